What follows belongs to an exercise in optimizing a design on an open flow for small area; a production flow would make more cautious choices. RTL that was checked went through simulation tests only; none was proved equivalent to the original. Order is by start time. A run may have started before the one above it ended, and the first run may already hold edits. Some runs may be left out. An edit can pass the tests and still lose a function that they never use. For run 1, only the layout was checked, not whether the RTL still works. The clock port is modelled as an ideal driver; clocking choices that lean on that would not hold on a real chip.

==> design/flow/design.v <==
module fsync_crc8_rom (
    input  wire [7:0] addr,
    output reg  [7:0] data
);
  function automatic [7:0] crc_rom(input [7:0] a);
    case (a)
      8'h00: crc_rom = 8'h00;
      8'h01: crc_rom = 8'hD5;
      8'h02: crc_rom = 8'h7F;
      8'h03: crc_rom = 8'hAA;
      8'h04: crc_rom = 8'hFE;
      8'h05: crc_rom = 8'h2B;
      8'h06: crc_rom = 8'h81;
      8'h07: crc_rom = 8'h54;
      8'h08: crc_rom = 8'h29;
      8'h09: crc_rom = 8'hFC;
      8'h0A: crc_rom = 8'h56;
      8'h0B: crc_rom = 8'h83;
      8'h0C: crc_rom = 8'hD7;
      8'h0D: crc_rom = 8'h02;
      8'h0E: crc_rom = 8'hA8;
      8'h0F: crc_rom = 8'h7D;
      8'h10: crc_rom = 8'h52;
      8'h11: crc_rom = 8'h87;
      8'h12: crc_rom = 8'h2D;
      8'h13: crc_rom = 8'hF8;
      8'h14: crc_rom = 8'hAC;
      8'h15: crc_rom = 8'h79;
      8'h16: crc_rom = 8'hD3;
      8'h17: crc_rom = 8'h06;
      8'h18: crc_rom = 8'h7B;
      8'h19: crc_rom = 8'hAE;
      8'h1A: crc_rom = 8'h04;
      8'h1B: crc_rom = 8'hD1;
      8'h1C: crc_rom = 8'h85;
      8'h1D: crc_rom = 8'h50;
      8'h1E: crc_rom = 8'hFA;
      8'h1F: crc_rom = 8'h2F;
      8'h20: crc_rom = 8'hA4;
      8'h21: crc_rom = 8'h71;
      8'h22: crc_rom = 8'hDB;
      8'h23: crc_rom = 8'h0E;
      8'h24: crc_rom = 8'h5A;
      8'h25: crc_rom = 8'h8F;
      8'h26: crc_rom = 8'h25;
      8'h27: crc_rom = 8'hF0;
      8'h28: crc_rom = 8'h8D;
      8'h29: crc_rom = 8'h58;
      8'h2A: crc_rom = 8'hF2;
      8'h2B: crc_rom = 8'h27;
      8'h2C: crc_rom = 8'h73;
      8'h2D: crc_rom = 8'hA6;
      8'h2E: crc_rom = 8'h0C;
      8'h2F: crc_rom = 8'hD9;
      8'h30: crc_rom = 8'hF6;
      8'h31: crc_rom = 8'h23;
      8'h32: crc_rom = 8'h89;
      8'h33: crc_rom = 8'h5C;
      8'h34: crc_rom = 8'h08;
      8'h35: crc_rom = 8'hDD;
      8'h36: crc_rom = 8'h77;
      8'h37: crc_rom = 8'hA2;
      8'h38: crc_rom = 8'hDF;
      8'h39: crc_rom = 8'h0A;
      8'h3A: crc_rom = 8'hA0;
      8'h3B: crc_rom = 8'h75;
      8'h3C: crc_rom = 8'h21;
      8'h3D: crc_rom = 8'hF4;
      8'h3E: crc_rom = 8'h5E;
      8'h3F: crc_rom = 8'h8B;
      8'h40: crc_rom = 8'h9D;
      8'h41: crc_rom = 8'h48;
      8'h42: crc_rom = 8'hE2;
      8'h43: crc_rom = 8'h37;
      8'h44: crc_rom = 8'h63;
      8'h45: crc_rom = 8'hB6;
      8'h46: crc_rom = 8'h1C;
      8'h47: crc_rom = 8'hC9;
      8'h48: crc_rom = 8'hB4;
      8'h49: crc_rom = 8'h61;
      8'h4A: crc_rom = 8'hCB;
      8'h4B: crc_rom = 8'h1E;
      8'h4C: crc_rom = 8'h4A;
      8'h4D: crc_rom = 8'h9F;
      8'h4E: crc_rom = 8'h35;
      8'h4F: crc_rom = 8'hE0;
      8'h50: crc_rom = 8'hCF;
      8'h51: crc_rom = 8'h1A;
      8'h52: crc_rom = 8'hB0;
      8'h53: crc_rom = 8'h65;
      8'h54: crc_rom = 8'h31;
      8'h55: crc_rom = 8'hE4;
      8'h56: crc_rom = 8'h4E;
      8'h57: crc_rom = 8'h9B;
      8'h58: crc_rom = 8'hE6;
      8'h59: crc_rom = 8'h33;
      8'h5A: crc_rom = 8'h99;
      8'h5B: crc_rom = 8'h4C;
      8'h5C: crc_rom = 8'h18;
      8'h5D: crc_rom = 8'hCD;
      8'h5E: crc_rom = 8'h67;
      8'h5F: crc_rom = 8'hB2;
      8'h60: crc_rom = 8'h39;
      8'h61: crc_rom = 8'hEC;
      8'h62: crc_rom = 8'h46;
      8'h63: crc_rom = 8'h93;
      8'h64: crc_rom = 8'hC7;
      8'h65: crc_rom = 8'h12;
      8'h66: crc_rom = 8'hB8;
      8'h67: crc_rom = 8'h6D;
      8'h68: crc_rom = 8'h10;
      8'h69: crc_rom = 8'hC5;
      8'h6A: crc_rom = 8'h6F;
      8'h6B: crc_rom = 8'hBA;
      8'h6C: crc_rom = 8'hEE;
      8'h6D: crc_rom = 8'h3B;
      8'h6E: crc_rom = 8'h91;
      8'h6F: crc_rom = 8'h44;
      8'h70: crc_rom = 8'h6B;
      8'h71: crc_rom = 8'hBE;
      8'h72: crc_rom = 8'h14;
      8'h73: crc_rom = 8'hC1;
      8'h74: crc_rom = 8'h95;
      8'h75: crc_rom = 8'h40;
      8'h76: crc_rom = 8'hEA;
      8'h77: crc_rom = 8'h3F;
      8'h78: crc_rom = 8'h42;
      8'h79: crc_rom = 8'h97;
      8'h7A: crc_rom = 8'h3D;
      8'h7B: crc_rom = 8'hE8;
      8'h7C: crc_rom = 8'hBC;
      8'h7D: crc_rom = 8'h69;
      8'h7E: crc_rom = 8'hC3;
      8'h7F: crc_rom = 8'h16;
      8'h80: crc_rom = 8'hEF;
      8'h81: crc_rom = 8'h3A;
      8'h82: crc_rom = 8'h90;
      8'h83: crc_rom = 8'h45;
      8'h84: crc_rom = 8'h11;
      8'h85: crc_rom = 8'hC4;
      8'h86: crc_rom = 8'h6E;
      8'h87: crc_rom = 8'hBB;
      8'h88: crc_rom = 8'hC6;
      8'h89: crc_rom = 8'h13;
      8'h8A: crc_rom = 8'hB9;
      8'h8B: crc_rom = 8'h6C;
      8'h8C: crc_rom = 8'h38;
      8'h8D: crc_rom = 8'hED;
      8'h8E: crc_rom = 8'h47;
      8'h8F: crc_rom = 8'h92;
      8'h90: crc_rom = 8'hBD;
      8'h91: crc_rom = 8'h68;
      8'h92: crc_rom = 8'hC2;
      8'h93: crc_rom = 8'h17;
      8'h94: crc_rom = 8'h43;
      8'h95: crc_rom = 8'h96;
      8'h96: crc_rom = 8'h3C;
      8'h97: crc_rom = 8'hE9;
      8'h98: crc_rom = 8'h94;
      8'h99: crc_rom = 8'h41;
      8'h9A: crc_rom = 8'hEB;
      8'h9B: crc_rom = 8'h3E;
      8'h9C: crc_rom = 8'h6A;
      8'h9D: crc_rom = 8'hBF;
      8'h9E: crc_rom = 8'h15;
      8'h9F: crc_rom = 8'hC0;
      8'hA0: crc_rom = 8'h4B;
      8'hA1: crc_rom = 8'h9E;
      8'hA2: crc_rom = 8'h34;
      8'hA3: crc_rom = 8'hE1;
      8'hA4: crc_rom = 8'hB5;
      8'hA5: crc_rom = 8'h60;
      8'hA6: crc_rom = 8'hCA;
      8'hA7: crc_rom = 8'h1F;
      8'hA8: crc_rom = 8'h62;
      8'hA9: crc_rom = 8'hB7;
      8'hAA: crc_rom = 8'h1D;
      8'hAB: crc_rom = 8'hC8;
      8'hAC: crc_rom = 8'h9C;
      8'hAD: crc_rom = 8'h49;
      8'hAE: crc_rom = 8'hE3;
      8'hAF: crc_rom = 8'h36;
      8'hB0: crc_rom = 8'h19;
      8'hB1: crc_rom = 8'hCC;
      8'hB2: crc_rom = 8'h66;
      8'hB3: crc_rom = 8'hB3;
      8'hB4: crc_rom = 8'hE7;
      8'hB5: crc_rom = 8'h32;
      8'hB6: crc_rom = 8'h98;
      8'hB7: crc_rom = 8'h4D;
      8'hB8: crc_rom = 8'h30;
      8'hB9: crc_rom = 8'hE5;
      8'hBA: crc_rom = 8'h4F;
      8'hBB: crc_rom = 8'h9A;
      8'hBC: crc_rom = 8'hCE;
      8'hBD: crc_rom = 8'h1B;
      8'hBE: crc_rom = 8'hB1;
      8'hBF: crc_rom = 8'h64;
      8'hC0: crc_rom = 8'h72;
      8'hC1: crc_rom = 8'hA7;
      8'hC2: crc_rom = 8'h0D;
      8'hC3: crc_rom = 8'hD8;
      8'hC4: crc_rom = 8'h8C;
      8'hC5: crc_rom = 8'h59;
      8'hC6: crc_rom = 8'hF3;
      8'hC7: crc_rom = 8'h26;
      8'hC8: crc_rom = 8'h5B;
      8'hC9: crc_rom = 8'h8E;
      8'hCA: crc_rom = 8'h24;
      8'hCB: crc_rom = 8'hF1;
      8'hCC: crc_rom = 8'hA5;
      8'hCD: crc_rom = 8'h70;
      8'hCE: crc_rom = 8'hDA;
      8'hCF: crc_rom = 8'h0F;
      8'hD0: crc_rom = 8'h20;
      8'hD1: crc_rom = 8'hF5;
      8'hD2: crc_rom = 8'h5F;
      8'hD3: crc_rom = 8'h8A;
      8'hD4: crc_rom = 8'hDE;
      8'hD5: crc_rom = 8'h0B;
      8'hD6: crc_rom = 8'hA1;
      8'hD7: crc_rom = 8'h74;
      8'hD8: crc_rom = 8'h09;
      8'hD9: crc_rom = 8'hDC;
      8'hDA: crc_rom = 8'h76;
      8'hDB: crc_rom = 8'hA3;
      8'hDC: crc_rom = 8'hF7;
      8'hDD: crc_rom = 8'h22;
      8'hDE: crc_rom = 8'h88;
      8'hDF: crc_rom = 8'h5D;
      8'hE0: crc_rom = 8'hD6;
      8'hE1: crc_rom = 8'h03;
      8'hE2: crc_rom = 8'hA9;
      8'hE3: crc_rom = 8'h7C;
      8'hE4: crc_rom = 8'h28;
      8'hE5: crc_rom = 8'hFD;
      8'hE6: crc_rom = 8'h57;
      8'hE7: crc_rom = 8'h82;
      8'hE8: crc_rom = 8'hFF;
      8'hE9: crc_rom = 8'h2A;
      8'hEA: crc_rom = 8'h80;
      8'hEB: crc_rom = 8'h55;
      8'hEC: crc_rom = 8'h01;
      8'hED: crc_rom = 8'hD4;
      8'hEE: crc_rom = 8'h7E;
      8'hEF: crc_rom = 8'hAB;
      8'hF0: crc_rom = 8'h84;
      8'hF1: crc_rom = 8'h51;
      8'hF2: crc_rom = 8'hFB;
      8'hF3: crc_rom = 8'h2E;
      8'hF4: crc_rom = 8'h7A;
      8'hF5: crc_rom = 8'hAF;
      8'hF6: crc_rom = 8'h05;
      8'hF7: crc_rom = 8'hD0;
      8'hF8: crc_rom = 8'hAD;
      8'hF9: crc_rom = 8'h78;
      8'hFA: crc_rom = 8'hD2;
      8'hFB: crc_rom = 8'h07;
      8'hFC: crc_rom = 8'h53;
      8'hFD: crc_rom = 8'h86;
      8'hFE: crc_rom = 8'h2C;
      8'hFF: crc_rom = 8'hF9;
      default: crc_rom = 8'h00;
    endcase
  endfunction
  always @(*) data = crc_rom(addr);
endmodule
module fsync (
    input  wire        clk,
    input  wire        rst,            
    input  wire        in_valid,
    input  wire [7:0]  in_data,
    output wire        in_ready,
    input  wire        fsm_reset,      
    input  wire        stat_clr,       
    output wire        ev_valid,
    input  wire        ev_ready,
    output wire [1:0]  ev_type,        
    output wire [1:0]  ev_version,
    output wire [7:0]  ev_direction,
    output wire [15:0] ev_code,
    output wire [15:0] ev_size,
    output wire [7:0]  ev_data,
    output wire        err_resource
);
  localparam integer PAYLOAD_CAP = 256;
  localparam integer IW = $clog2(PAYLOAD_CAP + 1);
  localparam [3:0] S_IDLE       = 4'd0,
                   S_SAW_DOLLAR = 4'd1,
                   S_DIRECTION  = 4'd2,
                   S_V1_LENGTH  = 4'd3,
                   S_V1_CODE    = 4'd4,
                   S_V1_PAYLOAD = 4'd5,
                   S_V1_CKS     = 4'd6,
                   S_V2_FLAG    = 4'd7,
                   S_V2_CODE_LO = 4'd8,
                   S_V2_CODE_HI = 4'd9,
                   S_V2_LEN_LO  = 4'd10,
                   S_V2_LEN_HI  = 4'd11,
                   S_V2_PAYLOAD = 4'd12,
                   S_V2_CKS     = 4'd13;
  localparam [1:0] O_IDLE = 2'd0,
                   O_HDR  = 2'd1,
                   O_PAY  = 2'd2,
                   O_REJ  = 2'd3;
  localparam [1:0] EV_FRAME = 2'd0,
                   EV_DATA  = 2'd1,
                   EV_REJECT = 2'd2;
  reg [3:0]    fstate;
  reg [1:0]    ostate;
  reg [1:0]    version;
  reg [7:0]    direction;
  reg [15:0]   code;
  reg [15:0]   size;
  reg [IW-1:0] index;
  reg [7:0]    cks;         
  reg [7:0]    crc;         
  reg [IW-1:0] rd_index;
  reg          err_res;
  reg [7:0]    pay [0:PAYLOAD_CAP-1];
  wire       accept = in_valid && in_ready && !fsm_reset;
  wire [7:0] b      = in_data;
  wire [7:0] crc_addr = (fstate == S_V2_FLAG) ? b : (crc ^ b);
  wire [7:0] crc_next;
  fsync_crc8_rom u_crc_rom (.addr(crc_addr), .data(crc_next));
  wire [15:0]   v2_size   = {b, size[7:0]};
  wire [IW-1:0] index_inc = index + 1'b1;
  wire          is_dir    = (b == 8'h3C) || (b == 8'h3E) || (b == 8'h21);
  always @(posedge clk) begin
    if (rst) begin
      fstate  <= S_IDLE;
      index   <= {IW{1'b0}};
      err_res <= 1'b0;
    end else begin
      if (stat_clr)
        err_res <= 1'b0;
      if (fsm_reset) begin
        fstate <= S_IDLE;
        index  <= {IW{1'b0}};
      end else if (accept) begin
        case (fstate)
          S_IDLE:
            if (b == 8'h24) fstate <= S_SAW_DOLLAR;
          S_SAW_DOLLAR:
            if (b == 8'h4D) begin
              version <= 2'd1;
              fstate  <= S_DIRECTION;
            end else if (b == 8'h58) begin
              version <= 2'd2;
              fstate  <= S_DIRECTION;
            end else
              fstate <= S_IDLE;
          S_DIRECTION:
            if (is_dir) begin
              direction <= b;
              fstate    <= (version == 2'd1) ? S_V1_LENGTH : S_V2_FLAG;
            end else
              fstate <= S_IDLE;
          S_V1_LENGTH: begin
            size  <= {8'h00, b};
            cks   <= b;
            index <= {IW{1'b0}};
            if ({8'h00, b} > PAYLOAD_CAP) begin
              err_res <= 1'b1;
              fstate  <= S_IDLE;
            end else
              fstate <= S_V1_CODE;
          end
          S_V1_CODE: begin
            code   <= {8'h00, b};
            cks    <= cks ^ b;
            fstate <= (size == 16'd0) ? S_V1_CKS : S_V1_PAYLOAD;
          end
          S_V1_PAYLOAD: begin
            pay[index[7:0]] <= b;
            index      <= index_inc;
            cks        <= cks ^ b;
            if ({{(16-IW){1'b0}}, index_inc} == size) fstate <= S_V1_CKS;
          end
          S_V1_CKS:
            fstate <= S_IDLE;
          S_V2_FLAG: begin
            crc    <= crc_next;
            fstate <= S_V2_CODE_LO;
          end
          S_V2_CODE_LO: begin
            crc    <= crc_next;
            code   <= {8'h00, b};
            fstate <= S_V2_CODE_HI;
          end
          S_V2_CODE_HI: begin
            crc    <= crc_next;
            code   <= {b, code[7:0]};
            fstate <= S_V2_LEN_LO;
          end
          S_V2_LEN_LO: begin
            crc    <= crc_next;
            size   <= {8'h00, b};
            fstate <= S_V2_LEN_HI;
          end
          S_V2_LEN_HI: begin
            crc   <= crc_next;
            size  <= v2_size;
            index <= {IW{1'b0}};
            if (v2_size > PAYLOAD_CAP) begin
              err_res <= 1'b1;
              fstate  <= S_IDLE;
            end else
              fstate <= (v2_size == 16'd0) ? S_V2_CKS : S_V2_PAYLOAD;
          end
          S_V2_PAYLOAD: begin
            pay[index[7:0]] <= b;
            index      <= index_inc;
            crc        <= crc_next;
            if ({{(16-IW){1'b0}}, index_inc} == size) fstate <= S_V2_CKS;
          end
          S_V2_CKS:
            fstate <= S_IDLE;
          default:
            fstate <= S_IDLE;
        endcase
      end
    end
  end
  wire check_v1 = accept && (fstate == S_V1_CKS);
  wire check_v2 = accept && (fstate == S_V2_CKS);
  wire good     = (check_v1 && (b == cks)) || (check_v2 && (b == crc));
  wire bad      = (check_v1 && (b != cks)) || (check_v2 && (b != crc));
  wire ev_fire  = ev_valid && ev_ready;
  always @(posedge clk) begin
    if (rst) begin
      ostate   <= O_IDLE;
      rd_index <= {IW{1'b0}};
    end else begin
      case (ostate)
        O_IDLE: begin
          rd_index <= {IW{1'b0}};
          if (good)
            ostate <= O_HDR;
          else if (bad)
            ostate <= O_REJ;
        end
        O_HDR:
          if (ev_fire) ostate <= (size == 16'd0) ? O_IDLE : O_PAY;
        O_PAY:
          if (ev_fire) begin
            rd_index <= rd_index + 1'b1;
            if ({{(16-IW){1'b0}}, rd_index} + 16'd1 == size) ostate <= O_IDLE;
          end
        O_REJ:
          if (ev_fire) ostate <= O_IDLE;
        default:
          ostate <= O_IDLE;
      endcase
    end
  end
  assign in_ready     = (ostate == O_IDLE);
  assign ev_valid     = (ostate != O_IDLE);
  assign ev_type      = (ostate == O_PAY) ? EV_DATA :
                        (ostate == O_REJ) ? EV_REJECT : EV_FRAME;
  assign ev_version   = version;
  assign ev_direction = direction;
  assign ev_code      = code;
  assign ev_size      = size;
  assign ev_data      = pay[rd_index[7:0]];
  assign err_resource = err_res;
endmodule
==> design/flow/run.sh <==
#!/bin/bash
# synth_recipe.tcl (not shown) runs the flow's synth.tcl, then flattens the netlist and writes it again
# the make line also repeats each setting of config.mk as NAME=value (left out here)
make -C /OpenROAD-flow-scripts/flow DESIGN_CONFIG=/design/flow/config.mk WORK_HOME=/design/flow/orfs CLKGATE_MAP_FILE= SYNTH_SCRIPT=/design/flow/synth_recipe.tcl finish
==> design/flow/config.mk <==
export PLATFORM = sky130hd
export DESIGN_NAME = fsync
export DESIGN_NICKNAME = fsync
export VERILOG_FILES = /design/flow/design.v
export SDC_FILE = /design/flow/constraint.sdc
export NUM_CORES = 4
export LEC_CHECK = 0
export CAP_MARGIN = 20
export CORE_MARGIN = 2
export CORE_UTILIZATION = 40
export SLEW_MARGIN = 20
==> design/flow/constraint.sdc <==
create_clock -name core_clock -period 10.0 [get_ports {clk}]
set_input_delay 2.0000 -clock core_clock [delete_from_list [all_inputs] [get_ports {clk}]]
set_output_delay 2.0000 -clock core_clock [all_outputs]
set_load 0.01 [all_outputs]
==> impl_metrics.yaml, run 1 <==
synthesis:
  synthFlopType: "edfxtp_1"
  async_reset_ff_frac: 0
  yosysSeqAreaShare: 0.761
  synth_seq_cells: 2139
  synth_cell_types: 75
  synth_area_um2: 84000
  netlist_instances: 4288
  avgSynthCellArea_um2: 19.6
  yosys_warnings: 2
  synth-edff-count: 2106
worst_setup_path:
  crit_arrival_ns: 5.99
  required_ns: 8.00
  critPathKind: "reg -> out"
  setup.worst_path.end_class: "output port"
  rrSetupSlack_ns: 4.73
  path_max_fanout: 26
  startpoint_type: "register"
clocking:
  post-cts-setup-buffers: 0
  cts.sinks: 2139
  root_buffer: "clkbuf_16"
  cts_resized: 0
  clkTransAtPathRegs_ns: 0.07
  hold_buffers: 0
  h-tree-depth: 4
  cts_tree: "built"
  numCtsBuffers: 211
  clk_path_buf_depth: 3
  insertion_delay_ns: 0.87
finish:
  drive_above_1_share: 0.198
  final_cell_mix: "2106 x edfxtp_1, 438 x mux4_2, 327 x nor2_1"
  syn2layout_area_growth_pct: 13.0
  final_common_cell: "edfxtp_1"
  fin_nets: 4428
  final_area_um2: 94900
sta:
  setup_tns_ns: 0
  rsz0062_at_grt: "false"
  finalMaxSlewViolations: 0
  setup_viol: 0
  maxSlewHeadroom: 0.219
  fmax_mhz: 125
  period_minus_slack_ns: 7.99
  period_share: 0.799
  finalHoldViolations: 0
  worstMarginPinSlew_ns: 1.17
  fin_skew_ns: 0.0434
routing:
  route.detailed.drc: 0
  ant_nets: 0
  routed_via_density: 5.79
  vias: 42800
  drtPass1Iterations: 5
  drtIter0Drc: 4851
  wirelength_mm: 216
  wl_per_cell_um: 29.2
global_routing:
  grt_max_degree: 188
  overflow: 0
  grt_pass1_wl_mm: 310
  grt_pass1_vias: 42700
  grt_util_all_layers: 0.198
  antenna_found_initial: 14
floorplan:
  rows: 168
  pin_count: 69
  initial_utilization: 0.402
  die_w_um: 462
  design.core.area_um2: 209000
  dieArea_um2: 214000
  fp.dieH_um: 462
min_path:
  min_path_type: "reg -> reg"
place:
  placed_area_um2: 88000
  portBuffers: 68
  place.gp.congestion: 0.859
  dp_hpwl_mm: 132
status:
  status: "timing/DRC/antenna clean"
job:
  maxCapViolCount: 0
## critical path, cell delays in order (launching register included)
cell,delay [ns]
dfxtp_2,0.78
clkinv_1,0.50
buf_4,0.35
nor2_4,0.79
buf_4,0.36
buf_4,0.20
a22oi_1,0.12
a21oi_1,0.35
or2_2,0.18
o31ai_1,0.12
nor3_1,0.70
clkdlybuf4s50_1,0.68
## stage by stage
step           setup slack, ns  utilization  cells  hold slack [ns]
2_1_floorplan             5.64            -   4288            0.469
3_3_place_gp              2.80        0.421   6999            0.480
3_5_place_dp              2.96        0.421   7000            0.487
4_1_cts                   2.05        0.454   7388            0.511
5_1_grt                   1.94        0.454   7389            0.541
6_report                  2.01        0.454   7395            0.503
## layer usage
| metal | up-vias | share of wire | global-route usage |
|---|---|---|---|
| met5 | - | 0.00090 | 0.00535 |
| met2 | 1846 | 0.47 | 0.315 |
| met4 | 6 | 0.025 | 0.0528 |
| met1 | 22800 | 0.42 | 0.281 |
| met3 | 318 | 0.078 | 0.0384 |
| li1 | 17900 | - | - |
## logic make-up (layout without fill, tap and decap cells)
kind of cell               after synthesis  in the layout  share of synthesized area
and+or+nand+nor                        692            692                     0.0384
xor gates and xnor gates                83             83                    0.00865
other                                    0              6                          0
AOI/OAI and AO/OA                      510            510                     0.0412
buffers and inverters                  278            574                     0.0158
adders and majority gates                5              5                   0.000745
muxes                                  581            581                      0.135
DFF                                   2139           2139                      0.761
## worst paths after layout
kind                                        startpoint               endpoint  cells after the start
worst max-delay path                          register             ev_data[5]                     11
worst min-delay path                err_res$_SDFF_PP0_     err_res$_SDFF_PP0_                      2
worst max register to register  ostate[0]$_SDFFE_PP0P_  pay[224][3]$_DFFE_PP_                      6
worst min register to register      err_res$_SDFF_PP0_     err_res$_SDFF_PP0_                      2
## Yosys cell counts, types with 5 or more instances
cell | number | share of area
buf_1 | 21 | 0.00094
nor2_1 | 332 | 0.015
o31ai_1 | 8 | 0.00071
nand2b_1 | 13 | 0.00097
buf_2 | 49 | 0.0029
a2111oi_0 | 11 | 0.0011
or2_2 | 10 | 0.00074
clkbuf_1 | 142 | 0.0063
a31oi_1 | 12 | 0.00089
nor3b_1 | 5 | 0.00045
nor3_1 | 50 | 0.0030
a22o_1 | 11 | 0.0011
mux2_2 | 13 | 0.0017
mux4_2 | 438 | 0.12
o221ai_1 | 34 | 0.0035
and2_1 | 14 | 0.0010
nand3_1 | 30 | 0.0018
buf_6 | 9 | 0.0012
nand4b_1 | 7 | 0.00073
o32ai_1 | 9 | 0.00094
nor4_1 | 24 | 0.0018
nand2_1 | 113 | 0.0050
xnor2_1 | 56 | 0.0058
and3_1 | 10 | 0.00074
inv_1 | 18 | 0.00080
nand3b_1 | 6 | 0.00054
xor2_1 | 27 | 0.0028
a22oi_1 | 156 | 0.014
nand4_1 | 15 | 0.0011
a211oi_1 | 17 | 0.0015
buf_4 | 33 | 0.0029
edfxtp_1 | 2106 | 0.75
dfxtp_1 | 33 | 0.0079
a221oi_1 | 14 | 0.0015
or3_1 | 7 | 0.00052
o22ai_1 | 29 | 0.0022
o21ai_0 | 36 | 0.0021
nor2b_1 | 34 | 0.0025
mux2i_1 | 130 | 0.015
a21oi_1 | 142 | 0.0085
ha_1 | 5 | 0.00074
## flip-flops by register name (all words and copies together) (netlist names), 4 cells and up, named ones only
| name | count |
|---|---|
| pay | 2048 |
| crc | 8 |
| direction | 8 |
| code | 16 |
| cks | 8 |
| size | 16 |
| index | 9 |
| fstate | 4 |
| rd_index | 9 |
## final cells by class
cell class	count	area, um^2
timing repair buffer	166	1600
inverter	20	75.1
clock buffer	259	5490
sequential	2139	63900
clock inverter	129	1380
antenna	6	15.0
tap	2805	3510
fill	17600	114000
multi-input combinational	1871	18900
Power of run 1 is not shown: the default activity estimate is doubtful for this run.
==> run 2: changes to the inputs <==
==> design/flow/design.v (replaced) <==
module fsync_crc8_rom (
    input  wire [7:0] addr,
    output reg  [7:0] data
);
  integer k;
  always @(*) begin
    data = addr;
    for (k = 0; k < 8; k = k + 1)
      data = data[7] ? ((data << 1) ^ 8'hD5) : (data << 1);
  end
endmodule
module fsync (
    input  wire        clk,
    input  wire        rst,            
    input  wire        in_valid,
    input  wire [7:0]  in_data,
    output wire        in_ready,
    input  wire        fsm_reset,      
    input  wire        stat_clr,       
    output wire        ev_valid,
    input  wire        ev_ready,
    output wire [1:0]  ev_type,        
    output wire [1:0]  ev_version,
    output wire [7:0]  ev_direction,
    output wire [15:0] ev_code,
    output wire [15:0] ev_size,
    output wire [7:0]  ev_data,
    output wire        err_resource
);
  localparam integer RLB = 8;              
  localparam integer RL  = 1 << RLB;       
  localparam integer NR  = 256 / RL;       
  localparam [3:0] S_IDLE       = 4'd0,
                   S_SAW_DOLLAR = 4'd1,
                   S_DIRECTION  = 4'd2,
                   S_V1_LENGTH  = 4'd3,
                   S_V1_CODE    = 4'd4,
                   S_PAYLOAD    = 4'd5,
                   S_CKS        = 4'd6,
                   S_V2_FLAG    = 4'd7,
                   S_V2_CODE_LO = 4'd8,
                   S_V2_CODE_HI = 4'd9,
                   S_V2_LEN_LO  = 4'd10,
                   S_V2_LEN_HI  = 4'd11;
  localparam [1:0] O_IDLE = 2'd0,
                   O_HDR  = 2'd1,
                   O_PAY  = 2'd2,
                   O_REJ  = 2'd3;
  reg [3:0]     fstate;
  reg [1:0]     ostate;
  reg           v2;           
  reg           dir21;        
  reg           dir3e;        
  reg [15:0]    code;
  reg [8:0]     size;         
  reg [8:0]     index;        
  reg [7:0]     acc;          
  reg [RLB-1:0] phase;        
  reg [7:0]     dreg;         
  reg           dfull;
  reg           err_res;
  wire       accept = in_valid && in_ready && !fsm_reset;
  wire [7:0] b      = in_data;
  wire       first    = (fstate == S_V1_LENGTH) || (fstate == S_V2_FLAG);
  wire [7:0] acc_x    = (first ? 8'h00 : acc) ^ b;
  wire [7:0] acc_crc;
  fsync_crc8_rom u_crc (.addr(acc_x), .data(acc_crc));
  wire [7:0] acc_next = v2 ? acc_crc : acc_x;
  wire       is_dir   = (b == 8'h3C) || (b == 8'h3E) || (b == 8'h21);
  wire [8:0] index_inc = index + 1'b1;
  wire       slot_here = (phase == index[RLB-1:0]);
  wire [7:0] ring_out [0:NR-1];
  wire       wr_pay   = accept && (fstate == S_PAYLOAD);
  genvar r;
  generate
    for (r = 0; r < NR; r = r + 1) begin : g_ring
      reg  [8*RL-1:0] slot;    
      wire            we = wr_pay && ((index[7:0] >> RLB) == r);
      always @(posedge clk)
        slot <= {slot[8*RL-9:0], we ? b : slot[8*RL-1:8*RL-8]};
      assign ring_out[r] = slot[8*RL-1:8*RL-8];
    end
  endgenerate
  always @(posedge clk) begin
    if (rst) phase <= {RLB{1'b0}};
    else     phase <= phase + 1'b1;
  end
  wire check   = accept && (fstate == S_CKS);
  wire good    = check && (b == acc);
  wire bad     = check && (b != acc);
  wire ev_fire = ev_valid && ev_ready;
  wire rd_more = (index != size);
  wire load    = (ostate == O_HDR || ostate == O_PAY) && rd_more && slot_here &&
                 (!dfull || (ostate == O_PAY && ev_fire));
  always @(posedge clk) begin
    if (rst) begin
      fstate  <= S_IDLE;
      ostate  <= O_IDLE;
      dfull   <= 1'b0;
      err_res <= 1'b0;
    end else begin
      case (ostate)
        O_IDLE:
          if (good) begin
            ostate <= O_HDR;
            index  <= 9'd0;
          end else if (bad)
            ostate <= O_REJ;
        O_HDR:
          if (ev_fire) ostate <= (size == 9'd0) ? O_IDLE : O_PAY;
        O_PAY:
          if (ev_fire && !rd_more) ostate <= O_IDLE;
        O_REJ:
          if (ev_fire) ostate <= O_IDLE;
      endcase
      if (load) begin
        dreg  <= ring_out[index[7:0] >> RLB];
        index <= index_inc;
        dfull <= 1'b1;
      end else if (ostate == O_PAY && ev_fire)
        dfull <= 1'b0;
      if (stat_clr)
        err_res <= 1'b0;
      if (fsm_reset) begin
        fstate <= S_IDLE;
      end else if (accept) begin
        acc <= acc_next;
        case (fstate)
          S_IDLE:
            if (b == 8'h24) fstate <= S_SAW_DOLLAR;
          S_SAW_DOLLAR:
            if (b == 8'h4D) begin
              v2     <= 1'b0;
              fstate <= S_DIRECTION;
            end else if (b == 8'h58) begin
              v2     <= 1'b1;
              fstate <= S_DIRECTION;
            end else
              fstate <= S_IDLE;
          S_DIRECTION:
            if (is_dir) begin
              dir21  <= (b == 8'h21);
              dir3e  <= (b == 8'h3E);
              fstate <= v2 ? S_V2_FLAG : S_V1_LENGTH;
            end else
              fstate <= S_IDLE;
          S_V1_LENGTH: begin
            size   <= {1'b0, b};
            index  <= 9'd0;
            fstate <= S_V1_CODE;
          end
          S_V1_CODE: begin
            code   <= {8'h00, b};
            fstate <= (size == 9'd0) ? S_CKS : S_PAYLOAD;
          end
          S_PAYLOAD: begin
            index <= index_inc;
            if (index_inc == size) fstate <= S_CKS;
          end
          S_CKS:
            fstate <= S_IDLE;
          S_V2_FLAG:
            fstate <= S_V2_CODE_LO;
          S_V2_CODE_LO: begin
            code[7:0] <= b;
            fstate    <= S_V2_CODE_HI;
          end
          S_V2_CODE_HI: begin
            code[15:8] <= b;
            fstate     <= S_V2_LEN_LO;
          end
          S_V2_LEN_LO: begin
            size   <= {1'b0, b};
            fstate <= S_V2_LEN_HI;
          end
          S_V2_LEN_HI: begin
            index <= 9'd0;
            if (b == 8'h00)
              fstate <= (size[7:0] == 8'h00) ? S_CKS : S_PAYLOAD;
            else if (b == 8'h01 && size[7:0] == 8'h00) begin
              size[8] <= 1'b1;
              fstate  <= S_PAYLOAD;
            end else begin
              err_res <= 1'b1;
              fstate  <= S_IDLE;
            end
          end
          default:
            fstate <= S_IDLE;
        endcase
      end
    end
  end
  assign in_ready     = (ostate == O_IDLE) && (fstate != S_PAYLOAD || slot_here);
  assign ev_valid     = (ostate == O_HDR) || (ostate == O_REJ) || (ostate == O_PAY && dfull);
  assign ev_type      = {ostate == O_REJ, ostate == O_PAY};
  assign ev_version   = {v2, !v2};
  assign ev_direction = {2'b00, 1'b1, {3{!dir21}}, dir3e, dir21};
  assign ev_code      = code;
  assign ev_size      = {7'd0, size};
  assign ev_data      = dreg;
  assign err_resource = err_res;
endmodule
==> run 2 against run 1 <==
Net effect:
- count of clock-buffer cells in the layout grew 9
- utilization grew 2.5 points
- sequential share of layout area grew 12 points
- synthesized cell count shrank 42%
- critical path type unchanged
- critical endpoint is now in_ready
- highest routed layer is now met4
==> impl_metrics.yaml, run 2 <==
finish:
  drive_above_1_share: 0.115
  fin_nets: 2731
  antenna_cells: 0
  multi_input_area_um2: 2280
  syn2layout_area_growth_pct: 18.7
  final_cell_mix: "2064 x dfxtp_1, 186 x clkbuf_16, 58 x clkdlybuf4s50_1"
  final_common_cell: "dfxtp_1"
  nFillCells: 9244
  largest_reg_flops: 2048
  seq_area_um2: 42900
global_routing:
  grt_util_all_layers: 0.0986
  antenna_found_initial: 0
  grt_max_degree: 24
  grt_pass1_wl_mm: 92.9
  grt_pass1_vias: 17400
  overflow: 0
place:
  dp_hpwl_mm: 28.2
  portBuffers: 58
  place.gp.congestion: 0.716
worst_setup_path:
  critical_path_cell_count: 5
  cp-startpoint: "fstate[0]$_SDFFE_PP0P_"
  startpoint_type: "register"
  crit_end: "in_ready"
  critPathKind: "reg -> out"
  crit_slowest_cell: "dfxtp_1"
  slowest_delay_ns: 0.65
  path_max_fanout: 14
  cpLargestDelayFamily: "simple AND/OR/NAND/NOR gates"
  r2r_cells: 5
  path_buf_inv: 1
  rr_startpoint: "fstate[3]$_SDFFE_PP0P_"
  rrSetupSlack_ns: 6.72
  critical_path.cell_chain: "nand2b_1 -> or2_2 -> o21bai_1 -> and2_1 -> clkdlybuf4s50_1"
  setup.worst_path.end_class: "output port"
  required_ns: 8.00
  reg2reg_to: "code[5]$_DFFE_PP_"
  crit_arrival_ns: 2.93
routing:
  wirelength_mm: 55.4
  drtPass1Iterations: 4
  ant_nets: 0
  vias: 16500
  wl_per_cell_um: 12.7
  routed_via_density: 3.79
  drtIter0Drc: 760
  route.detailed.drc: 0
synthesis:
  synth_seq_cells: 2117
  synthFlopType: "dfxtp_1"
  avgSynthCellArea_um2: 18.2
  synth_common_cells: "2064 x dfxtp_1, 53 x edfxtp_1, 38 x nor2_1, 35 x xnor2_1, 29 x xor2_1"
  synth-edff-count: 53
  post-synth-top-count-cell: "dfxtp_1"
  synth_area_um2: 45400
  synth_area_leader_cell: "dfxtp_1"
  yosys-top-cells-area: "dfxtp_1 91%, edfxtp_1 3.5%, xnor2_1 0.67%"
  netlist_instances: 2492
  yosysSeqAreaShare: 0.944
  synth_top_cell_area_share: 0.909
  async_reset_ff_frac: 0
  synth_cell_types: 67
  yosys_warnings: 2
clocking:
  cts_resized: 0
  cts_tree: "built"
  post-cts-setup-buffers: 0
  hold_buffers: 0
  insertion_delay_ns: 0.75
  numCtsBuffers: 184
  clk_path_buf_depth: 3
  h-tree-depth: 4
  clkTransAtPathRegs_ns: 0.07
  cts.sinks: 2117
  root_buffer: "clkbuf_16"
sta:
  setup_tns_ns: 0
  rsz0062_at_grt: "false"
  fmax_mhz: 203
  finalMaxSlewViolations: 0
  period_minus_slack_ns: 4.93
  whs_ns: 0.309
  maxSlewHeadroom: 0.319
  finalHoldViolations: 0
  worstMarginPinSlew_ns: 1.02
  fin_skew_ns: 0.0184
  period_share: 0.493
  setup_viol: 0
floorplan:
  design.core.area_um2: 113000
  rows: 123
  dieArea_um2: 116000
  fp.dieH_um: 341
  initial_utilization: 0.403
  pin_count: 69
  die_w_um: 341
min_path:
  min_path_type: "reg -> reg"
  whs_path_depth: 0
job:
  maxCapViolCount: 0
status:
  status: "timing/DRC/antenna clean"
## run 2: metrics by stage
step / cell area (um^2) / instances / utilization / worst slack (ns)
floorplan: 45500 / 2500 / - / 5.71
global placement: 47700 / 4023 / 0.424 / 5.20
detailed placement: 47700 / 4023 / 0.424 / 5.16
CTS: 53900 / 4362 / 0.479 / 5.02
global route: 53900 / 4363 / 0.479 / 4.91
finish: 53900 / 4363 / 0.479 / 5.07
## run 2: worst reg2reg max path, cell delays in order (launching register included)
cell,delay (ns)
dfxtp_1,0.61
nand2b_1,0.31
or2_2,0.25
o21ba_2,0.25
or3_1,0.52
a2111oi_2,0.96
## run 2: layout make-up
class	instances	area share
Tap cell	1500	0.0348
Multi-Input combinational cell	325	0.0422
Sequential cell	2117	0.796
Inverter	21	0.00146
Clock inverter	71	0.0141
Clock buffer	268	0.101
Timing Repair Buffer	61	0.0113
## run 2: how the worst min path moves through the flow
stage	start	end	slack [ns]
6_report	g_ring[0].slot[1859]$_DFF_P_	g_ring[0].slot[1867]$_DFF_P_	0.31
3_3_place_gp	g_ring[0].slot[2033]$_DFF_P_	g_ring[0].slot[2041]$_DFF_P_	0.31
2_1_floorplan	g_ring[0].slot[992]$_DFF_P_	g_ring[0].slot[1000]$_DFF_P_	0.31
4_1_cts	g_ring[0].slot[1307]$_DFF_P_	g_ring[0].slot[1315]$_DFF_P_	0.31
3_5_place_dp	g_ring[0].slot[100]$_DFF_P_	g_ring[0].slot[108]$_DFF_P_	0.31
5_1_grt	g_ring[0].slot[102]$_DFF_P_	g_ring[0].slot[110]$_DFF_P_	0.31
## run 2: cells by family after synthesis
| kind of cell | share of synthesized area |
|---|---|
| simple gates | 0.0183 |
| compound gates | 0.0119 |
| xor+xnor | 0.0140 |
| mux | 0.00286 |
| flops | 0.944 |
| other cells | 0.000165 |
| buf+inv | 0.00636 |
| fa+ha+maj | 0.00193 |
## run 2: layer usage
| layer | global-route usage | wire length [um] | up-vias |
|---|---|---|---|
| met5 | 0 | 0 | - |
| met4 | 0.0487 | 1890 | 0 |
| met3 | 0.0311 | 2870 | 156 |
| met2 | 0.135 | 21900 | 310 |
| met1 | 0.140 | 28700 | 7734 |
| li1 | - | - | 8342 |
Power of run 2 is not shown: the default activity estimate is doubtful for this run.
==> run 3: changes to the inputs <==
--- a/design/flow/config.mk
+++ b/design/flow/config.mk
@@ -10,2 +10,5 @@
 export CORE_UTILIZATION = 40
+export CTS_BUF_LIST = sky130_fd_sc_hd__clkbuf_16
+export CTS_CLUSTER_DIAMETER = 60
+export CTS_CLUSTER_SIZE = 30
 export SLEW_MARGIN = 20
==> run 3 against run 2 <==
Net effect:
- cell area shrank 4.0%
- synthesized cell count unchanged
- synthesized area did not move
- hold slack better by 0.0028 ns
- die area is the same
- first-iteration DRC count shrank 1.2%
- critical path depth did not move
- worst setup slack improved by 0.062 ns
- clock skew is 0.011 ns higher
- via count down 3.6%
- register-to-register slack about the same
- sequential cell count stayed put
==> impl_metrics.yaml, run 3 <==
global_routing:
  grt_pass1_wl_mm: 88.7
  grt_max_degree: 32
  grt_util_all_layers: 0.0931
  antenna_found_initial: 0
  overflow: 0
  grt_pass1_vias: 16500
finish:
  antenna_cells: 0
  largest_reg_flops: 2048
  nFillCells: 9446
  syn2layout_area_growth_pct: 14.0
  final_cell_mix: "2064 x dfxtp_1, 109 x clkbuf_16, 58 x clkdlybuf4s50_1"
  drive_above_1_share: 0.0783
  utilization: 0.460
  fin_nets: 2653
  final_common_cell: "dfxtp_1"
synthesis:
  synthFlopType: "dfxtp_1"
  synth_top_cell_area_share: 0.909
  synth_cell_types: 67
  post-synth-top-count-cell: "dfxtp_1"
  avgSynthCellArea_um2: 18.2
  synth_area_um2: 45400
  synth-edff-count: 53
  synth_area_leader_cell: "dfxtp_1"
  yosys_warnings: 2
  synth_common_cells: "2064 x dfxtp_1, 53 x edfxtp_1, 38 x nor2_1, 35 x xnor2_1, 29 x xor2_1"
  synth_seq_cells: 2117
  netlist_instances: 2492
  yosysSeqAreaShare: 0.944
  async_reset_ff_frac: 0
  yosys-top-cells-area: "dfxtp_1 91%, edfxtp_1 3.5%, xnor2_1 0.67%"
job:
  maxCapViolCount: 0
place:
  post-place-ws_ns: 5.16
  place.gp.congestion: 0.716
  portBuffers: 58
  dp_hpwl_mm: 28.2
floorplan:
  initial_utilization: 0.403
  pin_count: 69
  fp.dieH_um: 341
  dieArea_um2: 116000
  rows: 123
  design.core.area_um2: 113000
  die_w_um: 341
worst_setup_path:
  crit_slowest_cell: "dfxtp_1"
  setup.worst_path.end_class: "output port"
  critPathKind: "reg -> out"
  path_buf_inv: 1
  startpoint_type: "register"
  path_max_fanout: 14
  crit_arrival_ns: 2.87
  cpLargestDelayFamily: "simple AND/OR/NAND/NOR gates"
  required_ns: 8.00
  slowest_delay_ns: 0.65
  critical_path.cell_chain: "nand2b_1 -> or2_2 -> o21bai_1 -> and2_1 -> clkdlybuf4s50_1"
routing:
  wirelength_mm: 53.0
  wl_per_cell_um: 12.6
  drtPass1Iterations: 4
  ant_nets: 0
  routed_via_density: 3.78
  route.detailed.drc: 0
  vias: 15900
  drtIter0Drc: 751
sta:
  finalHoldViolations: 0
  fin_skew_ns: 0.0292
  fmax_mhz: 205
  worst_slack_ns: 5.13
  setup_viol: 0
  period_share: 0.487
  rsz0062_at_grt: "false"
  period_minus_slack_ns: 4.87
  whs_ns: 0.312
  worstMarginPinSlew_ns: 1.01
  maxSlewHeadroom: 0.324
  finalMaxSlewViolations: 0
  setup_tns_ns: 0
clocking:
  insertion_delay_ns: 0.70
  root_buffer: "clkbuf_16"
  cts.sinks: 2117
  clkTransAtPathRegs_ns: 0.10
  hold_buffers: 0
  clk_path_buf_depth: 3
  post-cts-setup-buffers: 0
  cts_resized: 0
  h-tree-depth: 3
  cts_tree: "built"
  numCtsBuffers: 106
status:
  status: "timing/DRC/antenna clean"
min_path:
  min_path_type: "reg -> reg"
==> run 3: cell types whose count changed in the layout (fill, tap and decap cells not counted), sizes merged <==
cell | previous run | this run
clkbuf | 268 | 109
inv | 38 | 58
clkinv | 43 | 35
bufinv | 8 | 11
==> run 3: logic make-up (layout without fill, tap and decap cells) <==
kind of cell / count (synthesis) / in the layout / share of synthesized area
AOI/OAI and AO/OA: 78 / 78 / 0.0119
xor gates and xnor gates: 68 / 68 / 0.0140
adders and majority gates: 7 / 7 / 0.00193
buffers and inverters: 58 / 277 / 0.00636
DFF: 2117 / 2117 / 0.944
muxes: 12 / 12 / 0.00286
other: 2 / 10 / 0.000165
and+or+nand+nor: 150 / 150 / 0.0183
==> run 3: per-stage QoR <==
step / cell area [um^2] / instances
after floorplan: 45500 / 2500
after global placement: 47700 / 4023
after global routing: 51800 / 4219
after CTS: 51800 / 4218
after detailed placement: 47700 / 4023
final: 51800 / 4219
==> run 3: layout make-up <==
| cell class | instances | area, um^2 | area share |
|---|---|---|---|
| Tap cell | 1500 | 1880 | 0.0362 |
| Clock inverter | 86 | 1300 | 0.0252 |
| Timing Repair Buffer | 61 | 611 | 0.0118 |
| Inverter | 21 | 78.8 | 0.00152 |
| Sequential cell | 2117 | 42900 | 0.829 |
| Multi-Input combinational cell | 325 | 2280 | 0.0440 |
| Clock buffer | 109 | 2730 | 0.0527 |
==> run 3: worst paths after layout <==
kind	startpoint	end	slack, ns	depth (start not counted)
worst min-delay path	g_ring[0].slot[1859]$_DFF_P_	g_ring[0].slot[1867]$_DFF_P_	0.31	0
worst max-delay path	fstate[0]$_SDFFE_PP0P_	in_ready	5.13	5
worst max register to register	fstate[3]$_SDFFE_PP0P_	code[7]$_DFFE_PP_	6.72	5
worst min register to register	g_ring[0].slot[1859]$_DFF_P_	g_ring[0].slot[1867]$_DFF_P_	0.31	0
==> run 3: routing by layer <==
| layer | GRT usage | share of wire | routed length (um) |
|---|---|---|---|
| met5 | 0 | 0 | 0 |
| met4 | 0.0377 | 0.028 | 1500 |
| met3 | 0.0234 | 0.045 | 2400 |
| met2 | 0.130 | 0.39 | 20900 |
| met1 | 0.137 | 0.53 | 28200 |
Power of run 3 is not shown: the default activity estimate is doubtful for this run.
==> run 4: changes to the inputs <==
--- a/design/flow/design.v
+++ b/design/flow/design.v
@@ -55,7 +55,6 @@
   reg [8:0]     size;         
-  reg [8:0]     index;        
+  reg [8:0]     cnt;          
   reg [7:0]     acc;          
   reg [RLB-1:0] phase;        
-  reg [7:0]     dreg;         
-  reg           dfull;
+  reg           dfull;        
   reg           err_res;
@@ -69,4 +68,7 @@
   wire       is_dir   = (b == 8'h3C) || (b == 8'h3E) || (b == 8'h21);
-  wire [8:0] index_inc = index + 1'b1;
-  wire       slot_here = (phase == index[RLB-1:0]);
+  wire [8:0] cnt_inc   = cnt + 1'b1;
+  wire       cnt_end   = &cnt;
+  wire       slot_here = (phase == cnt[RLB-1:0]);
+  wire       size_lo0  = (size[7:0] == 8'h00);
+  wire [8:0] cnt_start = {~((fstate == S_V2_LEN_HI) ? b[0] : size[8]), ~size[7:0]};
   wire [7:0] ring_out [0:NR-1];
@@ -77,3 +79,3 @@
       reg  [8*RL-1:0] slot;    
-      wire            we = wr_pay && ((index[7:0] >> RLB) == r);
+      wire            we = wr_pay && ((cnt[7:0] >> RLB) == r);
       always @(posedge clk)
@@ -91,3 +93,3 @@
   wire ev_fire = ev_valid && ev_ready;
-  wire rd_more = (index != size);
+  wire rd_more = !cnt_end;
   wire load    = (ostate == O_HDR || ostate == O_PAY) && rd_more && slot_here &&
@@ -105,3 +107,3 @@
             ostate <= O_HDR;
-            index  <= 9'd0;
+            cnt    <= cnt_start;
           end else if (bad)
@@ -109,3 +111,3 @@
         O_HDR:
-          if (ev_fire) ostate <= (size == 9'd0) ? O_IDLE : O_PAY;
+          if (ev_fire) ostate <= rd_more ? O_PAY : O_IDLE;
         O_PAY:
@@ -116,4 +118,4 @@
       if (load) begin
-        dreg  <= ring_out[index[7:0] >> RLB];
-        index <= index_inc;
+        acc   <= ring_out[cnt[7:0] >> RLB];
+        cnt   <= cnt_inc;
         dfull <= 1'b1;
@@ -148,3 +150,2 @@
             size   <= {1'b0, b};
-            index  <= 9'd0;
             fstate <= S_V1_CODE;
@@ -153,7 +154,8 @@
             code   <= {8'h00, b};
-            fstate <= (size == 9'd0) ? S_CKS : S_PAYLOAD;
+            cnt    <= cnt_start;
+            fstate <= size_lo0 ? S_CKS : S_PAYLOAD;
           end
           S_PAYLOAD: begin
-            index <= index_inc;
-            if (index_inc == size) fstate <= S_CKS;
+            cnt <= cnt_inc;
+            if (&cnt_inc) fstate <= S_CKS;
           end
@@ -176,6 +178,6 @@
           S_V2_LEN_HI: begin
-            index <= 9'd0;
+            cnt <= cnt_start;
             if (b == 8'h00)
-              fstate <= (size[7:0] == 8'h00) ? S_CKS : S_PAYLOAD;
-            else if (b == 8'h01 && size[7:0] == 8'h00) begin
+              fstate <= size_lo0 ? S_CKS : S_PAYLOAD;
+            else if (b == 8'h01 && size_lo0) begin
               size[8] <= 1'b1;
@@ -200,3 +202,3 @@
   assign ev_size      = {7'd0, size};
-  assign ev_data      = dreg;
+  assign ev_data      = acc;
   assign err_resource = err_res;
--- a/design/flow/config.mk
+++ b/design/flow/config.mk
@@ -9,5 +9,5 @@
 export CORE_MARGIN = 2
-export CORE_UTILIZATION = 40
+export CORE_UTILIZATION = 55
 export CTS_BUF_LIST = sky130_fd_sc_hd__clkbuf_16
-export CTS_CLUSTER_DIAMETER = 60
+export CTS_CLUSTER_DIAMETER = 120
 export CTS_CLUSTER_SIZE = 30
==> run 4 against run 3 <==
Net effect:
- worst setup slack got worse by 0.32 ns
- sequential share of layout area rose by 3.8 points
- synthesized area fell by 0.27%
- cell area fell by 4.9%
- cell count fell by 13%
- register-to-register slack got worse by 0.74 ns
- utilization rose by 14 points
- critical endpoint unchanged
- first-iteration DRC count rose by 10%
- hold slack improved by 0.015 ns
- via count fell by 1.8%
- count of clock-buffer cells in the layout fell by 26
- fmax fell by 6.2%
==> impl_metrics.yaml, run 4 <==
min_path:
  whs_path_depth: 0
  hold_end: "g_ring[0].slot[266]$_DFF_P_"
  min_path_type: "reg -> reg"
  hp-start: "g_ring[0].slot[258]$_DFF_P_"
worst_setup_path:
  setup.worst_path.end_class: "output port"
  path_max_fanout: 16
  critPathKind: "reg -> out"
  required_ns: 8.00
  startpoint_type: "register"
  crit_arrival_ns: 3.19
  rr_startpoint: "fstate[1]$_SDFFE_PN0P_"
  reg2reg_to: "code[11]$_SDFFCE_PN0P_"
  r2r_cells: 7
  rrSetupSlack_ns: 5.98
finish:
  final_cell_mix: "2064 x dfxtp_1, 83 x clkbuf_16, 58 x clkdlybuf4s50_1"
  nFillCells: 5936
  syn2layout_area_growth_pct: 8.63
  largest_reg_flops: 2048
  final_common_cell: "dfxtp_1"
  drive_above_1_share: 0.0428
  multi_input_area_um2: 2360
  utilization: 0.601
  seq_area_um2: 42700
  fin_nets: 2625
clocking:
  numCtsBuffers: 80
  cts_tree: "built"
  post-cts-setup-buffers: 0
  hold_buffers: 0
  clkTransAtPathRegs_ns: 0.11
  root_buffer: "clkbuf_16"
  h-tree-depth: 3
  clk_path_buf_depth: 3
  insertion_delay_ns: 0.66
  cts_resized: 0
  cts.sinks: 2109
sta:
  period_minus_slack_ns: 5.19
  period_share: 0.519
  maxSlewHeadroom: 0.343
  finalMaxSlewViolations: 0
  finalHoldViolations: 0
  fin_skew_ns: 0.0325
  rsz0062_at_grt: "false"
  worstMarginPinSlew_ns: 0.978
  setup_viol: 0
  setup_tns_ns: 0
  worst_slack_ns: 4.81
  fmax_mhz: 193
synthesis:
  netlist_instances: 2494
  yosys_warnings: 2
  yosys-top-cells-area: "dfxtp_1 91%, edfxtp_1 3.0%, xnor2_1 0.66%"
  synth_top_cell_area_share: 0.912
  synth-edff-count: 45
  synthMuxAreaShare: 0.00497
  post-synth-top-count-cell: "dfxtp_1"
  synth_comb_area_leader: "simple AND/OR/NAND/NOR gates"
  synthAdderAreaFrac: 0.00249
  synthXorXnorAreaFrac: 0.0130
  synthFlopType: "dfxtp_1"
  synth_cell_types: 63
  avgSynthCellArea_um2: 18.2
  synth-simple-area-share: 0.0192
  synth_area_um2: 45300
  synth_common_cells: "2064 x dfxtp_1, 45 x edfxtp_1, 37 x nor2_1, 36 x nand2_1, 34 x xnor2_1"
  yosysSeqAreaShare: 0.942
  synth_area_leader_cell: "dfxtp_1"
  synth_compound_area_frac: 0.0116
  synth_seq_cells: 2109
  async_reset_ff_frac: 0
job:
  maxCapViolCount: 0
routing:
  ant_nets: 0
  drtIter0Drc: 829
  wirelength_mm: 52.4
  vias: 15700
  routed_via_density: 4.25
  wl_per_cell_um: 14.2
  route.detailed.drc: 0
  drtPass1Iterations: 4
global_routing:
  grt_max_degree: 32
  grt_pass1_wl_mm: 86.6
  grt_pass1_vias: 15900
  grt_util_all_layers: 0.126
  antenna_found_initial: 0
  overflow: 0
floorplan:
  pin_count: 69
  fp.dieH_um: 291
  initial_utilization: 0.554
  rows: 105
  dieArea_um2: 84700
  die_w_um: 291
  design.core.area_um2: 81800
place:
  post-place-ws_ns: 4.82
  place.gp.congestion: 0.729
  portBuffers: 58
  dp_hpwl_mm: 27.8
status:
  status: "timing/DRC/antenna clean"
run 4: cell types whose count changed in the layout (fill, tap and decap cells not counted), sizes merged, moves of 8 or more:
cell | previous run | this run
clkinv | 35 | 2
inv | 58 | 25
clkbuf | 109 | 83
xor2 | 29 | 15
bufinv | 11 | 0
nand2 | 25 | 36
a31oi | 0 | 8
edfxtp | 53 | 45
nor2b | 2 | 10
run 4: cell families after synthesis:
kind of cell             after synthesis
AO/OA/AOI/OAI                         76
buffers and inverters                 57
AND/OR/NAND/NOR                      164
adder cells (fa/ha/maj)                9
other                                  2
flip-flops                          2109
XOR/XNOR                              56
multiplexers                          21
run 4: metal layers:
layer  wire length (um)  share of wire  GRT usage  up-vias
li1                   -              -          -     7987
met1              28500           0.54      0.194     7382
met2              20600           0.39      0.175      206
met3               2290          0.044     0.0285       87
met4               1020          0.020     0.0412        0
met5                  0              0          0        -
run 4: layout make-up:
| cell class | instances | area share |
|---|---|---|
| Inverter | 15 | 0.00114 |
| Antenna cell | 1 | 0.0000508 |
| Clock buffer | 83 | 0.0422 |
| Multi-Input combinational cell | 336 | 0.0480 |
| Tap cell | 1070 | 0.0272 |
| Sequential cell | 2109 | 0.867 |
| Timing Repair Buffer | 60 | 0.0121 |
| Clock inverter | 12 | 0.00247 |
run 4: critical path: stages (launching register included):
cell	delay [ns]
dfxtp_1	0.70
nor2b_1	0.20
buf_4	0.20
nand2_1	0.28
o21bai_1	0.43
and2_1	0.25
clkdlybuf4s50_1	0.48
run 4: worst max-delay path by stage:
stage	startpoint	to	slack (ns)
floorplan	in_data[5]	cnt[6]$_DFFE_PN_	6.20
global placement	rst	size[0]$_DFFE_PP_	4.78
detailed placement	rst	size[6]$_DFFE_PP_	4.82
CTS	fstate[0]$_SDFFE_PN0P_	in_ready	4.72
global route	fstate[0]$_SDFFE_PN0P_	in_ready	4.63
finish	fstate[0]$_SDFFE_PN0P_	in_ready	4.81
run 4: through the flow:
| stage | cells | cell area [um^2] | hold WS (ns) |
|---|---|---|---|
| floorplan | 2502 | 45300 | 0.310 |
| global placement | 3590 | 47000 | 0.311 |
| detailed placement | 3590 | 47000 | 0.312 |
| CTS | 3685 | 49200 | 0.325 |
| global route | 3685 | 49200 | 0.329 |
| finish | 3686 | 49200 | 0.327 |
Power of run 4 is not shown: the default activity estimate is doubtful for this run.
==> run 5: changes to the inputs <==
--- a/design/flow/config.mk
+++ b/design/flow/config.mk
@@ -9,6 +9,6 @@
 export CORE_MARGIN = 2
-export CORE_UTILIZATION = 55
+export CORE_UTILIZATION = 40
 export CTS_BUF_LIST = sky130_fd_sc_hd__clkbuf_16
-export CTS_CLUSTER_DIAMETER = 120
-export CTS_CLUSTER_SIZE = 30
+export CTS_CLUSTER_DIAMETER = 100
+export CTS_CLUSTER_SIZE = 32
 export SLEW_MARGIN = 20
==> run 5 against run 4 <==
Net effect:
- die area increased by 37%
- fmax decreased by 9.9%
- cell area increased by 0.81%
- via count increased by 0.46%
- synthesized area unchanged
- register-to-register slack got worse by 0.39 ns
- synthesized cell count unchanged
- global-route usage decreased by 3.2 points
- hold slack got worse by 0.0013 ns
- utilization decreased by 16 points
- first-iteration DRC count increased by 5.7%
==> impl_metrics.yaml, run 5 <==
sta:
  finalMaxSlewViolations: 0
  fmax_mhz: 174
  period_minus_slack_ns: 5.76
  rsz0062_at_grt: "false"
  worstMarginPinSlew_ns: 1.06
  finalHoldViolations: 0
  worst_slack_ns: 4.24
  period_share: 0.576
  setup_viol: 0
  fin_skew_ns: 0.0221
  setup_tns_ns: 0
  maxSlewHeadroom: 0.288
routing:
  wl_per_cell_um: 13.2
  ant_nets: 0
  wirelength_mm: 54.2
  routed_via_density: 3.83
  route.detailed.drc: 0
  vias: 15700
  drtIter0Drc: 876
  drtPass1Iterations: 4
place:
  portBuffers: 58
  place.gp.congestion: 0.750
  post-place-ws_ns: 4.58
  place_inst: 4018
  dp_hpwl_mm: 29.2
  placed_area_um2: 47500
global_routing:
  grt_pass1_wl_mm: 89.1
  overflow: 0
  grt_max_degree: 34
  grt_util_all_layers: 0.0943
  grt_pass1_vias: 16200
  antenna_found_initial: 0
clocking:
  cts_resized: 0
  clkTransAtPathRegs_ns: 0.12
  clk_path_buf_depth: 3
  cts_tree: "built"
  h-tree-depth: 3
  numCtsBuffers: 77
  insertion_delay_ns: 0.66
  cts.sinks: 2109
  hold_buffers: 0
  root_buffer: "clkbuf_16"
  post-cts-setup-buffers: 0
synthesis:
  synth_common_cells: "2064 x dfxtp_1, 45 x edfxtp_1, 37 x nor2_1, 36 x nand2_1, 34 x xnor2_1"
  yosys_warnings: 2
  post-synth-top-count-cell: "dfxtp_1"
  synth_area_um2: 45300
  synthFlopType: "dfxtp_1"
  synth_area_leader_cell: "dfxtp_1"
  netlist_instances: 2494
  yosysSeqAreaShare: 0.942
  synth_top_cell_area_share: 0.912
  async_reset_ff_frac: 0
  avgSynthCellArea_um2: 18.2
  synth_cell_types: 63
  yosys-top-cells-area: "dfxtp_1 91%, edfxtp_1 3.0%, xnor2_1 0.66%"
  synth_seq_cells: 2109
  synth-edff-count: 45
finish:
  drive_above_1_share: 0.0410
  syn2layout_area_growth_pct: 9.51
  largest_reg_flops: 2048
  final_cell_mix: "2064 x dfxtp_1, 77 x clkbuf_16, 58 x clkdlybuf4s50_1"
  fin_nets: 2620
  instances_no_fill: 4107
  antenna_cells: 0
  final_common_cell: "dfxtp_1"
  final_area_um2: 49600
floorplan:
  design.core.area_um2: 112000
  die_w_um: 341
  dieArea_um2: 116000
  rows: 123
  pin_count: 69
  fp.dieH_um: 341
  initial_utilization: 0.403
worst_setup_path:
  setup.worst_path.end_class: "output port"
  startpoint_type: "register"
  path_max_fanout: 16
  crit_arrival_ns: 3.76
  required_ns: 8.00
  critPathKind: "reg -> out"
job:
  maxCapViolCount: 0
status:
  status: "timing/DRC/antenna clean"
min_path:
  min_path_type: "reg -> reg"
[run 5: changes by cell type in the layout (fill, tap and decap cells not counted), sizes merged]
cell and change:
clkinv +2, inv -2, diode -1, clkbuf -6
buf -2
[run 5: critical path: stages (launching register included)]
cell and delay, ns:
dfxtp_1 0.70, nor2b_1 0.72, nand2_1 0.53, o21bai_1 0.45, and2_1 0.23, clkdlybuf4s50_1 0.47
[run 5: metrics by stage]
stage                     hold slack (ns)  utilization
after detailed placement            0.312        0.423
after global routing                0.325        0.441
after global placement              0.311        0.423
after floorplan                     0.310            -
final                               0.326        0.441
after CTS                           0.324        0.441
[run 5: layer usage]
metal | GRT usage | part of all wire
met5 | 0 | 0
met4 | 0.0382 | 0.029
met3 | 0.0187 | 0.040
met2 | 0.135 | 0.41
met1 | 0.139 | 0.53
[run 5: cells by family (layout without fill, tap and decap cells)]
group,count (synthesis),in the layout,share of synthesized area
flops,2109,2109,0.942
simple gates,164,164,0.0192
compound gates,76,76,0.0116
buf+inv,57,162,0.00693
xor+xnor,56,56,0.0130
mux,21,21,0.00497
fa+ha+maj,9,9,0.00249
other cells,2,10,0.000166
[run 5: final timing paths]
check | startpoint | to | slack (ns) | cells past startpoint
worst max register to register | fstate[1]$_SDFFE_PN0P_ | size[0]$_DFFE_PP_ | 5.59 | 6
worst max-delay path | fstate[0]$_SDFFE_PN0P_ | in_ready | 4.24 | 5
worst min register to register | g_ring[0].slot[1461]$_DFF_P_ | g_ring[0].slot[1469]$_DFF_P_ | 0.33 | 0
worst min-delay path | g_ring[0].slot[1461]$_DFF_P_ | g_ring[0].slot[1469]$_DFF_P_ | 0.33 | 0
[run 5: area by class of cell]
class / count / area (um^2)
Timing Repair Buffer: 58 / 581
Inverter: 15 / 56.3
Clock buffer: 77 / 1930
Multi-Input combinational cell: 336 / 2360
Clock inverter: 12 / 153
Fill cell: 9538 / 62900
Sequential cell: 2109 / 42700
Tap cell: 1500 / 1880
Power of run 5 is not shown: the default activity estimate is doubtful for this run.
==> run 6: changes to the inputs <==
==> design/flow/flow/run.sh (new file) <==
#!/bin/bash
set -euo pipefail
export CTS_ARGS="-sink_clustering_enable -repair_clock_nets -sink_clustering_size 28 -sink_clustering_max_diameter 100 -buf_list sky130_fd_sc_hd__clkbuf_16 -dont_use_dummy_load"
export BUFFER_PORTS_ARGS="-buffer_cell sky130_fd_sc_hd__buf_1"
bash standard.sh finish > standard_flow.log 2>&1
==> design/flow/standard.sh (new file) <==
#!/bin/bash
# synth_recipe.tcl (not shown) runs the flow's synth.tcl, then flattens the netlist and writes it again
# the make line also repeats each setting of config.mk as NAME=value (left out here)
make -C /OpenROAD-flow-scripts/flow DESIGN_CONFIG=/design/flow/config.mk WORK_HOME=/design/flow/orfs CLKGATE_MAP_FILE= SYNTH_SCRIPT=/design/flow/synth_recipe.tcl "${@:-finish}"
--- a/design/flow/config.mk
+++ b/design/flow/config.mk
@@ -10,5 +10,2 @@
 export CORE_UTILIZATION = 40
-export CTS_BUF_LIST = sky130_fd_sc_hd__clkbuf_16
-export CTS_CLUSTER_DIAMETER = 100
-export CTS_CLUSTER_SIZE = 32
 export SLEW_MARGIN = 20
removed: design/flow/run.sh
==> run 6 against run 5 <==
Net effect:
- still clean on timing, DRC and antenna
- hold slack worse by 0.032 ns
- global-route usage down 0.090 points
- first-iteration DRC count down 16%
- worst setup slack better by 0.41 ns
- critical path type unchanged
- critical endpoint unchanged
- largest cell class unchanged
==> impl_metrics.yaml, run 6 <==
status:
  status: "timing/DRC/antenna clean"
synthesis:
  synth_seq_cells: 2109
  synth_common_cells: "2064 x dfxtp_1, 45 x edfxtp_1, 37 x nor2_1, 36 x nand2_1, 34 x xnor2_1"
  synthFlopType: "dfxtp_1"
  yosysSeqAreaShare: 0.942
  synth-edff-count: 45
  async_reset_ff_frac: 0
  yosys-top-cells-area: "dfxtp_1 91%, edfxtp_1 3.0%, xnor2_1 0.66%"
  netlist_instances: 2494
  post-synth-top-count-cell: "dfxtp_1"
  synth_area_um2: 45300
  synth_top_cell_area_share: 0.912
  avgSynthCellArea_um2: 18.2
  synth_cell_types: 63
  yosys_warnings: 2
  synth_area_leader_cell: "dfxtp_1"
global_routing:
  grt_max_degree: 29
  grt_util_all_layers: 0.0934
  met3_usage: 0.0177
  use_met1: 0.138
  overflow: 0
  top_usage_layer: "met1"
  grt_use_met2: 0.135
  grt_pass1_wl_mm: 88.3
  antenna_found_initial: 0
  grt_pass1_vias: 16000
clocking:
  numCtsBuffers: 86
  clk_path_buf_depth: 3
  cts_resized: 0
  hold_buffers: 0
  cts_tree: "built"
  post-cts-setup-buffers: 0
  clkTransAtPathRegs_ns: 0.10
  cts.sinks: 2109
  root_buffer: "clkbuf_16"
  h-tree-depth: 3
  insertion_delay_ns: 0.65
floorplan:
  fp.dieH_um: 341
  pin_count: 69
  dieArea_um2: 116000
  initial_utilization: 0.403
  design.core.area_um2: 112000
  die_w_um: 341
  rows: 123
worst_setup_path:
  rr_startpoint: "fstate[1]$_SDFFE_PN0P_"
  setup.worst_path.end_class: "output port"
  crit_slowest_cell: "nor2b_1"
  cpLargestDelayFamily: "simple AND/OR/NAND/NOR gates"
  slowest_delay_ns: 0.74
  crit_arrival_ns: 3.35
  path_buf_inv: 1
  cp-startpoint: "fstate[0]$_SDFFE_PN0P_"
  path_max_fanout: 16
  required_ns: 8.00
  critical_path.cell_chain: "nor2b_1 -> nand2_1 -> o21bai_1 -> and2_1 -> buf_1"
  startpoint_type: "register"
  critPathKind: "reg -> out"
finish:
  drive_above_1_share: 0.0418
  final_cell_mix: "2064 x dfxtp_1, 86 x clkbuf_16, 58 x buf_1"
  syn2layout_area_growth_pct: 8.90
  antenna_cells: 0
  final_common_cell: "dfxtp_1"
  nFillCells: 9546
  fin_nets: 2630
  largest_reg_flops: 2048
sta:
  maxSlewHeadroom: 0.326
  finalHoldViolations: 0
  finalMaxSlewViolations: 0
  period_share: 0.535
  period_minus_slack_ns: 5.35
  worstMarginPinSlew_ns: 1.00
  fmax_mhz: 187
  rsz0062_at_grt: "false"
  fin_skew_ns: 0.0556
  setup_viol: 0
  setup_tns_ns: 0
routing:
  wl_per_cell_um: 13.0
  routed_via_density: 3.84
  route.detailed.drc: 0
  ant_nets: 0
  wirelength_mm: 53.3
  vias: 15800
  drtPass1Iterations: 4
  drtIter0Drc: 734
place:
  portBuffers: 58
  dp_hpwl_mm: 28.7
  place.gp.congestion: 0.740
min_path:
  min_path_type: "reg -> reg"
  hp-start: "g_ring[0].slot[431]$_DFF_P_"
job:
  maxCapViolCount: 0
## run 6: changes by cell type in the layout (fill, tap and decap cells not counted), sizes merged
cell	before	now
clkbuf	77	86
clkdlybuf4s50	58	0
inv	23	15
buf	0	59
clkinv	4	0
## run 6: worst register-to-register path, delay by kind of cell, from the launching register on
| kind | cells | cell delay, ns |
|---|---|---|
| AO/OA/AOI/OAI | 1 | 0.34 |
| AND/OR/NAND/NOR | 5 | 2.95 |
| flip-flops | 1 | 0.61 |
## run 6: area by class of cell
type	instances	area [um^2]	area share
Multi-Input combinational cell	336	2360	0.0479
Sequential cell	2109	42700	0.865
Inverter	15	56.3	0.00114
Tap cell	1500	1880	0.0380
Timing Repair Buffer	59	225	0.00456
Clock buffer	86	2150	0.0436
## run 6: layer usage
layer / up-vias / share of wire
met5: - / 0
met2: 213 / 0.41
li1: 7981 / -
met1: 7480 / 0.53
met3: 104 / 0.037
met4: 0 / 0.028
## run 6: worst paths after layout
check / endpoint / slack (ns) / depth (start not counted)
setup / recovery: in_ready / 4.65 / 5
setup reg to reg: code[13]$_SDFFCE_PN0P_ / 5.72 / 6
hold / removal: g_ring[0].slot[439]$_DFF_P_ / 0.29 / 0
hold reg to reg: g_ring[0].slot[439]$_DFF_P_ / 0.29 / 0
## run 6: kinds of logic after synthesis
logic type | share of synthesized area
adders and majority gates | 0.00249
xor gates and xnor gates | 0.0130
muxes | 0.00497
DFF | 0.942
AOI/OAI and AO/OA | 0.0116
and+or+nand+nor | 0.0192
other | 0.000166
buffers and inverters | 0.00693
## run 6: per-stage QoR
stage,cells,cell area (um^2),hold slack (ns),utilization,setup slack [ns]
after floorplan,2502,45300,0.310,-,6.20
after global placement,4019,47200,0.312,0.419,5.10
after detailed placement,4019,47200,0.312,0.419,5.03
after CTS,4105,49300,0.297,0.439,4.55
after global routing,4105,49300,0.307,0.439,4.36
final,4105,49300,0.294,0.439,4.65
Power of run 6 is not shown: the default activity estimate is doubtful for this run.
==> run 7: changes to the inputs <==
==> design/flow/run.sh (new file) <==
#!/bin/bash
# synth_recipe.tcl (not shown) runs the flow's synth.tcl, then flattens the netlist and writes it again
# the make line also repeats each setting of config.mk as NAME=value (left out here)
make -C /OpenROAD-flow-scripts/flow DESIGN_CONFIG=/design/flow/config.mk WORK_HOME=/design/flow/orfs CLKGATE_MAP_FILE= SYNTH_SCRIPT=/design/flow/synth_recipe.tcl finish
--- a/design/flow/config.mk
+++ b/design/flow/config.mk
@@ -10,2 +10,5 @@
 export CORE_UTILIZATION = 40
+export CTS_BUF_LIST = sky130_fd_sc_hd__clkbuf_16
+export CTS_CLUSTER_DIAMETER = 100
+export CTS_CLUSTER_SIZE = 28
 export SLEW_MARGIN = 20
removed: design/flow/flow/run.sh
removed: design/flow/standard.sh
==> run 7 against run 6 <==
Net effect:
- clock skew decreased by 0.039 ns
- die area did not move
- count of clock-buffer cells in the layout grew 3
- non-clock buffer count is 1 lower
- synthesized area is the same
- global-route usage increased by 0.085 points
- synthesized cell count did not move
- utilization is 0.53 points higher
- wire length grew 1.8%
- worst setup slack got worse by 0.43 ns
- still clean on timing, DRC and antenna
==> impl_metrics.yaml, run 7 <==
floorplan:
  initial_utilization: 0.403
  rows: 123
  die_w_um: 341
  fp.dieH_um: 341
  pin_count: 69
  dieArea_um2: 116000
  design.core.area_um2: 112000
place:
  portBuffers: 58
  dp_hpwl_mm: 29.2
  post-place-ws_ns: 4.58
  place_inst: 4018
  place.gp.congestion: 0.750
synthesis:
  yosys_warnings: 2
  synth_common_cells: "2064 x dfxtp_1, 45 x edfxtp_1, 37 x nor2_1, 36 x nand2_1, 34 x xnor2_1"
  async_reset_ff_frac: 0
  synth_comb_area_leader: "simple AND/OR/NAND/NOR gates"
  synth_compound_area_frac: 0.0116
  synthXorXnorAreaFrac: 0.0130
  synth-edff-count: 45
  avgSynthCellArea_um2: 18.2
  synth-simple-area-share: 0.0192
  synthFlopType: "dfxtp_1"
  synth_cell_types: 63
  synth_area_leader_cell: "dfxtp_1"
  yosysSeqAreaShare: 0.942
  synth_seq_cells: 2109
  synth_area_um2: 45300
  post-synth-top-count-cell: "dfxtp_1"
  synthAdderAreaFrac: 0.00249
  netlist_instances: 2494
  synth_top_cell_area_share: 0.912
  yosys-top-cells-area: "dfxtp_1 91%, edfxtp_1 3.0%, xnor2_1 0.66%"
  synthMuxAreaShare: 0.00497
routing:
  routed_via_density: 3.83
  drtIter0Drc: 800
  ant_nets: 0
  wirelength_mm: 54.3
  wl_per_cell_um: 13.2
  vias: 15800
  drtPass1Iterations: 5
  route.detailed.drc: 0
worst_setup_path:
  slowest_delay_ns: 0.72
  rr_startpoint: "fstate[1]$_SDFFE_PN0P_"
  setup.worst_path.end_class: "output port"
  crit_arrival_ns: 3.77
  rrSetupSlack_ns: 5.57
  required_ns: 8.00
  startpoint_type: "register"
  cp-startpoint: "fstate[0]$_SDFFE_PN0P_"
  path_max_fanout: 16
  critPathKind: "reg -> out"
  critical_path.cell_chain: "nor2b_1 -> nand2_1 -> o21bai_1 -> and2_1 -> clkdlybuf4s50_1"
  reg2reg_to: "size[0]$_DFFE_PP_"
  r2r_cells: 6
  crit_slowest_cell: "nor2b_1"
clocking:
  insertion_delay_ns: 0.66
  hold_buffers: 0
  cts.sinks: 2109
  clk_path_buf_depth: 3
  numCtsBuffers: 87
  cts_tree: "built"
  h-tree-depth: 3
  root_buffer: "clkbuf_16"
  cts_resized: 0
  clkTransAtPathRegs_ns: 0.09
  post-cts-setup-buffers: 0
sta:
  period_share: 0.577
  setup_tns_ns: 0
  worstMarginPinSlew_ns: 1.07
  period_minus_slack_ns: 5.77
  fmax_mhz: 173
  finalHoldViolations: 0
  maxSlewHeadroom: 0.289
  finalMaxSlewViolations: 0
  fin_skew_ns: 0.0163
  setup_viol: 0
  rsz0062_at_grt: "false"
  worst_slack_ns: 4.23
finish:
  final_cell_mix: "2064 x dfxtp_1, 89 x clkbuf_16, 58 x clkdlybuf4s50_1"
  syn2layout_area_growth_pct: 10.2
  drive_above_1_share: 0.0462
  fin_nets: 2630
  antenna_cells: 0
  utilization: 0.444
  instances_no_fill: 4120
  final_common_cell: "dfxtp_1"
  largest_reg_flops: 2048
min_path:
  whs_path_depth: 0
  min_path_type: "reg -> reg"
  hp-start: "g_ring[0].slot[1505]$_DFF_P_"
  hold_end: "g_ring[0].slot[1513]$_DFF_P_"
global_routing:
  antenna_found_initial: 0
  overflow: 0
  grt_util_all_layers: 0.0942
  grt_pass1_vias: 16300
  grt_max_degree: 30
  grt_pass1_wl_mm: 88.9
job:
  maxCapViolCount: 0
status:
  status: "timing/DRC/antenna clean"
## run 7: critical path: cells and delay by family, from the launching register on
family,cells,cell delay [ns]
AND/OR/NAND/NOR,3,1.49
flip-flops,1,0.70
buffers and inverters,1,0.47
AO/OA/AOI/OAI,1,0.44
## run 7: how the worst max path moves through the flow
stage	to	slack, ns	depth (start not counted)
2_1_floorplan	cnt[6]$_DFFE_PN_	6.20	8
3_3_place_gp	size[6]$_DFFE_PP_	4.65	4
3_5_place_dp	code[8]$_SDFFCE_PN0P_	4.58	4
4_1_cts	in_ready	4.11	5
5_1_grt	in_ready	4.01	5
6_report	in_ready	4.23	5
## run 7: final cells by class
cell class | count | area [um^2]
flip-flops and latches | 2109 | 42700
multi-input cells | 336 | 2360
clock buffers | 89 | 2230
fillers | 9518 | 62600
repair buffers | 58 | 581
clock inverters | 13 | 176
inverters | 15 | 56.3
well taps | 1500 | 1880
## run 7: per-stage QoR
step,area (um^2),hold WS [ns]
detailed placement,47500,0.312
global route,49900,0.323
CTS,49900,0.324
global placement,47500,0.311
finish,49900,0.322
floorplan,45300,0.310
## run 7: per-layer routing
metal / track usage / share of wire / wire [um]
met1: 0.138 / 0.52 / 28500
met2: 0.136 / 0.40 / 22000
met3: 0.0189 / 0.041 / 2210
met4: 0.0391 / 0.029 / 1590
met5: 0 / 0 / 0
## run 7: kinds of logic (layout without fill, tap and decap cells)
family | after synthesis | after routing
and+or+nand+nor | 164 | 164
DFF | 2109 | 2109
xor gates and xnor gates | 56 | 56
AOI/OAI and AO/OA | 76 | 76
muxes | 21 | 21
adders and majority gates | 9 | 9
buffers and inverters | 57 | 175
other | 2 | 10
Power of run 7 is not shown: the default activity estimate is doubtful for this run.
==> run 8: changes to the inputs <==
--- a/design/flow/design.v
+++ b/design/flow/design.v
@@ -90,4 +90,5 @@
   wire check   = accept && (fstate == S_CKS);
-  wire good    = check && (b == acc);
-  wire bad     = check && (b != acc);
+  wire match   = (acc_x == 8'h00);    
+  wire good    = check && match;
+  wire bad     = check && !match;
   wire ev_fire = ev_valid && ev_ready;
==> design/flow/flow/run.sh (new file) <==
#!/bin/bash
set -euo pipefail
export CTS_ARGS="-sink_clustering_enable -repair_clock_nets -sink_clustering_size 36 -sink_clustering_max_diameter 60 -buf_list sky130_fd_sc_hd__clkbuf_16 -dont_use_dummy_load"
export BUFFER_PORTS_ARGS="-buffer_cell sky130_fd_sc_hd__buf_1"
bash standard.sh finish > standard_flow.log 2>&1
==> design/flow/standard.sh (new file) <==
#!/bin/bash
# synth_recipe.tcl (not shown) runs the flow's synth.tcl, then flattens the netlist and writes it again
# the make line also repeats each setting of config.mk as NAME=value (left out here)
make -C /OpenROAD-flow-scripts/flow DESIGN_CONFIG=/design/flow/config.mk WORK_HOME=/design/flow/orfs CLKGATE_MAP_FILE= SYNTH_SCRIPT=/design/flow/synth_recipe.tcl "${@:-finish}"
--- a/design/flow/config.mk
+++ b/design/flow/config.mk
@@ -9,6 +9,4 @@
 export CORE_MARGIN = 2
-export CORE_UTILIZATION = 40
-export CTS_BUF_LIST = sky130_fd_sc_hd__clkbuf_16
-export CTS_CLUSTER_DIAMETER = 100
-export CTS_CLUSTER_SIZE = 28
+export CORE_UTILIZATION = 60
+export PLACE_DENSITY = 0.8
 export SLEW_MARGIN = 20
removed: design/flow/run.sh
==> run 8 against run 7 <==
Net effect:
- highest routed layer unchanged
- hold slack lost 0.042 ns
- wire length rose by 17%
- non-clock buffer count is 6 higher
==> impl_metrics.yaml, run 8 <==
global_routing:
  grt_util_all_layers: 0.169
  grt_max_degree: 37
  grt_pass1_vias: 17600
  overflow: 0
  antenna_found_initial: 0
  grt_pass1_wl_mm: 103
synthesis:
  avgSynthCellArea_um2: 18.2
  synth_common_cells: "2064 x dfxtp_1, 45 x edfxtp_1, 34 x nor2_1, 32 x nand2_1, 24 x xnor2_1"
  synthAdderAreaFrac: 0.00248
  synth-edff-count: 45
  synthXorXnorAreaFrac: 0.00937
  synth_area_um2: 45400
  synthMuxAreaShare: 0.00515
  yosys_warnings: 2
  yosys-top-cells-area: "dfxtp_1 91%, edfxtp_1 3.0%, xnor2_1 0.46%"
  synth_comb_area_leader: "simple AND/OR/NAND/NOR gates"
  yosysSeqAreaShare: 0.939
  post-synth-top-count-cell: "dfxtp_1"
  synth_top_cell_area_share: 0.910
  synth_compound_area_frac: 0.0142
  synthFlopType: "dfxtp_1"
  async_reset_ff_frac: 0
  synth_cell_types: 74
  synth_area_leader_cell: "dfxtp_1"
  synth-simple-area-share: 0.0222
  synth_seq_cells: 2109
  netlist_instances: 2493
sta:
  fin_skew_ns: 0.0715
  period_share: 0.443
  setup_tns_ns: 0
  fmax_mhz: 226
  whs_ns: 0.280
  finalHoldViolations: 0
  period_minus_slack_ns: 4.43
  maxSlewHeadroom: 0.311
  worstMarginPinSlew_ns: 1.03
  setup_viol: 0
  rsz0062_at_grt: "false"
  finalMaxSlewViolations: 0
finish:
  nFillCells: 4611
  largest_reg_flops: 2048
  final_cell_mix: "2064 x dfxtp_1, 80 x clkbuf_16, 58 x buf_1"
  drive_above_1_share: 0.0449
  fin_nets: 2628
  instances_no_fill: 3572
  seq_area_um2: 42700
  antenna_cells: 0
  final_common_cell: "dfxtp_1"
  multi_input_area_um2: 2470
  utilization: 0.652
  syn2layout_area_growth_pct: 7.18
worst_setup_path:
  critPathKind: "reg -> out"
  crit_slowest_cell: "edfxtp_1"
  reg2reg_to: "size[5]$_DFFE_PP_"
  cpLargestDelayFamily: "flip-flops"
  path_buf_inv: 1
  critical_path.cell_chain: "xnor2_1 -> nand4_2 -> o21ai_4 -> and2_1 -> buf_1"
  path_max_fanout: 8
  crit_arrival_ns: 2.43
  rr_startpoint: "cnt[0]$_DFFE_PN_"
  rrSetupSlack_ns: 6.43
  startpoint_type: "register"
  required_ns: 8.00
  setup.worst_path.end_class: "output port"
  slowest_delay_ns: 0.55
  r2r_cells: 6
clocking:
  root_buffer: "clkbuf_16"
  clkTransAtPathRegs_ns: 0.12
  numCtsBuffers: 80
  h-tree-depth: 3
  hold_buffers: 0
  post-cts-setup-buffers: 0
  insertion_delay_ns: 0.62
  cts.sinks: 2109
  cts_tree: "built"
  clk_path_buf_depth: 3
  cts_resized: 0
place:
  place_inst: 3492
  place.gp.congestion: 0.772
  portBuffers: 58
  dp_hpwl_mm: 31.4
floorplan:
  design.core.area_um2: 74700
  dieArea_um2: 77900
  die_w_um: 279
  rows: 100
  fp.dieH_um: 279
  pin_count: 69
  initial_utilization: 0.608
routing:
  ant_nets: 0
  drtIter0Drc: 894
  route.detailed.drc: 0
  vias: 16100
  wirelength_mm: 63.5
  drtPass1Iterations: 5
  routed_via_density: 4.49
  wl_per_cell_um: 17.8
job:
  maxCapViolCount: 0
min_path:
  hold_end: "g_ring[0].slot[1914]$_DFF_P_"
  whs_path_depth: 0
  min_path_type: "reg -> reg"
  hp-start: "g_ring[0].slot[1906]$_DFF_P_"
status:
  status: "timing/DRC/antenna clean"
==> run 8: area by class of cell <==
cell class              instances  area share
repair buffers                 64     0.00547
multi-input cells             335      0.0508
inverters                      15     0.00116
clock buffers                  80      0.0411
well taps                     969      0.0249
flip-flops and latches       2109       0.877
==> run 8: layer usage <==
layer | wire, um | up-vias | track usage
met5 | 0 | - | 0
met4 | 1280 | 0 | 0.0462
met1 | 30300 | 7678 | 0.238
li1 | - | 8031 | -
met3 | 2220 | 101 | 0.0261
met2 | 29700 | 246 | 0.274
==> run 8: per-stage QoR <==
step,instance area [um^2],setup slack (ns)
5_1_grt,48700,5.41
3_3_place_gp,46700,5.15
4_1_cts,48700,5.51
2_1_floorplan,45500,6.09
3_5_place_dp,46700,5.04
6_report,48700,5.57
==> run 8: logic make-up (layout without fill, tap and decap cells) <==
logic type	count (synthesis)	after routing
buffers and inverters	57	159
AO/OA/AOI/OAI	85	85
adder cells (fa/ha/maj)	9	9
flip-flops	2109	2109
XOR/XNOR	39	39
other	2	10
multiplexers	22	22
AND/OR/NAND/NOR	170	170
==> run 8: worst max path at each step <==
stage,endpoint,start,slack (ns),depth (start not counted)
floorplan,code[0]$_DFFE_PP_,rst,6.09,3
global placement,size[3]$_DFFE_PP_,rst,5.15,4
detailed placement,size[2]$_DFFE_PP_,rst,5.04,4
CTS,in_ready,cnt[0]$_DFFE_PN_,5.51,5
global route,in_ready,cnt[0]$_DFFE_PN_,5.41,5
finish,in_ready,cnt[0]$_DFFE_PN_,5.57,5
==> run 8: worst reg2reg max path, cell delays in order, from the launching register on <==
cell and delay (ns):
edfxtp_1 0.55, xnor2_1 0.23, nand4_2 0.31, o21ai_4 0.41
and2_0 0.46, nand2_1 0.28, nor3_1 0.92
Power of run 8 is not shown: the default activity estimate is doubtful for this run.
==> run 9: changes to the inputs <==
==> design/flow/flow/run.sh (replaced) <==
#!/bin/bash
set -euo pipefail
export CTS_ARGS="-sink_clustering_enable -repair_clock_nets -sink_clustering_size 32 -sink_clustering_max_diameter 100 -buf_list sky130_fd_sc_hd__clkbuf_16 -dont_use_dummy_load"
export BUFFER_PORTS_ARGS="-buffer_cell sky130_fd_sc_hd__buf_1"
bash standard.sh finish > standard_flow.log 2>&1
--- a/design/flow/config.mk
+++ b/design/flow/config.mk
@@ -9,4 +9,3 @@
 export CORE_MARGIN = 2
-export CORE_UTILIZATION = 60
-export PLACE_DENSITY = 0.8
+export CORE_UTILIZATION = 40
 export SLEW_MARGIN = 20
==> run 9 against run 8 <==
Net effect:
- critical path depth is the same
- fmax shrank 2.2%
- largest cell class unchanged
- critical endpoint unchanged
- register-to-register slack gained 0.05 ns
- still clean
- sequential cell count is the same
- via count shrank 1.2%
- count of clock-buffer cells in the layout shrank 2
- hold slack lost 0.015 ns
- synthesized area is the same
- global-route usage shrank 7.3 points
- sequential share of layout area shrank 1.1 points
- cell area grew 1.2%
==> impl_metrics.yaml, run 9 <==
global_routing:
  grt_pass1_vias: 16200
  antenna_found_initial: 0
  grt_max_degree: 33
  grt_util_all_layers: 0.0960
  overflow: 0
  grt_pass1_wl_mm: 90.2
clocking:
  numCtsBuffers: 78
  cts_resized: 0
  root_buffer: "clkbuf_16"
  clkTransAtPathRegs_ns: 0.11
  cts.sinks: 2109
  h-tree-depth: 3
  cts_tree: "built"
  clk_path_buf_depth: 3
  hold_buffers: 0
  insertion_delay_ns: 0.67
  post-cts-setup-buffers: 0
synthesis:
  synth_cell_types: 74
  synth_common_cells: "2064 x dfxtp_1, 45 x edfxtp_1, 34 x nor2_1, 32 x nand2_1, 24 x xnor2_1"
  avgSynthCellArea_um2: 18.2
  yosys_warnings: 2
  synthFlopType: "dfxtp_1"
  netlist_instances: 2493
  async_reset_ff_frac: 0
  synth_seq_cells: 2109
  yosysSeqAreaShare: 0.939
  synth_top_cell_area_share: 0.910
  synth_area_leader_cell: "dfxtp_1"
  yosys-top-cells-area: "dfxtp_1 91%, edfxtp_1 3.0%, xnor2_1 0.46%"
  synth-edff-count: 45
  post-synth-top-count-cell: "dfxtp_1"
  synth_area_um2: 45400
floorplan:
  pin_count: 69
  dieArea_um2: 116000
  rows: 123
  initial_utilization: 0.404
  die_w_um: 341
  fp.dieH_um: 341
  design.core.area_um2: 112000
worst_setup_path:
  cpLargestDelayFamily: "simple AND/OR/NAND/NOR gates"
  critPathKind: "reg -> out"
  slowest_delay_ns: 0.54
  crit_arrival_ns: 2.53
  setup.worst_path.end_class: "output port"
  cp-startpoint: "cnt[0]$_DFFE_PN_"
  path_buf_inv: 1
  reg2reg_to: "fstate[3]$_SDFFE_PN0P_"
  r2r_cells: 10
  startpoint_type: "register"
  rr_startpoint: "cnt[0]$_DFFE_PN_"
  required_ns: 8.00
  critical_path.cell_chain: "xnor2_1 -> nand4_2 -> o21ai_4 -> and2_1 -> buf_1"
  rrSetupSlack_ns: 6.48
  path_max_fanout: 8
  crit_end: "in_ready"
  crit_slowest_cell: "edfxtp_1"
  critical_path_cell_count: 5
finish:
  drive_above_1_share: 0.0442
  final_common_cell: "dfxtp_1"
  syn2layout_area_growth_pct: 8.51
  final_cell_mix: "2064 x dfxtp_1, 78 x clkbuf_16, 57 x buf_1"
  largest_reg_flops: 2048
  fin_nets: 2624
  antenna_cells: 0
sta:
  rsz0062_at_grt: "false"
  finalMaxSlewViolations: 0
  maxSlewHeadroom: 0.359
  setup_tns_ns: 0
  worstMarginPinSlew_ns: 0.958
  period_share: 0.453
  period_minus_slack_ns: 4.53
  fmax_mhz: 221
  fin_skew_ns: 0.116
  finalHoldViolations: 0
  setup_viol: 0
routing:
  routed_via_density: 3.87
  drtIter0Drc: 790
  vias: 15900
  wirelength_mm: 55.1
  route.detailed.drc: 0
  wl_per_cell_um: 13.4
  drtPass1Iterations: 5
  ant_nets: 0
place:
  dp_hpwl_mm: 30.0
  place.gp.congestion: 0.757
  portBuffers: 58
min_path:
  min_path_type: "reg -> reg"
status:
  status: "timing/DRC/antenna clean"
job:
  maxCapViolCount: 0
## run 9: cell counts after synthesis
Identical to the previous run, type by type.
## run 9: metal layers
metal,share of wire,GRT usage,vias to the layer above
li1,-,-,8016
met2,0.41,0.139,171
met1,0.52,0.140,7584
met4,0.030,0.0325,0
met5,0,0,-
met3,0.038,0.0229,94
## run 9: cells by family (layout without fill, tap and decap cells)
group           count (synthesis)  after routing  synth area share
compound gates                 85             85            0.0142
xor+xnor                       39             39           0.00937
fa+ha+maj                       9              9           0.00248
buf+inv                        57            155           0.00691
flops                        2109           2109             0.939
mux                            22             22           0.00515
other cells                     2             10          0.000165
simple gates                  170            170            0.0222
## run 9: layout make-up
type,count,area (um^2)
Timing Repair Buffer,62,249
Multi-Input combinational cell,335,2480
Fill cell,9638,63200
Inverter,15,56.3
Clock buffer,78,1950
Sequential cell,2109,42700
Tap cell,1500,1880
## run 9: worst min-delay path by stage
stage                                      start                      endpoint  slack (ns)  depth (start not counted)
floorplan            g_ring[0].slot[992]$_DFF_P_  g_ring[0].slot[1000]$_DFF_P_        0.31                          0
global placement    g_ring[0].slot[2026]$_DFF_P_  g_ring[0].slot[2034]$_DFF_P_        0.31                          0
detailed placement  g_ring[0].slot[1049]$_DFF_P_  g_ring[0].slot[1057]$_DFF_P_        0.31                          0
CTS                  g_ring[0].slot[827]$_DFF_P_   g_ring[0].slot[835]$_DFF_P_        0.27                          0
global route         g_ring[0].slot[827]$_DFF_P_   g_ring[0].slot[835]$_DFF_P_        0.26                          0
finish               g_ring[0].slot[827]$_DFF_P_   g_ring[0].slot[835]$_DFF_P_        0.27                          0
## run 9: per-stage QoR
stage	area, um^2	utilization	hold WS [ns]	setup slack, ns	std cells
after global placement	47300	0.421	0.310	4.98	4021
after floorplan	45500	-	0.310	6.09	2501
after global routing	49300	0.438	0.265	5.34	4099
after detailed placement	47300	0.421	0.312	4.91	4021
after CTS	49300	0.438	0.271	5.40	4099
final	49300	0.438	0.265	5.47	4099
Power of run 9 is not shown: the default activity estimate is doubtful for this run.
==> run 10: changes to the inputs <==
--- a/design/flow/config.mk
+++ b/design/flow/config.mk
@@ -7,2 +7,3 @@
 export LEC_CHECK = 0
+export ABC_AREA = 1
 export CAP_MARGIN = 20
==> run 10 against run 9 <==
Net effect:
- synthesized cell count grew 7.2%
- clock skew shrank 0.069 ns
- sequential cell count is the same
- wire length shrank 12%
- cell area grew 0.13%
- largest cell class unchanged
- still clean on timing, DRC and antenna
==> impl_metrics.yaml, run 10 <==
synthesis:
  netlist_instances: 2673
  synth-edff-count: 45
  avgSynthCellArea_um2: 17.0
  post-synth-top-count-cell: "dfxtp_1"
  synth_common_cells: "2064 x dfxtp_1, 173 x nand2_1, 75 x inv_1, 69 x nor2_1, 58 x nand3_1"
  synth_area_um2: 45400
  yosysSeqAreaShare: 0.939
  yosys_warnings: 2
  synthFlopType: "dfxtp_1"
  synth_seq_cells: 2109
  synth_area_leader_cell: "dfxtp_1"
  yosys-top-cells-area: "dfxtp_1 91%, edfxtp_1 3.0%, nand2_1 1.4%"
  synth_cell_types: 40
  async_reset_ff_frac: 0
  synth_top_cell_area_share: 0.909
place:
  dp_hpwl_mm: 24.5
  portBuffers: 58
  place_inst: 4216
  place.gp.congestion: 0.834
floorplan:
  fp.dieH_um: 341
  pin_count: 69
  initial_utilization: 0.403
  design.core.area_um2: 113000
  dieArea_um2: 116000
  die_w_um: 341
  rows: 123
worst_setup_path:
  path_max_fanout: 4
  path_common_cell: "nand2_1"
  critical_path.cell_chain: "inv_2 -> nand2_1 -> nand4_1 -> nor4_1 -> or2_1 -> nand2_1 -> inv_1 -> buf_1"
  crit_slowest_cell: "nor4_1"
  critPathKind: "reg -> out"
  setup.worst_path.end_class: "output port"
  crit_arrival_ns: 2.41
  required_ns: 8.00
  slowest_delay_ns: 0.56
  startpoint_type: "register"
global_routing:
  antenna_found_initial: 0
  grt_util_all_layers: 0.0842
  grt_max_degree: 33
  grt_pass1_vias: 15500
  overflow: 0
  grt_pass1_wl_mm: 81.5
routing:
  wl_per_cell_um: 11.3
  routed_via_density: 3.79
  route.detailed.drc: 0
  drtPass1Iterations: 7
  vias: 16300
  drtIter0Drc: 1037
  wirelength_mm: 48.3
  ant_nets: 0
sta:
  finalMaxSlewViolations: 0
  fin_skew_ns: 0.0473
  period_share: 0.441
  period_minus_slack_ns: 4.41
  fmax_mhz: 227
  setup_viol: 0
  finalHoldViolations: 0
  worstMarginPinSlew_ns: 0.990
  maxSlewHeadroom: 0.336
  rsz0062_at_grt: "false"
  setup_tns_ns: 0
finish:
  utilization: 0.438
  instances_no_fill: 4293
  syn2layout_area_growth_pct: 8.58
  drive_above_1_share: 0.0451
  nFillCells: 9841
  antenna_cells: 0
  final_cell_mix: "2064 x dfxtp_1, 173 x nand2_1, 77 x clkbuf_16"
  largest_reg_flops: 2048
  final_common_cell: "dfxtp_1"
  fin_nets: 2818
clocking:
  insertion_delay_ns: 0.65
  clkTransAtPathRegs_ns: 0.10
  root_buffer: "clkbuf_16"
  h-tree-depth: 3
  hold_buffers: 0
  cts_tree: "built"
  post-cts-setup-buffers: 0
  clk_path_buf_depth: 3
  numCtsBuffers: 77
  cts.sinks: 2109
  cts_resized: 0
min_path:
  min_path_type: "reg -> reg"
status:
  status: "timing/DRC/antenna clean"
job:
  maxCapViolCount: 0
-- run 10: path summary, 6_finish.rpt --
kind / start / end / slack [ns] / cells after the start
worst min register to register: g_ring[0].slot[858]$_DFF_P_ / g_ring[0].slot[866]$_DFF_P_ / 0.28 / 0
worst max-delay path: cnt[6]$_DFFE_PN_ / in_ready / 5.59 / 8
worst max register to register: cnt[0]$_DFFE_PN_ / acc[4]$_DFFE_PN_ / 6.32 / 13
worst min-delay path: g_ring[0].slot[858]$_DFF_P_ / g_ring[0].slot[866]$_DFF_P_ / 0.28 / 0
-- run 10: final cells by class --
| class | instances | area, um^2 | area share |
|---|---|---|---|
| Timing Repair Buffer | 58 | 218 | 0.00441 |
| Clock buffer | 77 | 1930 | 0.0390 |
| Multi-Input combinational cell | 463 | 2330 | 0.0473 |
| Tap cell | 1500 | 1880 | 0.0380 |
| Sequential cell | 2109 | 42700 | 0.865 |
| Inverter | 86 | 323 | 0.00654 |
-- run 10: routing by layer --
| metal | share of wire | global-route usage | vias to the layer above |
|---|---|---|---|
| met5 | 0 | 0 | - |
| met3 | 0.050 | 0.0214 | 101 |
| met1 | 0.57 | 0.136 | 7478 |
| li1 | - | - | 8430 |
| met2 | 0.34 | 0.105 | 275 |
| met4 | 0.034 | 0.0310 | 0 |
-- run 10: per-stage QoR --
stage | area [um^2] | setup slack [ns] | hold slack, ns
after detailed placement | 47400 | 5.56 | 0.312
after global placement | 47400 | 5.61 | 0.310
after global routing | 49300 | 5.37 | 0.275
after CTS | 49300 | 5.51 | 0.282
after floorplan | 45500 | 6.35 | 0.310
final | 49300 | 5.59 | 0.283
-- run 10: worst max-delay path: cells and delay by family (launching register included) --
family | cells | cell delay (ns)
buffers and inverters | 3 | 0.28
flip-flops | 1 | 0.47
AND/OR/NAND/NOR | 5 | 1.04
-- run 10: kinds of logic (layout without fill, tap and decap cells) --
logic type      count (synthesis)  count (layout)  synth area share
buf+inv                       109             221            0.0105
xor+xnor                       10              10           0.00275
fa+ha+maj                       9               9           0.00248
other cells                     2              10          0.000165
flops                        2109            2109             0.939
compound gates                 71              71           0.00911
simple gates                  363             363            0.0361
Power of run 10 is not shown: the default activity estimate is doubtful for this run.
==> run 11: changes to the inputs <==
--- a/design/flow/config.mk
+++ b/design/flow/config.mk
@@ -10,3 +10,3 @@
 export CORE_MARGIN = 2
-export CORE_UTILIZATION = 40
+export CORE_UTILIZATION = 50
 export SLEW_MARGIN = 20
==> run 11 against run 10 <==
Net effect:
- first-iteration DRC count shrank 19%
- synthesized area is the same
- worst setup slack lost 0.12 ns
- utilization grew 11 points
- fmax shrank 2.7%
- wire length grew 16%
- highest routed layer unchanged
==> impl_metrics.yaml, run 11 <==
status:
  status: "timing/DRC/antenna clean"
sta:
  fmax_mhz: 221
  maxSlewHeadroom: 0.355
  period_share: 0.453
  setup_tns_ns: 0
  setup_viol: 0
  worstMarginPinSlew_ns: 0.964
  rsz0062_at_grt: "false"
  finalHoldViolations: 0
  fin_skew_ns: 0.0986
  period_minus_slack_ns: 4.53
  finalMaxSlewViolations: 0
clocking:
  hold_buffers: 0
  numCtsBuffers: 77
  post-cts-setup-buffers: 0
  clk_path_buf_depth: 3
  clkTransAtPathRegs_ns: 0.11
  cts_resized: 0
  cts.sinks: 2109
  insertion_delay_ns: 0.64
  cts_tree: "built"
  h-tree-depth: 3
  root_buffer: "clkbuf_16"
floorplan:
  die_w_um: 305
  design.core.area_um2: 90000
  dieArea_um2: 93300
  initial_utilization: 0.505
  pin_count: 69
  fp.dieH_um: 305
  rows: 110
routing:
  drtIter0Drc: 840
  wl_per_cell_um: 14.1
  wirelength_mm: 56.0
  ant_nets: 0
  vias: 16400
  route.detailed.drc: 0
  drtPass1Iterations: 5
  routed_via_density: 4.13
synthesis:
  avgSynthCellArea_um2: 17.0
  synth-edff-count: 45
  synthFlopType: "dfxtp_1"
  yosysSeqAreaShare: 0.939
  yosys-top-cells-area: "dfxtp_1 91%, edfxtp_1 3.0%, nand2_1 1.4%"
  post-synth-top-count-cell: "dfxtp_1"
  netlist_instances: 2673
  synth_top_cell_area_share: 0.909
  synth_cell_types: 40
  synth_seq_cells: 2109
  async_reset_ff_frac: 0
  synth_area_um2: 45400
  yosys_warnings: 2
  synth_area_leader_cell: "dfxtp_1"
  synth_common_cells: "2064 x dfxtp_1, 173 x nand2_1, 75 x inv_1, 69 x nor2_1, 58 x nand3_1"
finish:
  antenna_cells: 0
  final_area_um2: 49000
  instances_no_fill: 3972
  syn2layout_area_growth_pct: 7.73
  final_common_cell: "dfxtp_1"
  fin_nets: 2821
  largest_reg_flops: 2048
  final_cell_mix: "2064 x dfxtp_1, 173 x nand2_1, 77 x clkbuf_16"
  drive_above_1_share: 0.0458
global_routing:
  grt_util_all_layers: 0.121
  use_met1: 0.183
  grt_pass1_wl_mm: 91.1
  grt_max_degree: 33
  met3_usage: 0.0224
  grt_use_met2: 0.177
  top_usage_layer: "met1"
  grt_pass1_vias: 16700
  antenna_found_initial: 0
  overflow: 0
worst_setup_path:
  startpoint_type: "register"
  required_ns: 8.00
  setup.worst_path.end_class: "output port"
  r2r_cells: 12
  cp-startpoint: "cnt[6]$_DFFE_PN_"
  rrSetupSlack_ns: 6.21
  reg2reg_to: "cnt[3]$_DFFE_PN_"
  critPathKind: "reg -> out"
  path_max_fanout: 4
  crit_arrival_ns: 2.53
  crit_end: "in_ready"
  rr_startpoint: "cnt[6]$_DFFE_PN_"
min_path:
  min_path_type: "reg -> reg"
  hp-start: "g_ring[0].slot[274]$_DFF_P_"
place:
  place_inst: 3895
  dp_hpwl_mm: 32.3
  place.gp.congestion: 0.761
  placed_area_um2: 47000
  portBuffers: 58
job:
  maxCapViolCount: 0
-- run 11: worst min-delay path by stage --
| stage | to | slack (ns) | cells after the start |
|---|---|---|---|
| 2_1_floorplan | g_ring[0].slot[1000]$_DFF_P_ | 0.31 | 0 |
| 3_3_place_gp | g_ring[0].slot[1158]$_DFF_P_ | 0.31 | 0 |
| 3_5_place_dp | g_ring[0].slot[1028]$_DFF_P_ | 0.31 | 0 |
| 4_1_cts | g_ring[0].slot[282]$_DFF_P_ | 0.27 | 0 |
| 5_1_grt | g_ring[0].slot[224]$_DFF_P_ | 0.29 | 0 |
| 6_report | g_ring[0].slot[282]$_DFF_P_ | 0.28 | 0 |
-- run 11: worst max-delay path, stage by stage (launching register included) --
cell and delay, ns:
edfxtp_1 0.48, inv_2 0.09, nand2_1 0.06, nand4_1 0.10
nor4_1 0.68, or2_1 0.26, nand2_1 0.07, inv_1 0.05
buf_1 0.14
-- run 11: routing by layer --
layer / vias to the layer above / wire [um]
met5: - / 0
met2: 192 / 22700
met1: 7709 / 30000
li1: 8437 / -
met4: 0 / 1200
met3: 75 / 2100
-- run 11: cells by family after synthesis --
logic type	Yosys count	share of synthesized area
AO/OA/AOI/OAI	71	0.00911
XOR/XNOR	10	0.00275
adder cells (fa/ha/maj)	9	0.00248
buffers and inverters	109	0.0105
flip-flops	2109	0.939
other	2	0.000165
AND/OR/NAND/NOR	363	0.0361
-- run 11: area by class of cell --
type / count / area [um^2]
inverters: 86 / 323
fillers: 7132 / 41000
clock buffers: 77 / 1930
flip-flops and latches: 2109 / 42700
repair buffers: 61 / 240
well taps: 1176 / 1470
multi-input cells: 463 / 2330
-- run 11: per-stage QoR --
stage | setup slack (ns) | util | hold slack, ns
global route | 5.22 | 0.544 | 0.286
detailed placement | 5.48 | 0.523 | 0.312
floorplan | 6.35 | - | 0.310
global placement | 5.53 | 0.523 | 0.311
CTS | 5.33 | 0.544 | 0.271
finish | 5.47 | 0.544 | 0.276
Power of run 11 is not shown: the default activity estimate is doubtful for this run.
==> run 12: changes to the inputs <==
==> design/flow/flow/run.sh (replaced) <==
#!/bin/bash
set -euo pipefail
cd "$(dirname "$0")/.."
export CTS_ARGS="-sink_clustering_enable -repair_clock_nets -sink_clustering_size 32 -sink_clustering_max_diameter 100 -buf_list sky130_fd_sc_hd__clkbuf_16 -dont_use_dummy_load"
export BUFFER_PORTS_ARGS="-buffer_cell sky130_fd_sc_hd__buf_1"
R=orfs/results/${FLOW_PLATFORM:-sky130hd}/fsync/base
bash standard.sh synth > standard_synth.log 2>&1
cp "$R/1_2_yosys.v" standard_1_2_yosys.v
YOSYS=$(command -v yosys || echo "$FLOW_HOME/../tools/install/yosys/bin/yosys")
REMAP_LIB="$FLOW_HOME/platforms/${FLOW_PLATFORM:-sky130hd}/lib/sky130_fd_sc_hd__tt_025C_1v80.lib" \
REMAP_IN=standard_1_2_yosys.v REMAP_OUT=remapped.v REMAP_TOP="${FLOW_TOP:-fsync}" \
  "$YOSYS" -c flow/remap.tcl > yosys_remap.log 2>&1
cp remapped.v "$R/1_2_yosys.v"
touch "$R/1_2_yosys.v"
bash standard.sh finish > standard_finish.log 2>&1
==> design/flow/flow/remap.tcl (new file) <==
# Re-map the combinational logic of the standard synthesis netlist for area.
# Flip-flop cells are black boxes, so every register keeps the instance name
# and cell type the standard synthesis gave it; only the gates between the
# registers are re-mapped (ABC's default area-oriented mapping, without the
# speed script's buffering and up-sizing). Don't-use cells stay unused.
set lib $::env(REMAP_LIB)
yosys read_liberty -ignore_miss_func $lib
yosys blackbox sky130_fd_sc_hd__*df* sky130_fd_sc_hd__*dl*
yosys read_verilog $::env(REMAP_IN)
yosys hierarchy -top $::env(REMAP_TOP)
yosys flatten
yosys techmap
yosys opt -purge
set du {}
foreach c {sky130_fd_sc_hd__lpflow_bleeder_1 sky130_fd_sc_hd__lpflow_clkbufkapwr_1 sky130_fd_sc_hd__lpflow_clkbufkapwr_16 sky130_fd_sc_hd__lpflow_clkbufkapwr_2 sky130_fd_sc_hd__lpflow_clkbufkapwr_4 sky130_fd_sc_hd__lpflow_clkbufkapwr_8 sky130_fd_sc_hd__lpflow_clkinvkapwr_1 sky130_fd_sc_hd__lpflow_clkinvkapwr_16 sky130_fd_sc_hd__lpflow_clkinvkapwr_2 sky130_fd_sc_hd__lpflow_clkinvkapwr_4 sky130_fd_sc_hd__lpflow_clkinvkapwr_8 sky130_fd_sc_hd__lpflow_decapkapwr_12 sky130_fd_sc_hd__lpflow_decapkapwr_3 sky130_fd_sc_hd__lpflow_decapkapwr_4 sky130_fd_sc_hd__lpflow_decapkapwr_6 sky130_fd_sc_hd__lpflow_decapkapwr_8 sky130_fd_sc_hd__lpflow_inputiso0n_1 sky130_fd_sc_hd__lpflow_inputiso0p_1 sky130_fd_sc_hd__lpflow_inputiso1n_1 sky130_fd_sc_hd__lpflow_inputiso1p_1 sky130_fd_sc_hd__lpflow_inputisolatch_1 sky130_fd_sc_hd__lpflow_isobufsrc_1 sky130_fd_sc_hd__lpflow_isobufsrc_16 sky130_fd_sc_hd__lpflow_isobufsrc_2 sky130_fd_sc_hd__lpflow_isobufsrc_4 sky130_fd_sc_hd__lpflow_isobufsrc_8 sky130_fd_sc_hd__lpflow_isobufsrckapwr_16 sky130_fd_sc_hd__lpflow_lsbuf_lh_hl_isowell_tap_1 sky130_fd_sc_hd__lpflow_lsbuf_lh_hl_isowell_tap_2 sky130_fd_sc_hd__lpflow_lsbuf_lh_hl_isowell_tap_4 sky130_fd_sc_hd__lpflow_lsbuf_lh_isowell_4 sky130_fd_sc_hd__lpflow_lsbuf_lh_isowell_tap_1 sky130_fd_sc_hd__lpflow_lsbuf_lh_isowell_tap_2 sky130_fd_sc_hd__lpflow_lsbuf_lh_isowell_tap_4 sky130_fd_sc_hd__probe_p_8 sky130_fd_sc_hd__probec_p_8 } { lappend du -dont_use $c }
yosys abc -liberty $lib {*}$du
yosys setundef -zero
yosys hilomap -singleton -hicell sky130_fd_sc_hd__conb_1 HI -locell sky130_fd_sc_hd__conb_1 LO
yosys rename -hide w:*
yosys opt_clean -purge
yosys splitnets
yosys insbuf -buf sky130_fd_sc_hd__buf_1 A X
yosys opt_clean -purge
yosys rename -enumerate
yosys stat -liberty $lib
yosys write_verilog -noattr -noexpr -nohex -nodec $::env(REMAP_OUT)
--- a/design/flow/config.mk
+++ b/design/flow/config.mk
@@ -7,6 +7,5 @@
 export LEC_CHECK = 0
-export ABC_AREA = 1
 export CAP_MARGIN = 20
 export CORE_MARGIN = 2
-export CORE_UTILIZATION = 50
+export CORE_UTILIZATION = 40
 export SLEW_MARGIN = 20
==> run 12 against run 11 <==
Net effect:
- still clean on timing, DRC and antenna
- die area increased by 22%
- cell count increased by 1.8%
- synthesized area decreased by 1.8%
- first-iteration DRC count decreased by 11%
- clock skew decreased by 0.054 ns
- highest routed layer unchanged
- register-to-register slack improved by 0.29 ns
==> impl_metrics.yaml, run 12 <==
floorplan:
  pin_count: 69
  dieArea_um2: 114000
  initial_utilization: 0.403
  die_w_um: 338
  design.core.area_um2: 111000
  rows: 122
  fp.dieH_um: 338
synthesis:
  synth_area_um2: 44600
  netlist_instances: 2420
  yosys_warnings: 2
  avgSynthCellArea_um2: 18.4
clocking:
  cts.sinks: 2109
  insertion_delay_ns: 0.64
  h-tree-depth: 3
  root_buffer: "clkbuf_16"
  clk_path_buf_depth: 3
  numCtsBuffers: 77
  hold_buffers: 0
  post-cts-setup-buffers: 0
  clkTransAtPathRegs_ns: 0.10
  cts_resized: 0
  cts_tree: "built"
sta:
  fmax_mhz: 212
  rsz0062_at_grt: "false"
  worstMarginPinSlew_ns: 0.912
  finalMaxSlewViolations: 0
  finalHoldViolations: 0
  setup_tns_ns: 0
  period_share: 0.472
  period_minus_slack_ns: 4.72
  setup_viol: 0
  fin_skew_ns: 0.0448
  maxSlewHeadroom: 0.388
worst_setup_path:
  crit_arrival_ns: 2.72
  cp-startpoint: "fstate[0]$_SDFFE_PN0P_"
  slowest_delay_ns: 0.74
  crit_slowest_cell: "nor2b_1"
  critPathKind: "reg -> out"
  critical_path.cell_chain: "nor2b_1 -> nand2_1 -> o21a_1 -> buf_1"
  path_max_fanout: 15
  setup.worst_path.end_class: "output port"
  rr_startpoint: "fstate[0]$_SDFFE_PN0P_"
  required_ns: 8.00
  startpoint_type: "register"
place:
  dp_hpwl_mm: 29.2
  place.gp.congestion: 0.738
  portBuffers: 58
  placed_area_um2: 46700
routing:
  ant_nets: 0
  drtIter0Drc: 746
  drtPass1Iterations: 5
  wl_per_cell_um: 13.2
  vias: 15500
  wirelength_mm: 53.6
  routed_via_density: 3.82
  route.detailed.drc: 0
global_routing:
  antenna_found_initial: 0
  grt_pass1_wl_mm: 87.3
  grt_pass1_vias: 15700
  overflow: 0
  grt_max_degree: 33
  grt_util_all_layers: 0.0953
min_path:
  min_path_type: "reg -> reg"
  hp-start: "g_ring[0].slot[5]$_DFF_P_"
finish:
  final_common_cell: "dfxtp_1"
  largest_reg_flops: 2048
  final_cell_mix: "2064 x dfxtp_1, 77 x clkbuf_16, 58 x buf_1"
  drive_above_1_share: 0.0317
  antenna_cells: 0
  syn2layout_area_growth_pct: 9.04
  final_area_um2: 48700
  fin_nets: 2572
job:
  maxCapViolCount: 0
status:
  status: "timing/DRC/antenna clean"
==> run 12: cell count changes in the layout (fill, tap and decap cells not counted), sizes merged, moves of 8 or more <==
cell / change
nand2: -165
inv: -82
o21a: +10
and3: +12
nand2b: +8
nor2b: +8
nor2: -43
o21ai: -9
xnor2: +15
nand3: -48
mux2: +8
ha: -9
==> run 12: final timing paths <==
kind / endpoint / slack [ns] / depth (start not counted)
setup / recovery: in_ready / 5.28 / 4
hold / removal: g_ring[0].slot[13]$_DFF_P_ / 0.31 / 0
setup reg to reg: acc[5]$_DFFE_PN_ / 6.50 / 7
hold reg to reg: g_ring[0].slot[13]$_DFF_P_ / 0.31 / 0
==> run 12: metal layers <==
metal / up-vias / GRT usage / share of wire
li1: 7858 / - / -
met1: 7319 / 0.137 / 0.52
met2: 189 / 0.135 / 0.40
met3: 94 / 0.0208 / 0.042
met4: 0 / 0.0475 / 0.040
met5: - / 0 / 0
==> run 12: layout make-up <==
| type | count | area [um^2] |
|---|---|---|
| Clock buffer | 77 | 1930 |
| Fill cell | 9439 | 62000 |
| Sequential cell | 2109 | 42700 |
| Timing Repair Buffer | 61 | 240 |
| Tap cell | 1488 | 1860 |
| Multi-Input combinational cell | 300 | 1940 |
| Inverter | 9 | 33.8 |
==> run 12: metrics by stage <==
stage / setup WS, ns / utilization / cells / hold WS, ns
after global routing: 5.08 / 0.440 / 4044 / 0.314
after floorplan: 5.67 / - / 2428 / 0.310
after CTS: 5.26 / 0.440 / 4044 / 0.319
after global placement: 4.91 / 0.422 / 3967 / 0.311
final: 5.28 / 0.440 / 4044 / 0.305
after detailed placement: 4.91 / 0.422 / 3967 / 0.312
==> run 12: critical path: cells and delay by family, from the launching register on <==
kind                   cells  cell delay [ns]
AOI/OAI and AO/OA          1             0.26
buffers and inverters      1             0.13
DFF                        1             0.72
and+or+nand+nor            2             1.00
Power of run 12 is not shown: the default activity estimate is doubtful for this run.
==> run 13: changes to the inputs <==
--- a/design/flow/flow/run.sh
+++ b/design/flow/flow/run.sh
@@ -3,3 +3,3 @@
 cd "$(dirname "$0")/.."
-export CTS_ARGS="-sink_clustering_enable -repair_clock_nets -sink_clustering_size 32 -sink_clustering_max_diameter 100 -buf_list sky130_fd_sc_hd__clkbuf_16 -dont_use_dummy_load"
+export CTS_ARGS="-sink_clustering_enable -repair_clock_nets -sink_clustering_size 36 -sink_clustering_max_diameter 80 -buf_list sky130_fd_sc_hd__clkbuf_16 -dont_use_dummy_load"
 export BUFFER_PORTS_ARGS="-buffer_cell sky130_fd_sc_hd__buf_1"
--- a/design/flow/config.mk
+++ b/design/flow/config.mk
@@ -9,3 +9,4 @@
 export CORE_MARGIN = 2
-export CORE_UTILIZATION = 40
+export CORE_UTILIZATION = 55
+export PLACE_DENSITY = 0.75
 export SLEW_MARGIN = 20
==> run 13 against run 12 <==
Net effect:
- hold slack got worse by 0.085 ns
- worst setup slack improved by 0.14 ns
- register-to-register slack improved by 0.09 ns
- cell count fell by 11%
- non-clock buffer count rose by 2
- critical path type unchanged
- sequential cell count did not move
- still clean
- wire length rose by 3.2%
==> impl_metrics.yaml, run 13 <==
clocking:
  post-cts-setup-buffers: 0
  h-tree-depth: 3
  clkTransAtPathRegs_ns: 0.12
  cts_tree: "built"
  numCtsBuffers: 71
  cts_resized: 0
  root_buffer: "clkbuf_16"
  insertion_delay_ns: 0.64
  hold_buffers: 0
  cts.sinks: 2109
  clk_path_buf_depth: 3
floorplan:
  die_w_um: 289
  dieArea_um2: 83400
  rows: 104
  design.core.area_um2: 80400
  pin_count: 69
  fp.dieH_um: 289
  initial_utilization: 0.555
sta:
  rsz0062_at_grt: "false"
  setup_tns_ns: 0
  fin_skew_ns: 0.103
  finalHoldViolations: 0
  maxSlewHeadroom: 0.449
  period_share: 0.458
  finalMaxSlewViolations: 0
  fmax_mhz: 218
  period_minus_slack_ns: 4.58
  worst_slack_ns: 5.42
  worstMarginPinSlew_ns: 0.825
  setup_viol: 0
finish:
  final_common_cell: "dfxtp_1"
  nFillCells: 5629
  fin_nets: 2568
  syn2layout_area_growth_pct: 7.51
  final_cell_mix: "2064 x dfxtp_1, 71 x clkbuf_16, 58 x buf_1"
  drive_above_1_share: 0.0298
  antenna_cells: 0
  largest_reg_flops: 2048
  utilization: 0.597
min_path:
  min_path_type: "reg -> reg"
  whs_path_depth: 0
  hp-start: "g_ring[0].slot[1886]$_DFF_P_"
  hold_end: "g_ring[0].slot[1894]$_DFF_P_"
routing:
  routed_via_density: 4.31
  route.detailed.drc: 0
  wirelength_mm: 55.3
  drtIter0Drc: 808
  ant_nets: 0
  vias: 15600
  wl_per_cell_um: 15.3
  drtPass1Iterations: 5
place:
  portBuffers: 58
  place.gp.congestion: 0.793
  dp_hpwl_mm: 28.2
  post-place-ws_ns: 5.14
worst_setup_path:
  crit_arrival_ns: 2.58
  path_max_fanout: 15
  critPathKind: "reg -> out"
  required_ns: 8.00
  startpoint_type: "register"
  rr_startpoint: "fstate[0]$_SDFFE_PN0P_"
  setup.worst_path.end_class: "output port"
  r2r_cells: 7
  rrSetupSlack_ns: 6.59
  reg2reg_to: "acc[3]$_DFFE_PN_"
global_routing:
  antenna_found_initial: 1
  grt_max_degree: 37
  grt_use_met2: 0.206
  use_met1: 0.200
  grt_util_all_layers: 0.135
  grt_pass1_vias: 15900
  overflow: 0
  met3_usage: 0.0220
  grt_pass1_wl_mm: 89.3
  top_usage_layer: "met2"
status:
  status: "timing/DRC/antenna clean"
synthesis:
  yosys_warnings: 2
  netlist_instances: 2420
  avgSynthCellArea_um2: 18.4
  synth_area_um2: 44600
job:
  maxCapViolCount: 0
run 13: changes by cell type in the layout (fill, tap and decap cells not counted):
cell and change:
buf_4 +2, nor4_1 +1, nor4_4 -1, clkbuf_16 -6
run 13: area by class of cell:
cell class | count | area [um^2] | area share
Sequential cell | 2109 | 42700 | 0.889
Tap cell | 1060 | 1330 | 0.0276
Timing Repair Buffer | 63 | 255 | 0.00532
Clock buffer | 71 | 1780 | 0.0370
Multi-Input combinational cell | 300 | 1920 | 0.0401
Inverter | 9 | 33.8 | 0.000704
run 13: stage by stage:
step	instances	hold WS [ns]	cell area [um^2]
6_report	3612	0.220	48000
3_3_place_gp	3541	0.312	46200
2_1_floorplan	2428	0.310	44700
5_1_grt	3612	0.217	48000
4_1_cts	3612	0.220	48000
3_5_place_dp	3541	0.312	46200
run 13: how the worst max path moves through the flow:
stage / from / cells past startpoint / slack (ns) / end
floorplan: fsm_reset / 4 / 5.67 / code[0]$_DFFE_PP_
global placement: fsm_reset / 6 / 5.11 / cnt[4]$_DFFE_PN_
detailed placement: fsm_reset / 6 / 5.14 / cnt[4]$_DFFE_PN_
CTS: fstate[0]$_SDFFE_PN0P_ / 4 / 5.45 / in_ready
global route: fstate[0]$_SDFFE_PN0P_ / 4 / 5.31 / in_ready
finish: fstate[0]$_SDFFE_PN0P_ / 4 / 5.42 / in_ready
run 13: per-layer routing:
metal	up-vias	share of wire
met5	-	0
met4	0	0.024
met3	100	0.039
met2	228	0.43
met1	7379	0.51
li1	7853	-
run 13: worst max-delay path, cell delays in order (launching register included):
cell and delay [ns]:
dfxtp_1 0.68, nor2b_1 0.74, nand2_1 0.22, o21a_1 0.25, buf_1 0.13
Power of run 13 is not shown: the default activity estimate is doubtful for this run.
==> run 14: changes to the inputs <==
--- a/design/flow/flow/run.sh
+++ b/design/flow/flow/run.sh
@@ -3,3 +3,3 @@
 cd "$(dirname "$0")/.."
-export CTS_ARGS="-sink_clustering_enable -repair_clock_nets -sink_clustering_size 36 -sink_clustering_max_diameter 80 -buf_list sky130_fd_sc_hd__clkbuf_16 -dont_use_dummy_load"
+export CTS_ARGS="-sink_clustering_enable -repair_clock_nets -sink_clustering_size 34 -sink_clustering_max_diameter 80 -buf_list sky130_fd_sc_hd__clkbuf_16 -dont_use_dummy_load"
 export BUFFER_PORTS_ARGS="-buffer_cell sky130_fd_sc_hd__buf_1"
--- a/design/flow/config.mk
+++ b/design/flow/config.mk
@@ -9,4 +9,3 @@
 export CORE_MARGIN = 2
-export CORE_UTILIZATION = 55
-export PLACE_DENSITY = 0.75
+export CORE_UTILIZATION = 40
 export SLEW_MARGIN = 20
==> run 14 against run 13 <==
Net effect:
- non-clock buffer count fell by 2
- count of clock-buffer cells in the layout up 5
- register-to-register slack worse by 0.14 ns
- sequential cell count did not move
- utilization fell by 16 points
- first-iteration DRC count is 10% lower
- global-route usage is 4.0 points lower
- via count down 0.29%
- hold slack improved by 0.047 ns
- synthesized area is the same
==> impl_metrics.yaml, run 14 <==
status:
  status: "timing/DRC/antenna clean"
place:
  dp_hpwl_mm: 29.2
  place.gp.congestion: 0.738
  portBuffers: 58
floorplan:
  die_w_um: 338
  rows: 122
  pin_count: 69
  initial_utilization: 0.403
  design.core.area_um2: 111000
  fp.dieH_um: 338
  dieArea_um2: 114000
sta:
  finalHoldViolations: 0
  maxSlewHeadroom: 0.387
  fmax_mhz: 213
  worstMarginPinSlew_ns: 0.914
  finalMaxSlewViolations: 0
  setup_viol: 0
  fin_skew_ns: 0.0790
  setup_tns_ns: 0
  period_share: 0.469
  rsz0062_at_grt: "false"
  period_minus_slack_ns: 4.69
clocking:
  h-tree-depth: 3
  cts_resized: 0
  cts.sinks: 2109
  clkTransAtPathRegs_ns: 0.11
  post-cts-setup-buffers: 0
  insertion_delay_ns: 0.64
  cts_tree: "built"
  hold_buffers: 0
  root_buffer: "clkbuf_16"
  numCtsBuffers: 76
  clk_path_buf_depth: 3
global_routing:
  overflow: 0
  grt_pass1_wl_mm: 87.3
  antenna_found_initial: 0
  grt_pass1_vias: 15700
  grt_util_all_layers: 0.0951
  grt_max_degree: 35
synthesis:
  avgSynthCellArea_um2: 18.4
  synth_area_um2: 44600
  yosys_warnings: 2
  netlist_instances: 2420
worst_setup_path:
  slowest_delay_ns: 0.74
  required_ns: 8.00
  crit_slowest_cell: "nor2b_1"
  setup.worst_path.end_class: "output port"
  critical_path.cell_chain: "nor2b_1 -> nand2_1 -> o21a_1 -> buf_1"
  path_max_fanout: 15
  startpoint_type: "register"
  crit_arrival_ns: 2.69
  critPathKind: "reg -> out"
routing:
  routed_via_density: 3.84
  drtPass1Iterations: 4
  dr_wl_met2_mm: 21.6
  drtIter0Drc: 725
  vias: 15500
  route.detailed.drc: 0
  top_layer_used: "met4"
  met3_length_mm: 2.25
  wl_per_cell_um: 13.2
  ant_nets: 0
  wl_met1_mm: 27.5
  wirelength_mm: 53.5
finish:
  antenna_cells: 0
  fin_nets: 2571
  final_common_cell: "dfxtp_1"
  final_cell_mix: "2064 x dfxtp_1, 76 x clkbuf_16, 58 x buf_1"
  drive_above_1_share: 0.0313
  syn2layout_area_growth_pct: 8.99
  largest_reg_flops: 2048
  nFillCells: 9445
job:
  maxCapViolCount: 0
min_path:
  min_path_type: "reg -> reg"
[run 14: cell types whose count changed in the layout (fill, tap and decap cells not counted)]
cell       previous run  this run
nor4_1                4         3
nor4_4                0         1
clkbuf_16            71        76
buf_4                 5         3
[run 14: layout make-up]
class	count	area, um^2	share of cell area
clock buffer	76	1900	0.0391
inverter	9	33.8	0.000694
multi-input combinational	300	1940	0.0398
sequential	2109	42700	0.877
tap	1488	1860	0.0383
timing repair buffer	61	240	0.00494
[run 14: final timing paths]
path	slack, ns	cells past startpoint	start	end
max	5.31	4	fstate[0]$_SDFFE_PN0P_	in_ready
min	0.27	0	g_ring[0].slot[2023]$_DFF_P_	g_ring[0].slot[2031]$_DFF_P_
max reg2reg	6.45	7	fstate[0]$_SDFFE_PN0P_	acc[5]$_DFFE_PN_
min reg2reg	0.27	0	g_ring[0].slot[2023]$_DFF_P_	g_ring[0].slot[2031]$_DFF_P_
[run 14: per-layer routing]
layer,GRT usage,vias to the layer above
li1,-,7852
met1,0.138,7371
met2,0.135,187
met3,0.0211,105
met4,0.0452,0
met5,0,-
[run 14: stage by stage]
step	setup slack, ns	util	hold slack, ns	instances	instance area [um^2]
after floorplan	5.67	-	0.310	2428	44700
after global placement	4.91	0.422	0.311	3967	46700
after detailed placement	4.91	0.422	0.312	3967	46700
after CTS	5.31	0.439	0.261	4043	48600
after global routing	5.12	0.440	0.257	4043	48600
final	5.31	0.440	0.268	4043	48600
[run 14: critical path, delay by kind of cell, from the launching register on]
family          cells  cell delay (ns)
simple gates        2             1.00
flops               1             0.73
buf+inv             1             0.13
compound gates      1             0.26
Power of run 14 is not shown: the default activity estimate is doubtful for this run.
==> run 15: changes to the inputs <==
--- a/design/flow/flow/run.sh
+++ b/design/flow/flow/run.sh
@@ -3,3 +3,3 @@
 cd "$(dirname "$0")/.."
-export CTS_ARGS="-sink_clustering_enable -repair_clock_nets -sink_clustering_size 34 -sink_clustering_max_diameter 80 -buf_list sky130_fd_sc_hd__clkbuf_16 -dont_use_dummy_load"
+export CTS_ARGS="-sink_clustering_enable -repair_clock_nets -sink_clustering_size 36 -sink_clustering_max_diameter 60 -buf_list sky130_fd_sc_hd__clkbuf_16 -dont_use_dummy_load"
 export BUFFER_PORTS_ARGS="-buffer_cell sky130_fd_sc_hd__buf_1"
==> run 15 against run 14 <==
Net effect:
- die area is the same
- cell area increased by 0.98%
- cell count increased by 0.47%
- non-clock buffer count unchanged
- critical endpoint unchanged
==> impl_metrics.yaml, run 15 <==
sta:
  period_minus_slack_ns: 4.71
  setup_tns_ns: 0
  worstMarginPinSlew_ns: 0.895
  setup_viol: 0
  fin_skew_ns: 0.0818
  period_share: 0.471
  finalHoldViolations: 0
  maxSlewHeadroom: 0.395
  fmax_mhz: 212
  rsz0062_at_grt: "false"
  finalMaxSlewViolations: 0
  whs_ns: 0.271
routing:
  drtIter0Drc: 747
  wirelength_mm: 53.8
  vias: 15600
  wl_per_cell_um: 13.2
  drtPass1Iterations: 4
  ant_nets: 0
  routed_via_density: 3.84
  route.detailed.drc: 0
worst_setup_path:
  crit_slowest_cell: "nor2b_1"
  critPathKind: "reg -> out"
  path_buf_inv: 1
  required_ns: 8.00
  crit_arrival_ns: 2.71
  setup.worst_path.end_class: "output port"
  cpLargestDelayFamily: "simple AND/OR/NAND/NOR gates"
  startpoint_type: "register"
  path_max_fanout: 15
  slowest_delay_ns: 0.75
  critical_path.cell_chain: "nor2b_1 -> nand2_1 -> o21a_1 -> buf_1"
clocking:
  cts_tree: "built"
  cts.sinks: 2109
  clk_path_buf_depth: 3
  numCtsBuffers: 95
  cts_resized: 0
  root_buffer: "clkbuf_16"
  insertion_delay_ns: 0.66
  h-tree-depth: 3
  clkTransAtPathRegs_ns: 0.12
  hold_buffers: 0
  post-cts-setup-buffers: 0
finish:
  final_common_cell: "dfxtp_1"
  final_cell_mix: "2064 x dfxtp_1, 95 x clkbuf_16, 58 x buf_1"
  instances_no_fill: 4062
  drive_above_1_share: 0.0385
  syn2layout_area_growth_pct: 10.1
  antenna_cells: 0
  fin_nets: 2590
  nFillCells: 9407
  largest_reg_flops: 2048
global_routing:
  grt_pass1_wl_mm: 88.0
  grt_util_all_layers: 0.0959
  overflow: 0
  grt_pass1_vias: 16100
  grt_max_degree: 37
  antenna_found_initial: 0
place:
  place.gp.congestion: 0.738
  portBuffers: 58
  dp_hpwl_mm: 29.2
  place_inst: 3967
floorplan:
  rows: 122
  die_w_um: 338
  design.core.area_um2: 111000
  fp.dieH_um: 338
  initial_utilization: 0.403
  pin_count: 69
  dieArea_um2: 114000
synthesis:
  yosys_warnings: 2
  netlist_instances: 2420
  avgSynthCellArea_um2: 18.4
  synth_area_um2: 44600
status:
  status: "timing/DRC/antenna clean"
min_path:
  min_path_type: "reg -> reg"
job:
  maxCapViolCount: 0
==> run 15: worst register-to-register path, cell delays in order (launching register included) <==
cell and delay [ns]:
dfxtp_1 0.72, nand3b_1 0.60, nand2_1 0.24, xor2_1 0.53, xnor3_1 0.63, xor2_1 0.29
xnor2_1 0.16, a31oi_1 0.10
==> run 15: routing by layer <==
layer / track usage / part of all wire / vias to the layer above
met4: 0.0496 / 0.045 / 0
met2: 0.136 / 0.40 / 197
met5: 0 / 0 / -
met3: 0.0212 / 0.044 / 119
met1: 0.137 / 0.51 / 7392
li1: - / - / 7895
==> run 15: cell type report <==
type	instances	area [um^2]	area share
Sequential cell	2109	42700	0.869
Timing Repair Buffer	61	240	0.00489
Multi-Input combinational cell	300	1940	0.0394
Clock buffer	95	2380	0.0484
Inverter	9	33.8	0.000688
Tap cell	1488	1860	0.0379
==> run 15: path summary, 6_finish.rpt <==
kind,start,to,slack (ns),cells past startpoint
hold / removal,g_ring[0].slot[925]$_DFF_P_,g_ring[0].slot[933]$_DFF_P_,0.27,0
hold reg to reg,g_ring[0].slot[925]$_DFF_P_,g_ring[0].slot[933]$_DFF_P_,0.27,0
setup reg to reg,fstate[0]$_SDFFE_PN0P_,acc[6]$_DFFE_PN_,6.48,7
setup / recovery,fstate[0]$_SDFFE_PN0P_,in_ready,5.29,4
==> run 15: through the flow <==
stage                     utilization  area, um^2  setup WS (ns)
after floorplan                     -       44700           5.67
after global placement          0.422       46700           4.91
after detailed placement        0.422       46700           4.91
after CTS                       0.444       49100           5.28
after global routing            0.444       49100           5.10
final                           0.444       49100           5.29
Power of run 15 is not shown: the default activity estimate is doubtful for this run.
==> run 16: changes to the inputs <==
--- a/design/flow/flow/run.sh
+++ b/design/flow/flow/run.sh
@@ -3,3 +3,3 @@
 cd "$(dirname "$0")/.."
-export CTS_ARGS="-sink_clustering_enable -repair_clock_nets -sink_clustering_size 36 -sink_clustering_max_diameter 60 -buf_list sky130_fd_sc_hd__clkbuf_16 -dont_use_dummy_load"
+export CTS_ARGS="-sink_clustering_enable -repair_clock_nets -sink_clustering_size 32 -sink_clustering_max_diameter 100 -buf_list sky130_fd_sc_hd__clkbuf_16 -dont_use_dummy_load"
 export BUFFER_PORTS_ARGS="-buffer_cell sky130_fd_sc_hd__buf_1"
--- a/design/flow/flow/remap.tcl
+++ b/design/flow/flow/remap.tcl
@@ -3,4 +3,5 @@
 # and cell type the standard synthesis gave it; only the gates between the
-# registers are re-mapped (ABC's default area-oriented mapping, without the
-# speed script's buffering and up-sizing). Don't-use cells stay unused.
+# registers are re-mapped for area (ABC: deepsyn restructuring, then choice
+# computation and area-oriented mapping; without the speed script's buffering
+# and up-sizing). Don't-use cells stay unused.
 set lib $::env(REMAP_LIB)
@@ -15,3 +16,3 @@
 foreach c {sky130_fd_sc_hd__lpflow_bleeder_1 sky130_fd_sc_hd__lpflow_clkbufkapwr_1 sky130_fd_sc_hd__lpflow_clkbufkapwr_16 sky130_fd_sc_hd__lpflow_clkbufkapwr_2 sky130_fd_sc_hd__lpflow_clkbufkapwr_4 sky130_fd_sc_hd__lpflow_clkbufkapwr_8 sky130_fd_sc_hd__lpflow_clkinvkapwr_1 sky130_fd_sc_hd__lpflow_clkinvkapwr_16 sky130_fd_sc_hd__lpflow_clkinvkapwr_2 sky130_fd_sc_hd__lpflow_clkinvkapwr_4 sky130_fd_sc_hd__lpflow_clkinvkapwr_8 sky130_fd_sc_hd__lpflow_decapkapwr_12 sky130_fd_sc_hd__lpflow_decapkapwr_3 sky130_fd_sc_hd__lpflow_decapkapwr_4 sky130_fd_sc_hd__lpflow_decapkapwr_6 sky130_fd_sc_hd__lpflow_decapkapwr_8 sky130_fd_sc_hd__lpflow_inputiso0n_1 sky130_fd_sc_hd__lpflow_inputiso0p_1 sky130_fd_sc_hd__lpflow_inputiso1n_1 sky130_fd_sc_hd__lpflow_inputiso1p_1 sky130_fd_sc_hd__lpflow_inputisolatch_1 sky130_fd_sc_hd__lpflow_isobufsrc_1 sky130_fd_sc_hd__lpflow_isobufsrc_16 sky130_fd_sc_hd__lpflow_isobufsrc_2 sky130_fd_sc_hd__lpflow_isobufsrc_4 sky130_fd_sc_hd__lpflow_isobufsrc_8 sky130_fd_sc_hd__lpflow_isobufsrckapwr_16 sky130_fd_sc_hd__lpflow_lsbuf_lh_hl_isowell_tap_1 sky130_fd_sc_hd__lpflow_lsbuf_lh_hl_isowell_tap_2 sky130_fd_sc_hd__lpflow_lsbuf_lh_hl_isowell_tap_4 sky130_fd_sc_hd__lpflow_lsbuf_lh_isowell_4 sky130_fd_sc_hd__lpflow_lsbuf_lh_isowell_tap_1 sky130_fd_sc_hd__lpflow_lsbuf_lh_isowell_tap_2 sky130_fd_sc_hd__lpflow_lsbuf_lh_isowell_tap_4 sky130_fd_sc_hd__probe_p_8 sky130_fd_sc_hd__probec_p_8 } { lappend du -dont_use $c }
-yosys abc -liberty $lib {*}$du
+yosys abc -script {+strash;&get,-n;&deepsyn,-T,30;&put;dch,-f;amap} -liberty $lib {*}$du
 yosys setundef -zero
==> run 16 against run 15 <==
Net effect:
- cell count is 0.42% higher
- synthesized area is 0.64% lower
- clock skew is 0.036 ns higher
- critical path depth increased by 7
- first-iteration DRC count is 4.0% lower
- via count decreased by 0.47%
- global-route usage decreased by 0.29 points
- utilization shrank 0.52 points
==> impl_metrics.yaml, run 16 <==
status:
  status: "timing/DRC/antenna clean"
global_routing:
  grt_pass1_vias: 15700
  grt_pass1_wl_mm: 85.0
  grt_util_all_layers: 0.0930
  antenna_found_initial: 0
  grt_max_degree: 33
  overflow: 0
floorplan:
  pin_count: 69
  fp.dieH_um: 337
  dieArea_um2: 114000
  die_w_um: 337
  initial_utilization: 0.402
  design.core.area_um2: 110000
  rows: 122
clocking:
  post-cts-setup-buffers: 0
  h-tree-depth: 3
  cts_resized: 0
  root_buffer: "clkbuf_16"
  cts.sinks: 2109
  numCtsBuffers: 78
  hold_buffers: 0
  cts_tree: "built"
  clk_path_buf_depth: 3
  clkTransAtPathRegs_ns: 0.11
  insertion_delay_ns: 0.68
sta:
  fin_skew_ns: 0.118
  fmax_mhz: 190
  worst_slack_ns: 4.74
  finalHoldViolations: 0
  period_share: 0.526
  finalMaxSlewViolations: 0
  rsz0062_at_grt: "false"
  period_minus_slack_ns: 5.26
  setup_tns_ns: 0
  worstMarginPinSlew_ns: 0.949
  whs_ns: 0.224
  maxSlewHeadroom: 0.368
  setup_viol: 0
worst_setup_path:
  slowest_delay_ns: 0.59
  critical_path.cell_chain: "buf_1 -> nor3b_1 -> nand4_1 -> or4b_1 -> or4_1 -> o21ai_0 -> clkinv_1 -> nand2_1 -> clkinv_1 -> o21ai_0 -> o211ai_1"
  crit_slowest_cell: "or4b_1"
  cpLargestDelayFamily: "simple AND/OR/NAND/NOR gates"
  crit_arrival_ns: 5.61
  setup.worst_path.end_class: "register"
  critPathKind: "in -> reg"
  path_max_fanout: 13
  startpoint_type: "input port"
  path_buf_inv: 3
  required_ns: 10.35
synthesis:
  synth_area_um2: 44300
  yosys_warnings: 2
  avgSynthCellArea_um2: 18.1
  netlist_instances: 2454
place:
  post-place-ws_ns: 3.97
  dp_hpwl_mm: 28.9
  place.gp.congestion: 0.769
  portBuffers: 58
finish:
  syn2layout_area_growth_pct: 9.16
  final_common_cell: "dfxtp_1"
  largest_reg_flops: 2048
  fin_nets: 2607
  drive_above_1_share: 0.0316
  antenna_cells: 0
  final_cell_mix: "2064 x dfxtp_1, 81 x nor2_1, 78 x clkbuf_16"
  utilization: 0.439
routing:
  drtPass1Iterations: 5
  route.detailed.drc: 0
  routed_via_density: 3.81
  ant_nets: 0
  vias: 15500
  drtIter0Drc: 717
  wirelength_mm: 51.7
  wl_per_cell_um: 12.7
job:
  maxCapViolCount: 0
min_path:
  min_path_type: "reg -> reg"
run 16: area by class of cell:
class	count	area [um^2]
inverter	67	251
multi-input combinational	276	1430
sequential	2109	42700
timing repair buffer	61	240
fill	9464	62000
tap	1488	1860
clock buffer	78	1950
run 16: path summary, 6_finish.rpt:
path         slack [ns]                    startpoint  cells past startpoint                      endpoint
min                0.22  g_ring[0].slot[1565]$_DFF_P_                      0  g_ring[0].slot[1573]$_DFF_P_
max                4.74                     fsm_reset                     11              cnt[1]$_DFFE_PN_
min reg2reg        0.22  g_ring[0].slot[1565]$_DFF_P_                      0  g_ring[0].slot[1573]$_DFF_P_
max reg2reg        5.09        fstate[0]$_SDFFE_PN0P_                     14              cnt[1]$_DFFE_PN_
run 16: metrics by stage:
stage | cell area, um^2 | cells
2_1_floorplan | 44400 | 2462
3_3_place_gp | 46400 | 4001
3_5_place_dp | 46500 | 4001
4_1_cts | 48400 | 4079
5_1_grt | 48400 | 4079
6_report | 48400 | 4079
run 16: metal layers:
layer	GRT usage	wire length (um)	share of wire	up-vias
li1	-	-	-	7894
met2	0.133	20800	0.40	180
met3	0.0219	2000	0.039	104
met4	0.0351	1770	0.034	0
met1	0.136	27200	0.53	7352
met5	0	0	0	-
Power of run 16 is not shown: the default activity estimate is doubtful for this run.
==> run 17: changes to the inputs <==
--- a/design/flow/design.v
+++ b/design/flow/design.v
@@ -62,4 +62,3 @@
   wire [7:0] b      = in_data;
-  wire       first    = (fstate == S_V1_LENGTH) || (fstate == S_V2_FLAG);
-  wire [7:0] acc_x    = (first ? 8'h00 : acc) ^ b;
+  wire [7:0] acc_x    = acc ^ b;      
   wire [7:0] acc_crc;
@@ -144,2 +143,3 @@
             if (is_dir) begin
+              acc    <= 8'h00;
               dir21  <= (b == 8'h21);
==> run 17 against run 16 <==
Net effect:
- wire length fell by 2.8%
- hold slack improved by 0.081 ns
- via count fell by 2.4%
- clock skew fell by 0.067 ns
- sequential share of layout area rose by 0.39 points
- non-clock buffer count fell by 2
- largest cell class unchanged
- highest routed layer unchanged
- critical path depth rose by 7
==> impl_metrics.yaml, run 17 <==
routing:
  vias: 15200
  routed_via_density: 3.76
  drtIter0Drc: 777
  wirelength_mm: 50.3
  ant_nets: 0
  drtPass1Iterations: 4
  route.detailed.drc: 0
  wl_per_cell_um: 12.5
synthesis:
  netlist_instances: 2422
  synth_area_um2: 44200
  yosys_warnings: 2
  avgSynthCellArea_um2: 18.2
job:
  maxCapViolCount: 0
worst_setup_path:
  path_max_fanout: 15
  critPathKind: "reg -> reg"
  setup.worst_path.end_class: "register"
  startpoint_type: "register"
  r2r_cells: 18
  reg2reg_to: "cnt[8]$_DFFE_PN_"
  rr_startpoint: "cnt[1]$_DFFE_PN_"
  required_ns: 10.38
  rrSetupSlack_ns: 4.40
  crit_arrival_ns: 5.98
place:
  portBuffers: 58
  placed_area_um2: 46300
  place.gp.congestion: 0.767
  dp_hpwl_mm: 27.6
sta:
  maxSlewHeadroom: 0.299
  fmax_mhz: 179
  finalMaxSlewViolations: 0
  setup_viol: 0
  whs_ns: 0.305
  setup_tns_ns: 0
  period_minus_slack_ns: 5.60
  fin_skew_ns: 0.0504
  finalHoldViolations: 0
  period_share: 0.560
  worstMarginPinSlew_ns: 1.04
  rsz0062_at_grt: "false"
clocking:
  cts_tree: "built"
  insertion_delay_ns: 0.64
  cts.sinks: 2109
  clkTransAtPathRegs_ns: 0.11
  post-cts-setup-buffers: 0
  clk_path_buf_depth: 3
  cts_resized: 0
  hold_buffers: 0
  numCtsBuffers: 77
  root_buffer: "clkbuf_16"
  h-tree-depth: 3
finish:
  final_area_um2: 48200
  antenna_cells: 0
  largest_reg_flops: 2048
  final_cell_mix: "2064 x dfxtp_1, 77 x clkbuf_16, 71 x nor2_1"
  syn2layout_area_growth_pct: 9.04
  final_common_cell: "dfxtp_1"
  fin_nets: 2572
  drive_above_1_share: 0.0309
floorplan:
  rows: 121
  dieArea_um2: 113000
  fp.dieH_um: 336
  pin_count: 69
  die_w_um: 336
  design.core.area_um2: 109000
  initial_utilization: 0.405
min_path:
  hold_end: "g_ring[0].slot[249]$_DFF_P_"
  min_path_type: "reg -> reg"
  hp-start: "g_ring[0].slot[241]$_DFF_P_"
  whs_path_depth: 0
global_routing:
  grt_util_all_layers: 0.0907
  grt_max_degree: 33
  antenna_found_initial: 0
  overflow: 0
  grt_pass1_vias: 15500
  grt_pass1_wl_mm: 83.6
status:
  status: "timing/DRC/antenna clean"
## run 17: layer usage
| metal | track usage | wire length (um) | up-vias |
|---|---|---|---|
| li1 | - | - | 7784 |
| met1 | 0.133 | 26500 | 7111 |
| met2 | 0.131 | 20500 | 174 |
| met3 | 0.0197 | 2100 | 87 |
| met4 | 0.0328 | 1190 | 0 |
| met5 | 0 | 0 | - |
## run 17: per-stage QoR
stage | util | setup WS [ns] | instances
2_1_floorplan | - | 5.25 | 2430
3_3_place_gp | 0.424 | 4.29 | 3955
3_5_place_dp | 0.424 | 4.25 | 3955
4_1_cts | 0.442 | 4.34 | 4032
5_1_grt | 0.442 | 3.78 | 4032
6_report | 0.442 | 4.40 | 4032
## run 17: cell type report
class	instances	area (um^2)
multi-input cells	247	1290
repair buffers	59	225
flip-flops and latches	2109	42700
well taps	1476	1850
inverters	64	240
fillers	9345	61000
clock buffers	77	1930
## run 17: worst max path at each step
stage	startpoint	end	slack [ns]	cells after the start
2_1_floorplan	fsm_reset	cnt[8]$_DFFE_PN_	5.25	13
4_1_cts	cnt[1]$_DFFE_PN_	cnt[8]$_DFFE_PN_	4.34	18
3_3_place_gp	in_valid	cnt[8]$_DFFE_PN_	4.29	14
5_1_grt	cnt[6]$_DFFE_PN_	cnt[8]$_DFFE_PN_	3.78	19
6_report	cnt[1]$_DFFE_PN_	cnt[8]$_DFFE_PN_	4.40	18
3_5_place_dp	in_valid	cnt[8]$_DFFE_PN_	4.25	14
## run 17: worst max-delay path, stage by stage, from the launching register on
cell,delay (ns)
edfxtp_1,0.41
clkinv_1,0.11
o22ai_1,0.10
a221o_1,0.27
nor4_1,0.72
o21ai_0,0.31
nor3b_1,0.66
clkinv_1,0.26
nor2_1,0.76
clkinv_1,0.27
nand2_1,0.19
nand2_1,0.10
nor2_1,0.17
clkinv_1,0.11
nor2_1,0.27
nand3_1,0.15
nor2_1,0.20
nand2_1,0.11
o22a_1,0.18
Power of run 17 is not shown: the default activity estimate is doubtful for this run.
==> run 18: changes to the inputs <==
--- a/design/flow/flow/run.sh
+++ b/design/flow/flow/run.sh
@@ -3,3 +3,3 @@
 cd "$(dirname "$0")/.."
-export CTS_ARGS="-sink_clustering_enable -repair_clock_nets -sink_clustering_size 32 -sink_clustering_max_diameter 100 -buf_list sky130_fd_sc_hd__clkbuf_16 -dont_use_dummy_load"
+export CTS_ARGS="-sink_clustering_enable -repair_clock_nets -sink_clustering_size 32 -sink_clustering_max_diameter 100 -buf_list sky130_fd_sc_hd__clkbuf_16 -tree_buf sky130_fd_sc_hd__clkbuf_8 -dont_use_dummy_load"
 export BUFFER_PORTS_ARGS="-buffer_cell sky130_fd_sc_hd__buf_1"
==> run 18 against run 17 <==
Net effect:
- synthesized area about the same
- fmax increased by 15%
- count of clock-buffer cells in the layout decreased by 1
- via count increased by 4.0%
- critical path type unchanged
- largest cell class unchanged
==> impl_metrics.yaml, run 18 <==
status:
  status: "timing/DRC/antenna clean"
global_routing:
  grt_pass1_wl_mm: 80.6
  grt_pass1_vias: 15800
  grt_max_degree: 33
  grt_util_all_layers: 0.0852
  overflow: 0
  antenna_found_initial: 1
finish:
  final_common_cell: "dfxtp_1"
  utilization: 0.441
  multi_input_area_um2: 1320
  seq_area_um2: 42700
  syn2layout_area_growth_pct: 8.96
  drive_above_1_share: 0.0301
  nFillCells: 9312
  largest_reg_flops: 2048
  final_cell_mix: "2064 x dfxtp_1, 76 x clkbuf_16, 73 x nor2_1"
  antenna_cells: 0
  fin_nets: 2572
sta:
  worstMarginPinSlew_ns: 0.776
  setup_tns_ns: 0
  fmax_mhz: 206
  period_share: 0.486
  finalMaxSlewViolations: 0
  period_minus_slack_ns: 4.86
  fin_skew_ns: 0.0407
  maxSlewHeadroom: 0.482
  rsz0062_at_grt: "false"
  setup_viol: 0
  finalHoldViolations: 0
clocking:
  numCtsBuffers: 76
  cts.sinks: 2109
  clkTransAtPathRegs_ns: 0.12
  h-tree-depth: 3
  cts_resized: 0
  post-cts-setup-buffers: 0
  clk_path_buf_depth: 3
  hold_buffers: 0
  root_buffer: "clkbuf_16"
  cts_tree: "built"
  insertion_delay_ns: 0.65
place:
  place.gp.congestion: 0.977
  portBuffers: 58
  dp_hpwl_mm: 24.6
routing:
  wl_per_cell_um: 11.8
  vias: 15800
  wirelength_mm: 47.6
  ant_nets: 0
  routed_via_density: 3.91
  route.detailed.drc: 0
  drtIter0Drc: 1193
  drtPass1Iterations: 11
min_path:
  min_path_type: "reg -> reg"
worst_setup_path:
  critPathKind: "reg -> reg"
  r2r_cells: 16
  crit_end: "cnt[8]$_DFFE_PN_"
  path_max_fanout: 18
  required_ns: 10.38
  setup.worst_path.end_class: "register"
  reg2reg_to: "cnt[8]$_DFFE_PN_"
  rr_startpoint: "cnt[2]$_DFFE_PN_"
  cp-startpoint: "cnt[2]$_DFFE_PN_"
  crit_arrival_ns: 5.24
  rrSetupSlack_ns: 5.14
  startpoint_type: "register"
synthesis:
  netlist_instances: 2424
  yosys_warnings: 2
  synth_area_um2: 44200
  avgSynthCellArea_um2: 18.2
floorplan:
  die_w_um: 336
  fp.dieH_um: 336
  pin_count: 69
  initial_utilization: 0.405
  design.core.area_um2: 109000
  dieArea_um2: 113000
  rows: 121
job:
  maxCapViolCount: 0
## run 18: final cells by class
type	instances	share of cell area
inverters	60	0.00467
repair buffers	58	0.00452
clock buffers	76	0.0395
multi-input cells	253	0.0273
flip-flops and latches	2109	0.886
well taps	1476	0.0383
## run 18: per-layer routing
layer  up-vias  share of wire  global-route usage  wire [um]
li1       7782              -                   -          -
met1      7222           0.52               0.126      24600
met2       521           0.37               0.114      17500
met3       234          0.072              0.0246       3430
met4         2          0.042              0.0404       2020
met5         -        0.00027                   0         13
## run 18: per-stage QoR
stage	cell area, um^2	hold WS, ns	instances	setup slack, ns
CTS	48200	0.285	4032	5.07
global route	48200	0.283	4032	4.77
floorplan	44200	0.310	2432	5.37
detailed placement	46300	0.312	3956	4.41
finish	48200	0.283	4032	5.14
global placement	46300	0.311	3956	4.72
## run 18: worst min path at each step
stage	start	end	slack (ns)	cells after the start
2_1_floorplan	g_ring[0].slot[992]$_DFF_P_	g_ring[0].slot[1000]$_DFF_P_	0.31	0
3_3_place_gp	g_ring[0].slot[2028]$_DFF_P_	g_ring[0].slot[2036]$_DFF_P_	0.31	0
3_5_place_dp	g_ring[0].slot[1005]$_DFF_P_	g_ring[0].slot[1013]$_DFF_P_	0.31	0
4_1_cts	g_ring[0].slot[994]$_DFF_P_	g_ring[0].slot[1002]$_DFF_P_	0.29	0
5_1_grt	g_ring[0].slot[994]$_DFF_P_	g_ring[0].slot[1002]$_DFF_P_	0.28	0
6_report	g_ring[0].slot[994]$_DFF_P_	g_ring[0].slot[1002]$_DFF_P_	0.28	0
## run 18: critical path: stages (launching register included)
cell and delay, ns:
edfxtp_1 0.45, clkinv_1 0.18, nand2_1 0.10, o21ai_0 0.07
a221o_1 0.27, nor4_1 0.52, nor2_1 0.13, nor3_1 0.40
clkinv_1 0.26, nor2_2 0.61, o21ai_0 0.36, nor2_1 0.29
clkinv_1 0.15, nor3_1 0.35, nor3_1 0.09, a21oi_1 0.24
o21ai_0 0.12
Power of run 18 is not shown: the default activity estimate is doubtful for this run.
==> run 19: changes to the inputs <==
--- a/design/flow/flow/run.sh
+++ b/design/flow/flow/run.sh
@@ -3,3 +3,3 @@
 cd "$(dirname "$0")/.."
-export CTS_ARGS="-sink_clustering_enable -repair_clock_nets -sink_clustering_size 32 -sink_clustering_max_diameter 100 -buf_list sky130_fd_sc_hd__clkbuf_16 -tree_buf sky130_fd_sc_hd__clkbuf_8 -dont_use_dummy_load"
+export CTS_ARGS="-sink_clustering_enable -repair_clock_nets -sink_clustering_size 34 -sink_clustering_max_diameter 80 -buf_list sky130_fd_sc_hd__clkbuf_16 -dont_use_dummy_load"
 export BUFFER_PORTS_ARGS="-buffer_cell sky130_fd_sc_hd__buf_1"
==> run 19 against run 18 <==
Net effect:
- hold slack worse by 0.0048 ns
- cell area about the same
- die area barely moved
- clock skew up 0.017 ns
- largest cell class unchanged
- utilization grew 0.055 points
- critical path type unchanged
- count of clock-buffer cells in the layout unchanged
- cell count about the same
- critical endpoint unchanged
- sequential cell count unchanged
- register-to-register slack got worse by 0.74 ns
- global-route usage up 0.52 points
- sequential share of layout area barely moved
- critical path depth rose by 1
==> impl_metrics.yaml, run 19 <==
routing:
  route.detailed.drc: 0
  drtIter0Drc: 792
  ant_nets: 0
  drtPass1Iterations: 5
  routed_via_density: 3.76
  wl_per_cell_um: 12.5
  vias: 15200
  wirelength_mm: 50.4
global_routing:
  grt_util_all_layers: 0.0904
  antenna_found_initial: 0
  grt_max_degree: 35
  grt_pass1_vias: 15300
  grt_pass1_wl_mm: 83.3
  overflow: 0
clocking:
  cts.sinks: 2109
  post-cts-setup-buffers: 0
  numCtsBuffers: 76
  cts_resized: 0
  cts_tree: "built"
  root_buffer: "clkbuf_16"
  hold_buffers: 0
  insertion_delay_ns: 0.64
  h-tree-depth: 3
  clk_path_buf_depth: 3
  clkTransAtPathRegs_ns: 0.11
finish:
  fin_nets: 2571
  syn2layout_area_growth_pct: 8.99
  drive_above_1_share: 0.0305
  final_common_cell: "dfxtp_1"
  utilization: 0.441
  antenna_cells: 0
  largest_reg_flops: 2048
  final_cell_mix: "2064 x dfxtp_1, 76 x clkbuf_16, 71 x nor2_1"
min_path:
  whs_path_depth: 0
  min_path_type: "reg -> reg"
  hold_end: "g_ring[0].slot[894]$_DFF_P_"
  hp-start: "g_ring[0].slot[886]$_DFF_P_"
worst_setup_path:
  r2r_cells: 17
  crit_arrival_ns: 5.95
  reg2reg_to: "cnt[8]$_DFFE_PN_"
  rrSetupSlack_ns: 4.40
  required_ns: 10.36
  startpoint_type: "register"
  critPathKind: "reg -> reg"
  rr_startpoint: "cnt[0]$_DFFE_PN_"
  setup.worst_path.end_class: "register"
  path_max_fanout: 15
sta:
  period_share: 0.560
  setup_tns_ns: 0
  setup_viol: 0
  fmax_mhz: 179
  worstMarginPinSlew_ns: 1.04
  rsz0062_at_grt: "false"
  whs_ns: 0.278
  fin_skew_ns: 0.0577
  finalMaxSlewViolations: 0
  maxSlewHeadroom: 0.301
  period_minus_slack_ns: 5.60
  worst_slack_ns: 4.40
  finalHoldViolations: 0
place:
  portBuffers: 58
  post-place-ws_ns: 4.25
  dp_hpwl_mm: 27.6
  place.gp.congestion: 0.767
status:
  status: "timing/DRC/antenna clean"
synthesis:
  netlist_instances: 2422
  avgSynthCellArea_um2: 18.2
  yosys_warnings: 2
  synth_area_um2: 44200
job:
  maxCapViolCount: 0
floorplan:
  rows: 121
  design.core.area_um2: 109000
  fp.dieH_um: 336
  die_w_um: 336
  pin_count: 69
  dieArea_um2: 113000
  initial_utilization: 0.405
-- run 19: worst max-delay path by stage --
stage,start,to,depth (start not counted)
floorplan,fsm_reset,cnt[8]$_DFFE_PN_,13
global placement,in_valid,cnt[8]$_DFFE_PN_,14
detailed placement,in_valid,cnt[8]$_DFFE_PN_,14
CTS,cnt[1]$_DFFE_PN_,cnt[8]$_DFFE_PN_,18
global route,cnt[6]$_DFFE_PN_,cnt[8]$_DFFE_PN_,19
finish,cnt[0]$_DFFE_PN_,cnt[8]$_DFFE_PN_,17
-- run 19: layer usage --
metal  part of all wire  GRT usage  vias up
met4              0.021     0.0314        0
met1               0.53      0.134     7103
li1                   -          -     7776
met5                  0          0        -
met2               0.40      0.130      189
met3              0.043     0.0199       82
-- run 19: per-stage QoR --
| step | instance area, um^2 | instances |
|---|---|---|
| 3_5_place_dp | 46300 | 3955 |
| 6_report | 48200 | 4031 |
| 3_3_place_gp | 46300 | 3955 |
| 2_1_floorplan | 44200 | 2430 |
| 5_1_grt | 48200 | 4031 |
| 4_1_cts | 48200 | 4031 |
-- run 19: worst max-delay path, stage by stage (launching register included) --
cell and delay [ns]:
edfxtp_1 0.39, clkinv_1 0.15, a221o_1 0.34, nor4_1 0.72, o21ai_0 0.31, nor3b_1 0.65, clkinv_1 0.26, nor2_1 0.76
clkinv_1 0.27, nand2_1 0.19, nand2_1 0.10, nor2_1 0.17, clkinv_1 0.11, nor2_1 0.27, nand3_1 0.15, nor2_1 0.20
nand2_1 0.11, o22a_1 0.18
-- run 19: area by class of cell --
type / instances / area (um^2)
sequential: 2109 / 42700
clock buffer: 76 / 1900
multi-input combinational: 247 / 1290
timing repair buffer: 59 / 225
fill: 9349 / 61000
tap: 1476 / 1850
inverter: 64 / 240
Power of run 19 is not shown: the default activity estimate is doubtful for this run.

-- re-timing with driven ports --
The flow's constraints put no driver on any port. The routed layouts listed below were extracted and timed again, unchanged, in two steps. Step 1 (the two cells are an assumption about what drives the block):
set clk [get_ports {clk}]
set_driving_cell -lib_cell sky130_fd_sc_hd__clkbuf_16 $clk
set_driving_cell -lib_cell sky130_fd_sc_hd__buf_2 [delete_from_list [all_inputs] $clk]
Step 2, shift: input delay + t, output delay - t, t = (earliest + latest rising clock arrival at the registers) / 2. This alone moves slack from input paths to output paths. a / b / c = ideal / step 1 / step 2; a / b = the first two.
run | shift t [ns] | setup WS [ns] | hold WS [ns]
run 1 | 0.923 | 2.007 / 1.920 / 2.843 | 0.503 / 0.503 / 0.503
run 2 | 0.801 | 5.069 / 5.011 / 5.192 | 0.309 / 0.309 / 0.309
run 3 | 0.747 | 5.131 / 5.073 / 5.197 | 0.312 / 0.312 / 0.312
run 4 | 0.706 | 4.808 / 4.749 / 4.889 | 0.327 / 0.327 / 0.327
run 5 | 0.710 | 4.238 / 4.172 / 4.633 | 0.326 / 0.326 / 0.326
run 6 | 0.693 | 4.653 / 4.589 / 5.083 | 0.294 / 0.294 / 0.294
run 7 | 0.718 | 4.227 / 4.160 / 4.623 | 0.322 / 0.322 / 0.322
run 8 | 0.673 | 5.567 / 5.503 / 5.083 | 0.280 / 0.280 / 0.280
run 9 | 0.678 | 5.465 / 5.399 / 4.997 | 0.265 / 0.265 / 0.265
run 10 | 0.680 | 5.593 / 5.534 / 5.615 | 0.283 / 0.283 / 0.283
run 11 | 0.659 | 5.469 / 5.410 / 5.480 | 0.276 / 0.276 / 0.276
run 12 | 0.684 | 5.280 / 5.218 / 4.921 | 0.305 / 0.305 / 0.305
run 13 | 0.657 | 5.420 / 5.354 / 5.121 | 0.220 / 0.220 / 0.220
run 14 | 0.677 | 5.312 / 5.247 / 4.898 | 0.268 / 0.268 / 0.268
run 15 | 0.693 | 5.287 / 5.223 / 4.891 | 0.271 / 0.271 / 0.271
run 16 | 0.690 | 4.735 / 4.781 / 4.091 | 0.224 / 0.224 / 0.224
run 17 | 0.691 | 4.400 / 4.400 / 4.163 | 0.305 / 0.305 / 0.305
run 18 | 0.684 | 5.138 / 5.138 / 4.531 | 0.283 / 0.283 / 0.283
run 19 | 0.677 | 4.402 / 4.402 / 4.162 | 0.278 / 0.278 / 0.278
After both steps every run listed still meets setup and hold. For run 16, which loses most, drivers alone change the setup slack by +0.046 ns; drivers and shift together by -0.644 ns.
